Context: an optimization exercise on an open-source flow, tuned for small area, a short achievable clock period and few clock cycles. The choices shown serve that exercise and are no tape-out recipe. Function was checked by simulation only, so behaviour that the tests miss may differ from the original. Order is by start time. A run may have started before the one above it ended, and the first run may already hold edits. Some runs may be left out. An edit can pass the tests and still lose a function that they never use. Power is estimated from default activity; no workload was simulated.

<file path="flow/config.mk">
export PLATFORM = sky130hd
export DESIGN_NAME = conv_engine
export DESIGN_NICKNAME = conv_engine
export VERILOG_FILES = /design/flow/design.v
export SDC_FILE = /design/flow/constraint.sdc
export NUM_CORES = 4
export LEC_CHECK = 0
export CAP_MARGIN = 20
export CORE_MARGIN = 2
export CORE_UTILIZATION = 40
export SLEW_MARGIN = 20
</file>
<file path="flow/constraint.sdc">
create_clock -name core_clock -period 16.0 [get_ports {clk}]
set_input_delay 3.2000 -clock core_clock [delete_from_list [all_inputs] [get_ports {clk}]]
set_output_delay 3.2000 -clock core_clock [all_outputs]
set_load 0.01 [all_outputs]
</file>
<file path="flow/design.v">
module conv_engine #(
    parameter MEM_SIZE = 33'h0_0010_0000    
) (
    input  wire        clk,
    input  wire        rst,
    input  wire        kc_we,
    input  wire [5:0]  kc_idx,
    input  wire [15:0] kc_data,
    input  wire        start,
    input  wire [7:0]  ksel,
    input  wire [7:0]  kdim,
    input  wire [15:0] kdiv,
    input  wire [31:0] src_base,
    input  wire [31:0] dst_base,
    input  wire [15:0] width,
    input  wire [15:0] height,
    output reg         busy,
    output reg         done,
    output reg  [2:0]  err,
    output reg         mem_req,
    output reg         mem_we,
    output reg  [31:0] mem_addr,
    output reg  [7:0]  mem_wdata,
    input  wire        mem_gnt,
    input  wire        mem_rvalid,
    input  wire [7:0]  mem_rdata
);
    localparam KDIM_MAX = 7;
    localparam S_IDLE  = 3'd0;
    localparam S_READ  = 3'd1;
    localparam S_WAIT  = 3'd2;
    localparam S_PREP  = 3'd3;
    localparam S_DIV   = 3'd4;
    localparam S_SAT   = 3'd5;
    localparam S_WRITE = 3'd6;
    localparam S_ADDR  = 3'd7;
    reg [15:0] kcoef [0:KDIM_MAX*KDIM_MAX-1];
    integer n;
    always @(posedge clk) begin
        if (rst) begin
            for (n = 0; n < KDIM_MAX*KDIM_MAX; n = n + 1)
                kcoef[n] <= 16'd0;
        end else if (kc_we && !busy && kc_idx < KDIM_MAX*KDIM_MAX) begin
            kcoef[kc_idx] <= kc_data;
        end
    end
    function [15:0] cat_coef(input [3:0] sel, input [3:0] idx);
        begin
            cat_coef = 16'd0;
            case (sel)
                4'd1:  case (idx) 0,2,6,8: cat_coef = 16'd1; 1,3,5,7: cat_coef = 16'd2; 4: cat_coef = 16'd4; default: ; endcase
                4'd2:  cat_coef = 16'd1;
                4'd3:  case (idx) 0,6: cat_coef = -16'sd1; 3: cat_coef = -16'sd2; 2,8: cat_coef = 16'd1; 5: cat_coef = 16'd2; default: ; endcase
                4'd4:  case (idx) 0,2: cat_coef = -16'sd1; 1: cat_coef = -16'sd2; 6,8: cat_coef = 16'd1; 7: cat_coef = 16'd2; default: ; endcase
                4'd5:  case (idx) 1,3,5,7: cat_coef = 16'd1; 4: cat_coef = -16'sd4; default: ; endcase
                4'd6:  case (idx) 0,3,6: cat_coef = -16'sd1; 2,5,8: cat_coef = 16'd1; default: ; endcase
                4'd7:  case (idx) 0,1,2: cat_coef = -16'sd1; 6,7,8: cat_coef = 16'd1; default: ; endcase
                4'd8:  case (idx) 0: cat_coef = -16'sd2; 1,3: cat_coef = -16'sd1; 4,5,7: cat_coef = 16'd1; 8: cat_coef = 16'd2; default: ; endcase
                4'd9:  case (idx) 1,3,5,7: cat_coef = -16'sd1; 4: cat_coef = 16'd5; default: ; endcase
                4'd10: case (idx) 4: cat_coef = 16'd17; default: cat_coef = -16'sd1; endcase
                4'd11: case (idx) 4: cat_coef = 16'd8;  default: cat_coef = -16'sd1; endcase
                4'd12: case (idx) 4: cat_coef = 16'd2;  default: cat_coef = 16'd1;  endcase
                default: cat_coef = 16'd0;
            endcase
        end
    endfunction
    function [15:0] cat_div(input [3:0] sel);
        begin
            case (sel)
                4'd1:  cat_div = 16'd16;
                4'd2:  cat_div = 16'd9;
                4'd10: cat_div = 16'd9;
                4'd12: cat_div = 16'd10;
                default: cat_div = 16'd1;
            endcase
        end
    endfunction
    wire [31:0] npix     = width * height;
    wire [32:0] src_end  = {1'b0, src_base} + {1'b0, npix};
    wire [32:0] dst_end  = {1'b0, dst_base} + {1'b0, npix};
    wire        bad_ksel  = (ksel > 8'd12);
    wire        bad_shape = (ksel == 8'd0) &&
                            (kdim == 8'd0 || !kdim[0] || kdim > KDIM_MAX);
    wire        empty     = (width == 16'd0) || (height == 16'd0);
    wire        bad_range = (src_end > MEM_SIZE) || (dst_end > MEM_SIZE);
    wire        overlap   = ({1'b0, src_base} < dst_end) && ({1'b0, dst_base} < src_end);
    reg [2:0] chk_code;
    always @(*) begin
        if (bad_ksel)       chk_code = 3'd3;
        else if (bad_shape) chk_code = 3'd1;
        else if (empty)     chk_code = 3'd2;
        else if (bad_range) chk_code = 3'd4;
        else if (overlap)   chk_code = 3'd5;
        else                chk_code = 3'd0;
    end
    reg [2:0]  state;
    reg [15:0] x, y;           
    reg [2:0]  ti, tj;         
    reg [31:0] dst_ptr;        
    reg signed [31:0] acc;     
    reg [31:0] dividend;       
    reg [32:0] rem;
    reg [5:0]  div_cnt;
    reg [7:0]  result;
    reg [31:0] rd_addr;        
    reg        use_cat;
    reg [3:0]  cat_sel;
    reg [2:0]  k;
    reg [2:0]  r;
    reg [15:0] d_eff;
    wire [2:0]  k_new = (ksel == 8'd0) ? kdim[2:0] : 3'd3;
    wire signed [17:0] ry = $signed({2'b00, y}) + $signed({15'd0, ti}) - $signed({15'd0, r});
    wire signed [17:0] rx = $signed({2'b00, x}) + $signed({15'd0, tj}) - $signed({15'd0, r});
    wire [15:0] cy = (ry < 0) ? 16'd0 : (ry > $signed({2'b00, height}) - 18'sd1) ? height - 16'd1 : ry[15:0];
    wire [15:0] cx = (rx < 0) ? 16'd0 : (rx > $signed({2'b00, width})  - 18'sd1) ? width  - 16'd1 : rx[15:0];
    wire [31:0] tap_addr = src_base + cy * width + {16'd0, cx};
    wire [5:0]  tap_idx = ti * k + tj;
    wire [15:0] coef    = use_cat ? cat_coef(cat_sel, tap_idx[3:0]) : kcoef[tap_idx];
    wire signed [31:0] prod = $signed(coef) * $signed({1'b0, mem_rdata});
    wire signed [31:0] num = (acc <<< 1) + $signed({16'd0, d_eff});
    wire [32:0] den2 = {16'd0, d_eff, 1'b0};
    wire [32:0] rem_sh = {rem[31:0], dividend[31]};
    wire last_tap = (tj == k - 3'd1) && (ti == k - 3'd1);
    wire last_pix = (x == width - 16'd1) && (y == height - 16'd1);
    always @(*) begin
        mem_req   = 1'b0;
        mem_we    = 1'b0;
        mem_addr  = 32'd0;
        mem_wdata = 8'd0;
        if (state == S_READ) begin
            mem_req  = 1'b1;
            mem_addr = rd_addr;
        end else if (state == S_WRITE) begin
            mem_req   = 1'b1;
            mem_we    = 1'b1;
            mem_addr  = dst_ptr;
            mem_wdata = result;
        end
    end
    always @(posedge clk) begin
        if (rst) begin
            state   <= S_IDLE;
            busy    <= 1'b0;
            done    <= 1'b0;
            err     <= 3'd0;
            x       <= 16'd0;
            y       <= 16'd0;
            ti      <= 3'd0;
            tj      <= 3'd0;
            dst_ptr <= 32'd0;
            acc     <= 32'sd0;
            dividend <= 32'd0;
            rem     <= 33'd0;
            div_cnt <= 6'd0;
            result  <= 8'd0;
            rd_addr <= 32'd0;
            use_cat <= 1'b0;
            cat_sel <= 4'd0;
            k       <= 3'd0;
            r       <= 3'd0;
            d_eff   <= 16'd1;
        end else begin
            done <= 1'b0;
            case (state)
                S_IDLE: begin
                    if (start) begin
                        err <= chk_code;
                        if (chk_code != 3'd0) begin
                            done <= 1'b1;
                        end else begin
                            busy    <= 1'b1;
                            x       <= 16'd0;
                            y       <= 16'd0;
                            ti      <= 3'd0;
                            tj      <= 3'd0;
                            acc     <= 32'sd0;
                            dst_ptr <= dst_base;
                            use_cat <= (ksel != 8'd0);
                            cat_sel <= ksel[3:0];
                            k       <= k_new;
                            r       <= (k_new - 3'd1) >> 1;
                            d_eff   <= (ksel != 8'd0) ? cat_div(ksel[3:0]) :
                                       (kdiv == 16'd0) ? 16'd1 : kdiv;
                            state   <= S_ADDR;
                        end
                    end
                end
                S_ADDR: begin
                    rd_addr <= tap_addr;
                    state   <= S_READ;
                end
                S_READ: begin
                    if (mem_gnt)
                        state <= S_WAIT;
                end
                S_WAIT: begin
                    if (mem_rvalid) begin
                        acc <= acc + prod;
                        if (last_tap) begin
                            state <= S_PREP;
                        end else begin
                            state <= S_ADDR;
                            if (tj == k - 3'd1) begin
                                tj <= 3'd0;
                                ti <= ti + 3'd1;
                            end else begin
                                tj <= tj + 3'd1;
                            end
                        end
                    end
                end
                S_PREP: begin
                    if (num < 0) begin
                        result <= 8'd0;
                        state  <= S_WRITE;
                    end else begin
                        dividend <= num;
                        rem      <= 33'd0;
                        div_cnt  <= 6'd0;
                        state    <= S_DIV;
                    end
                end
                S_DIV: begin
                    if (rem_sh >= den2) begin
                        rem      <= rem_sh - den2;
                        dividend <= {dividend[30:0], 1'b1};
                    end else begin
                        rem      <= rem_sh;
                        dividend <= {dividend[30:0], 1'b0};
                    end
                    div_cnt <= div_cnt + 6'd1;
                    if (div_cnt == 6'd31)
                        state <= S_SAT;
                end
                S_SAT: begin
                    result <= (dividend > 32'd255) ? 8'd255 : dividend[7:0];
                    state  <= S_WRITE;
                end
                S_WRITE: begin
                    if (mem_gnt) begin
                        dst_ptr <= dst_ptr + 32'd1;
                        ti      <= 3'd0;
                        tj      <= 3'd0;
                        acc     <= 32'sd0;
                        if (last_pix) begin
                            busy  <= 1'b0;
                            done  <= 1'b1;
                            state <= S_IDLE;
                        end else begin
                            state <= S_ADDR;
                            if (x == width - 16'd1) begin
                                x <= 16'd0;
                                y <= y + 16'd1;
                            end else begin
                                x <= x + 16'd1;
                            end
                        end
                    end
                end
                default: state <= S_IDLE;
            endcase
        end
    end
endmodule
</file>
<file path="flow/run.sh">
#!/bin/bash
# synth_recipe.tcl (not shown) runs the flow's synth.tcl, then flattens the netlist and writes it again
# the make line also repeats each setting of config.mk as NAME=value (left out here)
make -C /OpenROAD-flow-scripts/flow DESIGN_CONFIG=/design/flow/config.mk WORK_HOME=/design/flow/orfs CLKGATE_MAP_FILE= SYNTH_SCRIPT=/design/flow/synth_recipe.tcl finish
</file>
==> results_dict.tcl, run 1 <==
set metrics [dict create \
    finalHoldViolations 0 \
    ys_async_sr_fraction_pct 0 \
    clock_latency_ps 790 \
    end_kind "register" \
    min_period_ps 14460 \
    ys_types 87 \
    synth_top_area_cell "edfxtp_1" \
    reg2reg_to "rd_addr[31]" \
    antenna_found_initial 20 \
    setup_violations 0 \
    post_cts_buffers 0 \
    max-slew-margin-rel_pct 19.0 \
    busiest_layer "met2" \
    final_common_cell "and2_1" \
    grt.total_usage_pct 23.5 \
    fin_crit_sh_pct 90.4 \
    reg2reg_from "ti[1]" \
    area_growth_pct 11.7 \
    grt_pass1_wl_mm 418 \
    clk_pin_slew_worst_paths_ps 60 \
    num_rows 176 \
    critPathSlowestCell "clkdlybuf4s50_1" \
    drive_above_1_share_pct 9.30 \
    pre_cts_ws_ps 948 \
    worstSetupPathType "in2reg" \
    holdBufCountCts 0 \
    hold_depth 2 \
    yosys_warnings 1 \
    path_common_cell "inv_1" \
    synthesis.area_um2 92000 \
    first_iter_violations 5599 \
    tightest_slew_ps 1210 \
    use_met3_pct 3.77 \
    synth_area_leaders "edfxtp_1 (33%), fa_1 (13%), mux4_2 (7.9%)" \
    crit_family "compound AO/OA/AOI/OAI gates" \
    syn_avg_cell_area_um2 10.9 \
    syn_inst 8417 \
    overflow 0 \
    register_area_um2 35700 \
    ys_ff_latch 1269 \
    routed-via-count 64900 \
    nets 9957 \
    wl_mm 276 \
    fp.dieH_um 483 \
    rrSetupSlack_ps 2570 \
    drcViolationCount 0 \
    cp_num_buf_inv 7 \
    ys_seq_area_share_pct 38.8 \
    grt_pass1_vias 65500 \
    multi_input_area_um2 52100 \
    slew_viol_final 0 \
    viasPerCell 5.50 \
    crit_arrival_ps 15090 \
    cts_made_buffers 135 \
    antenna_left 0 \
    fillers 21300 \
    final.setup.tns_ps 0 \
    firstDrtPassIters 6 \
    h-tree-depth 4 \
    worst-r2r-cell-count 45 \
    maxCapViolCount 0 \
    grt_max_degree 120 \
    hold_path.class "reg2reg" \
    outcome "timing/DRC/antenna clean" \
    initial_core_util_pct 40.1 \
    grt.met1_usage_pct 32.7 \
    cts_resized 0 \
    cts_buffer_depth 3 \
    dieArea_um2 234000 \
    fin_ws_ps 1540 \
    die_w_um 483 \
    core_area_um2 229000 \
    cp-start-kind "primary input" \
    max_freq_ghz 0.0691 \
    pin_count 211 \
    required_ps 16620 \
    hold_path_startpoint "k[1]" \
    synthFlopType "edfxtp_1" \
    cts_tree "done" \
    clock_sinks 1269 \
    ctsRootBufferMaster "clkbuf_16" \
    grt.met2_usage_pct 38.0 \
    gp_congestion 0.952 \
    hpwl_mm 200 \
    finClkSkew_ps 43.9 \
    holdPathEnd "k[1]" \
    worstPathMaxFanout 21 \
    synth_edf_count 1024 \
    critPathMaxStageDelay_ps 930 \
    portBuffers 210 \
    synthDominantCellAreaShare_pct 33.4 \
    wl_per_cell_um 23.3 \
    rsz0062_at_grt "false" \
    mostFrequentLayoutCells "and2_1 (1055), edfxtp_1 (1024), inv_1 (903), nand2_1 (712), fa_1 (576)" \
]
-- worst max-delay path by stage --
stage / start / endpoint / slack [ps] / cells past startpoint
6_report: width[4] / rd_addr[31] / 1540 / 39
2_1_floorplan: height[0] / rd_addr[31] / 3030 / 41
4_1_cts: width[4] / rd_addr[31] / 1690 / 38
3_5_place_dp: width[4] / rd_addr[31] / 950 / 38
5_1_grt: width[4] / rd_addr[31] / 840 / 40
3_3_place_gp: width[4] / rd_addr[31] / 1030 / 38
-- through the flow --
step	std cells	utilization (%)	instance area (um2)	hold slack, ps
floorplan	8656	-	92800	424
global placement	11600	42.8	98200	439
detailed placement	11600	42.9	98300	446
CTS	11800	44.8	103000	454
global route	11800	44.8	103000	472
finish	11800	44.8	103000	456
-- cells in the mapped netlist (13+ instances only) --
cell,n
and2_1,1055
edfxtp_1,1024
inv_1,904
nand2_1,712
fa_1,577
ha_1,544
clkbuf_1,450
nor2_1,368
mux4_2,322
a21oi_1,310
dfxtp_1,245
o21ai_0,221
xnor2_1,175
nand3_1,129
nor3_1,113
a21o_1,108
xor2_1,84
nand4_1,68
a211oi_1,63
and3_1,55
nand2b_1,55
nor2b_1,55
a22o_1,48
buf_1,46
nor4_1,41
o22ai_1,41
mux2i_1,38
o21a_1,36
o21bai_1,35
o31ai_1,35
a31oi_1,34
or3_1,33
a22oi_1,27
a2111oi_0,26
o2bb2ai_1,24
o211ai_1,23
a31o_2,21
nand3b_1,18
a32o_1,17
or2_2,16
and4_1,13
-- worst reg2reg max path: cells and delay by family (launching register included) --
kind	cells	cell delay, ps
compound gates	21	5440
fa+ha+maj	10	4090
simple gates	4	1850
buf+inv	7	760
mux	2	560
flops	1	410
xor+xnor	1	180
-- flip-flops by register name, indices dropped and copies added, names as in the netlist, 31 cells and up --
register / count
kcoef: 1024
dividend: 32
dst_ptr: 32
rd_addr: 32
rem: 32
acc: 31
-- final cells by class --
type                    instances  area share, %
clock buffers                 168           3.50
diodes                          7         0.0171
clock inverters                73          0.740
multi-input cells            5974           50.7
flip-flops and latches       1269           34.7
well taps                    3026           3.69
inverters                     906           3.31
repair buffers                386           3.32
-- cell families after synthesis --
logic type / synth area share [%]
buf+inv: 5.79
flops: 38.8
simple gates: 15.8
mux: 8.44
compound gates: 8.73
other cells: 0.00408
fa+ha+maj: 20.0
xor+xnor: 2.47
-- routing by layer --
metal  vias up  share of wire, %
met5         -            0.0044
met4         2               2.8
met3       368               6.9
met2      2191                47
met1     32800                43
li1      29500                 -
Testbench counts, summed over its fixed seeds: cycles 1,985,575.
Power of run 1 is not shown: default switching activity piles up to over one toggle a cycle in this logic, so the estimate is an artifact.
==> inputs of run 2 (changes only) <==
==> flow/design.v (replaced) <==
module conv_engine (
    input  wire        clk,
    input  wire        rst,
    input  wire        kc_we,
    input  wire [5:0]  kc_idx,
    input  wire [15:0] kc_data,
    input  wire        start,
    input  wire [7:0]  ksel,
    input  wire [7:0]  kdim,
    input  wire [15:0] kdiv,
    input  wire [31:0] src_base,
    input  wire [31:0] dst_base,
    input  wire [15:0] width,
    input  wire [15:0] height,
    output reg         busy,
    output reg         done,
    output reg  [2:0]  err,
    output reg         mem_req,
    output reg         mem_we,
    output wire [31:0] mem_addr,
    output reg  [7:0]  mem_wdata,
    input  wire        mem_gnt,
    input  wire        mem_rvalid,
    input  wire [7:0]  mem_rdata
);
    localparam ST_IDLE = 2'd0;
    localparam ST_MUL  = 2'd1;
    localparam ST_CHK  = 2'd2;
    localparam ST_RUN  = 2'd3;
    localparam PH_LEAD = 2'd0;    
    localparam PH_MAIN = 2'd1;
    localparam PH_TAIL = 2'd2;    
    reg [783:0] kflat;
    reg [48:0]  kv;
    wire        kc_wen = kc_we && !busy && (kc_idx < 6'd49);
    genvar g;
    generate
        for (g = 0; g < 49; g = g + 1) begin : g_kc
            always @(posedge clk)
                if (kc_wen && kc_idx == g)
                    kflat[16*g +: 16] <= kc_data;
        end
    endgenerate
    always @(posedge clk) begin
        if (rst)
            kv <= 49'd0;
        else if (kc_wen)
            kv[kc_idx] <= 1'b1;
    end
    reg [1:0]  st;
    reg [15:0] Wr, Hr, Dr;
    reg [1:0]  kc;             
    reg [3:0]  cat;            
    reg        sh, dh;         
    reg [3:0]  mcnt;
    reg [20:0] np;             
    reg        nsat;           
    wire        bad_ksel  = (ksel > 8'd12);
    wire        bad_shape = (ksel == 8'd0) && (kdim == 8'd0 || !kdim[0] || kdim > 8'd7);
    wire        empty     = (width == 16'd0) || (height == 16'd0);
    wire [2:0]  e_pre     = bad_ksel ? 3'd3 : bad_shape ? 3'd1 : empty ? 3'd2 : 3'd0;
    reg  [15:0] d_new;
    always @(*) begin
        if (ksel == 8'd0)
            d_new = (kdiv == 16'd0) ? 16'd1 : kdiv;
        else case (ksel[3:0])
            4'd1:    d_new = 16'd16;
            4'd2:    d_new = 16'd9;
            4'd10:   d_new = 16'd9;
            4'd12:   d_new = 16'd10;
            default: d_new = 16'd1;
        endcase
    end
    reg [19:0] top;            
    reg [19:0] cbase;          
    reg [19:0] raddr;          
    reg [19:0] wp;             
    reg signed [16:0] ymr;     
    reg signed [16:0] t;       
    reg [2:0]  ti;             
    reg [15:0] cx;
    reg [1:0]  oc;
    reg [1:0]  ph;
    reg        rd_done;
    reg [1:0]  S;              
    reg [7:0]  O;
    reg        Ov;
    reg        hv0, hv1;
    reg [30:0] h0, h1;
    reg        dbusy;
    reg [1:0]  dcnt;
    reg [24:0] rem;
    reg [7:0]  q;
    reg        fneg, fsat;
    reg [19:0] maddr;
    assign mem_addr = {12'd0, maddr};
    wire running  = (st == ST_RUN);
    wire adv      = !mem_req || mem_gnt;
    wire do_wr    = running && adv && Ov;
    wire col_st   = (ti == 3'd0);
    wire col_ok   = ((ph == PH_MAIN) && (cx >= {14'd0, kc})) ||
                    ((ph == PH_TAIL) && (({1'b0, Wr} + {15'd0, oc}) >= {15'd0, kc}));
    wire can_rd   = !rd_done && (!col_st || !col_ok || (S != 2'd2));
    wire do_rd    = running && adv && !Ov && can_rd;
    wire        last_ti = (ti == {kc, 1'b0});
    wire [16:0] t1      = t + 17'sd1;
    wire        t_in    = !t[16] && (t1 < {1'b0, Hr});
    wire [15:0] cx1     = cx + 16'd1;
    wire        cx_end  = (cx1 == Wr);
    wire        oc_end  = (oc == kc - 2'd1);
    wire [16:0] yl      = ymr + {15'd0, kc} + 17'd1;
    wire        row_end = ((ph == PH_TAIL) && oc_end) || ((ph == PH_MAIN) && cx_end && (kc == 2'd0));
    wire [19:0] top_nx  = top + (ymr[16] ? 20'd0 : {4'd0, Wr});
    reg        pv;
    reg [7:0]  p0;
    reg [2:0]  ri;
    reg [15:0] rcx;
    reg [1:0]  roc;
    reg [1:0]  rph;
    wire        r_last   = (ri == {kc, 1'b0});
    wire        r_ok     = ((rph == PH_MAIN) && (rcx >= {14'd0, kc})) ||
                           ((rph == PH_TAIL) && (({1'b0, Wr} + {15'd0, roc}) >= {15'd0, kc}));
    wire [15:0] rcx1     = rcx + 16'd1;
    wire        rcx_end  = (rcx1 == Wr);
    wire        roc_end  = (roc == kc - 2'd1);
    wire        r_rowend = ((rph == PH_TAIL) && roc_end) || ((rph == PH_MAIN) && rcx_end && (kc == 2'd0));
    reg [15:0] ksel0;
    reg        kval0;
    reg [5:0]  csel0;
    reg [15:0] ksel1;
    reg        kval1;
    reg [5:0]  csel1;
    reg [15:0] ksel2;
    reg        kval2;
    reg [5:0]  csel2;
    reg [15:0] ksel3;
    reg        kval3;
    reg [15:0] ksel4;
    reg        kval4;
    reg [15:0] ksel5;
    reg        kval5;
    reg [15:0] ksel6;
    reg        kval6;
    always @(*) begin
        ksel0 = 16'd0;
        kval0 = 1'b0;
        case ({kc, ri})
            5'd0: begin ksel0 = kflat[0 +: 16]; kval0 = kv[0]; end
            5'd8: begin ksel0 = kflat[32 +: 16]; kval0 = kv[2]; end
            5'd9: begin ksel0 = kflat[80 +: 16]; kval0 = kv[5]; end
            5'd10: begin ksel0 = kflat[128 +: 16]; kval0 = kv[8]; end
            5'd16: begin ksel0 = kflat[64 +: 16]; kval0 = kv[4]; end
            5'd17: begin ksel0 = kflat[144 +: 16]; kval0 = kv[9]; end
            5'd18: begin ksel0 = kflat[224 +: 16]; kval0 = kv[14]; end
            5'd19: begin ksel0 = kflat[304 +: 16]; kval0 = kv[19]; end
            5'd20: begin ksel0 = kflat[384 +: 16]; kval0 = kv[24]; end
            5'd24: begin ksel0 = kflat[96 +: 16]; kval0 = kv[6]; end
            5'd25: begin ksel0 = kflat[208 +: 16]; kval0 = kv[13]; end
            5'd26: begin ksel0 = kflat[320 +: 16]; kval0 = kv[20]; end
            5'd27: begin ksel0 = kflat[432 +: 16]; kval0 = kv[27]; end
            5'd28: begin ksel0 = kflat[544 +: 16]; kval0 = kv[34]; end
            5'd29: begin ksel0 = kflat[656 +: 16]; kval0 = kv[41]; end
            5'd30: begin ksel0 = kflat[768 +: 16]; kval0 = kv[48]; end
            default: ;
        endcase
    end
    always @(*) begin
        csel0 = 6'd0;
        case ({cat, ri[1:0]})
            6'd4: csel0 = 6'd1;
            6'd5: csel0 = 6'd2;
            6'd6: csel0 = 6'd1;
            6'd8: csel0 = 6'd1;
            6'd9: csel0 = 6'd1;
            6'd10: csel0 = 6'd1;
            6'd12: csel0 = 6'd1;
            6'd13: csel0 = 6'd2;
            6'd14: csel0 = 6'd1;
            6'd16: csel0 = -6'd1;
            6'd18: csel0 = 6'd1;
            6'd21: csel0 = 6'd1;
            6'd24: csel0 = 6'd1;
            6'd25: csel0 = 6'd1;
            6'd26: csel0 = 6'd1;
            6'd28: csel0 = -6'd1;
            6'd30: csel0 = 6'd1;
            6'd33: csel0 = 6'd1;
            6'd34: csel0 = 6'd2;
            6'd37: csel0 = -6'd1;
            6'd40: csel0 = -6'd1;
            6'd41: csel0 = -6'd1;
            6'd42: csel0 = -6'd1;
            6'd44: csel0 = -6'd1;
            6'd45: csel0 = -6'd1;
            6'd46: csel0 = -6'd1;
            6'd48: csel0 = 6'd1;
            6'd49: csel0 = 6'd1;
            6'd50: csel0 = 6'd1;
            default: ;
        endcase
    end
    wire [15:0] coef0 = (cat != 4'd0) ? {{10{csel0[5]}}, csel0} : (kval0 ? ksel0 : 16'd0);
    always @(*) begin
        ksel1 = 16'd0;
        kval1 = 1'b0;
        case ({kc, ri})
            5'd8: begin ksel1 = kflat[16 +: 16]; kval1 = kv[1]; end
            5'd9: begin ksel1 = kflat[64 +: 16]; kval1 = kv[4]; end
            5'd10: begin ksel1 = kflat[112 +: 16]; kval1 = kv[7]; end
            5'd16: begin ksel1 = kflat[48 +: 16]; kval1 = kv[3]; end
            5'd17: begin ksel1 = kflat[128 +: 16]; kval1 = kv[8]; end
            5'd18: begin ksel1 = kflat[208 +: 16]; kval1 = kv[13]; end
            5'd19: begin ksel1 = kflat[288 +: 16]; kval1 = kv[18]; end
            5'd20: begin ksel1 = kflat[368 +: 16]; kval1 = kv[23]; end
            5'd24: begin ksel1 = kflat[80 +: 16]; kval1 = kv[5]; end
            5'd25: begin ksel1 = kflat[192 +: 16]; kval1 = kv[12]; end
            5'd26: begin ksel1 = kflat[304 +: 16]; kval1 = kv[19]; end
            5'd27: begin ksel1 = kflat[416 +: 16]; kval1 = kv[26]; end
            5'd28: begin ksel1 = kflat[528 +: 16]; kval1 = kv[33]; end
            5'd29: begin ksel1 = kflat[640 +: 16]; kval1 = kv[40]; end
            5'd30: begin ksel1 = kflat[752 +: 16]; kval1 = kv[47]; end
            default: ;
        endcase
    end
    always @(*) begin
        csel1 = 6'd0;
        case ({cat, ri[1:0]})
            6'd4: csel1 = 6'd2;
            6'd5: csel1 = 6'd4;
            6'd6: csel1 = 6'd2;
            6'd8: csel1 = 6'd1;
            6'd9: csel1 = 6'd1;
            6'd10: csel1 = 6'd1;
            6'd16: csel1 = -6'd2;
            6'd18: csel1 = 6'd2;
            6'd20: csel1 = 6'd1;
            6'd21: csel1 = -6'd4;
            6'd22: csel1 = 6'd1;
            6'd28: csel1 = -6'd1;
            6'd30: csel1 = 6'd1;
            6'd32: csel1 = -6'd1;
            6'd33: csel1 = 6'd1;
            6'd34: csel1 = 6'd1;
            6'd36: csel1 = -6'd1;
            6'd37: csel1 = 6'd5;
            6'd38: csel1 = -6'd1;
            6'd40: csel1 = -6'd1;
            6'd41: csel1 = 6'd17;
            6'd42: csel1 = -6'd1;
            6'd44: csel1 = -6'd1;
            6'd45: csel1 = 6'd8;
            6'd46: csel1 = -6'd1;
            6'd48: csel1 = 6'd1;
            6'd49: csel1 = 6'd2;
            6'd50: csel1 = 6'd1;
            default: ;
        endcase
    end
    wire [15:0] coef1 = (cat != 4'd0) ? {{10{csel1[5]}}, csel1} : (kval1 ? ksel1 : 16'd0);
    always @(*) begin
        ksel2 = 16'd0;
        kval2 = 1'b0;
        case ({kc, ri})
            5'd8: begin ksel2 = kflat[0 +: 16]; kval2 = kv[0]; end
            5'd9: begin ksel2 = kflat[48 +: 16]; kval2 = kv[3]; end
            5'd10: begin ksel2 = kflat[96 +: 16]; kval2 = kv[6]; end
            5'd16: begin ksel2 = kflat[32 +: 16]; kval2 = kv[2]; end
            5'd17: begin ksel2 = kflat[112 +: 16]; kval2 = kv[7]; end
            5'd18: begin ksel2 = kflat[192 +: 16]; kval2 = kv[12]; end
            5'd19: begin ksel2 = kflat[272 +: 16]; kval2 = kv[17]; end
            5'd20: begin ksel2 = kflat[352 +: 16]; kval2 = kv[22]; end
            5'd24: begin ksel2 = kflat[64 +: 16]; kval2 = kv[4]; end
            5'd25: begin ksel2 = kflat[176 +: 16]; kval2 = kv[11]; end
            5'd26: begin ksel2 = kflat[288 +: 16]; kval2 = kv[18]; end
            5'd27: begin ksel2 = kflat[400 +: 16]; kval2 = kv[25]; end
            5'd28: begin ksel2 = kflat[512 +: 16]; kval2 = kv[32]; end
            5'd29: begin ksel2 = kflat[624 +: 16]; kval2 = kv[39]; end
            5'd30: begin ksel2 = kflat[736 +: 16]; kval2 = kv[46]; end
            default: ;
        endcase
    end
    always @(*) begin
        csel2 = 6'd0;
        case ({cat, ri[1:0]})
            6'd4: csel2 = 6'd1;
            6'd5: csel2 = 6'd2;
            6'd6: csel2 = 6'd1;
            6'd8: csel2 = 6'd1;
            6'd9: csel2 = 6'd1;
            6'd10: csel2 = 6'd1;
            6'd12: csel2 = -6'd1;
            6'd13: csel2 = -6'd2;
            6'd14: csel2 = -6'd1;
            6'd16: csel2 = -6'd1;
            6'd18: csel2 = 6'd1;
            6'd21: csel2 = 6'd1;
            6'd24: csel2 = -6'd1;
            6'd25: csel2 = -6'd1;
            6'd26: csel2 = -6'd1;
            6'd28: csel2 = -6'd1;
            6'd30: csel2 = 6'd1;
            6'd32: csel2 = -6'd2;
            6'd33: csel2 = -6'd1;
            6'd37: csel2 = -6'd1;
            6'd40: csel2 = -6'd1;
            6'd41: csel2 = -6'd1;
            6'd42: csel2 = -6'd1;
            6'd44: csel2 = -6'd1;
            6'd45: csel2 = -6'd1;
            6'd46: csel2 = -6'd1;
            6'd48: csel2 = 6'd1;
            6'd49: csel2 = 6'd1;
            6'd50: csel2 = 6'd1;
            default: ;
        endcase
    end
    wire [15:0] coef2 = (cat != 4'd0) ? {{10{csel2[5]}}, csel2} : (kval2 ? ksel2 : 16'd0);
    always @(*) begin
        ksel3 = 16'd0;
        kval3 = 1'b0;
        case ({kc, ri})
            5'd16: begin ksel3 = kflat[16 +: 16]; kval3 = kv[1]; end
            5'd17: begin ksel3 = kflat[96 +: 16]; kval3 = kv[6]; end
            5'd18: begin ksel3 = kflat[176 +: 16]; kval3 = kv[11]; end
            5'd19: begin ksel3 = kflat[256 +: 16]; kval3 = kv[16]; end
            5'd20: begin ksel3 = kflat[336 +: 16]; kval3 = kv[21]; end
            5'd24: begin ksel3 = kflat[48 +: 16]; kval3 = kv[3]; end
            5'd25: begin ksel3 = kflat[160 +: 16]; kval3 = kv[10]; end
            5'd26: begin ksel3 = kflat[272 +: 16]; kval3 = kv[17]; end
            5'd27: begin ksel3 = kflat[384 +: 16]; kval3 = kv[24]; end
            5'd28: begin ksel3 = kflat[496 +: 16]; kval3 = kv[31]; end
            5'd29: begin ksel3 = kflat[608 +: 16]; kval3 = kv[38]; end
            5'd30: begin ksel3 = kflat[720 +: 16]; kval3 = kv[45]; end
            default: ;
        endcase
    end
    wire [15:0] coef3 = (cat == 4'd0 && kval3) ? ksel3 : 16'd0;
    always @(*) begin
        ksel4 = 16'd0;
        kval4 = 1'b0;
        case ({kc, ri})
            5'd16: begin ksel4 = kflat[0 +: 16]; kval4 = kv[0]; end
            5'd17: begin ksel4 = kflat[80 +: 16]; kval4 = kv[5]; end
            5'd18: begin ksel4 = kflat[160 +: 16]; kval4 = kv[10]; end
            5'd19: begin ksel4 = kflat[240 +: 16]; kval4 = kv[15]; end
            5'd20: begin ksel4 = kflat[320 +: 16]; kval4 = kv[20]; end
            5'd24: begin ksel4 = kflat[32 +: 16]; kval4 = kv[2]; end
            5'd25: begin ksel4 = kflat[144 +: 16]; kval4 = kv[9]; end
            5'd26: begin ksel4 = kflat[256 +: 16]; kval4 = kv[16]; end
            5'd27: begin ksel4 = kflat[368 +: 16]; kval4 = kv[23]; end
            5'd28: begin ksel4 = kflat[480 +: 16]; kval4 = kv[30]; end
            5'd29: begin ksel4 = kflat[592 +: 16]; kval4 = kv[37]; end
            5'd30: begin ksel4 = kflat[704 +: 16]; kval4 = kv[44]; end
            default: ;
        endcase
    end
    wire [15:0] coef4 = (cat == 4'd0 && kval4) ? ksel4 : 16'd0;
    always @(*) begin
        ksel5 = 16'd0;
        kval5 = 1'b0;
        case ({kc, ri})
            5'd24: begin ksel5 = kflat[16 +: 16]; kval5 = kv[1]; end
            5'd25: begin ksel5 = kflat[128 +: 16]; kval5 = kv[8]; end
            5'd26: begin ksel5 = kflat[240 +: 16]; kval5 = kv[15]; end
            5'd27: begin ksel5 = kflat[352 +: 16]; kval5 = kv[22]; end
            5'd28: begin ksel5 = kflat[464 +: 16]; kval5 = kv[29]; end
            5'd29: begin ksel5 = kflat[576 +: 16]; kval5 = kv[36]; end
            5'd30: begin ksel5 = kflat[688 +: 16]; kval5 = kv[43]; end
            default: ;
        endcase
    end
    wire [15:0] coef5 = (cat == 4'd0 && kval5) ? ksel5 : 16'd0;
    always @(*) begin
        ksel6 = 16'd0;
        kval6 = 1'b0;
        case ({kc, ri})
            5'd24: begin ksel6 = kflat[0 +: 16]; kval6 = kv[0]; end
            5'd25: begin ksel6 = kflat[112 +: 16]; kval6 = kv[7]; end
            5'd26: begin ksel6 = kflat[224 +: 16]; kval6 = kv[14]; end
            5'd27: begin ksel6 = kflat[336 +: 16]; kval6 = kv[21]; end
            5'd28: begin ksel6 = kflat[448 +: 16]; kval6 = kv[28]; end
            5'd29: begin ksel6 = kflat[560 +: 16]; kval6 = kv[35]; end
            5'd30: begin ksel6 = kflat[672 +: 16]; kval6 = kv[42]; end
            default: ;
        endcase
    end
    wire [15:0] coef6 = (cat == 4'd0 && kval6) ? ksel6 : 16'd0;
    reg [15:0] c0r, c1r, c2r, c3r, c4r, c5r, c6r;
    reg [7:0]  p1;
    reg        v1, l1, ok1, re1;
    reg signed [30:0] acc0, acc1, acc2, acc3, acc4, acc5, acc6;
    wire signed [8:0]  ps = $signed({1'b0, p1});
    wire signed [24:0] m0   = $signed(c0r) * ps;
    wire signed [24:0] m1   = $signed(c1r) * ps;
    wire signed [24:0] m2   = $signed(c2r) * ps;
    wire signed [24:0] m3   = $signed(c3r) * ps;
    wire signed [24:0] m4   = $signed(c4r) * ps;
    wire signed [24:0] m5   = $signed(c5r) * ps;
    wire signed [24:0] m6   = $signed(c6r) * ps;
    wire signed [30:0] sum0 = acc0 + $signed({m0, 1'b0});
    wire signed [30:0] sum1 = acc1 + $signed({m1, 1'b0});
    wire signed [30:0] sum2 = acc2 + $signed({m2, 1'b0});
    wire signed [30:0] sum3 = acc3 + $signed({m3, 1'b0});
    wire signed [30:0] sum4 = acc4 + $signed({m4, 1'b0});
    wire signed [30:0] sum5 = acc5 + $signed({m5, 1'b0});
    wire signed [30:0] sum6 = acc6 + $signed({m6, 1'b0});
    wire signed [30:0] dinit = $signed({15'd0, Dr});
    wire push = v1 && l1 && ok1;
    wire [23:0] T    = {Dr, 8'd0};
    wire        ge1  = (rem >= {1'b0, T});
    wire [24:0] r1   = ge1 ? (rem - {1'b0, T}) : rem;
    wire [24:0] r1s  = {r1[23:0], 1'b0};
    wire        ge2  = (r1s >= {1'b0, T});
    wire [24:0] r2   = ge2 ? (r1s - {1'b0, T}) : r1s;
    wire [24:0] r2s  = {r2[23:0], 1'b0};
    wire        dlast = dbusy && (dcnt == 2'd3);
    wire        dfin  = dlast && !Ov;
    wire        pop   = hv0 && (!dbusy || dfin);
    wire        h_sat = (h0[29:25] != 5'd0) || (h0[24:0] >= {Dr, 9'd0});
    wire fin = running && rd_done && (S == 2'd0) && !dbusy && !Ov && !hv0 &&
               mem_req && mem_we && mem_gnt;
    wire [21:0] np_nx  = {np, 1'b0} + {6'd0, (Hr[15] ? Wr : 16'd0)};
    wire [21:0] s_end  = {2'd0, top} + {1'b0, np};
    wire [21:0] d_end  = {2'd0, wp} + {1'b0, np};
    wire        bad_rng = nsat || sh || dh || (s_end > 22'h100000) || (d_end > 22'h100000);
    wire        ovl     = ({2'd0, top} < d_end) && ({2'd0, wp} < s_end);
    always @(posedge clk) begin
        if (rst) begin
            st      <= ST_IDLE;
            busy    <= 1'b0;
            done    <= 1'b0;
            err     <= 3'd0;
            mem_req <= 1'b0;
            mem_we  <= 1'b0;
            Ov      <= 1'b0;
            S       <= 2'd0;
            rd_done <= 1'b0;
        end else begin
            done <= 1'b0;
            case (st)
                ST_IDLE: begin
                    if (start) begin
                        err <= e_pre;
                        if (e_pre != 3'd0) begin
                            done <= 1'b1;
                        end else begin
                            busy <= 1'b1;
                            st   <= ST_MUL;
                        end
                        Wr   <= width;
                        Hr   <= height;
                        Dr   <= d_new;
                        kc   <= (ksel == 8'd0) ? kdim[2:1] : 2'd1;
                        cat  <= ksel[3:0];
                        top  <= src_base[19:0];
                        wp   <= dst_base[19:0];
                        sh   <= (src_base[31:20] != 12'd0);
                        dh   <= (dst_base[31:20] != 12'd0);
                        np   <= 21'd0;
                        nsat <= 1'b0;
                        mcnt <= 4'd0;
                    end
                end
                ST_MUL: begin
                    np   <= np_nx[20:0];
                    nsat <= nsat | np_nx[21];
                    Hr   <= {Hr[14:0], Hr[15]};
                    mcnt <= mcnt + 4'd1;
                    if (mcnt == 4'd15)
                        st <= ST_CHK;
                end
                ST_CHK: begin
                    if (bad_rng || ovl) begin
                        err  <= bad_rng ? 3'd4 : 3'd5;
                        done <= 1'b1;
                        busy <= 1'b0;
                        st   <= ST_IDLE;
                    end else begin
                        st <= ST_RUN;
                    end
                    cbase   <= top;
                    raddr   <= top;
                    ymr     <= -$signed({15'd0, kc});
                    t       <= -$signed({15'd0, kc});
                    ti      <= 3'd0;
                    cx      <= 16'd0;
                    oc      <= 2'd0;
                    ph      <= (kc == 2'd0) ? PH_MAIN : PH_LEAD;
                    rd_done <= 1'b0;
                    S       <= 2'd0;
                end
                ST_RUN: begin
                    if (adv) begin
                        if (Ov) begin
                            mem_req   <= 1'b1;
                            mem_we    <= 1'b1;
                            maddr     <= wp;
                            mem_wdata <= O;
                            wp        <= wp + 20'd1;
                        end else if (can_rd) begin
                            mem_req <= 1'b1;
                            mem_we  <= 1'b0;
                            maddr   <= raddr;
                        end else begin
                            mem_req <= 1'b0;
                        end
                    end
                    if (do_rd) begin
                        if (!last_ti) begin
                            ti    <= ti + 3'd1;
                            t     <= t1;
                            raddr <= raddr + (t_in ? {4'd0, Wr} : 20'd0);
                        end else begin
                            ti <= 3'd0;
                            if (row_end) begin
                                ph    <= (kc == 2'd0) ? PH_MAIN : PH_LEAD;
                                oc    <= 2'd0;
                                cx    <= 16'd0;
                                ymr   <= ymr + 17'sd1;
                                t     <= ymr + 17'sd1;
                                top   <= top_nx;
                                cbase <= top_nx;
                                raddr <= top_nx;
                                if (yl == {1'b0, Hr})
                                    rd_done <= 1'b1;
                            end else begin
                                t <= ymr;
                                case (ph)
                                    PH_LEAD: begin
                                        raddr <= cbase;
                                        if (oc_end) begin
                                            ph <= PH_MAIN;
                                            oc <= 2'd0;
                                        end else
                                            oc <= oc + 2'd1;
                                    end
                                    PH_MAIN: begin
                                        if (cx_end) begin
                                            raddr <= cbase;
                                            ph    <= PH_TAIL;
                                            oc    <= 2'd0;
                                        end else begin
                                            raddr <= cbase + 20'd1;
                                            cbase <= cbase + 20'd1;
                                            cx    <= cx1;
                                        end
                                    end
                                    default: begin
                                        raddr <= cbase;
                                        oc    <= oc + 2'd1;
                                    end
                                endcase
                            end
                        end
                    end
                    S <= S + ((do_rd && col_st && col_ok) ? 2'd1 : 2'd0) - (pop ? 2'd1 : 2'd0);
                    if (do_wr)
                        Ov <= 1'b0;
                    else if (dfin)
                        Ov <= 1'b1;
                    if (fin) begin
                        done    <= 1'b1;
                        busy    <= 1'b0;
                        err     <= 3'd0;
                        st      <= ST_IDLE;
                        mem_req <= 1'b0;
                    end
                end
                default: st <= ST_IDLE;
            endcase
        end
    end
    always @(posedge clk)
        if (dfin)
            O <= fneg ? 8'd0 : fsat ? 8'd255 : {q[5:0], ge1, ge2};
    always @(posedge clk) begin
        p0 <= mem_rdata;
        p1 <= p0;
        c0r <= coef0; c1r <= coef1; c2r <= coef2; c3r <= coef3;
        c4r <= coef4; c5r <= coef5; c6r <= coef6;
        l1  <= r_last;
        ok1 <= r_ok;
        re1 <= r_last && r_rowend;
        if (rst) begin
            pv <= 1'b0;
            v1 <= 1'b0;
        end else begin
            pv <= mem_rvalid;
            v1 <= pv;
        end
        if (st == ST_CHK) begin
            ri  <= 3'd0;
            rcx <= 16'd0;
            roc <= 2'd0;
            rph <= (kc == 2'd0) ? PH_MAIN : PH_LEAD;
        end else if (pv) begin
            if (!r_last) begin
                ri <= ri + 3'd1;
            end else begin
                ri <= 3'd0;
                if (r_rowend) begin
                    rph <= (kc == 2'd0) ? PH_MAIN : PH_LEAD;
                    roc <= 2'd0;
                    rcx <= 16'd0;
                end else case (rph)
                    PH_LEAD: begin
                        if (roc_end) begin
                            rph <= PH_MAIN;
                            roc <= 2'd0;
                        end else
                            roc <= roc + 2'd1;
                    end
                    PH_MAIN: begin
                        if (rcx_end) begin
                            rph <= PH_TAIL;
                            roc <= 2'd0;
                        end else
                            rcx <= rcx1;
                    end
                    default: roc <= roc + 2'd1;
                endcase
            end
        end
    end
    always @(posedge clk) begin
        if (st == ST_CHK) begin
            acc0 <= dinit; acc1 <= dinit; acc2 <= dinit; acc3 <= dinit;
            acc4 <= dinit; acc5 <= dinit; acc6 <= dinit;
        end else if (v1) begin
            if (!l1) begin
                acc0 <= sum0; acc1 <= sum1; acc2 <= sum2; acc3 <= sum3;
                acc4 <= sum4; acc5 <= sum5; acc6 <= sum6;
            end else if (re1) begin
                acc0 <= dinit; acc1 <= dinit; acc2 <= dinit; acc3 <= dinit;
                acc4 <= dinit; acc5 <= dinit; acc6 <= dinit;
            end else begin
                acc0 <= sum1; acc1 <= sum2; acc2 <= sum3; acc3 <= sum4;
                acc4 <= sum5; acc5 <= sum6; acc6 <= dinit;
            end
        end
    end
    always @(posedge clk) begin
        if (rst || st == ST_CHK) begin
            hv0   <= 1'b0;
            hv1   <= 1'b0;
            dbusy <= 1'b0;
        end else begin
            if (pop) begin
                if (hv1) begin
                    h0 <= h1;
                    if (push) h1 <= sum0; else hv1 <= 1'b0;
                end else begin
                    if (push) h0 <= sum0; else hv0 <= 1'b0;
                end
            end else if (push) begin
                if (!hv0) begin
                    h0  <= sum0;
                    hv0 <= 1'b1;
                end else begin
                    h1  <= sum0;
                    hv1 <= 1'b1;
                end
            end
            if (pop) begin
                dbusy <= 1'b1;
                dcnt  <= 2'd0;
                rem   <= h0[24:0];
                fneg  <= h0[30];
                fsat  <= !h0[30] && h_sat;
                q     <= 8'd0;
            end else if (dbusy) begin
                if (dcnt != 2'd3) begin
                    rem  <= r2s;
                    q    <= {q[5:0], ge1, ge2};
                    dcnt <= dcnt + 2'd1;
                end else if (dfin) begin
                    dbusy <= 1'b0;
                end
            end
        end
    end
endmodule
==> run 2 against run 1 <==
Compared with the run above:
- critical path depth down 7
- cell area is 26% higher
- clock-buffer cell count up 60
- global-route usage grew 3.1 points
- die area up 27%
- largest cell class unchanged
==> results_dict.tcl, run 2 <==
set metrics [dict create \
    drive_above_1_share_pct 5.45 \
    final.setup.tns_ps 0 \
    h-tree-depth 4 \
    gp_congestion 0.968 \
    synth_top_area_cell "edfxtp_1" \
    yosys_warnings 1 \
    grt_pass1_vias 92000 \
    wl_per_cell_um 25.5 \
    cts_resized 0 \
    pin_count 211 \
    clk_pin_slew_worst_paths_ps 60 \
    overflow 0 \
    fp.dieH_um 544 \
    cts_made_buffers 183 \
    initial_core_util_pct 40.1 \
    synth_area_leaders "edfxtp_1 (32%), fa_1 (13%), ha_1 (8.5%)" \
    synthFlopType "edfxtp_1" \
    finClkSkew_ps 88.9 \
    largestRegisters "kflat: 784 flops, kv: 49 flops" \
    ys_top_cells_by_count "inv_1 (1284), edfxtp_1 (1250), nand2_1 (1182)" \
    antenna_left 0 \
    clock_latency_ps 900 \
    end_kind "register" \
    syn_inst 11700 \
    path_common_cell "a21oi_1" \
    cp-start-kind "register" \
    first_iter_violations 11000 \
    required_ps 16660 \
    core_area_um2 290000 \
    hpwl_mm 290 \
    max-slew-margin-rel_pct 16.6 \
    fillers 27500 \
    slew_viol_final 0 \
    worstSetupPathType "reg2reg" \
    crit_arrival_ps 10130 \
    clock_sinks 1574 \
    top_register "kflat" \
    worstPathMaxFanout 56 \
    grt.total_usage_pct 26.6 \
    cts_tree "done" \
    finalHoldViolations 0 \
    cts_buffer_depth 4 \
    largest_register_ffs 784 \
    final_common_cell "inv_1" \
    tightest_slew_ps 1240 \
    ys_async_sr_fraction_pct 0 \
    synthDominantCellAreaShare_pct 32.2 \
    routed-via-count 92900 \
    viasPerCell 5.89 \
    antenna_found_initial 31 \
    grt_pass1_wl_mm 594 \
    wl_mm 403 \
    firstDrtPassIters 8 \
    num_rows 198 \
    ys_ff_latch 1574 \
    max_freq_ghz 0.106 \
    drcViolationCount 0 \
    dieArea_um2 296000 \
    ys_types 103 \
    critPathSlowestCell "buf_4" \
    portBuffers 198 \
    syn_avg_cell_area_um2 9.95 \
    ys_seq_area_share_pct 37.8 \
    outcome "timing/DRC/antenna clean" \
    ctsRootBufferMaster "clkbuf_16" \
    hold_path.class "reg2reg" \
    area_growth_pct 10.8 \
    maxCapViolCount 0 \
    rsz0062_at_grt "false" \
    post-synth-top-count-cell "inv_1" \
    post_cts_buffers 0 \
    die_w_um 544 \
    fin_crit_sh_pct 59.2 \
    setup_violations 0 \
    synthesis.area_um2 117000 \
    grt_max_degree 113 \
    nets 13400 \
    min_period_ps 9470 \
    mostFrequentLayoutCells "inv_1 (1283), edfxtp_1 (1250), nand2_1 (1179), ha_1 (792), fa_1 (731)" \
    holdBufCountCts 0 \
    synth_edf_count 1250 \
    critPathMaxStageDelay_ps 720 \
]
run 2: final timing paths:
kind | start | endpoint | slack (ps) | cells past startpoint
setup reg to reg | p1[2] | acc3[30] | 6530 | 32
hold / removal | p0[6] | p1[6] | 320 | 0
setup / recovery | p1[2] | acc3[30] | 6530 | 32
hold reg to reg | p0[6] | p1[6] | 320 | 0
run 2: worst max-delay path: cells and delay by family, from the launching register on:
kind | cells | cell delay [ps]
adder cells (fa/ha/maj) | 6 | 2770
XOR/XNOR | 2 | 720
AND/OR/NAND/NOR | 2 | 220
buffers and inverters | 5 | 1340
flip-flops | 1 | 530
AO/OA/AOI/OAI | 17 | 3630
run 2: cell type report:
cell class	count	area, um2	area share (%)
multi-input cells	8328	66200	51.3
flip-flops and latches	1574	44100	34.1
clock buffers	228	4910	3.80
well taps	3900	4880	3.78
inverters	1286	4830	3.74
repair buffers	360	3300	2.56
clock inverters	100	897	0.695
diodes	11	27.5	0.0213
run 2: cells by family (layout without fill, tap and decap cells):
family	count (synthesis)	count (layout)	synth area share, %
AO/OA/AOI/OAI	2764	2764	15.8
XOR/XNOR	586	586	4.51
buffers and inverters	1825	1974	5.95
multiplexers	104	104	0.944
flip-flops	1574	1574	37.8
other	1	23	0.00322
adder cells (fa/ha/maj)	1523	1523	21.1
AND/OR/NAND/NOR	3339	3339	13.9
run 2: routing by layer:
layer  GRT usage, %  vias to the layer above  part of all wire, %
li1               -                    41400                    -
met3           5.26                      843                  9.6
met5              0                        -                0.048
met2           41.2                     4635                   44
met1           36.3                    46000                   42
met4           10.9                       20                  4.4
run 2: per-stage QoR:
| step | utilization [%] | area (um2) | hold WS, ps | setup slack [ps] | instances |
|---|---|---|---|---|---|
| 2_1_floorplan | - | 117000 | 310 | 8250 | 11700 |
| 3_3_place_gp | 42.4 | 123000 | 315 | 7030 | 15400 |
| 3_5_place_dp | 42.5 | 123000 | 313 | 6790 | 15400 |
| 4_1_cts | 44.5 | 129000 | 324 | 6740 | 15800 |
| 5_1_grt | 44.5 | 129000 | 329 | 6110 | 15800 |
| 6_report | 44.5 | 129000 | 322 | 6530 | 15800 |
Testbench counts for the RTL of run 2, summed over its fixed seeds: cycles 146,920.
Power of run 2 is not shown: the default activity estimate is doubtful for this run.
==> inputs of run 3 (changes only) <==
--- a/flow/design.v
+++ b/flow/design.v
@@ -86,6 +86,5 @@
     reg [7:0]  O;
     reg        Ov;
-    reg        hv0, hv1;
-    reg [30:0] h0, h1;
+    reg        hv0;
     reg        dbusy;
     reg [1:0]  dcnt;
@@ -112,6 +111,4 @@
     wire        row_end = ((ph == PH_TAIL) && oc_end) || ((ph == PH_MAIN) && cx_end && (kc == 2'd0));
     wire [19:0] top_nx  = top + (ymr[16] ? 20'd0 : {4'd0, Wr});
-    reg        pv;
-    reg [7:0]  p0;
     reg [2:0]  ri;
     reg [15:0] rcx;
@@ -387,36 +384,48 @@
     wire [15:0] coef6 = (cat == 4'd0 && kval6) ? ksel6 : 16'd0;
     reg [15:0] c0r, c1r, c2r, c3r, c4r, c5r, c6r;
-    reg [7:0]  p1;
     reg        v1, l1, ok1, re1;
-    reg signed [30:0] acc0, acc1, acc2, acc3, acc4, acc5, acc6;
-    wire signed [8:0]  ps = $signed({1'b0, p1});
-    wire signed [24:0] m0   = $signed(c0r) * ps;
-    wire signed [24:0] m1   = $signed(c1r) * ps;
-    wire signed [24:0] m2   = $signed(c2r) * ps;
-    wire signed [24:0] m3   = $signed(c3r) * ps;
-    wire signed [24:0] m4   = $signed(c4r) * ps;
-    wire signed [24:0] m5   = $signed(c5r) * ps;
-    wire signed [24:0] m6   = $signed(c6r) * ps;
-    wire signed [30:0] sum0 = acc0 + $signed({m0, 1'b0});
-    wire signed [30:0] sum1 = acc1 + $signed({m1, 1'b0});
-    wire signed [30:0] sum2 = acc2 + $signed({m2, 1'b0});
-    wire signed [30:0] sum3 = acc3 + $signed({m3, 1'b0});
-    wire signed [30:0] sum4 = acc4 + $signed({m4, 1'b0});
-    wire signed [30:0] sum5 = acc5 + $signed({m5, 1'b0});
-    wire signed [30:0] sum6 = acc6 + $signed({m6, 1'b0});
-    wire signed [30:0] dinit = $signed({15'd0, Dr});
-    wire push = v1 && l1 && ok1;
-    wire [23:0] T    = {Dr, 8'd0};
-    wire        ge1  = (rem >= {1'b0, T});
-    wire [24:0] r1   = ge1 ? (rem - {1'b0, T}) : rem;
-    wire [24:0] r1s  = {r1[23:0], 1'b0};
-    wire        ge2  = (r1s >= {1'b0, T});
-    wire [24:0] r2   = ge2 ? (r1s - {1'b0, T}) : r1s;
-    wire [24:0] r2s  = {r2[23:0], 1'b0};
+    wire [9:0] pe = {1'b0, mem_rdata, 1'b0};
+    reg  [3:0] b_one, b_two, b_neg;
+    reg        b_p7;
+    wire [3:0] e_one, e_two, e_neg;
+    generate
+        for (g = 0; g < 4; g = g + 1) begin : g_booth
+            wire [2:0] t3 = pe[2*g +: 3];
+            assign e_one[g] = mem_rvalid && (t3[0] ^ t3[1]);
+            assign e_two[g] = mem_rvalid && ((t3 == 3'b011) || (t3 == 3'b100));
+            assign e_neg[g] = mem_rvalid && t3[2];
+        end
+    endgenerate
+    reg  [29:0] as0, as1, as2, as3, as4, as5, as6;
+    reg  [29:0] ac0, ac1, ac2, ac3, ac4, ac5, ac6;
+    wire [29:0] ys0, ys1, ys2, ys3, ys4, ys5, ys6;
+    wire [29:0] yc0, yc1, yc2, yc3, yc4, yc5, yc6;
+    mac_lane u_l0 (.c(c0r), .one(b_one), .two(b_two), .neg(b_neg), .p7(b_p7), .as(as0), .ac(ac0), .ys(ys0), .yc(yc0));
+    mac_lane u_l1 (.c(c1r), .one(b_one), .two(b_two), .neg(b_neg), .p7(b_p7), .as(as1), .ac(ac1), .ys(ys1), .yc(yc1));
+    mac_lane u_l2 (.c(c2r), .one(b_one), .two(b_two), .neg(b_neg), .p7(b_p7), .as(as2), .ac(ac2), .ys(ys2), .yc(yc2));
+    mac_lane u_l3 (.c(c3r), .one(b_one), .two(b_two), .neg(b_neg), .p7(b_p7), .as(as3), .ac(ac3), .ys(ys3), .yc(yc3));
+    mac_lane u_l4 (.c(c4r), .one(b_one), .two(b_two), .neg(b_neg), .p7(b_p7), .as(as4), .ac(ac4), .ys(ys4), .yc(yc4));
+    mac_lane u_l5 (.c(c5r), .one(b_one), .two(b_two), .neg(b_neg), .p7(b_p7), .as(as5), .ac(ac5), .ys(ys5), .yc(yc5));
+    mac_lane u_l6 (.c(c6r), .one(b_one), .two(b_two), .neg(b_neg), .p7(b_p7), .as(as6), .ac(ac6), .ys(ys6), .yc(yc6));
+    wire [29:0] dhi = {15'd0, Dr[15:1]};
+    reg  [29:0] As, Ac;
+    reg         av;
+    reg  [30:0] h0;
+    wire push   = v1 && l1 && ok1;
+    wire h_load = av && (!hv0 || pop);
+    reg  [17:0] D3;                        
+    wire [25:0] s1   = {1'b0, rem} - {3'd0, Dr, 7'd0};
+    wire [25:0] s2   = {1'b0, rem} - {2'd0, Dr, 8'd0};
+    wire [25:0] s3   = {1'b0, rem} - {1'b0, D3, 7'd0};
+    wire        g1   = !s1[25];
+    wire        g2   = !s2[25];
+    wire        g3   = !s3[25];
+    wire [1:0]  dig  = g3 ? 2'd3 : g2 ? 2'd2 : g1 ? 2'd1 : 2'd0;
+    wire [22:0] rnew = g3 ? s3[22:0] : g2 ? s2[22:0] : g1 ? s1[22:0] : rem[22:0];
     wire        dlast = dbusy && (dcnt == 2'd3);
     wire        dfin  = dlast && !Ov;
     wire        pop   = hv0 && (!dbusy || dfin);
     wire        h_sat = (h0[29:25] != 5'd0) || (h0[24:0] >= {Dr, 9'd0});
-    wire fin = running && rd_done && (S == 2'd0) && !dbusy && !Ov && !hv0 &&
+    wire fin = running && rd_done && (S == 2'd0) && !dbusy && !Ov && !hv0 && !av &&
                mem_req && mem_we && mem_gnt;
     wire [21:0] np_nx  = {np, 1'b0} + {6'd0, (Hr[15] ? Wr : 16'd0)};
@@ -463,4 +472,5 @@
                 end
                 ST_MUL: begin
+                    D3   <= {2'd0, Dr} + {1'b0, Dr, 1'b0};
                     np   <= np_nx[20:0];
                     nsat <= nsat | np_nx[21];
@@ -573,20 +583,19 @@
     always @(posedge clk)
         if (dfin)
-            O <= fneg ? 8'd0 : fsat ? 8'd255 : {q[5:0], ge1, ge2};
+            O <= fneg ? 8'd0 : fsat ? 8'd255 : {q[5:0], dig};
     always @(posedge clk) begin
-        p0 <= mem_rdata;
-        p1 <= p0;
         c0r <= coef0; c1r <= coef1; c2r <= coef2; c3r <= coef3;
         c4r <= coef4; c5r <= coef5; c6r <= coef6;
+        b_one <= e_one;
+        b_two <= e_two;
+        b_neg <= e_neg;
+        b_p7  <= mem_rvalid && mem_rdata[7];
         l1  <= r_last;
         ok1 <= r_ok;
         re1 <= r_last && r_rowend;
-        if (rst) begin
-            pv <= 1'b0;
+        if (rst)
             v1 <= 1'b0;
-        end else begin
-            pv <= mem_rvalid;
-            v1 <= pv;
-        end
+        else
+            v1 <= mem_rvalid;
         if (st == ST_CHK) begin
             ri  <= 3'd0;
@@ -594,5 +603,5 @@
             roc <= 2'd0;
             rph <= (kc == 2'd0) ? PH_MAIN : PH_LEAD;
-        end else if (pv) begin
+        end else if (mem_rvalid) begin
             if (!r_last) begin
                 ri <= ri + 3'd1;
@@ -624,42 +633,30 @@
     end
     always @(posedge clk) begin
-        if (st == ST_CHK) begin
-            acc0 <= dinit; acc1 <= dinit; acc2 <= dinit; acc3 <= dinit;
-            acc4 <= dinit; acc5 <= dinit; acc6 <= dinit;
-        end else if (v1) begin
-            if (!l1) begin
-                acc0 <= sum0; acc1 <= sum1; acc2 <= sum2; acc3 <= sum3;
-                acc4 <= sum4; acc5 <= sum5; acc6 <= sum6;
-            end else if (re1) begin
-                acc0 <= dinit; acc1 <= dinit; acc2 <= dinit; acc3 <= dinit;
-                acc4 <= dinit; acc5 <= dinit; acc6 <= dinit;
-            end else begin
-                acc0 <= sum1; acc1 <= sum2; acc2 <= sum3; acc3 <= sum4;
-                acc4 <= sum5; acc5 <= sum6; acc6 <= dinit;
-            end
+        if (st == ST_CHK || (v1 && l1 && re1)) begin
+            as0 <= dhi; as1 <= dhi; as2 <= dhi; as3 <= dhi; as4 <= dhi; as5 <= dhi; as6 <= dhi;
+            ac0 <= 30'd0; ac1 <= 30'd0; ac2 <= 30'd0; ac3 <= 30'd0;
+            ac4 <= 30'd0; ac5 <= 30'd0; ac6 <= 30'd0;
+        end else if (v1 && l1) begin
+            as0 <= ys1; as1 <= ys2; as2 <= ys3; as3 <= ys4; as4 <= ys5; as5 <= ys6; as6 <= dhi;
+            ac0 <= yc1; ac1 <= yc2; ac2 <= yc3; ac3 <= yc4; ac4 <= yc5; ac5 <= yc6; ac6 <= 30'd0;
+        end else begin
+            as0 <= ys0; as1 <= ys1; as2 <= ys2; as3 <= ys3; as4 <= ys4; as5 <= ys5; as6 <= ys6;
+            ac0 <= yc0; ac1 <= yc1; ac2 <= yc2; ac3 <= yc3; ac4 <= yc4; ac5 <= yc5; ac6 <= yc6;
+        end
+        if (push) begin
+            As <= ys0;
+            Ac <= yc0;
         end
+        if (h_load)
+            h0 <= {As + Ac, Dr[0]};
     end
     always @(posedge clk) begin
         if (rst || st == ST_CHK) begin
             hv0   <= 1'b0;
-            hv1   <= 1'b0;
+            av    <= 1'b0;
             dbusy <= 1'b0;
         end else begin
-            if (pop) begin
-                if (hv1) begin
-                    h0 <= h1;
-                    if (push) h1 <= sum0; else hv1 <= 1'b0;
-                end else begin
-                    if (push) h0 <= sum0; else hv0 <= 1'b0;
-                end
-            end else if (push) begin
-                if (!hv0) begin
-                    h0  <= sum0;
-                    hv0 <= 1'b1;
-                end else begin
-                    h1  <= sum0;
-                    hv1 <= 1'b1;
-                end
-            end
+            av  <= push || (av && !h_load);
+            hv0 <= h_load || (hv0 && !pop);
             if (pop) begin
                 dbusy <= 1'b1;
@@ -671,6 +668,6 @@
             end else if (dbusy) begin
                 if (dcnt != 2'd3) begin
-                    rem  <= r2s;
-                    q    <= {q[5:0], ge1, ge2};
+                    rem  <= {rnew, 2'b00};
+                    q    <= {q[5:0], dig};
                     dcnt <= dcnt + 2'd1;
                 end else if (dfin) begin
@@ -681,2 +678,347 @@
     end
 endmodule
+module mac_lane (
+    input  wire [15:0] c,
+    input  wire [3:0]  one, two, neg,
+    input  wire        p7,
+    input  wire [29:0] as,
+    input  wire [29:0] ac,
+    output wire [29:0] ys,
+    output wire [29:0] yc
+);
+    wire w1 = ((one[0] & c[0]) | (two[0] & 1'b0)) ^ neg[0];
+    wire w2 = ((one[0] & c[1]) | (two[0] & c[0])) ^ neg[0];
+    wire w3 = ((one[0] & c[2]) | (two[0] & c[1])) ^ neg[0];
+    wire w4 = ((one[0] & c[3]) | (two[0] & c[2])) ^ neg[0];
+    wire w5 = ((one[0] & c[4]) | (two[0] & c[3])) ^ neg[0];
+    wire w6 = ((one[0] & c[5]) | (two[0] & c[4])) ^ neg[0];
+    wire w7 = ((one[0] & c[6]) | (two[0] & c[5])) ^ neg[0];
+    wire w8 = ((one[0] & c[7]) | (two[0] & c[6])) ^ neg[0];
+    wire w9 = ((one[0] & c[8]) | (two[0] & c[7])) ^ neg[0];
+    wire w10 = ((one[0] & c[9]) | (two[0] & c[8])) ^ neg[0];
+    wire w11 = ((one[0] & c[10]) | (two[0] & c[9])) ^ neg[0];
+    wire w12 = ((one[0] & c[11]) | (two[0] & c[10])) ^ neg[0];
+    wire w13 = ((one[0] & c[12]) | (two[0] & c[11])) ^ neg[0];
+    wire w14 = ((one[0] & c[13]) | (two[0] & c[12])) ^ neg[0];
+    wire w15 = ((one[0] & c[14]) | (two[0] & c[13])) ^ neg[0];
+    wire w16 = ((one[0] & c[15]) | (two[0] & c[14])) ^ neg[0];
+    wire w17 = ((one[0] & c[15]) | (two[0] & c[15])) ^ neg[0];
+    wire w18 = ((one[0] & c[15]) | (two[0] & c[15])) ^ neg[0];
+    wire w19 = ~w18;
+    wire w20 = ((one[1] & c[0]) | (two[1] & 1'b0)) ^ neg[1];
+    wire w21 = ((one[1] & c[1]) | (two[1] & c[0])) ^ neg[1];
+    wire w22 = ((one[1] & c[2]) | (two[1] & c[1])) ^ neg[1];
+    wire w23 = ((one[1] & c[3]) | (two[1] & c[2])) ^ neg[1];
+    wire w24 = ((one[1] & c[4]) | (two[1] & c[3])) ^ neg[1];
+    wire w25 = ((one[1] & c[5]) | (two[1] & c[4])) ^ neg[1];
+    wire w26 = ((one[1] & c[6]) | (two[1] & c[5])) ^ neg[1];
+    wire w27 = ((one[1] & c[7]) | (two[1] & c[6])) ^ neg[1];
+    wire w28 = ((one[1] & c[8]) | (two[1] & c[7])) ^ neg[1];
+    wire w29 = ((one[1] & c[9]) | (two[1] & c[8])) ^ neg[1];
+    wire w30 = ((one[1] & c[10]) | (two[1] & c[9])) ^ neg[1];
+    wire w31 = ((one[1] & c[11]) | (two[1] & c[10])) ^ neg[1];
+    wire w32 = ((one[1] & c[12]) | (two[1] & c[11])) ^ neg[1];
+    wire w33 = ((one[1] & c[13]) | (two[1] & c[12])) ^ neg[1];
+    wire w34 = ((one[1] & c[14]) | (two[1] & c[13])) ^ neg[1];
+    wire w35 = ((one[1] & c[15]) | (two[1] & c[14])) ^ neg[1];
+    wire w36 = ((one[1] & c[15]) | (two[1] & c[15])) ^ neg[1];
+    wire w37 = ((one[1] & c[15]) | (two[1] & c[15])) ^ neg[1];
+    wire w38 = ~w37;
+    wire w39 = ((one[2] & c[0]) | (two[2] & 1'b0)) ^ neg[2];
+    wire w40 = ((one[2] & c[1]) | (two[2] & c[0])) ^ neg[2];
+    wire w41 = ((one[2] & c[2]) | (two[2] & c[1])) ^ neg[2];
+    wire w42 = ((one[2] & c[3]) | (two[2] & c[2])) ^ neg[2];
+    wire w43 = ((one[2] & c[4]) | (two[2] & c[3])) ^ neg[2];
+    wire w44 = ((one[2] & c[5]) | (two[2] & c[4])) ^ neg[2];
+    wire w45 = ((one[2] & c[6]) | (two[2] & c[5])) ^ neg[2];
+    wire w46 = ((one[2] & c[7]) | (two[2] & c[6])) ^ neg[2];
+    wire w47 = ((one[2] & c[8]) | (two[2] & c[7])) ^ neg[2];
+    wire w48 = ((one[2] & c[9]) | (two[2] & c[8])) ^ neg[2];
+    wire w49 = ((one[2] & c[10]) | (two[2] & c[9])) ^ neg[2];
+    wire w50 = ((one[2] & c[11]) | (two[2] & c[10])) ^ neg[2];
+    wire w51 = ((one[2] & c[12]) | (two[2] & c[11])) ^ neg[2];
+    wire w52 = ((one[2] & c[13]) | (two[2] & c[12])) ^ neg[2];
+    wire w53 = ((one[2] & c[14]) | (two[2] & c[13])) ^ neg[2];
+    wire w54 = ((one[2] & c[15]) | (two[2] & c[14])) ^ neg[2];
+    wire w55 = ((one[2] & c[15]) | (two[2] & c[15])) ^ neg[2];
+    wire w56 = ((one[2] & c[15]) | (two[2] & c[15])) ^ neg[2];
+    wire w57 = ~w56;
+    wire w58 = ((one[3] & c[0]) | (two[3] & 1'b0)) ^ neg[3];
+    wire w59 = ((one[3] & c[1]) | (two[3] & c[0])) ^ neg[3];
+    wire w60 = ((one[3] & c[2]) | (two[3] & c[1])) ^ neg[3];
+    wire w61 = ((one[3] & c[3]) | (two[3] & c[2])) ^ neg[3];
+    wire w62 = ((one[3] & c[4]) | (two[3] & c[3])) ^ neg[3];
+    wire w63 = ((one[3] & c[5]) | (two[3] & c[4])) ^ neg[3];
+    wire w64 = ((one[3] & c[6]) | (two[3] & c[5])) ^ neg[3];
+    wire w65 = ((one[3] & c[7]) | (two[3] & c[6])) ^ neg[3];
+    wire w66 = ((one[3] & c[8]) | (two[3] & c[7])) ^ neg[3];
+    wire w67 = ((one[3] & c[9]) | (two[3] & c[8])) ^ neg[3];
+    wire w68 = ((one[3] & c[10]) | (two[3] & c[9])) ^ neg[3];
+    wire w69 = ((one[3] & c[11]) | (two[3] & c[10])) ^ neg[3];
+    wire w70 = ((one[3] & c[12]) | (two[3] & c[11])) ^ neg[3];
+    wire w71 = ((one[3] & c[13]) | (two[3] & c[12])) ^ neg[3];
+    wire w72 = ((one[3] & c[14]) | (two[3] & c[13])) ^ neg[3];
+    wire w73 = ((one[3] & c[15]) | (two[3] & c[14])) ^ neg[3];
+    wire w74 = ((one[3] & c[15]) | (two[3] & c[15])) ^ neg[3];
+    wire w75 = ((one[3] & c[15]) | (two[3] & c[15])) ^ neg[3];
+    wire w76 = ~w75;
+    wire w77 = p7 & c[0];
+    wire w78 = p7 & c[1];
+    wire w79 = p7 & c[2];
+    wire w80 = p7 & c[3];
+    wire w81 = p7 & c[4];
+    wire w82 = p7 & c[5];
+    wire w83 = p7 & c[6];
+    wire w84 = p7 & c[7];
+    wire w85 = p7 & c[8];
+    wire w86 = p7 & c[9];
+    wire w87 = p7 & c[10];
+    wire w88 = p7 & c[11];
+    wire w89 = p7 & c[12];
+    wire w90 = p7 & c[13];
+    wire w91 = p7 & c[14];
+    wire w92 = p7 & c[15];
+    wire w93 = ~w92;
+    wire w94 = w7 ^ w24;
+    wire w95 = w7 & w24;
+    wire w96 = w8 ^ w25;
+    wire w97 = w8 & w25;
+    wire w98 = w9 ^ w26 ^ w43;
+    wire w99 = (w9 & w26) | (w9 & w43) | (w26 & w43);
+    wire w100 = w10 ^ w27 ^ w44;
+    wire w101 = (w10 & w27) | (w10 & w44) | (w27 & w44);
+    wire w102 = w11 ^ w28 ^ w45;
+    wire w103 = (w11 & w28) | (w11 & w45) | (w28 & w45);
+    wire w104 = w12 ^ w29 ^ w46;
+    wire w105 = (w12 & w29) | (w12 & w46) | (w29 & w46);
+    wire w106 = w13 ^ w30 ^ w47;
+    wire w107 = (w13 & w30) | (w13 & w47) | (w30 & w47);
+    wire w108 = w14 ^ w31 ^ w48;
+    wire w109 = (w14 & w31) | (w14 & w48) | (w31 & w48);
+    wire w110 = w15 ^ w32 ^ w49;
+    wire w111 = (w15 & w32) | (w15 & w49) | (w32 & w49);
+    wire w112 = w16 ^ w33 ^ w50;
+    wire w113 = (w16 & w33) | (w16 & w50) | (w33 & w50);
+    wire w114 = w17 ^ w34 ^ w51;
+    wire w115 = (w17 & w34) | (w17 & w51) | (w34 & w51);
+    wire w116 = w19 ^ w35 ^ w52;
+    wire w117 = (w19 & w35) | (w19 & w52) | (w35 & w52);
+    wire w118 = w69 ^ w86;
+    wire w119 = w69 & w86;
+    wire w120 = w36 ^ w53 ^ w70;
+    wire w121 = (w36 & w53) | (w36 & w70) | (w53 & w70);
+    wire w122 = w87 ^ as[18];
+    wire w123 = w87 & as[18];
+    wire w124 = w38 ^ w54 ^ w71;
+    wire w125 = (w38 & w54) | (w38 & w71) | (w54 & w71);
+    wire w126 = w55 ^ w72;
+    wire w127 = w55 & w72;
+    wire w128 = w3 ^ w20;
+    wire w129 = w3 & w20;
+    wire w130 = w4 ^ w21;
+    wire w131 = w4 & w21;
+    wire w132 = w5 ^ w22 ^ w39;
+    wire w133 = (w5 & w22) | (w5 & w39) | (w22 & w39);
+    wire w134 = neg[2] ^ as[4];
+    wire w135 = neg[2] & as[4];
+    wire w136 = w6 ^ w23 ^ w40;
+    wire w137 = (w6 & w23) | (w6 & w40) | (w23 & w40);
+    wire w138 = as[5] ^ ac[5];
+    wire w139 = as[5] & ac[5];
+    wire w140 = w94 ^ w41 ^ w58;
+    wire w141 = (w94 & w41) | (w94 & w58) | (w41 & w58);
+    wire w142 = neg[3] ^ as[6] ^ ac[6];
+    wire w143 = (neg[3] & as[6]) | (neg[3] & ac[6]) | (as[6] & ac[6]);
+    wire w144 = w95 ^ w96 ^ w42;
+    wire w145 = (w95 & w96) | (w95 & w42) | (w96 & w42);
+    wire w146 = w59 ^ as[7] ^ ac[7];
+    wire w147 = (w59 & as[7]) | (w59 & ac[7]) | (as[7] & ac[7]);
+    wire w148 = w97 ^ w98 ^ w60;
+    wire w149 = (w97 & w98) | (w97 & w60) | (w98 & w60);
+    wire w150 = w77 ^ as[8] ^ ac[8];
+    wire w151 = (w77 & as[8]) | (w77 & ac[8]) | (as[8] & ac[8]);
+    wire w152 = w99 ^ w100 ^ w61;
+    wire w153 = (w99 & w100) | (w99 & w61) | (w100 & w61);
+    wire w154 = w78 ^ as[9] ^ ac[9];
+    wire w155 = (w78 & as[9]) | (w78 & ac[9]) | (as[9] & ac[9]);
+    wire w156 = w101 ^ w102 ^ w62;
+    wire w157 = (w101 & w102) | (w101 & w62) | (w102 & w62);
+    wire w158 = w79 ^ as[10] ^ ac[10];
+    wire w159 = (w79 & as[10]) | (w79 & ac[10]) | (as[10] & ac[10]);
+    wire w160 = w103 ^ w104 ^ w63;
+    wire w161 = (w103 & w104) | (w103 & w63) | (w104 & w63);
+    wire w162 = w80 ^ as[11] ^ ac[11];
+    wire w163 = (w80 & as[11]) | (w80 & ac[11]) | (as[11] & ac[11]);
+    wire w164 = w105 ^ w106 ^ w64;
+    wire w165 = (w105 & w106) | (w105 & w64) | (w106 & w64);
+    wire w166 = w81 ^ as[12] ^ ac[12];
+    wire w167 = (w81 & as[12]) | (w81 & ac[12]) | (as[12] & ac[12]);
+    wire w168 = w107 ^ w108 ^ w65;
+    wire w169 = (w107 & w108) | (w107 & w65) | (w108 & w65);
+    wire w170 = w82 ^ as[13] ^ ac[13];
+    wire w171 = (w82 & as[13]) | (w82 & ac[13]) | (as[13] & ac[13]);
+    wire w172 = w109 ^ w110 ^ w66;
+    wire w173 = (w109 & w110) | (w109 & w66) | (w110 & w66);
+    wire w174 = w83 ^ as[14] ^ ac[14];
+    wire w175 = (w83 & as[14]) | (w83 & ac[14]) | (as[14] & ac[14]);
+    wire w176 = w111 ^ w112 ^ w67;
+    wire w177 = (w111 & w112) | (w111 & w67) | (w112 & w67);
+    wire w178 = w84 ^ as[15] ^ ac[15];
+    wire w179 = (w84 & as[15]) | (w84 & ac[15]) | (as[15] & ac[15]);
+    wire w180 = w113 ^ w114 ^ w68;
+    wire w181 = (w113 & w114) | (w113 & w68) | (w114 & w68);
+    wire w182 = w85 ^ as[16] ^ ac[16];
+    wire w183 = (w85 & as[16]) | (w85 & ac[16]) | (as[16] & ac[16]);
+    wire w184 = w115 ^ w116 ^ w118;
+    wire w185 = (w115 & w116) | (w115 & w118) | (w116 & w118);
+    wire w186 = as[17] ^ ac[17] ^ 1'b1;
+    wire w187 = (as[17] & ac[17]) | (as[17] & 1'b1) | (ac[17] & 1'b1);
+    wire w188 = w117 ^ w119 ^ w120;
+    wire w189 = (w117 & w119) | (w117 & w120) | (w119 & w120);
+    wire w190 = w122 ^ ac[18] ^ 1'b1;
+    wire w191 = (w122 & ac[18]) | (w122 & 1'b1) | (ac[18] & 1'b1);
+    wire w192 = w121 ^ w123 ^ w124;
+    wire w193 = (w121 & w123) | (w121 & w124) | (w123 & w124);
+    wire w194 = w88 ^ as[19] ^ ac[19];
+    wire w195 = (w88 & as[19]) | (w88 & ac[19]) | (as[19] & ac[19]);
+    wire w196 = w125 ^ w126 ^ w89;
+    wire w197 = (w125 & w126) | (w125 & w89) | (w126 & w89);
+    wire w198 = as[20] ^ ac[20] ^ 1'b1;
+    wire w199 = (as[20] & ac[20]) | (as[20] & 1'b1) | (ac[20] & 1'b1);
+    wire w200 = w127 ^ w57 ^ w73;
+    wire w201 = (w127 & w57) | (w127 & w73) | (w57 & w73);
+    wire w202 = w90 ^ as[21] ^ ac[21];
+    wire w203 = (w90 & as[21]) | (w90 & ac[21]) | (as[21] & ac[21]);
+    wire w204 = w74 ^ w91 ^ as[22];
+    wire w205 = (w74 & w91) | (w74 & as[22]) | (w91 & as[22]);
+    wire w206 = ac[22] ^ 1'b1;
+    wire w207 = ac[22] & 1'b1;
+    wire w208 = w76 ^ w93 ^ as[23];
+    wire w209 = (w76 & w93) | (w76 & as[23]) | (w93 & as[23]);
+    wire w210 = ac[23] ^ 1'b1;
+    wire w211 = ac[23] & 1'b1;
+    wire w212 = w1 ^ neg[0];
+    wire w213 = w1 & neg[0];
+    wire w214 = w2 ^ as[1];
+    wire w215 = w2 & as[1];
+    wire w216 = w128 ^ neg[1] ^ as[2];
+    wire w217 = (w128 & neg[1]) | (w128 & as[2]) | (neg[1] & as[2]);
+    wire w218 = w129 ^ w130 ^ as[3];
+    wire w219 = (w129 & w130) | (w129 & as[3]) | (w130 & as[3]);
+    wire w220 = w131 ^ w132 ^ w134;
+    wire w221 = (w131 & w132) | (w131 & w134) | (w132 & w134);
+    wire w222 = w133 ^ w135 ^ w136;
+    wire w223 = (w133 & w135) | (w133 & w136) | (w135 & w136);
+    wire w224 = w137 ^ w139 ^ w140;
+    wire w225 = (w137 & w139) | (w137 & w140) | (w139 & w140);
+    wire w226 = w141 ^ w143 ^ w144;
+    wire w227 = (w141 & w143) | (w141 & w144) | (w143 & w144);
+    wire w228 = w145 ^ w147 ^ w148;
+    wire w229 = (w145 & w147) | (w145 & w148) | (w147 & w148);
+    wire w230 = w149 ^ w151 ^ w152;
+    wire w231 = (w149 & w151) | (w149 & w152) | (w151 & w152);
+    wire w232 = w153 ^ w155 ^ w156;
+    wire w233 = (w153 & w155) | (w153 & w156) | (w155 & w156);
+    wire w234 = w157 ^ w159 ^ w160;
+    wire w235 = (w157 & w159) | (w157 & w160) | (w159 & w160);
+    wire w236 = w161 ^ w163 ^ w164;
+    wire w237 = (w161 & w163) | (w161 & w164) | (w163 & w164);
+    wire w238 = w165 ^ w167 ^ w168;
+    wire w239 = (w165 & w167) | (w165 & w168) | (w167 & w168);
+    wire w240 = w169 ^ w171 ^ w172;
+    wire w241 = (w169 & w171) | (w169 & w172) | (w171 & w172);
+    wire w242 = w173 ^ w175 ^ w176;
+    wire w243 = (w173 & w175) | (w173 & w176) | (w175 & w176);
+    wire w244 = w177 ^ w179 ^ w180;
+    wire w245 = (w177 & w179) | (w177 & w180) | (w179 & w180);
+    wire w246 = w181 ^ w183 ^ w184;
+    wire w247 = (w181 & w183) | (w181 & w184) | (w183 & w184);
+    wire w248 = w185 ^ w187 ^ w188;
+    wire w249 = (w185 & w187) | (w185 & w188) | (w187 & w188);
+    wire w250 = w189 ^ w191 ^ w192;
+    wire w251 = (w189 & w191) | (w189 & w192) | (w191 & w192);
+    wire w252 = w193 ^ w195 ^ w196;
+    wire w253 = (w193 & w195) | (w193 & w196) | (w195 & w196);
+    wire w254 = w197 ^ w199 ^ w200;
+    wire w255 = (w197 & w199) | (w197 & w200) | (w199 & w200);
+    wire w256 = w201 ^ w203 ^ w204;
+    wire w257 = (w201 & w203) | (w201 & w204) | (w203 & w204);
+    wire w258 = w205 ^ w207 ^ w208;
+    wire w259 = (w205 & w207) | (w205 & w208) | (w207 & w208);
+    wire w260 = w209 ^ w211 ^ as[24];
+    wire w261 = (w209 & w211) | (w209 & as[24]) | (w211 & as[24]);
+    wire w262 = as[25] ^ ac[25];
+    wire w263 = as[25] & ac[25];
+    wire w264 = as[26] ^ ac[26];
+    wire w265 = as[26] & ac[26];
+    wire w266 = as[27] ^ ac[27];
+    wire w267 = as[27] & ac[27];
+    wire w268 = as[28] ^ ac[28];
+    wire w269 = as[28] & ac[28];
+    wire w270 = as[29] ^ ac[29];
+    wire w271 = as[29] & ac[29];
+    wire w272 = w212 ^ as[0];
+    wire w273 = w212 & as[0];
+    wire w274 = w213 ^ w214 ^ ac[1];
+    wire w275 = (w213 & w214) | (w213 & ac[1]) | (w214 & ac[1]);
+    wire w276 = w215 ^ w216 ^ ac[2];
+    wire w277 = (w215 & w216) | (w215 & ac[2]) | (w216 & ac[2]);
+    wire w278 = w217 ^ w218 ^ ac[3];
+    wire w279 = (w217 & w218) | (w217 & ac[3]) | (w218 & ac[3]);
+    wire w280 = w219 ^ w220 ^ ac[4];
+    wire w281 = (w219 & w220) | (w219 & ac[4]) | (w220 & ac[4]);
+    wire w282 = w221 ^ w222 ^ w138;
+    wire w283 = (w221 & w222) | (w221 & w138) | (w222 & w138);
+    wire w284 = w223 ^ w224 ^ w142;
+    wire w285 = (w223 & w224) | (w223 & w142) | (w224 & w142);
+    wire w286 = w225 ^ w226 ^ w146;
+    wire w287 = (w225 & w226) | (w225 & w146) | (w226 & w146);
+    wire w288 = w227 ^ w228 ^ w150;
+    wire w289 = (w227 & w228) | (w227 & w150) | (w228 & w150);
+    wire w290 = w229 ^ w230 ^ w154;
+    wire w291 = (w229 & w230) | (w229 & w154) | (w230 & w154);
+    wire w292 = w231 ^ w232 ^ w158;
+    wire w293 = (w231 & w232) | (w231 & w158) | (w232 & w158);
+    wire w294 = w233 ^ w234 ^ w162;
+    wire w295 = (w233 & w234) | (w233 & w162) | (w234 & w162);
+    wire w296 = w235 ^ w236 ^ w166;
+    wire w297 = (w235 & w236) | (w235 & w166) | (w236 & w166);
+    wire w298 = w237 ^ w238 ^ w170;
+    wire w299 = (w237 & w238) | (w237 & w170) | (w238 & w170);
+    wire w300 = w239 ^ w240 ^ w174;
+    wire w301 = (w239 & w240) | (w239 & w174) | (w240 & w174);
+    wire w302 = w241 ^ w242 ^ w178;
+    wire w303 = (w241 & w242) | (w241 & w178) | (w242 & w178);
+    wire w304 = w243 ^ w244 ^ w182;
+    wire w305 = (w243 & w244) | (w243 & w182) | (w244 & w182);
+    wire w306 = w245 ^ w246 ^ w186;
+    wire w307 = (w245 & w246) | (w245 & w186) | (w246 & w186);
+    wire w308 = w247 ^ w248 ^ w190;
+    wire w309 = (w247 & w248) | (w247 & w190) | (w248 & w190);
+    wire w310 = w249 ^ w250 ^ w194;
+    wire w311 = (w249 & w250) | (w249 & w194) | (w250 & w194);
+    wire w312 = w251 ^ w252 ^ w198;
+    wire w313 = (w251 & w252) | (w251 & w198) | (w252 & w198);
+    wire w314 = w253 ^ w254 ^ w202;
+    wire w315 = (w253 & w254) | (w253 & w202) | (w254 & w202);
+    wire w316 = w255 ^ w256 ^ w206;
+    wire w317 = (w255 & w256) | (w255 & w206) | (w256 & w206);
+    wire w318 = w257 ^ w258 ^ w210;
+    wire w319 = (w257 & w258) | (w257 & w210) | (w258 & w210);
+    wire w320 = w259 ^ w260 ^ ac[24];
+    wire w321 = (w259 & w260) | (w259 & ac[24]) | (w260 & ac[24]);
+    wire w322 = w261 ^ w262 ^ 1'b1;
+    wire w323 = (w261 & w262) | (w261 & 1'b1) | (w262 & 1'b1);
+    wire w324 = w263 ^ w264 ^ 1'b1;
+    wire w325 = (w263 & w264) | (w263 & 1'b1) | (w264 & 1'b1);
+    wire w326 = w265 ^ w266 ^ 1'b1;
+    wire w327 = (w265 & w266) | (w265 & 1'b1) | (w266 & 1'b1);
+    wire w328 = w267 ^ w268 ^ 1'b1;
+    wire w329 = (w267 & w268) | (w267 & 1'b1) | (w268 & 1'b1);
+    wire w330 = w269 ^ w270 ^ 1'b1;
+    wire w331 = (w269 & w270) | (w269 & 1'b1) | (w270 & 1'b1);
+    wire [29:0] ra = {w329, w327, w325, w323, w321, w319, w317, w315, w313, w311, w309, w307, w305, w303, w301, w299, w297, w295, w293, w291, w289, w287, w285, w283, w281, w279, w277, w275, w273, w272};
+    wire [29:0] rb = {w330, w328, w326, w324, w322, w320, w318, w316, w314, w312, w310, w308, w306, w304, w302, w300, w298, w296, w294, w292, w290, w288, w286, w284, w282, w280, w278, w276, w274, ac[0]};
+    assign ys = ra;
+    assign yc = rb;
+endmodule
==> flow/flow/run.sh (new file) <==
#!/bin/bash
# The standard layout (standard.sh, unchanged synthesis and steps),
# with ORFS's timing repair asked to keep a setup margin, so that it sizes
# and buffers paths well below the design's clock period.
set -euo pipefail
bash standard.sh SETUP_SLACK_MARGIN=10.5 finish > flow_make.log 2>&1
==> flow/standard.sh (new file) <==
#!/bin/bash
# synth_recipe.tcl (not shown) runs the flow's synth.tcl, then flattens the netlist and writes it again
# the make line also repeats each setting of config.mk as NAME=value (left out here)
make -C /OpenROAD-flow-scripts/flow DESIGN_CONFIG=/design/flow/config.mk WORK_HOME=/design/flow/orfs CLKGATE_MAP_FILE= SYNTH_SCRIPT=/design/flow/synth_recipe.tcl "${@:-finish}"
removed: flow/run.sh
==> run 3 against run 2 <==
Compared with the run above:
- still clean on timing, DRC and antenna
- die area down 4.6%
- wire length up 8.6%
- sequential share of layout area up 4.6 points
- maximum frequency up 72%
- critical endpoint is now kflat[239]
==> results_dict.tcl, run 3 <==
set metrics [dict create \
    largestRegisters "kflat: 784 flops, kv: 49 flops, h0: 31 flops" \
    syn_inst 10700 \
    p_leak_nw 46.1 \
    powerDensity_nw_per_um2 156 \
    area_growth_pct 11.9 \
    syn_avg_cell_area_um2 10.4 \
    portBuffers 198 \
    viasPerCell 6.11 \
    pwr-share-clk_pct 26.1 \
    required_ps 16540 \
    gp_congestion 1.05 \
    crit_arrival_ps 6040 \
    synth_edf_count 1184 \
    routed-via-count 88200 \
    clk_pin_slew_worst_paths_ps 70 \
    synthFlopType "edfxtp_1" \
    rsz0062_at_grt "true" \
    cts_buffer_depth 4 \
    end_kind "register" \
    mostFrequentLayoutCells "edfxtp_1 (1184), nand2_1 (1139), inv_1 (1038), a22oi_1 (745), fa_1 (650)" \
    nets 11800 \
    cp-start-kind "primary input" \
    final_common_cell "edfxtp_1" \
    ys_top_cells_by_count "edfxtp_1 (1184), nand2_1 (1144), inv_1 (1038)" \
    worst-r2r-cell-count 24 \
    ys_async_sr_fraction_pct 0 \
    worstPathMaxFanout 16 \
    whs_ps 404 \
    reg2reg_from "t[2]" \
    final.setup.tns_ps 0 \
    reg2reg_to "raddr[18]" \
    ys_seq_area_share_pct 43.3 \
    overflow 0 \
    ys_types 104 \
    max_freq_ghz 0.182 \
    fin_util_pct 45.0 \
    die_w_um 531 \
    dieArea_um2 282000 \
    cts_tree "done" \
    drive_above_1_share_pct 7.32 \
    core_area_um2 276000 \
    initial_core_util_pct 40.2 \
    grt_max_degree 108 \
    synth_top_area_cell "edfxtp_1" \
    synth_area_leaders "edfxtp_1 (32%), fa_1 (12%), dfxtp_1 (11%)" \
    comb_power_share_pct 41.4 \
    grt_pass1_wl_mm 624 \
    post-synth-top-count-cell "edfxtp_1" \
    worstSetupPathType "in2reg" \
    finalHoldViolations 0 \
    tightest_slew_ps 1340 \
    maxCapViolCount 0 \
    holdBufCountCts 0 \
    p_int_mw 12.1 \
    ys_ff_latch 1811 \
    clock_sinks 1811 \
    rrSetupSlack_ps 10640 \
    wl_per_cell_um 30.3 \
    outcome "timing/DRC/antenna clean" \
    num_rows 193 \
    fin_crit_sh_pct 34.4 \
    crit_start "kc_idx[0]" \
    setup_violations 0 \
    crit_end "kflat[239]" \
    fp.dieH_um 531 \
    yosys_warnings 1 \
    h-tree-depth 4 \
    irDropWorstVdd_mv 0.104 \
    fillers 25900 \
    min_period_ps 5500 \
    p_switching_mw 7.26 \
    antenna_found_initial 39 \
    synthDominantCellAreaShare_pct 32.0 \
    hold_path.class "reg2reg" \
    grt.total_usage_pct 30.5 \
    synthesis.area_um2 111000 \
    drcViolationCount 0 \
    first_iter_violations 12500 \
    max-slew-margin-rel_pct 9.43 \
    power_frac_seq_pct 32.5 \
    ctsRootBufferMaster "clkbuf_16" \
    largest_register_ffs 784 \
    grt_pass1_vias 86700 \
    antenna_left 0 \
    cts_made_buffers 209 \
    hpwl_mm 312 \
    clock_latency_ps 950 \
    wl_mm 438 \
    firstDrtPassIters 10 \
    finClkSkew_ps 110 \
    top_register "kflat" \
    pin_count 211 \
    switching_share_pct 37.5 \
    slew_viol_final 0 \
]
==> run 3: changes by cell type after synthesis, sizes merged, moves of 96 or more <==
cell and delta:
o21ai -368, dfxtp +303, a21o -98, clkbuf +170, inv -246, and3 +96
xor2 +129, a21oi -110, and2 -426, nor2 -165, ha -327, a22oi +444
==> run 3: kinds of logic after synthesis <==
group,after synthesis,synth area share [%]
compound gates,2401,15.0
xor+xnor,786,6.22
fa+ha+maj,1122,17.0
buf+inv,1793,6.14
flops,1811,43.3
mux,111,1.07
other cells,1,0.00337
simple gates,2666,11.3
==> run 3: worst min-delay path by stage <==
stage          start           end  cells past startpoint
2_1_floorplan  As[0]         h0[1]                      0
3_3_place_gp    O[0]  mem_wdata[0]                      0
3_5_place_dp    O[0]  mem_wdata[0]                      0
4_1_cts         O[6]  mem_wdata[6]                      0
5_1_grt         O[6]  mem_wdata[6]                      0
6_report        O[6]  mem_wdata[6]                      0
==> run 3: critical path, cell delays in order <==
cell             delay (ps)
clkdlybuf4s50_1         560
inv_1                   140
ha_1                    540
nand3_1                 880
nor2_4                  710
==> run 3: final cells by class <==
cell class / instances / area (um2) / share of cell area (%)
clock inverter: 99 / 1180 / 0.952
tap: 3705 / 4640 / 3.73
sequential: 1811 / 48200 / 38.7
inverter: 1042 / 3910 / 3.15
antenna: 19 / 47.5 / 0.0382
clock buffer: 283 / 5910 / 4.75
timing repair buffer: 371 / 3450 / 2.77
multi-input combinational: 7098 / 57100 / 45.9
==> run 3: per-layer routing <==
metal  track usage, %  share of wire (%)  routed length [um]
met1             39.2                 38              168000
met4             16.2                6.2               27200
met5            0.342              0.053                 232
met3             9.71                 12               52500
met2             45.6                 43              190000
==> run 3: power by group through the flow <==
| stage | Sequential, mW | Clock, mW | Combinational (mW) |
|---|---|---|---|
| floorplan | 6.13 | 0 | 5.48 |
| finish | 6.28 | 5.05 | 8.02 |
| global placement | 6.35 | 0 | 7.71 |
| global route | 6.35 | 5.28 | 8.98 |
| detailed placement | 6.38 | 0 | 7.91 |
| CTS | 6.28 | 5.09 | 7.97 |
==> run 3: timing repair <==
| action | in CTS | in global routing |
|---|---|---|
| gates resized for setup | 50 | 22 |
| gates cloned | 0 | 0 |
| pin swaps | 14 | 11 |
| setup buffers | 17 | 9 |
| hold endpoints to repair | 0 | 0 |
| setup endpoints to repair | 507 | 125 |
==> run 3: through the flow <==
stage	power [mW]	instances	setup slack (ps)	area (um2)
after detailed placement	14.3	14000	8850	117000
after global placement	14.1	14000	8950	117000
after global routing	20.6	14400	10370	124000
final	19.4	14400	10500	124000
after floorplan	11.6	10700	10180	111000
after CTS	19.3	14400	10440	124000
Testbench counts for the RTL of run 3, summed over its fixed seeds: cycles 146,920.
==> inputs of run 4 (changes only) <==
--- a/flow/design.v
+++ b/flow/design.v
@@ -75,5 +75,6 @@
     reg [19:0] cbase;          
     reg [19:0] raddr;          
-    reg [19:0] wp;             
+    reg [19:0] wpa;            
+    reg [19:0] wpb;            
     reg signed [16:0] ymr;     
     reg signed [16:0] t;       
@@ -83,37 +84,45 @@
     reg [1:0]  ph;
     reg        rd_done;
+    reg        tr_is;          
     reg [1:0]  S;              
-    reg [7:0]  O;
-    reg        Ov;
-    reg        hv0;
-    reg        dbusy;
-    reg [1:0]  dcnt;
-    reg [24:0] rem;
-    reg [7:0]  q;
-    reg        fneg, fsat;
     reg [19:0] maddr;
     assign mem_addr = {12'd0, maddr};
+    reg  [7:0] Oa, Ob;
+    reg        Ova, Ovb;
+    reg        Oa_sk, Ob_sk;   
     wire running  = (st == ST_RUN);
     wire adv      = !mem_req || mem_gnt;
-    wire do_wr    = running && adv && Ov;
+    wire do_wr    = running && adv && (Ova || Ovb);
     wire col_st   = (ti == 3'd0);
     wire col_ok   = ((ph == PH_MAIN) && (cx >= {14'd0, kc})) ||
                     ((ph == PH_TAIL) && (({1'b0, Wr} + {15'd0, oc}) >= {15'd0, kc}));
     wire can_rd   = !rd_done && (!col_st || !col_ok || (S != 2'd2));
-    wire do_rd    = running && adv && !Ov && can_rd;
-    wire        last_ti = (ti == {kc, 1'b0});
+    wire do_rd    = running && adv && !Ova && !Ovb && can_rd;
+    wire [16:0] yl      = ymr + {15'd0, kc} + 17'd1;                
+    wire [16:0] yn      = yl + {16'd0, tr_is};                       
+    wire        last_ti = (ti == {kc, tr_is});
     wire [16:0] t1      = t + 17'sd1;
-    wire        t_in    = !t[16] && (t1 < {1'b0, Hr});
     wire [15:0] cx1     = cx + 16'd1;
     wire        cx_end  = (cx1 == Wr);
     wire        oc_end  = (oc == kc - 2'd1);
-    wire [16:0] yl      = ymr + {15'd0, kc} + 17'd1;
     wire        row_end = ((ph == PH_TAIL) && oc_end) || ((ph == PH_MAIN) && cx_end && (kc == 2'd0));
-    wire [19:0] top_nx  = top + (ymr[16] ? 20'd0 : {4'd0, Wr});
+    wire [19:0] W20     = {4'd0, Wr};
+    wire [19:0] top_inc = tr_is ? (ymr[16] ? W20 : {W20[18:0], 1'b0}) : (ymr[16] ? 20'd0 : W20);
+    wire [19:0] top_nx  = top + top_inc;
+    wire signed [16:0] ymr_nx = ymr + (tr_is ? 17'sd2 : 17'sd1);
+    reg         t_in;
+    wire [16:0] t2      = t + 17'sd2;
+    wire [16:0] ym1     = ymr + 17'sd1;
+    wire [16:0] yn1     = ymr_nx + 17'sd1;
+    wire        tin_t1  = !t1[16] && (t2 < {1'b0, Hr});
+    wire        tin_ym  = !ymr[16] && (ym1 < {1'b0, Hr});
+    wire        tin_yn  = !ymr_nx[16] && (yn1 < {1'b0, Hr});
     reg [2:0]  ri;
     reg [15:0] rcx;
     reg [1:0]  roc;
     reg [1:0]  rph;
-    wire        r_last   = (ri == {kc, 1'b0});
+    reg [15:0] rrem;           
+    wire        tr_rx    = !kc[1] && (rrem[15:1] != 15'd0);
+    wire        r_last   = (ri == {kc, tr_rx});
     wire        r_ok     = ((rph == PH_MAIN) && (rcx >= {14'd0, kc})) ||
                            ((rph == PH_TAIL) && (({1'b0, Wr} + {15'd0, roc}) >= {15'd0, kc}));
@@ -135,28 +144,35 @@
     reg [15:0] ksel4;
     reg        kval4;
+    reg [5:0]  csel4;
     reg [15:0] ksel5;
     reg        kval5;
+    reg [5:0]  csel5;
     reg [15:0] ksel6;
     reg        kval6;
+    reg [5:0]  csel6;
     always @(*) begin
         ksel0 = 16'd0;
         kval0 = 1'b0;
-        case ({kc, ri})
-            5'd0: begin ksel0 = kflat[0 +: 16]; kval0 = kv[0]; end
-            5'd8: begin ksel0 = kflat[32 +: 16]; kval0 = kv[2]; end
-            5'd9: begin ksel0 = kflat[80 +: 16]; kval0 = kv[5]; end
-            5'd10: begin ksel0 = kflat[128 +: 16]; kval0 = kv[8]; end
-            5'd16: begin ksel0 = kflat[64 +: 16]; kval0 = kv[4]; end
-            5'd17: begin ksel0 = kflat[144 +: 16]; kval0 = kv[9]; end
-            5'd18: begin ksel0 = kflat[224 +: 16]; kval0 = kv[14]; end
-            5'd19: begin ksel0 = kflat[304 +: 16]; kval0 = kv[19]; end
-            5'd20: begin ksel0 = kflat[384 +: 16]; kval0 = kv[24]; end
-            5'd24: begin ksel0 = kflat[96 +: 16]; kval0 = kv[6]; end
-            5'd25: begin ksel0 = kflat[208 +: 16]; kval0 = kv[13]; end
-            5'd26: begin ksel0 = kflat[320 +: 16]; kval0 = kv[20]; end
-            5'd27: begin ksel0 = kflat[432 +: 16]; kval0 = kv[27]; end
-            5'd28: begin ksel0 = kflat[544 +: 16]; kval0 = kv[34]; end
-            5'd29: begin ksel0 = kflat[656 +: 16]; kval0 = kv[41]; end
-            5'd30: begin ksel0 = kflat[768 +: 16]; kval0 = kv[48]; end
+        case ({tr_rx, kc, ri})
+            6'd0: begin ksel0 = kflat[0 +: 16]; kval0 = kv[0]; end
+            6'd8: begin ksel0 = kflat[32 +: 16]; kval0 = kv[2]; end
+            6'd9: begin ksel0 = kflat[80 +: 16]; kval0 = kv[5]; end
+            6'd10: begin ksel0 = kflat[128 +: 16]; kval0 = kv[8]; end
+            6'd16: begin ksel0 = kflat[64 +: 16]; kval0 = kv[4]; end
+            6'd17: begin ksel0 = kflat[144 +: 16]; kval0 = kv[9]; end
+            6'd18: begin ksel0 = kflat[224 +: 16]; kval0 = kv[14]; end
+            6'd19: begin ksel0 = kflat[304 +: 16]; kval0 = kv[19]; end
+            6'd20: begin ksel0 = kflat[384 +: 16]; kval0 = kv[24]; end
+            6'd24: begin ksel0 = kflat[96 +: 16]; kval0 = kv[6]; end
+            6'd25: begin ksel0 = kflat[208 +: 16]; kval0 = kv[13]; end
+            6'd26: begin ksel0 = kflat[320 +: 16]; kval0 = kv[20]; end
+            6'd27: begin ksel0 = kflat[432 +: 16]; kval0 = kv[27]; end
+            6'd28: begin ksel0 = kflat[544 +: 16]; kval0 = kv[34]; end
+            6'd29: begin ksel0 = kflat[656 +: 16]; kval0 = kv[41]; end
+            6'd30: begin ksel0 = kflat[768 +: 16]; kval0 = kv[48]; end
+            6'd32: begin ksel0 = kflat[0 +: 16]; kval0 = kv[0]; end
+            6'd40: begin ksel0 = kflat[32 +: 16]; kval0 = kv[2]; end
+            6'd41: begin ksel0 = kflat[80 +: 16]; kval0 = kv[5]; end
+            6'd42: begin ksel0 = kflat[128 +: 16]; kval0 = kv[8]; end
             default: ;
         endcase
@@ -164,34 +180,63 @@
     always @(*) begin
         csel0 = 6'd0;
-        case ({cat, ri[1:0]})
-            6'd4: csel0 = 6'd1;
-            6'd5: csel0 = 6'd2;
-            6'd6: csel0 = 6'd1;
-            6'd8: csel0 = 6'd1;
-            6'd9: csel0 = 6'd1;
-            6'd10: csel0 = 6'd1;
-            6'd12: csel0 = 6'd1;
-            6'd13: csel0 = 6'd2;
-            6'd14: csel0 = 6'd1;
-            6'd16: csel0 = -6'd1;
-            6'd18: csel0 = 6'd1;
-            6'd21: csel0 = 6'd1;
-            6'd24: csel0 = 6'd1;
-            6'd25: csel0 = 6'd1;
-            6'd26: csel0 = 6'd1;
-            6'd28: csel0 = -6'd1;
-            6'd30: csel0 = 6'd1;
-            6'd33: csel0 = 6'd1;
-            6'd34: csel0 = 6'd2;
-            6'd37: csel0 = -6'd1;
-            6'd40: csel0 = -6'd1;
-            6'd41: csel0 = -6'd1;
-            6'd42: csel0 = -6'd1;
-            6'd44: csel0 = -6'd1;
-            6'd45: csel0 = -6'd1;
-            6'd46: csel0 = -6'd1;
-            6'd48: csel0 = 6'd1;
-            6'd49: csel0 = 6'd1;
-            6'd50: csel0 = 6'd1;
+        case ({tr_rx, cat, ri[1:0]})
+            7'd4: csel0 = 6'd1;
+            7'd5: csel0 = 6'd2;
+            7'd6: csel0 = 6'd1;
+            7'd68: csel0 = 6'd1;
+            7'd69: csel0 = 6'd2;
+            7'd70: csel0 = 6'd1;
+            7'd8: csel0 = 6'd1;
+            7'd9: csel0 = 6'd1;
+            7'd10: csel0 = 6'd1;
+            7'd72: csel0 = 6'd1;
+            7'd73: csel0 = 6'd1;
+            7'd74: csel0 = 6'd1;
+            7'd12: csel0 = 6'd1;
+            7'd13: csel0 = 6'd2;
+            7'd14: csel0 = 6'd1;
+            7'd76: csel0 = 6'd1;
+            7'd77: csel0 = 6'd2;
+            7'd78: csel0 = 6'd1;
+            7'd16: csel0 = -6'd1;
+            7'd18: csel0 = 6'd1;
+            7'd80: csel0 = -6'd1;
+            7'd82: csel0 = 6'd1;
+            7'd21: csel0 = 6'd1;
+            7'd85: csel0 = 6'd1;
+            7'd24: csel0 = 6'd1;
+            7'd25: csel0 = 6'd1;
+            7'd26: csel0 = 6'd1;
+            7'd88: csel0 = 6'd1;
+            7'd89: csel0 = 6'd1;
+            7'd90: csel0 = 6'd1;
+            7'd28: csel0 = -6'd1;
+            7'd30: csel0 = 6'd1;
+            7'd92: csel0 = -6'd1;
+            7'd94: csel0 = 6'd1;
+            7'd33: csel0 = 6'd1;
+            7'd34: csel0 = 6'd2;
+            7'd97: csel0 = 6'd1;
+            7'd98: csel0 = 6'd2;
+            7'd37: csel0 = -6'd1;
+            7'd101: csel0 = -6'd1;
+            7'd40: csel0 = -6'd1;
+            7'd41: csel0 = -6'd1;
+            7'd42: csel0 = -6'd1;
+            7'd104: csel0 = -6'd1;
+            7'd105: csel0 = -6'd1;
+            7'd106: csel0 = -6'd1;
+            7'd44: csel0 = -6'd1;
+            7'd45: csel0 = -6'd1;
+            7'd46: csel0 = -6'd1;
+            7'd108: csel0 = -6'd1;
+            7'd109: csel0 = -6'd1;
+            7'd110: csel0 = -6'd1;
+            7'd48: csel0 = 6'd1;
+            7'd49: csel0 = 6'd1;
+            7'd50: csel0 = 6'd1;
+            7'd112: csel0 = 6'd1;
+            7'd113: csel0 = 6'd1;
+            7'd114: csel0 = 6'd1;
             default: ;
         endcase
@@ -201,20 +246,23 @@
         ksel1 = 16'd0;
         kval1 = 1'b0;
-        case ({kc, ri})
-            5'd8: begin ksel1 = kflat[16 +: 16]; kval1 = kv[1]; end
-            5'd9: begin ksel1 = kflat[64 +: 16]; kval1 = kv[4]; end
-            5'd10: begin ksel1 = kflat[112 +: 16]; kval1 = kv[7]; end
-            5'd16: begin ksel1 = kflat[48 +: 16]; kval1 = kv[3]; end
-            5'd17: begin ksel1 = kflat[128 +: 16]; kval1 = kv[8]; end
-            5'd18: begin ksel1 = kflat[208 +: 16]; kval1 = kv[13]; end
-            5'd19: begin ksel1 = kflat[288 +: 16]; kval1 = kv[18]; end
-            5'd20: begin ksel1 = kflat[368 +: 16]; kval1 = kv[23]; end
-            5'd24: begin ksel1 = kflat[80 +: 16]; kval1 = kv[5]; end
-            5'd25: begin ksel1 = kflat[192 +: 16]; kval1 = kv[12]; end
-            5'd26: begin ksel1 = kflat[304 +: 16]; kval1 = kv[19]; end
-            5'd27: begin ksel1 = kflat[416 +: 16]; kval1 = kv[26]; end
-            5'd28: begin ksel1 = kflat[528 +: 16]; kval1 = kv[33]; end
-            5'd29: begin ksel1 = kflat[640 +: 16]; kval1 = kv[40]; end
-            5'd30: begin ksel1 = kflat[752 +: 16]; kval1 = kv[47]; end
+        case ({tr_rx, kc, ri})
+            6'd8: begin ksel1 = kflat[16 +: 16]; kval1 = kv[1]; end
+            6'd9: begin ksel1 = kflat[64 +: 16]; kval1 = kv[4]; end
+            6'd10: begin ksel1 = kflat[112 +: 16]; kval1 = kv[7]; end
+            6'd16: begin ksel1 = kflat[48 +: 16]; kval1 = kv[3]; end
+            6'd17: begin ksel1 = kflat[128 +: 16]; kval1 = kv[8]; end
+            6'd18: begin ksel1 = kflat[208 +: 16]; kval1 = kv[13]; end
+            6'd19: begin ksel1 = kflat[288 +: 16]; kval1 = kv[18]; end
+            6'd20: begin ksel1 = kflat[368 +: 16]; kval1 = kv[23]; end
+            6'd24: begin ksel1 = kflat[80 +: 16]; kval1 = kv[5]; end
+            6'd25: begin ksel1 = kflat[192 +: 16]; kval1 = kv[12]; end
+            6'd26: begin ksel1 = kflat[304 +: 16]; kval1 = kv[19]; end
+            6'd27: begin ksel1 = kflat[416 +: 16]; kval1 = kv[26]; end
+            6'd28: begin ksel1 = kflat[528 +: 16]; kval1 = kv[33]; end
+            6'd29: begin ksel1 = kflat[640 +: 16]; kval1 = kv[40]; end
+            6'd30: begin ksel1 = kflat[752 +: 16]; kval1 = kv[47]; end
+            6'd40: begin ksel1 = kflat[16 +: 16]; kval1 = kv[1]; end
+            6'd41: begin ksel1 = kflat[64 +: 16]; kval1 = kv[4]; end
+            6'd42: begin ksel1 = kflat[112 +: 16]; kval1 = kv[7]; end
             default: ;
         endcase
@@ -222,33 +270,61 @@
     always @(*) begin
         csel1 = 6'd0;
-        case ({cat, ri[1:0]})
-            6'd4: csel1 = 6'd2;
-            6'd5: csel1 = 6'd4;
-            6'd6: csel1 = 6'd2;
-            6'd8: csel1 = 6'd1;
-            6'd9: csel1 = 6'd1;
-            6'd10: csel1 = 6'd1;
-            6'd16: csel1 = -6'd2;
-            6'd18: csel1 = 6'd2;
-            6'd20: csel1 = 6'd1;
-            6'd21: csel1 = -6'd4;
-            6'd22: csel1 = 6'd1;
-            6'd28: csel1 = -6'd1;
-            6'd30: csel1 = 6'd1;
-            6'd32: csel1 = -6'd1;
-            6'd33: csel1 = 6'd1;
-            6'd34: csel1 = 6'd1;
-            6'd36: csel1 = -6'd1;
-            6'd37: csel1 = 6'd5;
-            6'd38: csel1 = -6'd1;
-            6'd40: csel1 = -6'd1;
-            6'd41: csel1 = 6'd17;
-            6'd42: csel1 = -6'd1;
-            6'd44: csel1 = -6'd1;
-            6'd45: csel1 = 6'd8;
-            6'd46: csel1 = -6'd1;
-            6'd48: csel1 = 6'd1;
-            6'd49: csel1 = 6'd2;
-            6'd50: csel1 = 6'd1;
+        case ({tr_rx, cat, ri[1:0]})
+            7'd4: csel1 = 6'd2;
+            7'd5: csel1 = 6'd4;
+            7'd6: csel1 = 6'd2;
+            7'd68: csel1 = 6'd2;
+            7'd69: csel1 = 6'd4;
+            7'd70: csel1 = 6'd2;
+            7'd8: csel1 = 6'd1;
+            7'd9: csel1 = 6'd1;
+            7'd10: csel1 = 6'd1;
+            7'd72: csel1 = 6'd1;
+            7'd73: csel1 = 6'd1;
+            7'd74: csel1 = 6'd1;
+            7'd16: csel1 = -6'd2;
+            7'd18: csel1 = 6'd2;
+            7'd80: csel1 = -6'd2;
+            7'd82: csel1 = 6'd2;
+            7'd20: csel1 = 6'd1;
+            7'd21: csel1 = -6'd4;
+            7'd22: csel1 = 6'd1;
+            7'd84: csel1 = 6'd1;
+            7'd85: csel1 = -6'd4;
+            7'd86: csel1 = 6'd1;
+            7'd28: csel1 = -6'd1;
+            7'd30: csel1 = 6'd1;
+            7'd92: csel1 = -6'd1;
+            7'd94: csel1 = 6'd1;
+            7'd32: csel1 = -6'd1;
+            7'd33: csel1 = 6'd1;
+            7'd34: csel1 = 6'd1;
+            7'd96: csel1 = -6'd1;
+            7'd97: csel1 = 6'd1;
+            7'd98: csel1 = 6'd1;
+            7'd36: csel1 = -6'd1;
+            7'd37: csel1 = 6'd5;
+            7'd38: csel1 = -6'd1;
+            7'd100: csel1 = -6'd1;
+            7'd101: csel1 = 6'd5;
+            7'd102: csel1 = -6'd1;
+            7'd40: csel1 = -6'd1;
+            7'd41: csel1 = 6'd17;
+            7'd42: csel1 = -6'd1;
+            7'd104: csel1 = -6'd1;
+            7'd105: csel1 = 6'd17;
+            7'd106: csel1 = -6'd1;
+            7'd44: csel1 = -6'd1;
+            7'd45: csel1 = 6'd8;
+            7'd46: csel1 = -6'd1;
+            7'd108: csel1 = -6'd1;
+            7'd109: csel1 = 6'd8;
+            7'd110: csel1 = -6'd1;
+            7'd48: csel1 = 6'd1;
+            7'd49: csel1 = 6'd2;
+            7'd50: csel1 = 6'd1;
+            7'd112: csel1 = 6'd1;
+            7'd113: csel1 = 6'd2;
+            7'd114: csel1 = 6'd1;
             default: ;
         endcase
@@ -258,20 +334,23 @@
         ksel2 = 16'd0;
         kval2 = 1'b0;
-        case ({kc, ri})
-            5'd8: begin ksel2 = kflat[0 +: 16]; kval2 = kv[0]; end
-            5'd9: begin ksel2 = kflat[48 +: 16]; kval2 = kv[3]; end
-            5'd10: begin ksel2 = kflat[96 +: 16]; kval2 = kv[6]; end
-            5'd16: begin ksel2 = kflat[32 +: 16]; kval2 = kv[2]; end
-            5'd17: begin ksel2 = kflat[112 +: 16]; kval2 = kv[7]; end
-            5'd18: begin ksel2 = kflat[192 +: 16]; kval2 = kv[12]; end
-            5'd19: begin ksel2 = kflat[272 +: 16]; kval2 = kv[17]; end
-            5'd20: begin ksel2 = kflat[352 +: 16]; kval2 = kv[22]; end
-            5'd24: begin ksel2 = kflat[64 +: 16]; kval2 = kv[4]; end
-            5'd25: begin ksel2 = kflat[176 +: 16]; kval2 = kv[11]; end
-            5'd26: begin ksel2 = kflat[288 +: 16]; kval2 = kv[18]; end
-            5'd27: begin ksel2 = kflat[400 +: 16]; kval2 = kv[25]; end
-            5'd28: begin ksel2 = kflat[512 +: 16]; kval2 = kv[32]; end
-            5'd29: begin ksel2 = kflat[624 +: 16]; kval2 = kv[39]; end
-            5'd30: begin ksel2 = kflat[736 +: 16]; kval2 = kv[46]; end
+        case ({tr_rx, kc, ri})
+            6'd8: begin ksel2 = kflat[0 +: 16]; kval2 = kv[0]; end
+            6'd9: begin ksel2 = kflat[48 +: 16]; kval2 = kv[3]; end
+            6'd10: begin ksel2 = kflat[96 +: 16]; kval2 = kv[6]; end
+            6'd16: begin ksel2 = kflat[32 +: 16]; kval2 = kv[2]; end
+            6'd17: begin ksel2 = kflat[112 +: 16]; kval2 = kv[7]; end
+            6'd18: begin ksel2 = kflat[192 +: 16]; kval2 = kv[12]; end
+            6'd19: begin ksel2 = kflat[272 +: 16]; kval2 = kv[17]; end
+            6'd20: begin ksel2 = kflat[352 +: 16]; kval2 = kv[22]; end
+            6'd24: begin ksel2 = kflat[64 +: 16]; kval2 = kv[4]; end
+            6'd25: begin ksel2 = kflat[176 +: 16]; kval2 = kv[11]; end
+            6'd26: begin ksel2 = kflat[288 +: 16]; kval2 = kv[18]; end
+            6'd27: begin ksel2 = kflat[400 +: 16]; kval2 = kv[25]; end
+            6'd28: begin ksel2 = kflat[512 +: 16]; kval2 = kv[32]; end
+            6'd29: begin ksel2 = kflat[624 +: 16]; kval2 = kv[39]; end
+            6'd30: begin ksel2 = kflat[736 +: 16]; kval2 = kv[46]; end
+            6'd40: begin ksel2 = kflat[0 +: 16]; kval2 = kv[0]; end
+            6'd41: begin ksel2 = kflat[48 +: 16]; kval2 = kv[3]; end
+            6'd42: begin ksel2 = kflat[96 +: 16]; kval2 = kv[6]; end
             default: ;
         endcase
@@ -279,34 +358,63 @@
     always @(*) begin
         csel2 = 6'd0;
-        case ({cat, ri[1:0]})
-            6'd4: csel2 = 6'd1;
-            6'd5: csel2 = 6'd2;
-            6'd6: csel2 = 6'd1;
-            6'd8: csel2 = 6'd1;
-            6'd9: csel2 = 6'd1;
-            6'd10: csel2 = 6'd1;
-            6'd12: csel2 = -6'd1;
-            6'd13: csel2 = -6'd2;
-            6'd14: csel2 = -6'd1;
-            6'd16: csel2 = -6'd1;
-            6'd18: csel2 = 6'd1;
-            6'd21: csel2 = 6'd1;
-            6'd24: csel2 = -6'd1;
-            6'd25: csel2 = -6'd1;
-            6'd26: csel2 = -6'd1;
-            6'd28: csel2 = -6'd1;
-            6'd30: csel2 = 6'd1;
-            6'd32: csel2 = -6'd2;
-            6'd33: csel2 = -6'd1;
-            6'd37: csel2 = -6'd1;
-            6'd40: csel2 = -6'd1;
-            6'd41: csel2 = -6'd1;
-            6'd42: csel2 = -6'd1;
-            6'd44: csel2 = -6'd1;
-            6'd45: csel2 = -6'd1;
-            6'd46: csel2 = -6'd1;
-            6'd48: csel2 = 6'd1;
-            6'd49: csel2 = 6'd1;
-            6'd50: csel2 = 6'd1;
+        case ({tr_rx, cat, ri[1:0]})
+            7'd4: csel2 = 6'd1;
+            7'd5: csel2 = 6'd2;
+            7'd6: csel2 = 6'd1;
+            7'd68: csel2 = 6'd1;
+            7'd69: csel2 = 6'd2;
+            7'd70: csel2 = 6'd1;
+            7'd8: csel2 = 6'd1;
+            7'd9: csel2 = 6'd1;
+            7'd10: csel2 = 6'd1;
+            7'd72: csel2 = 6'd1;
+            7'd73: csel2 = 6'd1;
+            7'd74: csel2 = 6'd1;
+            7'd12: csel2 = -6'd1;
+            7'd13: csel2 = -6'd2;
+            7'd14: csel2 = -6'd1;
+            7'd76: csel2 = -6'd1;
+            7'd77: csel2 = -6'd2;
+            7'd78: csel2 = -6'd1;
+            7'd16: csel2 = -6'd1;
+            7'd18: csel2 = 6'd1;
+            7'd80: csel2 = -6'd1;
+            7'd82: csel2 = 6'd1;
+            7'd21: csel2 = 6'd1;
+            7'd85: csel2 = 6'd1;
+            7'd24: csel2 = -6'd1;
+            7'd25: csel2 = -6'd1;
+            7'd26: csel2 = -6'd1;
+            7'd88: csel2 = -6'd1;
+            7'd89: csel2 = -6'd1;
+            7'd90: csel2 = -6'd1;
+            7'd28: csel2 = -6'd1;
+            7'd30: csel2 = 6'd1;
+            7'd92: csel2 = -6'd1;
+            7'd94: csel2 = 6'd1;
+            7'd32: csel2 = -6'd2;
+            7'd33: csel2 = -6'd1;
+            7'd96: csel2 = -6'd2;
+            7'd97: csel2 = -6'd1;
+            7'd37: csel2 = -6'd1;
+            7'd101: csel2 = -6'd1;
+            7'd40: csel2 = -6'd1;
+            7'd41: csel2 = -6'd1;
+            7'd42: csel2 = -6'd1;
+            7'd104: csel2 = -6'd1;
+            7'd105: csel2 = -6'd1;
+            7'd106: csel2 = -6'd1;
+            7'd44: csel2 = -6'd1;
+            7'd45: csel2 = -6'd1;
+            7'd46: csel2 = -6'd1;
+            7'd108: csel2 = -6'd1;
+            7'd109: csel2 = -6'd1;
+            7'd110: csel2 = -6'd1;
+            7'd48: csel2 = 6'd1;
+            7'd49: csel2 = 6'd1;
+            7'd50: csel2 = 6'd1;
+            7'd112: csel2 = 6'd1;
+            7'd113: csel2 = 6'd1;
+            7'd114: csel2 = 6'd1;
             default: ;
         endcase
@@ -316,17 +424,17 @@
         ksel3 = 16'd0;
         kval3 = 1'b0;
-        case ({kc, ri})
-            5'd16: begin ksel3 = kflat[16 +: 16]; kval3 = kv[1]; end
-            5'd17: begin ksel3 = kflat[96 +: 16]; kval3 = kv[6]; end
-            5'd18: begin ksel3 = kflat[176 +: 16]; kval3 = kv[11]; end
-            5'd19: begin ksel3 = kflat[256 +: 16]; kval3 = kv[16]; end
-            5'd20: begin ksel3 = kflat[336 +: 16]; kval3 = kv[21]; end
-            5'd24: begin ksel3 = kflat[48 +: 16]; kval3 = kv[3]; end
-            5'd25: begin ksel3 = kflat[160 +: 16]; kval3 = kv[10]; end
-            5'd26: begin ksel3 = kflat[272 +: 16]; kval3 = kv[17]; end
-            5'd27: begin ksel3 = kflat[384 +: 16]; kval3 = kv[24]; end
-            5'd28: begin ksel3 = kflat[496 +: 16]; kval3 = kv[31]; end
-            5'd29: begin ksel3 = kflat[608 +: 16]; kval3 = kv[38]; end
-            5'd30: begin ksel3 = kflat[720 +: 16]; kval3 = kv[45]; end
+        case ({tr_rx, kc, ri})
+            6'd16: begin ksel3 = kflat[16 +: 16]; kval3 = kv[1]; end
+            6'd17: begin ksel3 = kflat[96 +: 16]; kval3 = kv[6]; end
+            6'd18: begin ksel3 = kflat[176 +: 16]; kval3 = kv[11]; end
+            6'd19: begin ksel3 = kflat[256 +: 16]; kval3 = kv[16]; end
+            6'd20: begin ksel3 = kflat[336 +: 16]; kval3 = kv[21]; end
+            6'd24: begin ksel3 = kflat[48 +: 16]; kval3 = kv[3]; end
+            6'd25: begin ksel3 = kflat[160 +: 16]; kval3 = kv[10]; end
+            6'd26: begin ksel3 = kflat[272 +: 16]; kval3 = kv[17]; end
+            6'd27: begin ksel3 = kflat[384 +: 16]; kval3 = kv[24]; end
+            6'd28: begin ksel3 = kflat[496 +: 16]; kval3 = kv[31]; end
+            6'd29: begin ksel3 = kflat[608 +: 16]; kval3 = kv[38]; end
+            6'd30: begin ksel3 = kflat[720 +: 16]; kval3 = kv[45]; end
             default: ;
         endcase
@@ -336,53 +444,167 @@
         ksel4 = 16'd0;
         kval4 = 1'b0;
-        case ({kc, ri})
-            5'd16: begin ksel4 = kflat[0 +: 16]; kval4 = kv[0]; end
-            5'd17: begin ksel4 = kflat[80 +: 16]; kval4 = kv[5]; end
-            5'd18: begin ksel4 = kflat[160 +: 16]; kval4 = kv[10]; end
-            5'd19: begin ksel4 = kflat[240 +: 16]; kval4 = kv[15]; end
-            5'd20: begin ksel4 = kflat[320 +: 16]; kval4 = kv[20]; end
-            5'd24: begin ksel4 = kflat[32 +: 16]; kval4 = kv[2]; end
-            5'd25: begin ksel4 = kflat[144 +: 16]; kval4 = kv[9]; end
-            5'd26: begin ksel4 = kflat[256 +: 16]; kval4 = kv[16]; end
-            5'd27: begin ksel4 = kflat[368 +: 16]; kval4 = kv[23]; end
-            5'd28: begin ksel4 = kflat[480 +: 16]; kval4 = kv[30]; end
-            5'd29: begin ksel4 = kflat[592 +: 16]; kval4 = kv[37]; end
-            5'd30: begin ksel4 = kflat[704 +: 16]; kval4 = kv[44]; end
+        case ({tr_rx, kc, ri})
+            6'd16: begin ksel4 = kflat[0 +: 16]; kval4 = kv[0]; end
+            6'd17: begin ksel4 = kflat[80 +: 16]; kval4 = kv[5]; end
+            6'd18: begin ksel4 = kflat[160 +: 16]; kval4 = kv[10]; end
+            6'd19: begin ksel4 = kflat[240 +: 16]; kval4 = kv[15]; end
+            6'd20: begin ksel4 = kflat[320 +: 16]; kval4 = kv[20]; end
+            6'd24: begin ksel4 = kflat[32 +: 16]; kval4 = kv[2]; end
+            6'd25: begin ksel4 = kflat[144 +: 16]; kval4 = kv[9]; end
+            6'd26: begin ksel4 = kflat[256 +: 16]; kval4 = kv[16]; end
+            6'd27: begin ksel4 = kflat[368 +: 16]; kval4 = kv[23]; end
+            6'd28: begin ksel4 = kflat[480 +: 16]; kval4 = kv[30]; end
+            6'd29: begin ksel4 = kflat[592 +: 16]; kval4 = kv[37]; end
+            6'd30: begin ksel4 = kflat[704 +: 16]; kval4 = kv[44]; end
+            6'd33: begin ksel4 = kflat[0 +: 16]; kval4 = kv[0]; end
+            6'd41: begin ksel4 = kflat[32 +: 16]; kval4 = kv[2]; end
+            6'd42: begin ksel4 = kflat[80 +: 16]; kval4 = kv[5]; end
+            6'd43: begin ksel4 = kflat[128 +: 16]; kval4 = kv[8]; end
             default: ;
         endcase
     end
-    wire [15:0] coef4 = (cat == 4'd0 && kval4) ? ksel4 : 16'd0;
+    always @(*) begin
+        csel4 = 6'd0;
+        case ({tr_rx, cat, ri[1:0]})
+            7'd69: csel4 = 6'd1;
+            7'd70: csel4 = 6'd2;
+            7'd71: csel4 = 6'd1;
+            7'd73: csel4 = 6'd1;
+            7'd74: csel4 = 6'd1;
+            7'd75: csel4 = 6'd1;
+            7'd77: csel4 = 6'd1;
+            7'd78: csel4 = 6'd2;
+            7'd79: csel4 = 6'd1;
+            7'd81: csel4 = -6'd1;
+            7'd83: csel4 = 6'd1;
+            7'd86: csel4 = 6'd1;
+            7'd89: csel4 = 6'd1;
+            7'd90: csel4 = 6'd1;
+            7'd91: csel4 = 6'd1;
+            7'd93: csel4 = -6'd1;
+            7'd95: csel4 = 6'd1;
+            7'd98: csel4 = 6'd1;
+            7'd99: csel4 = 6'd2;
+            7'd102: csel4 = -6'd1;
+            7'd105: csel4 = -6'd1;
+            7'd106: csel4 = -6'd1;
+            7'd107: csel4 = -6'd1;
+            7'd109: csel4 = -6'd1;
+            7'd110: csel4 = -6'd1;
+            7'd111: csel4 = -6'd1;
+            7'd113: csel4 = 6'd1;
+            7'd114: csel4 = 6'd1;
+            7'd115: csel4 = 6'd1;
+            default: ;
+        endcase
+    end
+    wire [15:0] coef4 = (cat != 4'd0) ? {{10{csel4[5]}}, csel4} : (kval4 ? ksel4 : 16'd0);
     always @(*) begin
         ksel5 = 16'd0;
         kval5 = 1'b0;
-        case ({kc, ri})
-            5'd24: begin ksel5 = kflat[16 +: 16]; kval5 = kv[1]; end
-            5'd25: begin ksel5 = kflat[128 +: 16]; kval5 = kv[8]; end
-            5'd26: begin ksel5 = kflat[240 +: 16]; kval5 = kv[15]; end
-            5'd27: begin ksel5 = kflat[352 +: 16]; kval5 = kv[22]; end
-            5'd28: begin ksel5 = kflat[464 +: 16]; kval5 = kv[29]; end
-            5'd29: begin ksel5 = kflat[576 +: 16]; kval5 = kv[36]; end
-            5'd30: begin ksel5 = kflat[688 +: 16]; kval5 = kv[43]; end
+        case ({tr_rx, kc, ri})
+            6'd24: begin ksel5 = kflat[16 +: 16]; kval5 = kv[1]; end
+            6'd25: begin ksel5 = kflat[128 +: 16]; kval5 = kv[8]; end
+            6'd26: begin ksel5 = kflat[240 +: 16]; kval5 = kv[15]; end
+            6'd27: begin ksel5 = kflat[352 +: 16]; kval5 = kv[22]; end
+            6'd28: begin ksel5 = kflat[464 +: 16]; kval5 = kv[29]; end
+            6'd29: begin ksel5 = kflat[576 +: 16]; kval5 = kv[36]; end
+            6'd30: begin ksel5 = kflat[688 +: 16]; kval5 = kv[43]; end
+            6'd41: begin ksel5 = kflat[16 +: 16]; kval5 = kv[1]; end
+            6'd42: begin ksel5 = kflat[64 +: 16]; kval5 = kv[4]; end
+            6'd43: begin ksel5 = kflat[112 +: 16]; kval5 = kv[7]; end
             default: ;
         endcase
     end
-    wire [15:0] coef5 = (cat == 4'd0 && kval5) ? ksel5 : 16'd0;
+    always @(*) begin
+        csel5 = 6'd0;
+        case ({tr_rx, cat, ri[1:0]})
+            7'd69: csel5 = 6'd2;
+            7'd70: csel5 = 6'd4;
+            7'd71: csel5 = 6'd2;
+            7'd73: csel5 = 6'd1;
+            7'd74: csel5 = 6'd1;
+            7'd75: csel5 = 6'd1;
+            7'd81: csel5 = -6'd2;
+            7'd83: csel5 = 6'd2;
+            7'd85: csel5 = 6'd1;
+            7'd86: csel5 = -6'd4;
+            7'd87: csel5 = 6'd1;
+            7'd93: csel5 = -6'd1;
+            7'd95: csel5 = 6'd1;
+            7'd97: csel5 = -6'd1;
+            7'd98: csel5 = 6'd1;
+            7'd99: csel5 = 6'd1;
+            7'd101: csel5 = -6'd1;
+            7'd102: csel5 = 6'd5;
+            7'd103: csel5 = -6'd1;
+            7'd105: csel5 = -6'd1;
+            7'd106: csel5 = 6'd17;
+            7'd107: csel5 = -6'd1;
+            7'd109: csel5 = -6'd1;
+            7'd110: csel5 = 6'd8;
+            7'd111: csel5 = -6'd1;
+            7'd113: csel5 = 6'd1;
+            7'd114: csel5 = 6'd2;
+            7'd115: csel5 = 6'd1;
+            default: ;
+        endcase
+    end
+    wire [15:0] coef5 = (cat != 4'd0) ? {{10{csel5[5]}}, csel5} : (kval5 ? ksel5 : 16'd0);
     always @(*) begin
         ksel6 = 16'd0;
         kval6 = 1'b0;
-        case ({kc, ri})
-            5'd24: begin ksel6 = kflat[0 +: 16]; kval6 = kv[0]; end
-            5'd25: begin ksel6 = kflat[112 +: 16]; kval6 = kv[7]; end
-            5'd26: begin ksel6 = kflat[224 +: 16]; kval6 = kv[14]; end
-            5'd27: begin ksel6 = kflat[336 +: 16]; kval6 = kv[21]; end
-            5'd28: begin ksel6 = kflat[448 +: 16]; kval6 = kv[28]; end
-            5'd29: begin ksel6 = kflat[560 +: 16]; kval6 = kv[35]; end
-            5'd30: begin ksel6 = kflat[672 +: 16]; kval6 = kv[42]; end
+        case ({tr_rx, kc, ri})
+            6'd24: begin ksel6 = kflat[0 +: 16]; kval6 = kv[0]; end
+            6'd25: begin ksel6 = kflat[112 +: 16]; kval6 = kv[7]; end
+            6'd26: begin ksel6 = kflat[224 +: 16]; kval6 = kv[14]; end
+            6'd27: begin ksel6 = kflat[336 +: 16]; kval6 = kv[21]; end
+            6'd28: begin ksel6 = kflat[448 +: 16]; kval6 = kv[28]; end
+            6'd29: begin ksel6 = kflat[560 +: 16]; kval6 = kv[35]; end
+            6'd30: begin ksel6 = kflat[672 +: 16]; kval6 = kv[42]; end
+            6'd41: begin ksel6 = kflat[0 +: 16]; kval6 = kv[0]; end
+            6'd42: begin ksel6 = kflat[48 +: 16]; kval6 = kv[3]; end
+            6'd43: begin ksel6 = kflat[96 +: 16]; kval6 = kv[6]; end
+            default: ;
+        endcase
+    end
+    always @(*) begin
+        csel6 = 6'd0;
+        case ({tr_rx, cat, ri[1:0]})
+            7'd69: csel6 = 6'd1;
+            7'd70: csel6 = 6'd2;
+            7'd71: csel6 = 6'd1;
+            7'd73: csel6 = 6'd1;
+            7'd74: csel6 = 6'd1;
+            7'd75: csel6 = 6'd1;
+            7'd77: csel6 = -6'd1;
+            7'd78: csel6 = -6'd2;
+            7'd79: csel6 = -6'd1;
+            7'd81: csel6 = -6'd1;
+            7'd83: csel6 = 6'd1;
+            7'd86: csel6 = 6'd1;
+            7'd89: csel6 = -6'd1;
+            7'd90: csel6 = -6'd1;
+            7'd91: csel6 = -6'd1;
+            7'd93: csel6 = -6'd1;
+            7'd95: csel6 = 6'd1;
+            7'd97: csel6 = -6'd2;
+            7'd98: csel6 = -6'd1;
+            7'd102: csel6 = -6'd1;
+            7'd105: csel6 = -6'd1;
+            7'd106: csel6 = -6'd1;
+            7'd107: csel6 = -6'd1;
+            7'd109: csel6 = -6'd1;
+            7'd110: csel6 = -6'd1;
+            7'd111: csel6 = -6'd1;
+            7'd113: csel6 = 6'd1;
+            7'd114: csel6 = 6'd1;
+            7'd115: csel6 = 6'd1;
             default: ;
         endcase
     end
-    wire [15:0] coef6 = (cat == 4'd0 && kval6) ? ksel6 : 16'd0;
+    wire [15:0] coef6 = (cat != 4'd0) ? {{10{csel6[5]}}, csel6} : (kval6 ? ksel6 : 16'd0);
     reg [15:0] c0r, c1r, c2r, c3r, c4r, c5r, c6r;
-    reg        v1, l1, ok1, re1;
+    reg        v1, l1, ok1, re1, tr1;
     wire [9:0] pe = {1'b0, mem_rdata, 1'b0};
     reg  [3:0] b_one, b_two, b_neg;
@@ -409,29 +631,38 @@
     mac_lane u_l6 (.c(c6r), .one(b_one), .two(b_two), .neg(b_neg), .p7(b_p7), .as(as6), .ac(ac6), .ys(ys6), .yc(yc6));
     wire [29:0] dhi = {15'd0, Dr[15:1]};
-    reg  [29:0] As, Ac;
-    reg         av;
-    reg  [30:0] h0;
+    reg  [29:0] Asa, Aca, Asb, Acb;
+    reg         av, ab, a_sk;
+    reg  [30:0] ha, hb;
+    reg         hv0, hbv, h_sk;
     wire push   = v1 && l1 && ok1;
-    wire h_load = av && (!hv0 || pop);
     reg  [17:0] D3;                        
-    wire [25:0] s1   = {1'b0, rem} - {3'd0, Dr, 7'd0};
-    wire [25:0] s2   = {1'b0, rem} - {2'd0, Dr, 8'd0};
-    wire [25:0] s3   = {1'b0, rem} - {1'b0, D3, 7'd0};
-    wire        g1   = !s1[25];
-    wire        g2   = !s2[25];
-    wire        g3   = !s3[25];
-    wire [1:0]  dig  = g3 ? 2'd3 : g2 ? 2'd2 : g1 ? 2'd1 : 2'd0;
-    wire [22:0] rnew = g3 ? s3[22:0] : g2 ? s2[22:0] : g1 ? s1[22:0] : rem[22:0];
+    reg         dbusy, db, d_sk;
+    reg  [1:0]  dcnt;
+    reg  [24:0] rema, remb;
+    reg  [5:0]  qa, qb;
+    reg         fnega, fsata, fnegb, fsatb;
+    wire [25:0] sa1 = {1'b0, rema} - {3'd0, Dr, 7'd0};
+    wire [25:0] sa2 = {1'b0, rema} - {2'd0, Dr, 8'd0};
+    wire [25:0] sa3 = {1'b0, rema} - {1'b0, D3, 7'd0};
+    wire [25:0] sb1 = {1'b0, remb} - {3'd0, Dr, 7'd0};
+    wire [25:0] sb2 = {1'b0, remb} - {2'd0, Dr, 8'd0};
+    wire [25:0] sb3 = {1'b0, remb} - {1'b0, D3, 7'd0};
+    wire [1:0]  diga = !sa3[25] ? 2'd3 : !sa2[25] ? 2'd2 : !sa1[25] ? 2'd1 : 2'd0;
+    wire [1:0]  digb = !sb3[25] ? 2'd3 : !sb2[25] ? 2'd2 : !sb1[25] ? 2'd1 : 2'd0;
+    wire [22:0] rna  = !sa3[25] ? sa3[22:0] : !sa2[25] ? sa2[22:0] : !sa1[25] ? sa1[22:0] : rema[22:0];
+    wire [22:0] rnb  = !sb3[25] ? sb3[22:0] : !sb2[25] ? sb2[22:0] : !sb1[25] ? sb1[22:0] : remb[22:0];
     wire        dlast = dbusy && (dcnt == 2'd3);
-    wire        dfin  = dlast && !Ov;
+    wire        dfin  = dlast && !Ova && !Ovb;
     wire        pop   = hv0 && (!dbusy || dfin);
-    wire        h_sat = (h0[29:25] != 5'd0) || (h0[24:0] >= {Dr, 9'd0});
-    wire fin = running && rd_done && (S == 2'd0) && !dbusy && !Ov && !hv0 && !av &&
-               mem_req && mem_we && mem_gnt;
+    wire        h_load = av && (!hv0 || pop);
+    wire        sat_a = (ha[29:25] != 5'd0) || (ha[24:0] >= {Dr, 9'd0});
+    wire        sat_b = (hb[29:25] != 5'd0) || (hb[24:0] >= {Dr, 9'd0});
+    wire wr_taken = mem_req && mem_we && mem_gnt;
+    wire fin      = running && wr_taken && (np == 21'd1);
     wire [21:0] np_nx  = {np, 1'b0} + {6'd0, (Hr[15] ? Wr : 16'd0)};
     wire [21:0] s_end  = {2'd0, top} + {1'b0, np};
-    wire [21:0] d_end  = {2'd0, wp} + {1'b0, np};
+    wire [21:0] d_end  = {2'd0, wpa} + {1'b0, np};
     wire        bad_rng = nsat || sh || dh || (s_end > 22'h100000) || (d_end > 22'h100000);
-    wire        ovl     = ({2'd0, top} < d_end) && ({2'd0, wp} < s_end);
+    wire        ovl     = ({2'd0, top} < d_end) && ({2'd0, wpa} < s_end);
     always @(posedge clk) begin
         if (rst) begin
@@ -442,5 +673,6 @@
             mem_req <= 1'b0;
             mem_we  <= 1'b0;
-            Ov      <= 1'b0;
+            Ova     <= 1'b0;
+            Ovb     <= 1'b0;
             S       <= 2'd0;
             rd_done <= 1'b0;
@@ -463,5 +695,5 @@
                         cat  <= ksel[3:0];
                         top  <= src_base[19:0];
-                        wp   <= dst_base[19:0];
+                        wpa  <= dst_base[19:0];
                         sh   <= (src_base[31:20] != 12'd0);
                         dh   <= (dst_base[31:20] != 12'd0);
@@ -489,8 +721,10 @@
                         st <= ST_RUN;
                     end
+                    wpb     <= wpa + W20;
                     cbase   <= top;
                     raddr   <= top;
                     ymr     <= -$signed({15'd0, kc});
                     t       <= -$signed({15'd0, kc});
+                    t_in    <= (kc == 2'd0) && (Hr[15:1] != 15'd0);
                     ti      <= 3'd0;
                     cx      <= 16'd0;
@@ -498,14 +732,21 @@
                     ph      <= (kc == 2'd0) ? PH_MAIN : PH_LEAD;
                     rd_done <= 1'b0;
+                    tr_is   <= !kc[1] && (Hr[15:1] != 15'd0);
                     S       <= 2'd0;
                 end
                 ST_RUN: begin
                     if (adv) begin
-                        if (Ov) begin
+                        if (Ova) begin
+                            mem_req   <= 1'b1;
+                            mem_we    <= 1'b1;
+                            maddr     <= wpa;
+                            mem_wdata <= Oa;
+                            wpa       <= wpa + 20'd1 + (Oa_sk ? W20 : 20'd0);
+                        end else if (Ovb) begin
                             mem_req   <= 1'b1;
                             mem_we    <= 1'b1;
-                            maddr     <= wp;
-                            mem_wdata <= O;
-                            wp        <= wp + 20'd1;
+                            maddr     <= wpb;
+                            mem_wdata <= Ob;
+                            wpb       <= wpb + 20'd1 + (Ob_sk ? W20 : 20'd0);
                         end else if (can_rd) begin
                             mem_req <= 1'b1;
@@ -520,5 +761,6 @@
                             ti    <= ti + 3'd1;
                             t     <= t1;
-                            raddr <= raddr + (t_in ? {4'd0, Wr} : 20'd0);
+                            t_in  <= tin_t1;
+                            raddr <= raddr + (t_in ? W20 : 20'd0);
                         end else begin
                             ti <= 3'd0;
@@ -527,13 +769,16 @@
                                 oc    <= 2'd0;
                                 cx    <= 16'd0;
-                                ymr   <= ymr + 17'sd1;
-                                t     <= ymr + 17'sd1;
+                                ymr   <= ymr_nx;
+                                t     <= ymr_nx;
+                                t_in  <= tin_yn;
                                 top   <= top_nx;
                                 cbase <= top_nx;
                                 raddr <= top_nx;
-                                if (yl == {1'b0, Hr})
+                                if (yn == {1'b0, Hr})
                                     rd_done <= 1'b1;
+                                tr_is <= !kc[1] && ((yn + 17'd1) < {1'b0, Hr});
                             end else begin
-                                t <= ymr;
+                                t    <= ymr;
+                                t_in <= tin_ym;
                                 case (ph)
                                     PH_LEAD: begin
@@ -565,8 +810,14 @@
                     end
                     S <= S + ((do_rd && col_st && col_ok) ? 2'd1 : 2'd0) - (pop ? 2'd1 : 2'd0);
-                    if (do_wr)
-                        Ov <= 1'b0;
+                    if (wr_taken)
+                        np <= np - 21'd1;
+                    if (do_wr && Ova)
+                        Ova <= 1'b0;
                     else if (dfin)
-                        Ov <= 1'b1;
+                        Ova <= 1'b1;
+                    if (do_wr && !Ova && Ovb)
+                        Ovb <= 1'b0;
+                    else if (dfin && db)
+                        Ovb <= 1'b1;
                     if (fin) begin
                         done    <= 1'b1;
@@ -581,7 +832,12 @@
         end
     end
-    always @(posedge clk)
-        if (dfin)
-            O <= fneg ? 8'd0 : fsat ? 8'd255 : {q[5:0], dig};
+    always @(posedge clk) begin
+        if (dfin) begin
+            Oa    <= fnega ? 8'd0 : fsata ? 8'd255 : {qa, diga};
+            Ob    <= fnegb ? 8'd0 : fsatb ? 8'd255 : {qb, digb};
+            Oa_sk <= d_sk;
+            Ob_sk <= d_sk;
+        end
+    end
     always @(posedge clk) begin
         c0r <= coef0; c1r <= coef1; c2r <= coef2; c3r <= coef3;
@@ -594,4 +850,5 @@
         ok1 <= r_ok;
         re1 <= r_last && r_rowend;
+        tr1 <= tr_rx;
         if (rst)
             v1 <= 1'b0;
@@ -599,8 +856,9 @@
             v1 <= mem_rvalid;
         if (st == ST_CHK) begin
-            ri  <= 3'd0;
-            rcx <= 16'd0;
-            roc <= 2'd0;
-            rph <= (kc == 2'd0) ? PH_MAIN : PH_LEAD;
+            ri   <= 3'd0;
+            rcx  <= 16'd0;
+            roc  <= 2'd0;
+            rph  <= (kc == 2'd0) ? PH_MAIN : PH_LEAD;
+            rrem <= Hr;
         end else if (mem_rvalid) begin
             if (!r_last) begin
@@ -609,7 +867,8 @@
                 ri <= 3'd0;
                 if (r_rowend) begin
-                    rph <= (kc == 2'd0) ? PH_MAIN : PH_LEAD;
-                    roc <= 2'd0;
-                    rcx <= 16'd0;
+                    rph  <= (kc == 2'd0) ? PH_MAIN : PH_LEAD;
+                    roc  <= 2'd0;
+                    rcx  <= 16'd0;
+                    rrem <= rrem - (tr_rx ? 16'd2 : 16'd1);
                 end else case (rph)
                     PH_LEAD: begin
@@ -638,6 +897,6 @@
             ac4 <= 30'd0; ac5 <= 30'd0; ac6 <= 30'd0;
         end else if (v1 && l1) begin
-            as0 <= ys1; as1 <= ys2; as2 <= ys3; as3 <= ys4; as4 <= ys5; as5 <= ys6; as6 <= dhi;
-            ac0 <= yc1; ac1 <= yc2; ac2 <= yc3; ac3 <= yc4; ac4 <= yc5; ac5 <= yc6; ac6 <= 30'd0;
+            as0 <= ys1; as1 <= ys2; as2 <= ys3; as3 <= tr1 ? dhi : ys4; as4 <= ys5; as5 <= ys6; as6 <= dhi;
+            ac0 <= yc1; ac1 <= yc2; ac2 <= yc3; ac3 <= tr1 ? 30'd0 : yc4; ac4 <= yc5; ac5 <= yc6; ac6 <= 30'd0;
         end else begin
             as0 <= ys0; as1 <= ys1; as2 <= ys2; as3 <= ys3; as4 <= ys4; as5 <= ys5; as6 <= ys6;
@@ -645,9 +904,17 @@
         end
         if (push) begin
-            As <= ys0;
-            Ac <= yc0;
+            Asa  <= ys0;
+            Aca  <= yc0;
+            Asb  <= ys4;
+            Acb  <= yc4;
+            ab   <= tr1;
+            a_sk <= tr1 && re1;
+        end
+        if (h_load) begin
+            ha   <= {Asa + Aca, Dr[0]};
+            hb   <= {Asb + Acb, Dr[0]};
+            hbv  <= ab;
+            h_sk <= a_sk;
         end
-        if (h_load)
-            h0 <= {As + Ac, Dr[0]};
     end
     always @(posedge clk) begin
@@ -662,12 +929,18 @@
                 dbusy <= 1'b1;
                 dcnt  <= 2'd0;
-                rem   <= h0[24:0];
-                fneg  <= h0[30];
-                fsat  <= !h0[30] && h_sat;
-                q     <= 8'd0;
+                db    <= hbv;
+                d_sk  <= h_sk;
+                rema  <= ha[24:0];
+                fnega <= ha[30];
+                fsata <= !ha[30] && sat_a;
+                remb  <= hb[24:0];
+                fnegb <= hb[30];
+                fsatb <= !hb[30] && sat_b;
             end else if (dbusy) begin
                 if (dcnt != 2'd3) begin
-                    rem  <= {rnew, 2'b00};
-                    q    <= {q[5:0], dig};
+                    rema <= {rna, 2'b00};
+                    remb <= {rnb, 2'b00};
+                    qa   <= {qa[3:0], diga};
+                    qb   <= {qb[3:0], digb};
                     dcnt <= dcnt + 2'd1;
                 end else if (dfin) begin
--- a/flow/flow/run.sh
+++ b/flow/flow/run.sh
@@ -4,3 +4,3 @@
 # and buffers paths well below the design's clock period.
 set -euo pipefail
-bash standard.sh SETUP_SLACK_MARGIN=10.5 finish > flow_make.log 2>&1
+bash standard.sh SETUP_SLACK_MARGIN=11.2 finish > flow_make.log 2>&1
==> run 4 against run 3 <==
Compared with the run above:
- still clean
- combinational power increased by 6.4%
- cell area increased by 15%
- non-clock buffer count increased by 168
- total power increased by 7.5%
- maximum frequency increased by 12%
- die area increased by 14%
- synthesized cell count increased by 15%
- via count increased by 13%
- sequential cell count increased by 176
- cell count increased by 15%
- register-to-register slack improved by 540 ps
- hold slack improved by 11 ps
- critical path type unchanged
- largest cell class unchanged
- largest power group unchanged
==> results_dict.tcl, run 4 <==
set metrics [dict create \
    cts_buffer_depth 4 \
    portBuffers 198 \
    cts_made_buffers 220 \
    fp.dieH_um 567 \
    pin_count 211 \
    final_common_cell "edfxtp_1" \
    largestRegisters "kflat: 784 flops, kv: 49 flops, ha: 31 flops" \
    finalHoldViolations 0 \
    antenna_found_initial 32 \
    drive_above_1_share_pct 8.50 \
    synth_edf_count 1358 \
    fin_crit_sh_pct 30.8 \
    min_period_ps 4930 \
    multi_input_area_um2 67800 \
    syn_inst 12300 \
    hpwl_mm 314 \
    tightest_slew_ps 1170 \
    ys_ff_latch 1987 \
    hold_path.class "reg2reg" \
    clock_latency_ps 950 \
    nets 13800 \
    grt_max_degree 160 \
    first_iter_violations 13800 \
    synthesis.area_um2 127000 \
    end_kind "register" \
    antenna_left 0 \
    core_area_um2 315000 \
    viasPerCell 5.99 \
    synthDominantCellAreaShare_pct 32.1 \
    slew_viol_final 0 \
    worstSetupPathType "in2reg" \
    rsz0062_at_grt "true" \
    mostFrequentLayoutCells "edfxtp_1 (1358), nand2_1 (1148), inv_1 (1069), fa_1 (654), ha_1 (651)" \
    overflow 0 \
    worstPathMaxFanout 6 \
    placed_area_um2 133000 \
    p_leak_nw 54.3 \
    finClkSkew_ps 73.9 \
    ys_async_sr_fraction_pct 0 \
    wl_per_cell_um 27.1 \
    synth_area_leaders "edfxtp_1 (32%), fa_1 (10%), dfxtp_1 (9.9%)" \
    fillers 29400 \
    firstDrtPassIters 13 \
    setup_violations 0 \
    syn_avg_cell_area_um2 10.3 \
    num_rows 206 \
    max_freq_ghz 0.203 \
    cts_tree "done" \
    top_register "kflat" \
    maxCapViolCount 0 \
    routed-via-count 99600 \
    initial_core_util_pct 40.3 \
    register_area_um2 53400 \
    wl_mm 451 \
    outcome "timing/DRC/antenna clean" \
    irDropWorstVdd_mv 0.104 \
    ctsRootBufferMaster "clkbuf_16" \
    grt.total_usage_pct 27.2 \
    cp-start-kind "primary input" \
    final.setup.tns_ps 0 \
    crit_arrival_ps 5540 \
    largest_register_ffs 784 \
    max-slew-margin-rel_pct 21.3 \
    yosys_warnings 1 \
    clk_pin_slew_worst_paths_ps 60 \
    dieArea_um2 322000 \
    ys_seq_area_share_pct 42.1 \
    synthFlopType "edfxtp_1" \
    rrSetupSlack_ps 11180 \
    post-synth-top-count-cell "edfxtp_1" \
    die_w_um 567 \
    grt_pass1_wl_mm 653 \
    powerDensity_nw_per_um2 145 \
    ys_top_cells_by_count "edfxtp_1 (1358), nand2_1 (1153), inv_1 (1076)" \
    whs_ps 415 \
    clock_sinks 1987 \
    ys_types 102 \
    final_area_um2 143000 \
    grt_pass1_vias 94500 \
    required_ps 16610 \
    drcViolationCount 0 \
    gp_congestion 0.953 \
    h-tree-depth 4 \
    synth_top_area_cell "edfxtp_1" \
    area_growth_pct 13.0 \
]
[run 4: cell types whose count changed after synthesis, sizes merged, moves of 72 or more]
cell	previous run	this run
nor3	109	181
a222oi	117	204
xor2	340	416
ha	465	666
a21o	68	160
nor2	492	696
a31oi	211	124
nand3	134	221
edfxtp	1184	1358
xnor2	444	581
a21oi	479	564
a22oi	745	612
a221oi	76	149
o21ai	264	408
[run 4: through the flow]
stage	worst slack, ps	instances	utilization (%)	power (mW)
2_1_floorplan	10950	12300	-	12.7
3_3_place_gp	9260	16000	42.3	15.3
3_5_place_dp	9240	16000	42.3	15.4
4_1_cts	11120	16500	45.0	20.8
5_1_grt	11100	16600	45.5	22.2
6_report	11070	16600	45.5	20.8
[run 4: power by group]
| group | switching, mW | leakage (nW) | internal, mW |
|---|---|---|---|
| sequential | 0.519 | 17.5 | 6.42 |
| clock | 2.24 | 3.59 | 3.09 |
| combinational | 4.95 | 33.2 | 3.59 |
[run 4: worst max-delay path: stages]
cell and delay, ps:
clkdlybuf4s50_1 790, nor2_1 480, nand3_2 420, nor3_4 520, nor2_1 100
[run 4: cell type report]
| type | count | share of cell area [%] |
|---|---|---|
| diodes | 18 | 0.0314 |
| clock buffers | 287 | 4.23 |
| clock inverters | 110 | 0.913 |
| inverters | 1082 | 2.85 |
| multi-input cells | 8436 | 47.3 |
| flip-flops and latches | 1987 | 37.3 |
| well taps | 4160 | 3.63 |
| repair buffers | 539 | 3.77 |
| repair inverters | 1 | 0.00524 |
[run 4: path summary, 6_finish.rpt]
path                            cells past startpoint    start  endpoint
worst max-delay path                                5  ksel[0]     Dr[0]
worst min-delay path                                0     h_sk      d_sk
worst max register to register                     10    ri[0]   c0r[14]
worst min register to register                      0     h_sk      d_sk
[run 4: routing by layer]
metal / track usage [%] / part of all wire (%) / vias to the layer above
li1: - / - / 43800
met1: 38.4 / 42 / 49100
met2: 39.3 / 42 / 5692
met3: 6.68 / 11 / 977
met4: 11.9 / 5.0 / 24
met5: 0 / 0.043 / -
[run 4: repair_timing]
item | 4_1_cts | 5_1_grt
setup buffers | 76 | 82
resized for setup | 166 | 111
pin swaps | 39 | 62
endpoints found under the hold margin | 0 | 0
hold buffers | 0 | 0
endpoints found under the setup margin | 836 | 526
gates cloned | 2 | 0
[run 4: logic make-up (layout without fill, tap and decap cells)]
logic type / count (synthesis) / after routing / share of synthesized area [%]
and+or+nand+nor: 3125 / 3125 / 11.5
AOI/OAI and AO/OA: 2816 / 2817 / 15.5
DFF: 1987 / 1987 / 42.1
buffers and inverters: 1891 / 2019 / 5.65
adders and majority gates: 1332 / 1332 / 17.0
xor gates and xnor gates: 1000 / 1000 / 6.93
muxes: 150 / 150 / 1.26
other: 1 / 30 / 0.00296
Testbench counts for the RTL of run 4, summed over its fixed seeds: cycles 122,270.
==> inputs of run 5 (changes only) <==
==> flow/flow/run.sh (replaced) <==
#!/bin/bash
# The standard layout (standard.sh, unchanged synthesis and steps),
# with two changes to how the layout is made:
#  - ORFS's timing repair keeps a setup margin, so that it sizes and buffers
#    paths well below the design's clock period;
#  - the port buffers that ORFS inserts at every input and output are plain
#    buffers (buf_4) rather than the delay cell buffer_ports picks by default.
set -euo pipefail
export BUFFER_PORTS_ARGS="-buffer_cell sky130_fd_sc_hd__buf_4"
bash standard.sh SETUP_SLACK_MARGIN=11.3 finish > flow_make.log 2>&1
==> run 5 against run 4 <==
Compared with the run above:
- still clean
- wire length is 2.1% lower
- register-to-register slack worse by 30 ps
- combinational power is 0.5% higher
- clock power is 4.5% lower
- synthesized area stayed put
- sequential share of layout area is 0.56 points higher
- maximum frequency is 1.5% higher
- cell count is 0.52% lower
- critical path depth is 15 higher
- die area stayed put
==> results_dict.tcl, run 5 <==
set metrics [dict create \
    outcome "timing/DRC/antenna clean" \
    crit_end "busy" \
    yosys_warnings 1 \
    reg2reg_from "np[2]" \
    firstDrtPassIters 9 \
    syn_avg_cell_area_um2 10.3 \
    setup_violations 0 \
    core_area_um2 315000 \
    hold_path.class "reg2reg" \
    ys_types 102 \
    ys_seq_area_share_pct 42.1 \
    area_growth_pct 11.3 \
    fin_ws_ps 11150 \
    path_common_cell "ha_1" \
    rrSetupSlack_ps 11150 \
    pin_count 211 \
    wl_mm 442 \
    finClkSkew_ps 81.4 \
    largestRegisters "kflat: 784 flops, kv: 49 flops, ha: 31 flops" \
    mostFrequentLayoutCells "edfxtp_1 (1358), nand2_1 (1148), inv_1 (1069), fa_1 (656), ha_1 (656)" \
    fillers 29600 \
    nets 13700 \
    worst-r2r-cell-count 20 \
    cts_made_buffers 219 \
    overflow 0 \
    worstSetupPathType "reg2reg" \
    critPathSlowestCell "edfxtp_1" \
    synth-xor-area-share_pct 6.93 \
    tightest_slew_ps 1200 \
    clock_latency_ps 940 \
    viasPerCell 5.97 \
    min_period_ps 4850 \
    powerDensity_nw_per_um2 146 \
    post-synth-top-count-cell "edfxtp_1" \
    synthFlopType "edfxtp_1" \
    final.setup.tns_ps 0 \
    crit_arrival_ps 5670 \
    wl_per_cell_um 26.7 \
    ys_async_sr_fraction_pct 0 \
    grt_max_degree 194 \
    pre_cts_ws_ps 10170 \
    antenna_found_initial 46 \
    end_kind "register" \
    drive_above_1_share_pct 9.28 \
    final_common_cell "edfxtp_1" \
    num_rows 206 \
    top_register "kflat" \
    grt_pass1_vias 94900 \
    die_w_um 567 \
    slew_viol_final 0 \
    cts_tree "done" \
    finalHoldViolations 0 \
    synth_area_leaders "edfxtp_1 (32%), fa_1 (10%), dfxtp_1 (9.9%)" \
    path_cells "ha_1 > nor2b_2 > o31a_1 > o211ai_1 > o21a_2 > o31ai_4 > a311o_1 > ha_1 > nand4_1 > nor4_2 > a311oi_1 > a21oi_1 > a2bb2oi_1 > and4_1 > a211oi_4 > buf_12 > nor4_4 > nand2_2 > buf_4 > a211oi_2" \
    first_iter_violations 14100 \
    rsz0062_at_grt "true" \
    syn_inst 12300 \
    holdBufCountCts 0 \
    fin_crit_sh_pct 30.3 \
    ys_top_cells_by_count "edfxtp_1 (1358), nand2_1 (1153), inv_1 (1076)" \
    ctsRootBufferMaster "clkbuf_16" \
    whs_ps 414 \
    critPathMaxStageDelay_ps 430 \
    synthDominantCellAreaShare_pct 32.1 \
    routed-via-count 98700 \
    drcViolationCount 0 \
    required_ps 16810 \
    synth_fa_ha_area_share_pct 17.0 \
    worstPathMaxFanout 4 \
    clock_sinks 1987 \
    hpwl_mm 303 \
    synth-simple-area-share_pct 11.5 \
    fin_util_pct 44.8 \
    grt_pass1_wl_mm 646 \
    maxCapViolCount 0 \
    max_freq_ghz 0.206 \
    max-slew-margin-rel_pct 19.6 \
    cts_buffer_depth 4 \
    dieArea_um2 322000 \
    grt.total_usage_pct 26.8 \
    largest_register_ffs 784 \
    reg2reg_to "busy" \
    synth_mux_area_share_pct 1.26 \
    synthesis.area_um2 127000 \
    portBuffers 198 \
    cp-start-kind "register" \
    gp_congestion 0.922 \
    clk_pin_slew_worst_paths_ps 60 \
    synth_compound_area_share_pct 15.5 \
    crit_start "np[2]" \
    initial_core_util_pct 40.3 \
    p_leak_nw 53.7 \
    synth_edf_count 1358 \
    synth_comb_area_leader "adder cells" \
    p_total_mw 20.6 \
    synth_top_area_cell "edfxtp_1" \
    h-tree-depth 4 \
    irDropWorstVdd_mv 0.100 \
    antenna_left 0 \
    fp.dieH_um 567 \
    ys_ff_latch 1987 \
]
-- run 5: per-layer routing --
layer	vias to the layer above	GRT usage, %	part of all wire [%]
li1	43700	-	-
met1	48500	38.0	42
met2	5558	39.2	42
met3	971	5.89	11
met4	18	11.4	4.7
met5	-	0	0.024
-- run 5: worst max-delay path: cells and delay by family, from the launching register on --
| family | cells | cell delay, ps |
|---|---|---|
| AO/OA/AOI/OAI | 10 | 2070 |
| adder cells (fa/ha/maj) | 2 | 680 |
| buffers and inverters | 2 | 340 |
| flip-flops | 1 | 430 |
| AND/OR/NAND/NOR | 6 | 1240 |
-- run 5: worst min-delay path by stage --
stage / cells after the start / slack (ps) / start / end
2_1_floorplan: 0 / 400 / d_sk / Ob_sk
3_3_place_gp: 0 / 400 / hbv / db
3_5_place_dp: 0 / 410 / ab / hbv
4_1_cts: 0 / 420 / ab / hbv
5_1_grt: 0 / 430 / ab / hbv
6_report: 0 / 410 / ab / hbv
-- run 5: cell type report --
| type | count | area (um2) | area share [%] |
|---|---|---|---|
| clock buffers | 277 | 6040 | 4.28 |
| multi-input cells | 8439 | 67700 | 47.9 |
| inverters | 1082 | 4080 | 2.89 |
| diodes | 13 | 32.5 | 0.0230 |
| repair buffers | 449 | 3700 | 2.62 |
| well taps | 4160 | 5200 | 3.69 |
| flip-flops and latches | 1987 | 53400 | 37.8 |
| clock inverters | 125 | 1020 | 0.721 |
| repair inverters | 1 | 7.51 | 0.00532 |
-- run 5: what timing repair did --
item | CTS | global route
setup endpoints to repair | 361 | 169
gates cloned | 5 | 0
gates resized for setup | 71 | 76
pin swaps | 18 | 34
setup buffers | 33 | 45
-- run 5: cell families (layout without fill, tap and decap cells) --
group,count (synthesis),count (layout)
DFF,1987,1987
muxes,150,150
other,1,25
buffers and inverters,1891,1934
xor gates and xnor gates,1000,1000
adders and majority gates,1332,1332
AOI/OAI and AO/OA,2816,2818
and+or+nand+nor,3125,3127
-- run 5: stage by stage --
step / instances / area (um2)
3_5_place_dp: 16000 / 133000
6_report: 16500 / 141000
2_1_floorplan: 12300 / 128000
3_3_place_gp: 16000 / 133000
5_1_grt: 16500 / 141000
4_1_cts: 16500 / 140000
-- run 5: power by group --
group / switching, mW / internal (mW)
Combinational: 4.98 / 3.59
Sequential: 0.517 / 6.42
Clock: 2.23 / 2.86
Total: 7.72 / 12.9
==> inputs of run 6 (changes only) <==
--- a/flow/design.v
+++ b/flow/design.v
@@ -31,7 +31,15 @@
     localparam PH_MAIN = 2'd1;
     localparam PH_TAIL = 2'd2;    
+    reg [1:0]  st;
+    reg [15:0] Wr, Hr, Dr;
+    reg [1:0]  kc;             
+    reg [3:0]  cat;            
+    reg        sh, dh;         
+    reg [3:0]  mcnt;
+    reg [20:0] np;             
+    reg        nsat;           
     reg [783:0] kflat;
     reg [48:0]  kv;
-    wire        kc_wen = kc_we && !busy && (kc_idx < 6'd49);
+    wire        kc_wen = kc_we && (st == ST_IDLE) && (kc_idx < 6'd49);
     genvar g;
     generate
@@ -48,12 +56,4 @@
             kv[kc_idx] <= 1'b1;
     end
-    reg [1:0]  st;
-    reg [15:0] Wr, Hr, Dr;
-    reg [1:0]  kc;             
-    reg [3:0]  cat;            
-    reg        sh, dh;         
-    reg [3:0]  mcnt;
-    reg [20:0] np;             
-    reg        nsat;           
     wire        bad_ksel  = (ksel > 8'd12);
     wire        bad_shape = (ksel == 8'd0) && (kdim == 8'd0 || !kdim[0] || kdim > 8'd7);
@@ -88,9 +88,10 @@
     reg [19:0] maddr;
     assign mem_addr = {12'd0, maddr};
+    reg        rq_rd, rq_wr;
     reg  [7:0] Oa, Ob;
     reg        Ova, Ovb;
     reg        Oa_sk, Ob_sk;   
     wire running  = (st == ST_RUN);
-    wire adv      = !mem_req || mem_gnt;
+    wire adv      = !(rq_rd || rq_wr) || mem_gnt;
     wire do_wr    = running && adv && (Ova || Ovb);
     wire col_st   = (ti == 3'd0);
@@ -658,5 +659,5 @@
     wire        sat_a = (ha[29:25] != 5'd0) || (ha[24:0] >= {Dr, 9'd0});
     wire        sat_b = (hb[29:25] != 5'd0) || (hb[24:0] >= {Dr, 9'd0});
-    wire wr_taken = mem_req && mem_we && mem_gnt;
+    wire wr_taken = rq_wr && mem_gnt;
     wire fin      = running && wr_taken && (np == 21'd1);
     wire [21:0] np_nx  = {np, 1'b0} + {6'd0, (Hr[15] ? Wr : 16'd0)};
@@ -673,4 +674,6 @@
             mem_req <= 1'b0;
             mem_we  <= 1'b0;
+            rq_rd   <= 1'b0;
+            rq_wr   <= 1'b0;
             Ova     <= 1'b0;
             Ovb     <= 1'b0;
@@ -740,4 +743,6 @@
                             mem_req   <= 1'b1;
                             mem_we    <= 1'b1;
+                            rq_rd     <= 1'b0;
+                            rq_wr     <= 1'b1;
                             maddr     <= wpa;
                             mem_wdata <= Oa;
@@ -746,4 +751,6 @@
                             mem_req   <= 1'b1;
                             mem_we    <= 1'b1;
+                            rq_rd     <= 1'b0;
+                            rq_wr     <= 1'b1;
                             maddr     <= wpb;
                             mem_wdata <= Ob;
@@ -752,7 +759,11 @@
                             mem_req <= 1'b1;
                             mem_we  <= 1'b0;
+                            rq_rd   <= 1'b1;
+                            rq_wr   <= 1'b0;
                             maddr   <= raddr;
                         end else begin
                             mem_req <= 1'b0;
+                            rq_rd   <= 1'b0;
+                            rq_wr   <= 1'b0;
                         end
                     end
@@ -826,4 +837,6 @@
                         st      <= ST_IDLE;
                         mem_req <= 1'b0;
+                        rq_rd   <= 1'b0;
+                        rq_wr   <= 1'b0;
                     end
                 end
==> run 6 against run 5 <==
Compared with the run above:
- still clean
- synthesized cell count up 1.1%
- total power down 0.18%
- register-to-register slack better by 220 ps
- sequential cell count up 2
- critical path depth down 12
- wire length up 2.6%
- clock power up 3%
- combinational power down 2.5%
- critical endpoint is now kflat[418]
- largest cell class unchanged
==> results_dict.tcl, run 6 <==
set metrics [dict create \
    switching_share_pct 37.0 \
    pin_count 211 \
    syn_avg_cell_area_um2 10.3 \
    grt_max_degree 165 \
    area_growth_pct 11.2 \
    grt_pass1_wl_mm 656 \
    end_kind "register" \
    path_common_cell "buf_4" \
    dieArea_um2 324000 \
    powerDensity_nw_per_um2 145 \
    min_period_ps 4730 \
    viasPerCell 6.02 \
    cp_num_buf_inv 3 \
    portBuffers 198 \
    dp_cells 16200 \
    maxCapViolCount 0 \
    reg2reg_from "b_one[3]" \
    synthesis.area_um2 128000 \
    synth_fa_ha_area_share_pct 16.9 \
    irDropWorstVdd_mv 0.108 \
    antenna_found_initial 45 \
    outcome "timing/DRC/antenna clean" \
    critPathSlowestCell "nor2_4" \
    finalHoldViolations 0 \
    path_cells "buf_4 > inv_1 > ha_2 > nand2_2 > a31oi_2 > nand3b_1 > buf_4 > nor2_4" \
    synth-simple-area-share_pct 11.7 \
    required_ps 16490 \
    first_iter_violations 13900 \
    core_area_um2 318000 \
    clock_latency_ps 950 \
    max-slew-margin-rel_pct 21.2 \
    nets 13800 \
    power_frac_seq_pct 33.7 \
    worstPathMaxFanout 16 \
    mostFrequentLayoutCells "edfxtp_1 (1358), nand2_1 (1119), inv_1 (1072), a22oi_1 (734), fa_1 (659)" \
    synth-xor-area-share_pct 6.73 \
    fin_crit_sh_pct 29.6 \
    syn_inst 12400 \
    fin_util_pct 44.7 \
    synth_comb_area_leader "adder cells" \
    cts_buffer_depth 4 \
    pwr-share-clk_pct 25.6 \
    overflow 0 \
    ys_ff_latch 1989 \
    rsz0062_at_grt "true" \
    wl_mm 453 \
    p_total_mw 20.6 \
    synth_compound_area_share_pct 16.1 \
    die_w_um 569 \
    num_rows 207 \
    crit_family "simple AND/OR/NAND/NOR gates" \
    comb_power_share_pct 40.7 \
    wl_per_cell_um 27.2 \
    grt_pass1_vias 94900 \
    drcViolationCount 0 \
    synth_edf_count 1358 \
    cp_num_cells 8 \
    setup_violations 0 \
    cts_tree "done" \
    clock_sinks 1989 \
    cp-start-kind "primary input" \
    ys_async_sr_fraction_pct 0 \
    largestRegisters "kflat: 784 flops, kv: 49 flops, ha: 31 flops" \
    tightest_slew_ps 1180 \
    p_int_mw 13.0 \
    synthFlopType "edfxtp_1" \
    synth_top_area_cell "edfxtp_1" \
    synth_mux_area_share_pct 1.10 \
    crit_end "kflat[418]" \
    final_cells 16700 \
    synthDominantCellAreaShare_pct 31.9 \
    p_switching_mw 7.60 \
    h-tree-depth 4 \
    finClkSkew_ps 128 \
    ys_types 99 \
    crit_arrival_ps 5220 \
    fillers 29900 \
    largest_register_ffs 784 \
    post-synth-top-count-cell "edfxtp_1" \
    p_leak_nw 53.5 \
    worst-r2r-cell-count 11 \
    top_register "kflat" \
    ctsRootBufferMaster "clkbuf_16" \
    grt.total_usage_pct 27.1 \
    fp.dieH_um 569 \
    antenna_left 0 \
    rrSetupSlack_ps 11370 \
    hpwl_mm 316 \
    initial_core_util_pct 40.2 \
    cts_made_buffers 223 \
    critPathMaxStageDelay_ps 790 \
    reg2reg_to "ac3[14]" \
    placed_area_um2 134000 \
    final.setup.tns_ps 0 \
    drive_above_1_share_pct 8.85 \
    hold_depth 0 \
    synth_area_leaders "edfxtp_1 (32%), fa_1 (10%), dfxtp_1 (9.9%)" \
    yosys_warnings 1 \
    ys_seq_area_share_pct 41.8 \
    hold_path.class "reg2reg" \
    final_common_cell "edfxtp_1" \
    final_area_um2 142000 \
    ys_top_cells_by_count "edfxtp_1 (1358), nand2_1 (1126), inv_1 (1077)" \
    clk_pin_slew_worst_paths_ps 60 \
    crit_start "kc_idx[0]" \
    routed-via-count 100000 \
    gp_congestion 0.951 \
    firstDrtPassIters 10 \
    worstSetupPathType "in2reg" \
    max_freq_ghz 0.211 \
    slew_viol_final 0 \
]
[run 6: cell types whose count changed in the layout (fill, tap and decap cells not counted), sizes merged, moves of 13 or more]
cell / previous run / this run
a222oi: 204 / 102
a22oi: 612 / 734
xor2: 416 / 390
and3: 192 / 217
or3: 42 / 62
nand2: 1154 / 1128
a211oi: 69 / 82
a22o: 109 / 150
mux2i: 77 / 63
a21oi: 564 / 618
a21o: 160 / 125
buf: 447 / 431
[run 6: power groups by stage]
stage / clock [mW] / sequential, mW / combinational [mW]
4_1_cts: 5.31 / 6.93 / 8.31
2_1_floorplan: 0 / 6.76 / 5.94
3_3_place_gp: 0 / 7.04 / 8.11
5_1_grt: 5.50 / 7.01 / 9.46
6_report: 5.26 / 6.94 / 8.36
3_5_place_dp: 0 / 7.03 / 8.25
[run 6: routing by layer]
metal,track usage [%],vias to the layer above,routed length [um]
met5,0,-,165
met4,9.63,24,18700
met3,6.48,874,52400
met2,40.0,5744,193000
met1,38.6,49500,189000
li1,-,44200,-
[run 6: stage by stage]
stage | hold slack, ps | worst slack (ps)
4_1_cts | 421 | 11290
3_5_place_dp | 405 | 10410
3_3_place_gp | 401 | 10460
6_report | 420 | 11270
2_1_floorplan | 400 | 10910
5_1_grt | 429 | 11160
[run 6: worst min-delay path by stage]
stage                     startpoint    end  slack (ps)
after floorplan                 d_sk  Ob_sk         400
after global placement            ab    hbv         400
after detailed placement         hbv     db         410
after CTS                        hbv     db         420
after global routing          Asa[0]  ha[1]         430
final                            hbv     db         420
[run 6: logic make-up (layout without fill, tap and decap cells)]
family,Yosys count,after routing
buf+inv,1909,1918
compound gates,2957,2957
xor+xnor,973,973
other cells,1,26
simple gates,3146,3147
fa+ha+maj,1333,1333
mux,132,132
flops,1989,1989
[run 6: repair_timing]
item,CTS,global route
setup buffers,17,41
endpoints found under the hold margin,0,0
resized for setup,55,63
pin swaps,4,20
setup endpoints to repair,403,331
gates cloned,1,1
hold buffers,0,0
[run 6: layout make-up]
cell class | count | area (um2) | share of cell area [%]
clock inverter | 125 | 1220 | 0.862
inverter | 1080 | 4070 | 2.87
multi-input combinational | 8554 | 68200 | 48.0
antenna | 14 | 35.0 | 0.0247
tap | 4180 | 5230 | 3.68
clock buffer | 281 | 6110 | 4.30
sequential | 1989 | 53500 | 37.6
timing repair buffer | 432 | 3720 | 2.62
[run 6: worst reg2reg max path: cells and delay by family (launching register included)]
family	cells	cell delay, ps
adders and majority gates	3	1680
and+or+nand+nor	2	310
AOI/OAI and AO/OA	2	390
DFF	1	430
xor gates and xnor gates	1	210
buffers and inverters	3	1510
Testbench counts for the RTL of run 6, summed over its fixed seeds: cycles 122,270.
==> inputs of run 7 (changes only) <==
--- a/flow/flow/run.sh
+++ b/flow/flow/run.sh
@@ -8,3 +8,3 @@
 set -euo pipefail
 export BUFFER_PORTS_ARGS="-buffer_cell sky130_fd_sc_hd__buf_4"
-bash standard.sh SETUP_SLACK_MARGIN=11.3 finish > flow_make.log 2>&1
+bash standard.sh SETUP_SLACK_MARGIN=11.5 finish > flow_make.log 2>&1
==> run 7 against run 6 <==
Compared with the run above:
- still clean on timing, DRC and antenna
- total power up 0.68%
- global-route usage up 0.53 points
- clock power about the same
- clock-buffer cell count up 15
- die area unchanged
- sequential cell count unchanged
- cell area up 1.0%
- first-iteration DRC count up 3.1%
- non-clock buffer count up 76
- largest cell class unchanged
- highest routed layer unchanged
==> results_dict.tcl, run 7 <==
set metrics [dict create \
    worstSetupPathType "reg2out" \
    setup_violations 0 \
    max_freq_ghz 0.215 \
    clock_sinks 1989 \
    finClkSkew_ps 132 \
    wl_met2_mm 195 \
    finalHoldViolations 0 \
    critPathMaxStageDelay_ps 430 \
    ys_types 99 \
    clock_latency_ps 960 \
    synthesis.area_um2 128000 \
    dieArea_um2 324000 \
    wl_met3_mm 56.5 \
    crit_family "flip-flops" \
    cp_num_buf_inv 1 \
    largest_register_ffs 784 \
    post-synth-top-count-cell "edfxtp_1" \
    cts_buffer_depth 4 \
    rsz0062_at_grt "true" \
    drcViolationCount 0 \
    fin_ws_ps 11350 \
    grt_pass1_vias 95400 \
    tightest_slew_ps 1240 \
    reg2reg_to "c1r[2]" \
    wl_per_cell_um 27.6 \
    fin_util_pct 45.1 \
    ys_ff_latch 1989 \
    highest_layer "met5" \
    firstDrtPassIters 13 \
    synth_top_area_cell "edfxtp_1" \
    initial_core_util_pct 40.2 \
    syn_inst 12400 \
    routed-via-count 101000 \
    powerDensity_nw_per_um2 144 \
    area_growth_pct 12.3 \
    hold_path_startpoint "Asb[0]" \
    worst-r2r-cell-count 9 \
    met1Wirelength_mm 191 \
    outcome "timing/DRC/antenna clean" \
    ys_seq_area_share_pct 41.8 \
    cp-start-kind "register" \
    mostFrequentLayoutCells "edfxtp_1 (1358), nand2_1 (1115), inv_1 (1071), a22oi_1 (734), fa_1 (655)" \
    clk_pin_slew_worst_paths_ps 60 \
    portBuffers 198 \
    wl_mm 463 \
    synthFlopType "edfxtp_1" \
    reg2reg_from "ri[0]" \
    antenna_found_initial 45 \
    gp_congestion 0.963 \
    synthDominantCellAreaShare_pct 31.9 \
    h-tree-depth 4 \
    required_ps 12800 \
    fp.dieH_um 569 \
    critPathSlowestCell "edfxtp_1" \
    grt_pass1_wl_mm 665 \
    end_kind "primary output" \
    synth_edf_count 1358 \
    top_register "kflat" \
    num_rows 207 \
    min_period_ps 4650 \
    worstPathMaxFanout 1 \
    first_iter_violations 14400 \
    grt_max_degree 159 \
    irDropWorstVdd_mv 0.106 \
    hold_path.class "reg2reg" \
    nets 13800 \
    antenna_left 0 \
    pin_count 211 \
    yosys_warnings 1 \
    cts_tree "done" \
    rrSetupSlack_ps 11400 \
    path_cells "buf_6" \
    final_common_cell "edfxtp_1" \
    largestRegisters "kflat: 784 flops, kv: 49 flops, ha: 31 flops" \
    ys_async_sr_fraction_pct 0 \
    hold_depth 0 \
    hpwl_mm 322 \
    holdPathEnd "hb[1]" \
    crit_arrival_ps 1450 \
    fin_crit_sh_pct 29.0 \
    slew_viol_final 0 \
    final.setup.tns_ps 0 \
    synth_area_leaders "edfxtp_1 (32%), fa_1 (10%), dfxtp_1 (9.9%)" \
    maxCapViolCount 0 \
    fillers 29700 \
    core_area_um2 318000 \
    drive_above_1_share_pct 9.72 \
    viasPerCell 6.06 \
    p_leak_nw 54.1 \
    die_w_um 569 \
    cts_made_buffers 220 \
    ys_top_cells_by_count "edfxtp_1 (1358), nand2_1 (1126), inv_1 (1077)" \
    overflow 0 \
    pre_cts_ws_ps 10480 \
    max-slew-margin-rel_pct 17.3 \
    syn_avg_cell_area_um2 10.3 \
    grt.total_usage_pct 27.7 \
    ctsRootBufferMaster "clkbuf_16" \
]
[run 7: cell count changes in the layout (fill, tap and decap cells not counted), moves of 5 or more]
cell	delta
buf_6	+35
o21ai_1	+6
buf_12	+23
buf_4	+14
nor2_4	+5
ha_4	+5
clkinvlp_4	-9
o21ai_0	-6
ha_1	-7
clkinv_1	-5
clkbuf_1	+14
[run 7: layout make-up]
type                            count  area (um2)  share of cell area, %
Multi-Input combinational cell   8555       68600                   47.8
Sequential cell                  1989       53500                   37.3
Clock buffer                      296        6190                   4.32
Tap cell                         4180        5230                   3.65
Timing Repair Buffer              508        4790                   3.34
Inverter                         1080        4080                   2.84
Clock inverter                    108        1080                  0.753
Antenna cell                       15        37.5                 0.0262
[run 7: metrics by stage]
| stage | area, um2 | total power, mW | cells | hold slack [ps] |
|---|---|---|---|---|
| after detailed placement | 134000 | 15.4 | 16200 | 405 |
| after global placement | 134000 | 15.3 | 16200 | 402 |
| after floorplan | 129000 | 12.7 | 12500 | 400 |
| final | 143000 | 20.7 | 16700 | 417 |
| after CTS | 142000 | 20.6 | 16600 | 418 |
| after global routing | 143000 | 22.1 | 16700 | 426 |
[run 7: how the worst max path moves through the flow]
| stage | startpoint | endpoint | slack [ps] | cells after the start |
|---|---|---|---|---|
| final | maddr[6] | mem_addr[6] | 11350 | 1 |
| after global placement | kc_idx[1] | kflat[475] | 10500 | 5 |
| after global routing | kc[0] | tr_is | 11290 | 21 |
| after CTS | maddr[6] | mem_addr[6] | 11300 | 1 |
| after detailed placement | kc_idx[0] | kflat[284] | 10480 | 8 |
| after floorplan | mem_gnt | raddr[0] | 10980 | 4 |
[run 7: metal layers]
layer	GRT usage, %	vias up
li1	-	44300
met1	39.2	49900
met2	40.3	6154
met3	7.30	995
met4	10.2	20
met5	0	-
[run 7: logic make-up after synthesis]
| family | synth area share (%) |
|---|---|
| AOI/OAI and AO/OA | 16.1 |
| xor gates and xnor gates | 6.73 |
| adders and majority gates | 16.9 |
| buffers and inverters | 5.67 |
| DFF | 41.8 |
| muxes | 1.10 |
| other | 0.00294 |
| and+or+nand+nor | 11.7 |
[run 7: timing repair]
item	CTS	global route
setup buffers	40	88
resized for setup	125	130
endpoints found under the hold margin	0	0
setup endpoints to repair	554	477
pin swaps	17	49
hold buffers	0	0
gates cloned	3	0
[run 7: where the power goes]
part           leakage [nW]  internal, mW  switching [mW]
sequential             17.6          6.42           0.512
clock                  3.56          3.00            2.24
combinational          33.0          3.56            4.96
total                  54.1          13.0            7.71

static timing again, ports no longer ideal:
In the flow no input, the clock included, has a driving cell. The finished layouts below were timed again as built, in two steps. Step 1, drivers: a clkbuf_16 drives clk and a buf_2 each remaining input, both assumed. Step 2, shift: input delay + t, output delay - t, t = (earliest + latest rising clock arrival at the registers) / 2. This alone moves slack from input paths to output paths. a / b / c = ideal ports / drivers / drivers and shift; a / b = the first two.
run	shift t [ns]	setup WS [ns]	hold slack, ns
run 1	0.853	1.536 / 1.597 / 0.744	0.456 / 0.456 / 0.456
run 2	0.953	6.533 / 6.533 / 6.533	0.322 / 0.322 / 0.322
run 3	0.972	10.497 / 10.551 / 9.579	0.404 / 0.404 / 0.404
run 4	1.020	11.074 / 11.109 / 10.090	0.415 / 0.415 / 0.415
run 5	1.015	11.146 / 11.146 / 10.379	0.414 / 0.414 / 0.414
run 6	1.015	11.271 / 11.224 / 10.344	0.420 / 0.420 / 0.420
run 7	1.017	11.354 / 11.235 / 10.588	0.417 / 0.417 / 0.417
After both steps setup and hold are still met in every run listed. For run 4, which loses most, drivers alone change the setup slack by +0.035 ns; drivers and shift together by -0.984 ns.
